This design comes from an exercise in tuning for small area on the open sky130 flow, not from production work.
RTL that was checked went through simulation tests only; none was proved equivalent to the original.
The runs stand in the order in which they began. Some may have run side by side, so a run need not build on the results above it, and the first need not be the original design.
Not every run is shown, and edits may drop behaviour that the tests do not exercise.
The RTL of run 1 was laid out without a check of its function.
No activity file was given, so power comes from the tool's default toggle rates.

<file path="run.sh">
#!/bin/bash
# synth_recipe.tcl (not shown) runs the flow's synth.tcl, then flattens the netlist and writes it again
# the make line also repeats each setting of config.mk as NAME=value (left out here)
make -C /OpenROAD-flow-scripts/flow DESIGN_CONFIG=/design/flow/config.mk WORK_HOME=/design/flow/orfs CLKGATE_MAP_FILE= SYNTH_SCRIPT=/design/flow/synth_recipe.tcl finish
</file>
<file path="constraint.sdc">
create_clock -name core_clock -period 100.0 [get_ports {clk}]
set_input_delay 20.0000 -clock core_clock [delete_from_list [all_inputs] [get_ports {clk}]]
set_output_delay 20.0000 -clock core_clock [all_outputs]
set_load 0.01 [all_outputs]
</file>
<file path="config.mk">
export PLATFORM = sky130hd
export DESIGN_NAME = rccap
export DESIGN_NICKNAME = rccap
export VERILOG_FILES = /design/flow/design.v
export SDC_FILE = /design/flow/constraint.sdc
export NUM_CORES = 4
export LEC_CHECK = 0
export CAP_MARGIN = 20
export CORE_MARGIN = 2
export CORE_UTILIZATION = 40
export SLEW_MARGIN = 20
</file>
<file path="design.v">
module rccap_parse #(
  parameter CAP = 16
) (
  input  wire [CAP*8-1:0] line,       
  input  wire [4:0]       len,        
  output reg  [1:0]       kind,       
  output reg  [31:0]      dev         
);
  localparam K_DEV  = 2'd0;
  localparam K_STOP = 2'd1;
  localparam K_UNR  = 2'd2;
  function automatic is_ws(input [7:0] c);
    is_ws = (c == 8'h20) || (c >= 8'h09 && c <= 8'h0D);
  endfunction
  integer i;
  reg  [7:0]  c;
  reg  [4:0]  first_nws, last_nws;
  reg         any_nws;
  reg  [4:0]  k;
  reg  [7:0]  first_c;
  reg         colon_ok, bad, any_dig, neg, ovf;
  reg  [31:0] val;
  reg  [35:0] nv;
  always @* begin
    any_nws   = 1'b0;
    first_nws = 5'd0;
    last_nws  = 5'd0;
    for (i = 0; i < CAP; i = i + 1) begin
      c = line[8*i +: 8];
      if (i < len && !is_ws(c)) begin
        if (!any_nws) first_nws = i[4:0];
        last_nws = i[4:0];
        any_nws  = 1'b1;
      end
    end
    k        = 5'd0;
    first_c  = 8'h00;
    colon_ok = 1'b0;
    bad      = 1'b0;
    any_dig  = 1'b0;
    neg      = 1'b0;
    ovf      = 1'b0;
    val      = 32'd0;
    nv       = 36'd0;
    for (i = 0; i < CAP; i = i + 1) begin
      c = line[8*i +: 8];
      if (any_nws && i >= first_nws && i <= last_nws) begin
        if (k == 5'd0) begin
          first_c = c;
        end else if (k == 5'd1) begin
          colon_ok = (c == 8'h3A);
        end else if (k == 5'd2 && (c == 8'h2D || c == 8'h2B)) begin
          neg = (c == 8'h2D);
        end else if (c >= 8'h30 && c <= 8'h39) begin
          any_dig = 1'b1;
          if (!ovf) begin
            nv = {4'd0, val} * 36'd10 + {32'd0, c[3:0]};
            if (nv > 36'h080000000) ovf = 1'b1;
            else val = nv[31:0];
          end
        end else begin
          bad = 1'b1;
        end
        k = k + 5'd1;
      end
    end
    kind = K_UNR;
    dev  = 32'd0;
    if (k == 5'd1 && (first_c == 8'h53 || first_c == 8'h4E)) begin
      kind = K_STOP;
    end else if (first_c == 8'h44 && colon_ok && any_dig && !bad && !ovf) begin
      if (neg) begin
        kind = K_DEV;
        dev  = -val;
      end else if (!val[31]) begin
        kind = K_DEV;
        dev  = val;
      end
    end
  end
endmodule
module rccap_devmap (
  input  wire [31:0] dev,          
  output reg         issue,        
  output reg  [31:0] steer,
  output reg  [31:0] throttle
);
  wire signed [31:0] d = dev;
  reg  signed [31:0] prop;
  always @* begin
    prop     = 32'sd1500 - 32'sd40 * d;
    issue    = 1'b1;
    steer    = 32'd1500;
    throttle = 32'd1500;
    if (d == 32'sd0) begin
      issue = 1'b0;
    end else if (d > -32'sd40 && d < 32'sd40) begin
      if (prop < 32'sd1400)      steer = 32'd1400;
      else if (prop > 32'sd1600) steer = 32'd1600;
      else                       steer = prop;
      throttle = 32'd1560;
    end else if (d >= 32'sd40 && d < 32'sd80) begin
      steer = 32'd1000; throttle = 32'd1550;
    end else if (d <= -32'sd40 && d > -32'sd80) begin
      steer = 32'd2000; throttle = 32'd1550;
    end else if (d >= 32'sd80 && d < 32'sd100) begin
      steer = 32'd1800; throttle = 32'd1440;
    end else if (d <= -32'sd80 && d > -32'sd100) begin
      steer = 32'd1200; throttle = 32'd1440;
    end else if (d >= 32'sd100) begin
      steer = 32'd1800; throttle = 32'd1430;
    end else begin
      steer = 32'd1200; throttle = 32'd1430;
    end
  end
endmodule
module rccap (
  input  wire        clk,
  input  wire        rst,           
  input  wire        op_valid,
  input  wire [47:0] op,            
  output reg         res_valid,
  output reg  [31:0] res_a,
  output reg  [31:0] res_b,
  output reg         refused,
  output wire [31:0] act_steer,
  output wire [31:0] act_thr,
  output wire        mode_auto,
  output wire [2:0]  seq_phase,
  output wire        line_complete,
  output wire        ind_l,
  output wire        ind_r,
  output wire        bcn_r,
  output wire        bcn_b,
  output wire        bcn_3,
  output wire        srn_on,
  output wire [9:0]  srn_freq
);
  localparam [7:0] OP_TICK  = 8'h01, OP_RISE  = 8'h02, OP_FALL  = 8'h03,
                   OP_READ  = 8'h04, OP_MODE  = 8'h05, OP_MANT  = 8'h06,
                   OP_MANS  = 8'h07, OP_MAPDEV= 8'h08, OP_MAPSTOP = 8'h09,
                   OP_MAPUNR= 8'h0A, OP_MAPNONE = 8'h0B, OP_ACTWR = 8'h0C,
                   OP_FRAME = 8'h0D, OP_STEP  = 8'h0E, OP_RESET = 8'h0F,
                   OP_BYTE  = 8'h10, OP_TAKE  = 8'h11, OP_IND   = 8'h12,
                   OP_BCN   = 8'h13, OP_SRN   = 8'h14;
  localparam [7:0] OP_NOP   = 8'h00;    
  localparam [31:0] NEUTRAL    = 32'd1500;
  localparam [31:0] MODE_THR   = 32'd1500;
  localparam [31:0] THR_LO     = 32'd1440;
  localparam [31:0] THR_HI     = 32'd1560;
  localparam [31:0] STEER_LO   = 32'd1000;
  localparam [31:0] STEER_HI   = 32'd2000;
  localparam [31:0] STOP_THR   = 32'd1440;
  localparam [31:0] BEACON_THR = 32'd1600;
  localparam [31:0] SIREN_THR  = 32'd1500;
  localparam [31:0] T_BLINK    = 32'd200000;
  localparam [31:0] T_BEACON   = 32'd300000;
  localparam [31:0] T_SIREN    = 32'd5000;
  localparam        BUF_CAP    = 16;
  localparam [1:0] IND_KEEP = 2'd0, IND_OFF = 2'd1, IND_RUN = 2'd2;
  reg [31:0] now;
  reg [31:0] start [0:4];
  reg [4:0]  armed;
  reg [31:0] width [0:4];
  reg        mode;
  reg [31:0] cmd_steer, cmd_thr;
  reg        cmd_issue;
  reg [1:0]  cmd_ind;
  reg [31:0] act0, act1;
  reg [2:0]  seq;
  reg [7:0]  buf_mem [0:BUF_CAP-1];
  reg [4:0]  buf_len;
  reg        complete;
  reg        ind_inhibit, ind_l_q, ind_r_q;
  reg [31:0] t_l, t_r, t_b, t_s;
  reg        bcn_phase, bcn_r_q, bcn_b_q, bcn_3_q;
  reg        srn_on_q, srn_dir;
  reg [9:0]  srn_f;
  wire [7:0]  opc = op[47:40];
  wire [7:0]  arg = op[39:32];
  wire [31:0] imm = op[31:0];
  wire [2:0]  ch  = arg[2:0];
  reg well_formed;
  always @* begin
    case (opc)
      OP_TICK, OP_MAPDEV:           well_formed = (arg == 8'd0);
      OP_RISE, OP_FALL, OP_READ:    well_formed = (arg <= 8'd4) && (imm == 32'd0);
      OP_BYTE:                      well_formed = (arg == 8'd0) && (imm[31:8] == 24'd0);
      OP_MODE, OP_MANT, OP_MANS, OP_MAPSTOP, OP_MAPUNR, OP_MAPNONE,
      OP_ACTWR, OP_FRAME, OP_STEP, OP_RESET,
      OP_TAKE, OP_IND, OP_BCN, OP_SRN:
                                    well_formed = (arg == 8'd0) && (imm == 32'd0);
      default:                      well_formed = 1'b0;
    endcase
  end
  reg [7:0] eop;
  always @* begin
    eop = opc;
    if (opc == OP_STEP) begin
      case (seq)
        3'd0:    eop = OP_MODE;
        3'd1:    eop = mode ? OP_TAKE : OP_MANT;
        3'd2:    eop = mode ? OP_NOP  : OP_MANS;
        3'd3:    eop = OP_ACTWR;
        3'd4:    eop = OP_IND;
        3'd5:    eop = OP_BCN;
        default: eop = OP_SRN;
      endcase
    end
  end
  wire do_op = op_valid && well_formed;
  wire [31:0] w0 = width[0];
  wire [31:0] w1 = width[1];
  wire [31:0] w2 = width[2];
  wire [31:0] w3 = width[3];
  wire [31:0] w4 = width[4];
  wire [31:0] man_thr   = (w1 < THR_LO)   ? THR_LO   : (w1 > THR_HI)   ? THR_HI   : w1;
  wire [31:0] man_steer = (w0 < STEER_LO) ? STEER_LO : (w0 > STEER_HI) ? STEER_HI : w0;
  wire [BUF_CAP*8-1:0] line_flat;
  genvar g;
  generate
    for (g = 0; g < BUF_CAP; g = g + 1) begin : g_flat
      assign line_flat[8*g +: 8] = buf_mem[g];
    end
  endgenerate
  wire [1:0]  p_kind;
  wire [31:0] p_dev;
  rccap_parse #(.CAP(BUF_CAP)) u_parse (
    .line (line_flat),
    .len  (buf_len),
    .kind (p_kind),
    .dev  (p_dev)
  );
  wire [31:0] dm_in = (eop == OP_TAKE) ? p_dev : imm;
  wire        dm_issue;
  wire [31:0] dm_steer, dm_thr;
  rccap_devmap u_devmap (
    .dev      (dm_in),
    .issue    (dm_issue),
    .steer    (dm_steer),
    .throttle (dm_thr)
  );
  wire rev   = act1 < 32'd1500;
  wire left  = !rev && act0 < 32'd1450;
  wire right = !rev && act0 > 32'd1550;
  wire [31:0] el_l = now - t_l;
  wire [31:0] el_r = now - t_r;
  wire [31:0] el_b = now - t_b;
  wire [31:0] el_s = now - t_s;
  integer n;
  always @(posedge clk) begin
    res_valid <= 1'b0;
    refused   <= 1'b0;
    if (rst || (do_op && opc == OP_RESET)) begin
      now <= 32'd0;
      for (n = 0; n < 5; n = n + 1) begin
        start[n] <= 32'd0;
        width[n] <= NEUTRAL;
      end
      armed       <= 5'd0;
      mode        <= 1'b0;
      cmd_steer   <= NEUTRAL;
      cmd_thr     <= NEUTRAL;
      cmd_issue   <= 1'b0;
      cmd_ind     <= IND_KEEP;
      act0        <= NEUTRAL;
      act1        <= NEUTRAL;
      seq         <= 3'd0;
      buf_len     <= 5'd0;
      complete    <= 1'b0;
      ind_inhibit <= 1'b0;
      ind_l_q     <= 1'b0;
      ind_r_q     <= 1'b0;
      t_l         <= 32'd0;
      t_r         <= 32'd0;
      t_b         <= 32'd0;
      t_s         <= 32'd0;
      bcn_phase   <= 1'b0;
      bcn_r_q     <= 1'b0;
      bcn_b_q     <= 1'b0;
      bcn_3_q     <= 1'b0;
      srn_on_q    <= 1'b0;
      srn_dir     <= 1'b0;
      srn_f       <= 10'd500;
      res_a       <= 32'd0;
      res_b       <= 32'd0;
    end else if (op_valid && !well_formed) begin
      refused <= 1'b1;
    end else if (do_op) begin
      if (opc == OP_STEP)
        seq <= (seq == 3'd6) ? 3'd0 : seq + 3'd1;
      case (eop)
        OP_TICK: now <= now + imm;
        OP_RISE: begin
          start[ch]  <= now;
          armed[ch]  <= 1'b1;
        end
        OP_FALL: begin
          if (armed[ch]) begin
            width[ch] <= now - start[ch];
            armed[ch] <= 1'b0;
          end
        end
        OP_READ: begin
          res_valid <= 1'b1;
          res_a     <= width[ch];
          res_b     <= 32'd0;
        end
        OP_MODE: mode <= (w2 > MODE_THR);
        OP_MANT: begin
          cmd_thr   <= man_thr;
          cmd_issue <= 1'b1;
          cmd_ind   <= IND_RUN;
        end
        OP_MANS: begin
          cmd_steer <= man_steer;
          cmd_issue <= 1'b1;
          cmd_ind   <= IND_RUN;
        end
        OP_MAPDEV: begin
          if (dm_issue) begin
            cmd_steer <= dm_steer;
            cmd_thr   <= dm_thr;
            cmd_issue <= 1'b1;
            cmd_ind   <= IND_RUN;
          end else begin
            cmd_issue <= 1'b0;
            cmd_ind   <= IND_KEEP;
          end
        end
        OP_MAPSTOP: begin
          cmd_steer <= NEUTRAL;
          cmd_thr   <= STOP_THR;
          cmd_issue <= 1'b1;
          cmd_ind   <= IND_OFF;
        end
        OP_MAPUNR: begin
          cmd_issue <= 1'b0;
          cmd_ind   <= IND_OFF;
        end
        OP_MAPNONE: begin
          cmd_issue <= 1'b0;
          cmd_ind   <= IND_KEEP;
        end
        OP_ACTWR: begin
          if (cmd_issue) begin
            act0 <= cmd_steer;
            act1 <= cmd_thr;
          end
          if (cmd_ind == IND_OFF) ind_inhibit <= 1'b1;
          if (cmd_ind == IND_RUN) ind_inhibit <= 1'b0;
        end
        OP_FRAME: begin
          res_valid <= 1'b1;
          res_a     <= act0;
          res_b     <= act1;
        end
        OP_BYTE: begin
          if (imm[7:0] == 8'h0A) begin
            complete <= 1'b1;
          end else if (buf_len < BUF_CAP) begin
            buf_mem[buf_len[3:0]] <= imm[7:0];
            buf_len <= buf_len + 5'd1;
          end
        end
        OP_TAKE: begin
          res_valid <= 1'b1;
          res_b     <= 32'd0;
          if (complete) begin
            res_a    <= 32'd1;
            buf_len  <= 5'd0;
            complete <= 1'b0;
            case (p_kind)
              2'd0: begin                        
                if (dm_issue) begin
                  cmd_steer <= dm_steer;
                  cmd_thr   <= dm_thr;
                  cmd_issue <= 1'b1;
                  cmd_ind   <= IND_RUN;
                end else begin
                  cmd_issue <= 1'b0;
                  cmd_ind   <= IND_KEEP;
                end
              end
              2'd1: begin                        
                cmd_steer <= NEUTRAL;
                cmd_thr   <= STOP_THR;
                cmd_issue <= 1'b1;
                cmd_ind   <= IND_OFF;
              end
              default: begin                     
                cmd_issue <= 1'b0;
                cmd_ind   <= IND_OFF;
              end
            endcase
          end else begin                         
            res_a     <= 32'd0;
            cmd_issue <= 1'b0;
            cmd_ind   <= IND_KEEP;
          end
        end
        OP_IND: begin
          if (ind_inhibit) begin
            ind_l_q <= 1'b0;
            ind_r_q <= 1'b0;
          end else if (rev) begin
            ind_l_q <= 1'b1;
            ind_r_q <= 1'b1;
          end else if (left) begin
            ind_r_q <= 1'b0;
            if (el_l >= T_BLINK) begin
              ind_l_q <= !ind_l_q;
              t_l     <= now;
            end
          end else if (right) begin
            ind_l_q <= 1'b0;
            if (el_r >= T_BLINK) begin
              ind_r_q <= !ind_r_q;
              t_r     <= now;
            end
          end else begin
            ind_l_q <= 1'b0;
            ind_r_q <= 1'b0;
          end
        end
        OP_BCN: begin
          if (w3 > BEACON_THR) begin
            if (el_b >= T_BEACON) begin
              bcn_phase <= !bcn_phase;
              t_b       <= now;
              bcn_r_q   <= bcn_phase;
              bcn_b_q   <= !bcn_phase;
            end else begin
              bcn_r_q   <= !bcn_phase;
              bcn_b_q   <= bcn_phase;
            end
          end else begin
            bcn_r_q <= 1'b0;
            bcn_b_q <= 1'b0;
          end
          bcn_3_q <= 1'b0;
        end
        OP_SRN: begin
          if (w4 > SIREN_THR) begin
            srn_on_q <= 1'b1;
            if (el_s >= T_SIREN) begin
              t_s <= now;
              if (!srn_dir) begin
                srn_f <= srn_f + 10'd10;
                if (srn_f + 10'd10 >= 10'd1000) srn_dir <= 1'b1;
              end else begin
                srn_f <= srn_f - 10'd10;
                if (srn_f - 10'd10 <= 10'd500) srn_dir <= 1'b0;
              end
            end
          end else begin
            srn_on_q <= 1'b0;
          end
        end
        default: ;                               
      endcase
    end
  end
  assign act_steer     = act0;
  assign act_thr       = act1;
  assign mode_auto     = mode;
  assign seq_phase     = seq;
  assign line_complete = complete;
  assign ind_l         = ind_l_q;
  assign ind_r         = ind_r_q;
  assign bcn_r         = bcn_r_q;
  assign bcn_b         = bcn_b_q;
  assign bcn_3         = bcn_3_q;
  assign srn_on        = srn_on_q;
  assign srn_freq      = srn_f;
endmodule
</file>
==> run summary, run 1 <==
post-CTS setup buffer count = 0
Post-synth top cells = nor2_1, ha_1, nand2_1
cts repair resizes = 0
most numerous cell in the Yosys netlist = nor2_1
met2 Track Usage GR = 0.4014
slowest stage delay, CP = 0.77 ns
fin crit period = 79.37 ns
Place WS = 21.54 ns
CP max-delay cell = nor4_1
IO buf count = 199
worst r2r src = buf_mem[9][4]$_DFFE_PP_
die area = 238100 um2
Async SR Flop Fraction = 0
core area = 232800 um2
register share of total power = 0.472
Post-DRT Antenna Nets = 0
DRT Wirelength = 322300 um
R2R depth = 287
Min-Delay Path Class = flop to flop
area growth from synthesis to layout = 10.67%
nets = 12130
gr busiest metal = met2
H-tree depth = 3
register-to-register setup slack = 20.63 ns
gr usage total = 0.2608
RSZ-0062 raised after global routing = false
total power = 0.9808 mW
post-synth cell types = 125
Peak VDD IR = 15.59 uV
met1 GRT Util = 0.3809
#FFs+latches synth = 1029
Post-Syn Area per Cell = 8.551 um2
Min-Delay Endpoint = act0[11]$_SDFFE_PP0P_
GR Layer Usage met3 = 0.03394
required time worst endpoint = 100.70 ns
Rel. slew slack = 0.1871
Max-Cap Viols = 0
First-pass DRT Iterations = 7
Post-Syn Area = 93690 um2
kind of critical path = flop to flop
DR DRC count = 0
TritonCTS clock tree = built
I/O Pins = 202
total gr overflow = 0
CTS root buf = clkbuf_16
Int Pwr = 0.7359 mW
post-DR wirelength/cell = 22.47 um
Least-Margin Pin Slew = 1.211 ns
critical path launch point type = flop
Layout Skew = 0.08615 ns
TNS Setup = 0 ns
final core occ = 0.4455
Switching Fraction = 0.2496
Worst-path clk slew = 0.06 ns
cts hold-fix bufs = 0
Post-synth top flop = edfxtp_1
EDFF count, synth = 640
Comb pwr share = 0.074
Max Root-Sink Buffers = 3
dpl hpwl = 246000 um
net switching power figure = 0.2448 mW
critical-path maximum fanout = 38
vias per cell = 6.010
share of the synthesized area in the top cell type = 0.2051
run status = no timing/DRC/antenna violations
Cell Pwr Density = 9.459 nW/um2
Synth area leader = edfxtp_1
final hold violations = 0
Die Wd = 488.0 um
Synth area leaders = edfxtp_1, ha_1, dfxtp_1, xnor2_1, nor2_1
share of cells above drive strength 1 = 0.06789
initial DRC count = 8643
vias = 86190
Mapped Cells = 10960
vias in the first global route = 81340
GP Congestion = 0.9393
site row count = 177
Final setup violation count = 0
Top cell by count, worst path = a21oi_1
hold path start = cmd_steer[11]$_SDFFE_PP0P_
WHS = 0.4338 ns
largest net degree at the start of global routing = 98
first-pass GRT wire length = 488900 um
initial core utilization = 0.4025
Tcrit/Tclk final = 0.7937
clock sinks = 1029
Max Fclk = 0.01260 GHz
Syn. warnings = 3
CP Data Arrival Time = 80.07 ns
die height = 488.0 um
P_leak = 41.69 nW
critical path startpoint = buf_mem[9][4]$_DFFE_PP_
hold depth = 2
initial antenna violation count = 6
reg2reg end = cmd_steer[12]$_SDFFE_PP0P_
CTS buffer count = 109
CP Capture Type = flop
clock latency on the worst-skew pair = 0.80 ns
register area share after synthesis = 0.2883
min setup slack post-route = 20.63 ns
Slew Limit Fails = 0
clock share of power = 0.454
-- area by class of cell --
class                      instances  area, um2
antenna                            1      2.502
clock buffer                     147       3088
clock inverter                    60      822.0
fill                           22680     129100
inverter                         644       2417
multi-input combinational       8970      63240
sequential                      1029      27010
tap                             3132       3919
timing repair buffer             359       3191
-- worst max-delay path by stage --
stage	to	slack, ns	cells after the start
after global routing	cmd_steer[12]$_SDFFE_PP0P_	13.48	286
after CTS	cmd_steer[12]$_SDFFE_PP0P_	21.18	287
after detailed placement	cmd_steer[12]$_SDFFE_PP0P_	21.54	286
after global placement	cmd_steer[12]$_SDFFE_PP0P_	23.77	286
after floorplan	cmd_steer[12]$_SDFFE_PP0P_	31.51	303
final	cmd_steer[12]$_SDFFE_PP0P_	20.63	287
-- cell families after synthesis --
logic type      count (synthesis)  synth area share
simple gates                 4006            0.2177
mux                           474           0.05429
other cells                     1        0.00004003
buf+inv                      1059           0.04414
compound gates               2691            0.1945
flops                        1029            0.2883
xor+xnor                      731           0.06957
fa+ha+maj                     965            0.1315
-- sequential cells by signal, indices dropped and copies added (netlist names), 2 cells and up, named ones only --
name / count
act0: 32
buf_mem: 128
cmd_thr: 32
now: 32
t_s: 32
t_r: 32
res_a: 32
act1: 32
start: 256
t_l: 32
buf_len: 5
srn_f: 9
t_b: 32
cmd_steer: 32
seq: 3
res_b: 32
cmd_ind: 2
width: 256
-- layout by cell type (no fill, tap or decap), types with 305 or more instances in the layout --
| master | n |
|---|---|
| nor2_1 | 1049 |
| ha_1 | 931 |
| nand2_1 | 845 |
| edfxtp_1 | 640 |
| inv_1 | 636 |
| a21oi_1 | 632 |
| xnor2_1 | 468 |
| o21ai_0 | 467 |
| dfxtp_1 | 389 |
| nor3_1 | 329 |
| nand3_1 | 305 |
-- power by group through the flow --
stage          clock [mW]  combinational, mW  sequential, mW
6_report            0.446             0.0723           0.463
5_1_grt             0.467             0.0772           0.463
4_1_cts             0.452             0.0704           0.463
3_5_place_dp            0             0.0700           0.472
3_3_place_gp            0             0.0695           0.472
2_1_floorplan           0             0.0419           0.471
-- critical path, delay by kind of cell (launching register included) --
kind            cells  cell delay (ns)
xor+xnor           18             3.61
fa+ha+maj          37            11.82
compound gates    123            30.60
mux                 4             1.70
simple gates       89            27.63
buf+inv            16             3.26
flops               1             0.45
-- metrics by stage --
step,instance area [um2],std cells
4_1_cts,103600,14340
3_3_place_gp,99720,14130
5_1_grt,103700,14340
3_5_place_dp,99730,14130
6_report,103700,14340
2_1_floorplan,94070,11060
-- per-layer routing --
metal	routed length [um]	part of all wire
met5	39	0.00012
met1	149300	0.46
met2	139000	0.43
met4	8856	0.027
met3	25080	0.078
==> inputs of run 2 (changes only) <==
==> design.v (replaced) <==
module rccap_parse (
  input  wire       clk,
  input  wire       clr,         
  input  wire       push,        
  input  wire [7:0] b,
  output wire       full,        
  output reg  [1:0] kind,        
  output wire       zero,        
  output wire       neg,
  output reg  [2:0] band
);
  localparam [2:0] P_EMPTY = 3'd0, P_SN = 3'd1, P_D = 3'd2, P_DC = 3'd3,
                   P_DCS = 3'd4, P_NUM = 3'd5, P_BAD = 3'd6;
  reg [4:0] cnt;      
  reg [2:0] pst;      
  reg       tw;       
  reg       neg_q;
  reg [4:0] mag;      
  reg [1:0] cmp;      
  assign full = cnt[4];
  assign neg  = neg_q;
  assign zero = (mag == 5'd0);
  wire is_ws  = (b == 8'h20) || (b >= 8'h09 && b <= 8'h0D);
  wire is_dig = (b >= 8'h30 && b <= 8'h39);
  wire [3:0] dg = b[3:0];
  reg [3:0] lim;
  reg [3:0] pos;
  always @* begin
    if (mag == 5'd0)       pos = 4'd0;
    else if (mag < 5'd10)  pos = 4'd1;
    else if (mag < 5'd13)  pos = 4'd2;
    else                   pos = mag[3:0] - 4'd10;    
    case (pos)
      4'd0: lim = 4'd2; 4'd1: lim = 4'd1; 4'd2: lim = 4'd4; 4'd3: lim = 4'd7;
      4'd4: lim = 4'd4; 4'd5: lim = 4'd8; 4'd6: lim = 4'd3; 4'd7: lim = 4'd6;
      4'd8: lim = 4'd4; default: lim = 4'd8;
    endcase
  end
  reg [4:0] mag_n;
  always @* begin
    if (mag == 5'd0)                     mag_n = {1'b0, dg};
    else if (mag <= 5'd3)                mag_n = 5'd10;
    else if (mag <= 5'd7)                mag_n = 5'd11;
    else if (mag <= 5'd9)                mag_n = 5'd12;
    else if (mag <= 5'd12)               mag_n = 5'd13;
    else if (mag <= 5'd20)               mag_n = mag + 5'd1;
    else                                 mag_n = 5'd21;
  end
  wire sig = (mag != 5'd0) || (dg != 4'd0);
  reg [1:0] cmp_n;
  always @* begin
    cmp_n = cmp;
    if (sig && cmp == 2'd0 && mag <= 5'd19)
      cmp_n = (dg < lim) ? 2'd1 : (dg > lim) ? 2'd2 : 2'd0;
  end
  always @(posedge clk) begin
    if (clr) begin
      cnt   <= 5'd0;
      pst   <= P_EMPTY;
      tw    <= 1'b0;
      neg_q <= 1'b0;
      mag   <= 5'd0;
      cmp   <= 2'd0;
    end else if (push) begin
      cnt <= cnt + 5'd1;
      if (is_ws) begin
        if (pst == P_SN || pst == P_NUM) tw <= 1'b1;
        else if (pst != P_EMPTY)         pst <= P_BAD;
      end else if (tw) begin
        pst <= P_BAD;
      end else begin
        case (pst)
          P_EMPTY: pst <= (b == 8'h53 || b == 8'h4E) ? P_SN :
                          (b == 8'h44) ? P_D : P_BAD;
          P_D:     pst <= (b == 8'h3A) ? P_DC : P_BAD;
          P_DC:    begin
                     if (b == 8'h2B || b == 8'h2D) begin
                       pst   <= P_DCS;
                       neg_q <= b[2];
                     end else if (!is_dig) pst <= P_BAD;
                   end
          default: ;
        endcase
        if (is_dig && (pst == P_DC || pst == P_DCS || pst == P_NUM)) begin
          pst <= P_NUM;
          mag <= mag_n;
          cmp <= cmp_n;
        end else if (pst == P_SN || pst == P_NUM || pst == P_DCS) begin
          pst <= P_BAD;
        end
      end
    end
  end
  wire ovf = (mag == 5'd21) || (mag == 5'd20 && (cmp == 2'd2 || (cmp == 2'd0 && !neg_q)));
  always @* begin
    if (pst == P_SN)                 kind = 2'd1;
    else if (pst == P_NUM && !ovf)   kind = 2'd0;
    else                             kind = 2'd2;
    if (mag == 5'd1)       band = 3'd1;
    else if (mag == 5'd2)  band = 3'd2;
    else if (mag <= 5'd10) band = 3'd3;
    else if (mag == 5'd11) band = 3'd4;
    else if (mag == 5'd12) band = 3'd5;
    else                   band = 3'd6;
  end
endmodule
module rccap_devclass (
  input  wire [31:0] dev,
  output wire        zero,
  output wire        neg,
  output reg  [2:0]  band
);
  wire       hi0 = (dev[31:7] == 25'd0);
  wire       hi1 = (dev[31:7] == {25{1'b1}});
  wire [6:0] lo  = dev[6:0];
  assign neg  = dev[31];
  assign zero = hi0 && (lo == 7'd0);
  always @* begin
    band = 3'd6;
    if (!neg) begin
      if (hi0) begin
        if      (lo == 7'd1)  band = 3'd1;
        else if (lo == 7'd2)  band = 3'd2;
        else if (lo < 7'd40)  band = 3'd3;
        else if (lo < 7'd80)  band = 3'd4;
        else if (lo < 7'd100) band = 3'd5;
      end
    end else begin
      if (hi1) begin
        if      (lo == 7'd127) band = 3'd1;
        else if (lo == 7'd126) band = 3'd2;
        else if (lo > 7'd88)   band = 3'd3;
        else if (lo > 7'd48)   band = 3'd4;
        else if (lo > 7'd28)   band = 3'd5;
      end
    end
  end
endmodule
module rccap_devmap (
  input  wire        neg,
  input  wire [2:0]  band,
  output reg  [10:0] steer,       
  output reg  [9:0]  throttle     
);
  reg [10:0] thr;
  always @* begin
    case (band)
      3'd1:    begin steer = neg ? 11'd1540 : 11'd1460; thr = 11'd1560; end
      3'd2:    begin steer = neg ? 11'd1580 : 11'd1420; thr = 11'd1560; end
      3'd3:    begin steer = neg ? 11'd1600 : 11'd1400; thr = 11'd1560; end
      3'd4:    begin steer = neg ? 11'd2000 : 11'd1000; thr = 11'd1550; end
      3'd5:    begin steer = neg ? 11'd1200 : 11'd1800; thr = 11'd1440; end
      default: begin steer = neg ? 11'd1200 : 11'd1800; thr = 11'd1430; end
    endcase
    throttle = thr[9:0];
  end
endmodule
module rccap (
  input  wire        clk,
  input  wire        rst,           
  input  wire        op_valid,
  input  wire [47:0] op,            
  output reg         res_valid,
  output reg  [31:0] res_a,
  output reg  [31:0] res_b,
  output reg         refused,
  output wire [31:0] act_steer,
  output wire [31:0] act_thr,
  output wire        mode_auto,
  output wire [2:0]  seq_phase,
  output wire        line_complete,
  output wire        ind_l,
  output wire        ind_r,
  output wire        bcn_r,
  output wire        bcn_b,
  output wire        bcn_3,
  output wire        srn_on,
  output wire [9:0]  srn_freq
);
  localparam [7:0] OP_TICK  = 8'h01, OP_RISE  = 8'h02, OP_FALL  = 8'h03,
                   OP_READ  = 8'h04, OP_MODE  = 8'h05, OP_MANT  = 8'h06,
                   OP_MANS  = 8'h07, OP_MAPDEV= 8'h08, OP_MAPSTOP = 8'h09,
                   OP_MAPUNR= 8'h0A, OP_MAPNONE = 8'h0B, OP_ACTWR = 8'h0C,
                   OP_FRAME = 8'h0D, OP_STEP  = 8'h0E, OP_RESET = 8'h0F,
                   OP_BYTE  = 8'h10, OP_TAKE  = 8'h11, OP_IND   = 8'h12,
                   OP_BCN   = 8'h13, OP_SRN   = 8'h14;
  localparam [31:0] NEUTRAL = 32'd1500;
  localparam [1:0]  IND_KEEP = 2'd0, IND_OFF = 2'd1, IND_RUN = 2'd2;
  reg [31:0] now;
  reg [31:0] start [0:4];           
  reg [4:0]  armed;
  reg [31:0] width [0:4];           
  reg [4:0]  wv;
  reg        mode;
  reg [10:0] cmd_steer;
  reg [9:0]  cmd_thr;               
  reg        cmd_issue;
  reg [1:0]  cmd_ind;
  reg [10:0] act0;
  reg [9:0]  act1;
  reg [2:0]  seq;
  reg        complete;
  reg        ind_inhibit, ind_l_q, ind_r_q;
  reg [31:0] t_l, t_r, t_b, t_s;    
  reg [3:0]  tv;                    
  reg        bcn_phase, bcn_r_q, bcn_b_q;
  reg        srn_on_q, srn_dir;
  reg [9:1]  srn_f;                 
  reg [2:0]  rsel;                  
  wire [7:0]  opc = op[47:40];
  wire [7:0]  arg = op[39:32];
  wire [31:0] imm = op[31:0];
  wire [2:0]  ch  = arg[2:0];
  wire arg0 = (arg == 8'd0);
  wire imm0 = (imm == 32'd0);
  reg well_formed;
  always @* begin
    case (opc)
      OP_TICK, OP_MAPDEV:           well_formed = arg0;
      OP_RISE, OP_FALL, OP_READ:    well_formed = (arg <= 8'd4) && imm0;
      OP_BYTE:                      well_formed = arg0 && (imm[31:8] == 24'd0);
      OP_MODE, OP_MANT, OP_MANS, OP_MAPSTOP, OP_MAPUNR, OP_MAPNONE,
      OP_ACTWR, OP_FRAME, OP_STEP, OP_RESET,
      OP_TAKE, OP_IND, OP_BCN, OP_SRN:
                                    well_formed = arg0 && imm0;
      default:                      well_formed = 1'b0;
    endcase
  end
  wire do_op  = op_valid && well_formed;
  wire do_rst = rst || (do_op && opc == OP_RESET);
  wire act    = do_op && !rst;
  wire step   = (opc == OP_STEP);
  wire e_tick   = act && opc == OP_TICK;
  wire e_rise   = act && opc == OP_RISE;
  wire e_fall   = act && opc == OP_FALL;
  wire e_read   = act && opc == OP_READ;
  wire e_mode   = act && (opc == OP_MODE   || (step && seq == 3'd0));
  wire e_mant   = act && (opc == OP_MANT   || (step && seq == 3'd1 && !mode));
  wire e_take   = act && (opc == OP_TAKE   || (step && seq == 3'd1 &&  mode));
  wire e_mans   = act && (opc == OP_MANS   || (step && seq == 3'd2 && !mode));
  wire e_actwr  = act && (opc == OP_ACTWR  || (step && seq == 3'd3));
  wire e_ind    = act && (opc == OP_IND    || (step && seq == 3'd4));
  wire e_bcn    = act && (opc == OP_BCN    || (step && seq == 3'd5));
  wire e_srn    = act && (opc == OP_SRN    || (step && seq == 3'd6));
  wire e_mapdev = act && opc == OP_MAPDEV;
  wire e_stop   = act && opc == OP_MAPSTOP;
  wire e_unr    = act && opc == OP_MAPUNR;
  wire e_none   = act && opc == OP_MAPNONE;
  wire e_frame  = act && opc == OP_FRAME;
  wire e_byte   = act && opc == OP_BYTE;
  wire       p_full, p_zero, p_neg;
  wire [1:0] p_kind;
  wire [2:0] p_band;
  wire       byte_lf = (imm[7:0] == 8'h0A);
  rccap_parse u_parse (
    .clk  (clk),
    .clr  (do_rst || (e_take && complete)),
    .push (e_byte && !byte_lf && !p_full),
    .b    (imm[7:0]),
    .full (p_full),
    .kind (p_kind),
    .zero (p_zero),
    .neg  (p_neg),
    .band (p_band)
  );
  wire       i_zero, i_neg;
  wire [2:0] i_band;
  rccap_devclass u_class (.dev(imm), .zero(i_zero), .neg(i_neg), .band(i_band));
  wire        dm_take = (opc != OP_MAPDEV);
  wire        dm_zero = dm_take ? p_zero : i_zero;
  wire        dm_neg  = dm_take ? p_neg  : i_neg;
  wire [2:0]  dm_band = dm_take ? p_band : i_band;
  wire [10:0] dm_steer;
  wire [9:0]  dm_thr;
  rccap_devmap u_devmap (.neg(dm_neg), .band(dm_band), .steer(dm_steer), .throttle(dm_thr));
  wire [31:0] w0 = wv[0] ? width[0] : NEUTRAL;
  wire [31:0] w1 = wv[1] ? width[1] : NEUTRAL;
  wire [31:0] w2 = wv[2] ? width[2] : NEUTRAL;
  wire [31:0] w3 = wv[3] ? width[3] : NEUTRAL;
  wire [31:0] w4 = wv[4] ? width[4] : NEUTRAL;
  wire [9:0]  man_thr   = (w1 < 32'd1440) ? 10'd416 : (w1 > 32'd1560) ? 10'd536 : w1[9:0];
  wire [10:0] man_steer = (w0 < 32'd1000) ? 11'd1000 : (w0 > 32'd2000) ? 11'd2000 : w0[10:0];
  wire rev   = act1 < 10'd476;                  
  wire left  = !rev && act0 < 11'd1450;
  wire right = !rev && act0 > 11'd1550;
  wire o_ind = (opc == OP_IND) || (step && seq == 3'd4);
  wire o_bcn = (opc == OP_BCN) || (step && seq == 3'd5);
  wire o_srn = (opc == OP_SRN) || (step && seq == 3'd6);
  wire o_fall = (opc == OP_FALL);
  wire o_tick = (opc == OP_TICK);
  wire [31:0] sub_x =
      ({32{o_fall && ch == 3'd0}} & start[0]) |
      ({32{o_fall && ch == 3'd1}} & start[1]) |
      ({32{o_fall && ch == 3'd2}} & start[2]) |
      ({32{o_fall && ch == 3'd3}} & start[3]) |
      ({32{o_fall && ch == 3'd4}} & start[4]) |
      ({32{o_ind && left  && tv[0]}} & t_l) |
      ({32{o_ind && !left && tv[1]}} & t_r) |
      ({32{o_bcn && tv[2]}} & t_b) |
      ({32{o_srn && tv[3]}} & t_s);
  wire [31:0] add_b = o_tick ? imm : ~sub_x;
  wire [31:0] sum   = now + add_b + {31'd0, !o_tick};
  wire ge_blink  = sum >= 32'd200000;
  wire ge_beacon = sum >= 32'd300000;
  wire ge_siren  = sum >= 32'd5000;
  reg        c_set, c_load_s, c_load_t, c_clr;
  reg [10:0] c_steer;
  reg [9:0]  c_thr;
  reg [1:0]  c_ind;
  always @* begin
    c_set = 1'b0; c_clr = 1'b0; c_load_s = 1'b0; c_load_t = 1'b0;
    c_steer = dm_steer; c_thr = dm_thr; c_ind = IND_KEEP;
    if (e_mant) begin
      c_set = 1'b1; c_load_t = 1'b1; c_thr = man_thr; c_ind = IND_RUN;
    end else if (e_mans) begin
      c_set = 1'b1; c_load_s = 1'b1; c_steer = man_steer; c_ind = IND_RUN;
    end else if (e_stop || (e_take && complete && p_kind == 2'd1)) begin
      c_set = 1'b1; c_load_s = 1'b1; c_load_t = 1'b1;
      c_steer = 11'd1500; c_thr = 10'd416; c_ind = IND_OFF;
    end else if (e_unr || (e_take && complete && p_kind == 2'd2)) begin
      c_clr = 1'b1; c_ind = IND_OFF;
    end else if (e_none || (e_take && !complete)) begin
      c_clr = 1'b1; c_ind = IND_KEEP;
    end else if (e_mapdev || (e_take && complete && p_kind == 2'd0)) begin
      if (dm_zero) begin
        c_clr = 1'b1; c_ind = IND_KEEP;
      end else begin
        c_set = 1'b1; c_load_s = 1'b1; c_load_t = 1'b1; c_ind = IND_RUN;
      end
    end
  end
  integer n;
  always @(posedge clk) begin
    res_valid <= 1'b0;
    refused   <= 1'b0;
    if (e_read)  rsel <= ch;
    if (e_frame) rsel <= 3'd5;
    if (e_take)  rsel <= {2'b11, complete};
    for (n = 0; n < 5; n = n + 1) begin
      if (e_rise && ch == n) start[n] <= now;
      if (e_fall && ch == n && armed[n]) width[n] <= sum;
    end
    if (e_ind && !ind_inhibit && !rev && left && ge_blink)            t_l <= now;
    if (e_ind && !ind_inhibit && !rev && !left && right && ge_blink)  t_r <= now;
    if (e_bcn && w3 > 32'd1600 && ge_beacon)                           t_b <= now;
    if (e_srn && w4 > 32'd1500 && ge_siren)                            t_s <= now;
    if (do_rst) begin
      now <= 32'd0;
      wv          <= 5'd0;
      tv          <= 4'd0;
      armed       <= 5'd0;
      mode        <= 1'b0;
      cmd_steer   <= 11'd1500;
      cmd_thr     <= 10'd476;
      cmd_issue   <= 1'b0;
      cmd_ind     <= IND_KEEP;
      act0        <= 11'd1500;
      act1        <= 10'd476;
      seq         <= 3'd0;
      complete    <= 1'b0;
      ind_inhibit <= 1'b0;
      ind_l_q     <= 1'b0;
      ind_r_q     <= 1'b0;
      bcn_phase   <= 1'b0;
      bcn_r_q     <= 1'b0;
      bcn_b_q     <= 1'b0;
      srn_on_q    <= 1'b0;
      srn_dir     <= 1'b0;
      srn_f       <= 9'd250;
    end else if (op_valid && !well_formed) begin
      refused <= 1'b1;
    end else if (act) begin
      if (step)
        seq <= (seq == 3'd6) ? 3'd0 : seq + 3'd1;
      if (e_tick) now <= sum;
      if (e_rise) armed[ch] <= 1'b1;
      if (e_fall && armed[ch]) begin
        armed[ch] <= 1'b0;
        wv[ch]    <= 1'b1;
      end
      if (e_read || e_frame || e_take) res_valid <= 1'b1;
      if (e_mode) mode <= (w2 > 32'd1500);
      if (c_set)    cmd_issue <= 1'b1;
      if (c_clr)    cmd_issue <= 1'b0;
      if (c_set || c_clr) cmd_ind <= c_ind;
      if (c_load_s) cmd_steer <= c_steer;
      if (c_load_t) cmd_thr   <= c_thr;
      if (e_actwr) begin
        if (cmd_issue) begin
          act0 <= cmd_steer;
          act1 <= cmd_thr;
        end
        if (cmd_ind == IND_OFF) ind_inhibit <= 1'b1;
        if (cmd_ind == IND_RUN) ind_inhibit <= 1'b0;
      end
      if (e_byte && byte_lf) complete <= 1'b1;
      if (e_take) complete <= 1'b0;
      if (e_ind) begin
        if (ind_inhibit) begin
          ind_l_q <= 1'b0;
          ind_r_q <= 1'b0;
        end else if (rev) begin
          ind_l_q <= 1'b1;
          ind_r_q <= 1'b1;
        end else if (left) begin
          ind_r_q <= 1'b0;
          if (ge_blink) begin
            ind_l_q <= !ind_l_q;
            tv[0]   <= 1'b1;
          end
        end else if (right) begin
          ind_l_q <= 1'b0;
          if (ge_blink) begin
            ind_r_q <= !ind_r_q;
            tv[1]   <= 1'b1;
          end
        end else begin
          ind_l_q <= 1'b0;
          ind_r_q <= 1'b0;
        end
      end
      if (e_bcn) begin
        if (w3 > 32'd1600) begin
          if (ge_beacon) begin
            bcn_phase <= !bcn_phase;
            tv[2]     <= 1'b1;
            bcn_r_q   <= bcn_phase;
            bcn_b_q   <= !bcn_phase;
          end else begin
            bcn_r_q   <= !bcn_phase;
            bcn_b_q   <= bcn_phase;
          end
        end else begin
          bcn_r_q <= 1'b0;
          bcn_b_q <= 1'b0;
        end
      end
      if (e_srn) begin
        if (w4 > 32'd1500) begin
          srn_on_q <= 1'b1;
          if (ge_siren) begin
            tv[3] <= 1'b1;
            if (!srn_dir) begin
              srn_f <= srn_f + 9'd5;
              if (srn_f + 9'd5 >= 9'd500) srn_dir <= 1'b1;
            end else begin
              srn_f <= srn_f - 9'd5;
              if (srn_f - 9'd5 <= 9'd250) srn_dir <= 1'b0;
            end
          end
        end else begin
          srn_on_q <= 1'b0;
        end
      end
    end
  end
  always @* begin
    case (rsel)
      3'd0: res_a = w0;
      3'd1: res_a = w1;
      3'd2: res_a = w2;
      3'd3: res_a = w3;
      3'd4: res_a = w4;
      3'd5: res_a = {21'd0, act0};
      3'd6: res_a = 32'd0;
      default: res_a = 32'd1;
    endcase
    res_b = (rsel == 3'd5) ? {21'd0, 1'b1, act1} : 32'd0;
  end
  assign act_steer     = {21'd0, act0};
  assign act_thr       = {21'd0, 1'b1, act1};
  assign mode_auto     = mode;
  assign seq_phase     = seq;
  assign line_complete = complete;
  assign ind_l         = ind_l_q;
  assign ind_r         = ind_r_q;
  assign bcn_r         = bcn_r_q;
  assign bcn_b         = bcn_b_q;
  assign bcn_3         = 1'b0;
  assign srn_on        = srn_on_q;
  assign srn_freq      = {srn_f, 1'b0};
endmodule
==> run 2 against run 1 <==
- clock power is 45% lower
- clock skew is 0.055 ns lower
- synthesized cell count is 77% lower
- first-iteration DRC count is 73% lower
- utilization is 2.1 points higher
- synthesized area is 70% lower
- sequential share of layout area is 24 points higher
- worst hold slack better by 0.022 ns
- die area is 70% lower
- combinational power is 75% lower
- worst setup slack better by 52 ns
- critical path type is now input port to flop
- largest power group unchanged
==> run summary, run 2 <==
#FFs+latches synth = 583 (-43%)
share of the synthesized area in the top cell type = 0.4823 (+0.2772)
Post-synth top flop = edfxtp_1
initial core utilization = 0.4054 (+0.002917)
total gr overflow = 0 (unchanged)
Async SR Flop Fraction = 0 (unchanged)
Die Wd = 268.4 um (-45%)
cts repair resizes = 0 (unchanged)
run status = no timing/DRC/antenna violations
Worst-path clk slew = 0.06 ns (about the same)
gr usage total = 0.2331 (-0.02767)
Cell Pwr Density = 16.19 nW/um2 (+71%)
Final setup violation count = 0 (unchanged)
Mapped Cells = 2522 (-77%)
H-tree depth = 2 (-1)
Max-Cap Viols = 0 (unchanged)
die height = 268.4 um (-45%)
Layout Skew = 0.03130 ns (-0.05485 ns)
CP Data Arrival Time = 27.51 ns (-52.56 ns)
final hold violations = 0 (unchanged)
Synth area leaders = edfxtp_1, dfxtp_1, nand2_1, a21oi_1, ha_1
share of cells above drive strength 1 = 0.07741 (+0.009520)
most frequent cells in the layout = edfxtp_1, nand2_1, a21oi_1, nor2_1, clkdlybuf4s50_1
Min-Delay Path Class = flop to flop
Syn. warnings = 6 (+3)
initial DRC count = 2359 (-73%)
nets = 2734 (-77%)
CP Capture Type = flop
final core occ = 0.4664 (+0.02098)
required time worst endpoint = 100.26 ns (-0.44 ns)
Post-Syn Area per Cell = 11.08 um2 (+30%)
clock sinks = 583 (-43%)
Post-DRT Antenna Nets = 0 (unchanged)
P_leak = 11.39 nW (-73%)
Max Fclk = 0.03669 GHz (+190%)
post-CTS setup buffer count = 0 (unchanged)
RSZ-0062 raised after global routing = false
site row count = 96 (-46%)
vias = 21380 (-75%)
critical path launch point type = input port
most numerous cell in the Yosys netlist = edfxtp_1
die area = 72010 um2 (-70%)
CP bufs+invs = 3 (-13)
vias per cell = 5.931 (-1.3%)
first-pass GRT wire length = 127300 um (-74%)
core area = 68950 um2 (-70%)
Rel. slew slack = 0.1933 (+0.006168)
critical-path maximum fanout = 33 (-13%)
Tcrit/Tclk final = 0.2725 (-0.5212)
register area share after synthesis = 0.5783 (+0.2901)
post-synth cell types = 109 (-13%)
Least-Margin Pin Slew = 1.194 ns (-0.01618 ns)
most common cell after layout, fill and taps aside = edfxtp_1
EDFF count, synth = 449 (-30%)
fin crit period = 27.25 ns (-52.12 ns)
Peak VDD IR = 11.40 uV (-27%)
CTS root buf = clkbuf_16
CTS buffer count = 60 (-45%)
Slew Limit Fails = 0 (unchanged)
n_diodes = 0 (-1)
vias in the first global route = 20630 (-75%)
I/O Pins = 202 (unchanged)
Post-synth top cells = edfxtp_1, nand2_1, a21oi_1
Max Root-Sink Buffers = 3 (unchanged)
kind of critical path = input port to flop
CP max-delay cell = and3_2
Crit path max-delay family = simple AND/OR/NAND/NOR gates
dpl hpwl = 58220 um (-76%)
Post-Syn Area = 27950 um2 (-70%)
IO buf count = 135 (-32%)
DR DRC count = 0 (unchanged)
First-pass DRT Iterations = 8 (+1)
initial antenna violation count = 0 (-6)
slowest stage delay, CP = 0.92 ns (+0.15 ns)
cts hold-fix bufs = 0 (unchanged)
TNS Setup = 0 ns (unchanged)
Synth area leader = edfxtp_1
largest net degree at the start of global routing = 74 (-24%)
TritonCTS clock tree = built
area growth from synthesis to layout = 15.05%
GP Congestion = 0.9270 (-1.3%)
crit-path cells = clkdlybuf4s50_1, nor4_1, and2_0, nand3_1, o32ai_1, and2_1, buf_4, a222oi_1, nand2_1, o21ai_0, fa_1, inv_1, fa_1, nor2b_1, o2111ai_2, a21boi_4, o31ai_1, o21ai_0, xor2_1, a21oi_1, o2111ai_2, and3_2
clock latency on the worst-skew pair = 0.64 ns (-0.16 ns)
DRT Wirelength = 85960 um (-73%)
post-DR wirelength/cell = 23.85 um (+6.1%)
run 2: cell types whose count changed after synthesis, moves of 237 or more:
cell,change
dfxtp_1,-255
ha_1,-872
a21oi_1,-444
nor2_1,-878
inv_1,-562
and2_1,-237
xor2_1,-239
mux2i_1,-238
o21ai_0,-374
nand2_1,-562
nor3_1,-277
xnor2_1,-447
run 2: kinds of logic after synthesis:
kind of cell	Yosys count	share of synthesized area
adder cells (fa/ha/maj)	63	0.02856
other	2	0.0002687
AND/OR/NAND/NOR	855	0.1480
flip-flops	583	0.5783
AO/OA/AOI/OAI	685	0.1746
buffers and inverters	272	0.04883
XOR/XNOR	36	0.01128
multiplexers	26	0.01012
run 2: path summary, 6_finish.rpt:
path	cells past startpoint	startpoint	slack, ns	end
max	22	op[44]	72.75	t_r[26]$_DFFE_PP_
max reg2reg	21	seq[2]$_SDFFE_PP0P_	93.03	t_r[26]$_DFFE_PP_
min reg2reg	1	cmd_thr[7]$_SDFFE_PP1P_	0.46	cmd_thr[7]$_SDFFE_PP1P_
min	1	cmd_thr[7]$_SDFFE_PP1P_	0.46	cmd_thr[7]$_SDFFE_PP1P_
run 2: where the power goes:
group	switching, mW	internal, mW
combinational	0.0122	0.00595
clock	0.0966	0.147
sequential	0.00000435	0.259
run 2: area by class of cell:
class / instances / area (um2)
clock inverters: 43 / 588.1
clock buffers: 71 / 1583
well taps: 931 / 1165
multi-input cells: 1731 / 10760
repair buffers: 171 / 1622
fillers: 6257 / 36790
inverters: 75 / 281.5
flip-flops and latches: 583 / 16170
run 2: layer usage:
layer | vias to the layer above | track usage | routed length, um
met5 | - | 0 | 0
met4 | 0 | 0.09144 | 3249
met3 | 167 | 0.03464 | 5403
met2 | 848 | 0.3935 | 41650
met1 | 10620 | 0.3024 | 35660
li1 | 9748 | - | -
run 2: stage by stage:
| stage | worst slack [ns] | instances | total power, mW | hold slack, ns | cell area, um2 |
|---|---|---|---|---|---|
| 2_1_floorplan | 73.23 | 2586 | 0.2762 | 0.4263 | 28190 |
| 3_3_place_gp | 72.48 | 3490 | 0.2814 | 0.4414 | 29970 |
| 3_5_place_dp | 72.23 | 3490 | 0.2817 | 0.4496 | 29980 |
| 4_1_cts | 72.86 | 3604 | 0.5239 | 0.4588 | 32150 |
| 5_1_grt | 72.35 | 3605 | 0.5342 | 0.4735 | 32160 |
| 6_report | 72.75 | 3605 | 0.5205 | 0.4563 | 32160 |
==> inputs of run 3 (changes only) <==
--- a/design.v
+++ b/design.v
@@ -193,2 +193,5 @@
   reg [4:0]  wv;
+  reg        w0_lo, w0_hi;           
+  reg        w1_lo, w1_hi;           
+  reg        w2_gt, w3_gt, w4_gt;    
   reg        mode;
@@ -275,9 +278,4 @@
   rccap_devmap u_devmap (.neg(dm_neg), .band(dm_band), .steer(dm_steer), .throttle(dm_thr));
-  wire [31:0] w0 = wv[0] ? width[0] : NEUTRAL;
-  wire [31:0] w1 = wv[1] ? width[1] : NEUTRAL;
-  wire [31:0] w2 = wv[2] ? width[2] : NEUTRAL;
-  wire [31:0] w3 = wv[3] ? width[3] : NEUTRAL;
-  wire [31:0] w4 = wv[4] ? width[4] : NEUTRAL;
-  wire [9:0]  man_thr   = (w1 < 32'd1440) ? 10'd416 : (w1 > 32'd1560) ? 10'd536 : w1[9:0];
-  wire [10:0] man_steer = (w0 < 32'd1000) ? 11'd1000 : (w0 > 32'd2000) ? 11'd2000 : w0[10:0];
+  wire [9:0]  man_thr   = !wv[1] ? 10'd476  : w1_lo ? 10'd416  : w1_hi ? 10'd536  : width[1][9:0];
+  wire [10:0] man_steer = !wv[0] ? 11'd1500 : w0_lo ? 11'd1000 : w0_hi ? 11'd2000 : width[0][10:0];
   wire rev   = act1 < 10'd476;                  
@@ -301,3 +299,10 @@
   wire [31:0] add_b = o_tick ? imm : ~sub_x;
-  wire [31:0] sum   = now + add_b + {31'd0, !o_tick};
+  wire [31:0] sum;
+  wire [32:0] cy;
+  assign cy[0] = !o_tick;
+  genvar gi;
+  generate for (gi = 0; gi < 32; gi = gi + 1) begin : g_add
+    assign sum[gi] = now[gi] ^ add_b[gi] ^ cy[gi];
+    assign cy[gi+1] = (now[gi]&add_b[gi])|(now[gi]&cy[gi])|(add_b[gi]&cy[gi]);
+  end endgenerate
   wire ge_blink  = sum >= 32'd200000;
@@ -305,2 +310,9 @@
   wire ge_siren  = sum >= 32'd5000;
+  wire s_hi0     = (sum[31:11] == 21'd0);
+  wire s_lt1000  = s_hi0 && sum[10:0] < 11'd1000;
+  wire s_gt2000  = !s_hi0 || sum[10:0] > 11'd2000;
+  wire s_lt1440  = s_hi0 && sum[10:0] < 11'd1440;
+  wire s_gt1560  = !s_hi0 || sum[10:0] > 11'd1560;
+  wire s_gt1500  = !s_hi0 || sum[10:0] > 11'd1500;
+  wire s_gt1600  = !s_hi0 || sum[10:0] > 11'd1600;
   reg        c_set, c_load_s, c_load_t, c_clr;
@@ -335,5 +347,3 @@
     refused   <= 1'b0;
-    if (e_read)  rsel <= ch;
-    if (e_frame) rsel <= 3'd5;
-    if (e_take)  rsel <= {2'b11, complete};
+    rsel <= (opc == OP_READ) ? ch : (opc == OP_FRAME) ? 3'd5 : {2'b11, complete};
     for (n = 0; n < 5; n = n + 1) begin
@@ -342,6 +352,11 @@
     end
+    if (e_fall && ch == 3'd0 && armed[0]) begin w0_lo <= s_lt1000; w0_hi <= s_gt2000; end
+    if (e_fall && ch == 3'd1 && armed[1]) begin w1_lo <= s_lt1440; w1_hi <= s_gt1560; end
+    if (e_fall && ch == 3'd2 && armed[2]) w2_gt <= s_gt1500;
+    if (e_fall && ch == 3'd3 && armed[3]) w3_gt <= s_gt1600;
+    if (e_fall && ch == 3'd4 && armed[4]) w4_gt <= s_gt1500;
     if (e_ind && !ind_inhibit && !rev && left && ge_blink)            t_l <= now;
     if (e_ind && !ind_inhibit && !rev && !left && right && ge_blink)  t_r <= now;
-    if (e_bcn && w3 > 32'd1600 && ge_beacon)                           t_b <= now;
-    if (e_srn && w4 > 32'd1500 && ge_siren)                            t_s <= now;
+    if (e_bcn && wv[3] && w3_gt && ge_beacon)                           t_b <= now;
+    if (e_srn && wv[4] && w4_gt && ge_siren)                            t_s <= now;
     if (do_rst) begin
@@ -381,3 +396,3 @@
       if (e_read || e_frame || e_take) res_valid <= 1'b1;
-      if (e_mode) mode <= (w2 > 32'd1500);
+      if (e_mode) mode <= wv[2] && w2_gt;
       if (c_set)    cmd_issue <= 1'b1;
@@ -422,3 +437,3 @@
       if (e_bcn) begin
-        if (w3 > 32'd1600) begin
+        if (wv[3] && w3_gt) begin
           if (ge_beacon) begin
@@ -438,3 +453,3 @@
       if (e_srn) begin
-        if (w4 > 32'd1500) begin
+        if (wv[4] && w4_gt) begin
           srn_on_q <= 1'b1;
@@ -456,13 +471,17 @@
   end
+  wire [4:0] rs_w;
+  genvar gr;
+  generate for (gr = 0; gr < 5; gr = gr + 1) begin : g_rs
+    assign rs_w[gr] = (rsel == gr);
+  end endgenerate
+  wire rs_neutral = |(rs_w & ~wv);
   always @* begin
-    case (rsel)
-      3'd0: res_a = w0;
-      3'd1: res_a = w1;
-      3'd2: res_a = w2;
-      3'd3: res_a = w3;
-      3'd4: res_a = w4;
-      3'd5: res_a = {21'd0, act0};
-      3'd6: res_a = 32'd0;
-      default: res_a = 32'd1;
-    endcase
+    res_a = ({32{rs_w[0] & wv[0]}} & width[0]) |
+            ({32{rs_w[1] & wv[1]}} & width[1]) |
+            ({32{rs_w[2] & wv[2]}} & width[2]) |
+            ({32{rs_w[3] & wv[3]}} & width[3]) |
+            ({32{rs_w[4] & wv[4]}} & width[4]) |
+            ({32{rs_neutral}} & NEUTRAL) |
+            ({32{rsel == 3'd5}} & {21'd0, act0}) |
+            {31'd0, rsel == 3'd7};
     res_b = (rsel == 3'd5) ? {21'd0, 1'b1, act1} : 32'd0;
--- a/config.mk
+++ b/config.mk
@@ -10,2 +10,3 @@
 export CORE_UTILIZATION = 40
+export CTS_BUF_LIST = sky130_fd_sc_hd__clkbuf_4
 export SLEW_MARGIN = 20
==> run 3 against run 2 <==
- still clean on timing, DRC and antenna
- clock power decreased by 19%
- die area decreased by 4.5%
- via count decreased by 8.2%
- sequential power about the same
- non-clock buffer count decreased by 3
- first-iteration DRC count decreased by 7.4%
- sequential share of layout area increased by 3.4 points
- critical path depth increased by 33
- synthesized cell count decreased by 13%
- sequential cell count increased by 7
- global-route usage decreased by 1.4 points
- wire length decreased by 10%
==> run summary, run 3 <==
Post-DRT Antenna Nets = 0 (unchanged)
critical path launch point type = input port
post-synth cell types = 94 (-14%)
Post-Syn Area per Cell = 12.11 um2 (+9.2%)
Top cell by count, worst path = fa_1
Post-Place Cell Area = 28630 um2 (-4.5%)
initial antenna violation count = 2 (+2)
Max Fclk = 0.02879 GHz (-22%)
WHS = 0.4580 ns (+0.001692 ns)
DRT Wirelength = 76970 um (-10%)
Worst-path clk slew = 0.06 ns (about the same)
largest net degree at the start of global routing = 68 (-8.1%)
clock sinks = 590 (+1.2%)
RSZ-0062 raised after global routing = false
kind of critical path = input port to flop
# fillers = 5993 (-4.2%)
Least-Margin Pin Slew = 1.014 ns (-0.1803 ns)
vias = 19630 (-8.2%)
area growth from synthesis to layout = 14.24%
nets = 2497 (-8.7%)
worst r2r src = act0[5]$_SDFFE_PP0P_
Min-Delay Path Class = flop to flop
I/O Pins = 202 (unchanged)
required time worst endpoint = 100.65 ns (+0.39 ns)
post-placement cell count = 3101 (-11%)
gr usage total = 0.2190 (-0.01412)
Peak VDD IR = 5.876 uV (-48%)
die area = 68750 um2 (-4.5%)
Min-Delay Endpoint = cmd_thr[0]$_SDFFE_PP0P_
most common cell after layout, fill and taps aside = edfxtp_1
H-tree depth = 4 (+2)
Max-Cap Viols = 0 (unchanged)
final hold violations = 0 (unchanged)
clock latency on the worst-skew pair = 1.00 ns (+0.36 ns)
Tcrit/Tclk final = 0.3473 (+0.07477)
P_leak = 10.38 nW (-8.8%)
initial DRC count = 2185 (-7.4%)
die height = 262.2 um (-2.3%)
register area share after synthesis = 0.6137 (+0.03534)
IO buf count = 135 (unchanged)
critical-path maximum fanout = 32 (-3.0%)
reg2reg end = t_s[5]$_DFFE_PP_
core area = 65860 um2 (-4.5%)
vias in the first global route = 18680 (-9.4%)
Post-synth top flop = edfxtp_1
most numerous cell in the Yosys netlist = edfxtp_1
Mapped Cells = 2203 (-13%)
Layout Skew = 0.06318 ns (+0.03188 ns)
CP Capture Type = flop
Post-Syn Area = 26670 um2 (-4.6%)
site row count = 94 (-2.1%)
CTS buffer count = 148 (+150%)
Rel. slew slack = 0.3177 (+0.1244)
cts hold-fix bufs = 0 (unchanged)
share of cells above drive strength 1 = 0.1295 (+0.05210)
Syn. warnings = 6 (unchanged)
Async SR Flop Fraction = 0 (unchanged)
share of the synthesized area in the top cell type = 0.5123 (+0.02997)
CP max-delay cell = clkdlybuf4s50_1
vias per cell = 5.841 (-1.5%)
Post-synth top cells = edfxtp_1, nand2_1, dfxtp_1
post-route cell area = 30470 um2 (-5.3%)
Synth area leaders = edfxtp_1, dfxtp_1, nand2_1, a22oi_1, fa_1
DR DRC count = 0 (unchanged)
Slew Limit Fails = 0 (unchanged)
post-CTS setup buffer count = 0 (unchanged)
CTS root buf = clkbuf_4
Cell Pwr Density = 15.75 nW/um2 (-2.7%)
total gr overflow = 0 (unchanged)
slowest stage delay, CP = 0.90 ns (-0.02 ns)
TNS Setup = 0 ns (unchanged)
#FFs+latches synth = 590 (+1.2%)
CP Data Arrival Time = 35.38 ns (+7.87 ns)
TritonCTS clock tree = built
initial core utilization = 0.4049 (-0.0005131)
First-pass DRT Iterations = 8 (unchanged)
register-to-register setup slack = 84.65 ns (-8.38 ns)
Layout Cells excl Fill = 3361 (-6.8%)
GP Congestion = 0.9164 (-1.1%)
Synth area leader = edfxtp_1
fin crit period = 34.73 ns (+7.477 ns)
first-pass GRT wire length = 115700 um (-9.1%)
post-DR wirelength/cell = 22.90 um (-4.0%)
most frequent cells in the layout = edfxtp_1, clkbuf_4, nand2_1, dfxtp_1, clkdlybuf4s50_1
hold depth = 2 (+1)
Die Wd = 262.2 um (-2.3%)
run status = no timing/DRC/antenna violations
cts repair resizes = 0 (unchanged)
R2R depth = 56 (+170%)
hold path start = cmd_thr[0]$_SDFFE_PP0P_
Max Root-Sink Buffers = 3 (unchanged)
EDFF count, synth = 455 (+1.3%)
Final setup violation count = 0 (unchanged)
dpl hpwl = 52340 um (-10%)
## run 3: changes by cell type in the layout (fill, tap and decap cells not counted), moves of 29 or more
cell and delta:
nor2_1 -52, ha_1 -31, a22oi_1 +40, nand2_1 -94, clkbuf_4 +213, a21oi_1 -82
fa_1 +29, clkbuf_16 -60, a222oi_1 -37
## run 3: worst max-delay path, delay by kind of cell
family,cells,cell delay (ns)
adders and majority gates,31,9.94
buffers and inverters,15,2.25
and+or+nand+nor,5,2.11
AOI/OAI and AO/OA,4,1.07
## run 3: worst max path at each step
stage                       from  slack [ns]  cells past startpoint           endpoint
after floorplan           op[44]       63.87                     53   t_r[0]$_DFFE_PP_
after global placement    op[43]       64.70                     56  t_s[21]$_DFFE_PP_
after detailed placement  op[43]       64.47                     56  t_s[25]$_DFFE_PP_
after CTS                 op[43]       65.47                     56   t_s[3]$_DFFE_PP_
after global routing      op[43]       64.60                     56   t_s[2]$_DFFE_PP_
final                     op[42]       65.27                     55   t_s[5]$_DFFE_PP_
## run 3: layout make-up
class	count	area, um2	share of cell area
Clock buffer	214	1607	0.05273
Inverter	85	319.1	0.01047
Tap cell	864	1081	0.03548
Clock inverter	43	224.0	0.007351
Multi-Input combinational cell	1394	9265	0.3041
Sequential cell	590	16370	0.5371
Timing Repair Buffer	168	1599	0.05248
Antenna cell	3	7.507	0.0002464
## run 3: cells by family after synthesis
family                   after synthesis  share of synthesized area
other                                  2                  0.0002816
AND/OR/NAND/NOR                      644                     0.1217
multiplexers                          23                   0.008820
buffers and inverters                283                    0.05034
flip-flops                           590                     0.6137
adder cells (fa/ha/maj)               59                    0.03641
AO/OA/AOI/OAI                        590                     0.1649
XOR/XNOR                              12                   0.003941
## run 3: where the power goes
group / switching (mW) / leakage, nW / internal, mW / total, mW
clock: 0.0973 / 1.08 / 0.101 / 0.198
sequential: 0.0000552 / 5.30 / 0.262 / 0.262
combinational: 0.0131 / 4.00 / 0.00622 / 0.0193
## run 3: routing by layer
metal,GRT usage,routed length (um)
met1,0.3124,33460
met2,0.3294,35000
met3,0.05219,6862
met4,0.06987,1647
met5,0,0
## run 3: metrics by stage
stage,setup WS (ns),utilization,total power [mW]
CTS,65.47,0.4625,0.4854
global placement,64.70,0.4347,0.2860
floorplan,63.87,-,0.2804
finish,65.27,0.4626,0.4798
global route,64.60,0.4626,0.4995
detailed placement,64.47,0.4347,0.2864
==> inputs of run 4 (changes only) <==
==> flow/run.sh (new file) <==
#!/bin/bash
# Layout: the standard flow (standard.sh), with
#  - synthesis mapped by ABC with an area-oriented script (flow/my_synth.tcl),
#  - port buffers of the smallest buffer cell,
#  - clock tree of small clock buffers without dummy loads.
# Every tool's output goes to the ORFS logs under orfs/logs; make's own
# output goes to standard.log.
set -euo pipefail
HERE=$(pwd)
bash standard.sh finish \
  SYNTH_SCRIPT="$HERE/flow/my_synth.tcl" \
  BUFFER_PORTS_ARGS="-buffer_cell sky130_fd_sc_hd__buf_1" \
  CTS_ARGS="-sink_clustering_enable -repair_clock_nets -buf_list sky130_fd_sc_hd__clkbuf_4 -dont_use_dummy_load" \
  > standard.log 2>&1
==> flow/abc_amap.script (new file) <==
strash; dch; amap; topo
==> flow/my_synth.tcl (new file) <==
# The standard flow's synthesis script with one change: ABC maps the logic with an
# area-oriented script (amap).  Registers are untouched by ABC.
proc synth {args} { yosys synth -nofsm -noshare {*}$args }
set ::my_abc_script [file join [file dirname [file normalize [info script]]] abc_amap.script]
proc abc {args} {
  set i [lsearch $args -script]
  if {$i >= 0} { lset args [expr {$i + 1}] $::my_abc_script }
  yosys abc {*}$args
}
source $::env(SCRIPTS_DIR)/synth.tcl
# left out here: clear keep_hierarchy, flatten, clean up, hide names made inside functions, write 1_2_yosys.v
==> standard.sh (new file) <==
#!/bin/bash
# synth_recipe.tcl (not shown) runs the flow's synth.tcl, then flattens the netlist and writes it again
# the make line also repeats each setting of config.mk as NAME=value (left out here)
make -C /OpenROAD-flow-scripts/flow DESIGN_CONFIG=/design/flow/config.mk WORK_HOME=/design/flow/orfs CLKGATE_MAP_FILE= SYNTH_SCRIPT=/design/flow/synth_recipe.tcl "${@:-finish}"
--- a/config.mk
+++ b/config.mk
@@ -10,3 +10,2 @@
 export CORE_UTILIZATION = 40
-export CTS_BUF_LIST = sky130_fd_sc_hd__clkbuf_4
 export SLEW_MARGIN = 20
removed: run.sh
==> run 4 against run 3 <==
- still clean
- critical path depth grew 4
- die area shrank 5.2%
- first-iteration DRC count down 8.1%
- cell area shrank 7.5%
- worst setup slack lost 0.29 ns
- synthesized area fell by 5.3%
- count of clock-buffer cells in the layout fell by 63
- power decreased by 10%
- critical path type unchanged
==> run summary, run 4 <==
first-pass GRT wire length = 107300 um (-7.3%)
total power = 0.4295 mW (-10%)
Post-DRT Antenna Nets = 0 (unchanged)
Tcrit/Tclk final = 0.3502 (+0.002929)
critical-path maximum fanout = 32 (unchanged)
post-synth cell types = 58 (-38%)
register-to-register setup slack = 83.75 ns (-0.90 ns)
vias = 18450 (-6.0%)
most numerous cell in the Yosys netlist = edfxtp_1
CP Capture Type = flop
CP max-delay cell = or4_1
initial antenna violation count = 2 (unchanged)
share of cells above drive strength 1 = 0.08939 (-0.04013)
post-placement cell count = 3021 (-2.6%)
Worst-path clk slew = 0.06 ns (about the same)
CP Data Arrival Time = 35.70 ns (+0.32 ns)
initial DRC count = 2007 (-8.1%)
dpl hpwl = 47640 um (-9.0%)
Die Wd = 255.3 um (-2.7%)
CTS root buf = clkbuf_4
slowest stage delay, CP = 0.57 ns (-0.33 ns)
TNS Setup = 0 ns (unchanged)
Cell Pwr Density = 15.24 nW/um2 (-3.2%)
gr usage total = 0.2190 (about the same)
critical path startpoint = op[46]
EDFF count, synth = 455 (unchanged)
site row count = 92 (-2.1%)
critical path launch point type = input port
Post-synth top cells = edfxtp_1, clkinv_1, nor2_1
Layout Skew = 0.08884 ns (+0.02566 ns)
Final setup violation count = 0 (unchanged)
Post-synth top flop = edfxtp_1
DRT Wirelength = 70780 um (-8.0%)
initial core utilization = 0.4025 (-0.002387)
CTS buffer count = 151 (+2.0%)
vias per cell = 5.806 (-0.59%)
First-pass DRT Iterations = 5 (-3)
Max-Cap Viols = 0 (unchanged)
TritonCTS clock tree = built
Top cell by count, worst path = fa_1
Synth area leader = edfxtp_1
area growth from synthesis to layout = 11.58%
required time worst endpoint = 100.68 ns (+0.03 ns)
WHS = 0.4378 ns (-0.02028 ns)
nets = 2439 (-2.3%)
vias in the first global route = 18100 (-3.1%)
reg2reg end = w4_gt$_DFFE_PP_
Layout Cells excl Fill = 3177 (-5.5%)
Max Root-Sink Buffers = 3 (unchanged)
DR DRC count = 0 (unchanged)
worst r2r src = act1[3]$_SDFFE_PP1P_
Peak VDD IR = 10.30 uV (+75%)
RSZ-0062 raised after global routing = false
cts hold-fix bufs = 0 (unchanged)
largest net degree at the start of global routing = 63 (-7.4%)
Mapped Cells = 2010 (-8.8%)
most common cell after layout, fill and taps aside = edfxtp_1
most frequent cells in the layout = edfxtp_1, clkinv_1, nor2_1, nand2_1, clkbuf_4
die height = 255.3 um (-2.7%)
P_leak = 9.129 nW (-12%)
H-tree depth = 4 (unchanged)
GP Congestion = 0.9130 (-0.37%)
post-CTS setup buffer count = 0 (unchanged)
Synth area leaders = edfxtp_1, dfxtp_1, clkinv_1, nor2_1, a222oi_1
Post-Syn Area per Cell = 12.56 um2 (+3.8%)
Async SR Flop Fraction = 0 (unchanged)
Rel. slew slack = 0.2944 (-0.02330)
cts repair resizes = 0 (unchanged)
Least-Margin Pin Slew = 1.050 ns (+0.03623 ns)
Min-Delay Path Class = flop to flop
register area share after synthesis = 0.6481 (+0.03442)
Setup crit end = w4_gt$_DFFE_PP_
#FFs+latches synth = 590 (unchanged)
final core occ = 0.4491 (-0.01345)
fin crit period = 35.02 ns (+0.2929 ns)
Syn. warnings = 6 (unchanged)
kind of critical path = input port to flop
final hold violations = 0 (unchanged)
Post-Syn Area = 25250 um2 (-5.3%)
Max Fclk = 0.02855 GHz (-0.84%)
Slew Limit Fails = 0 (unchanged)
total gr overflow = 0 (unchanged)
share of the synthesized area in the top cell type = 0.5410 (+0.02873)
clock latency on the worst-skew pair = 1.00 ns (about the same)
R2R depth = 58 (+3.6%)
run status = no timing/DRC/antenna violations
core area = 62740 um2 (-4.7%)
I/O Pins = 202 (unchanged)
clock sinks = 590 (unchanged)
post-DR wirelength/cell = 22.28 um (-2.7%)
die area = 65160 um2 (-5.2%)
IO buf count = 135 (unchanged)
run 4: worst min path at each step:
| stage | slack, ns | from | to | depth (start not counted) |
|---|---|---|---|---|
| 4_1_cts | 0.44 | u_parse.cnt[4]$_SDFFE_PP0P_ | u_parse.cnt[4]$_SDFFE_PP0P_ | 2 |
| 3_3_place_gp | 0.43 | u_parse.cnt[4]$_SDFFE_PP0P_ | u_parse.cnt[4]$_SDFFE_PP0P_ | 2 |
| 3_5_place_dp | 0.43 | u_parse.cnt[4]$_SDFFE_PP0P_ | u_parse.cnt[4]$_SDFFE_PP0P_ | 2 |
| 6_report | 0.44 | u_parse.cnt[4]$_SDFFE_PP0P_ | u_parse.cnt[4]$_SDFFE_PP0P_ | 2 |
| 2_1_floorplan | 0.42 | u_parse.cnt[4]$_SDFFE_PP0P_ | u_parse.cnt[4]$_SDFFE_PP0P_ | 2 |
| 5_1_grt | 0.48 | u_parse.cnt[4]$_SDFFE_PP0P_ | u_parse.cnt[4]$_SDFFE_PP0P_ | 2 |
run 4: critical path: cells and delay by family:
kind / cells / cell delay (ns)
adders and majority gates: 30 / 9.60
and+or+nand+nor: 9 / 3.07
AOI/OAI and AO/OA: 6 / 1.74
buffers and inverters: 14 / 1.27
run 4: cell type report:
cell class | count | area (um2)
fillers | 5731 | 34560
flip-flops and latches | 590 | 16370
multi-input cells | 1205 | 7969
clock buffers | 151 | 1134
well taps | 846 | 1059
repair buffers | 168 | 839.6
inverters | 213 | 800.8
diodes | 4 | 10.01
run 4: cell families (layout without fill, tap and decap cells):
logic type                 count (synthesis)  after routing  share of synthesized area
adders and majority gates                 59             59                    0.03845
and+or+nand+nor                          555            555                     0.1003
DFF                                      590            590                     0.6481
xor gates and xnor gates                   2              2                  0.0006938
buffers and inverters                    279            532                    0.05128
AOI/OAI and AO/OA                        523            523                     0.1609
other                                      2             70                  0.0002974
run 4: layer usage:
metal	global-route usage	wire, um	vias to the layer above
li1	-	-	8443
met1	0.2963	30090	9013
met2	0.3429	32940	876
met3	0.05949	6230	114
met4	0.07051	1516	0
met5	0	0	-
run 4: stage by stage:
| stage | cell area [um2] | setup slack (ns) |
|---|---|---|
| 2_1_floorplan | 25490 | 63.52 |
| 3_3_place_gp | 26910 | 64.44 |
| 3_5_place_dp | 27000 | 64.14 |
| 4_1_cts | 28140 | 65.14 |
| 5_1_grt | 28180 | 64.17 |
| 6_report | 28180 | 64.98 |
run 4: where the power goes:
part	total [mW]	switching, mW	internal, mW
Sequential	0.262	0.0000198	0.262
Combinational	0.0146	0.0107	0.00390
Clock	0.153	0.0843	0.0684
Total	0.429	0.0950	0.334
==> inputs of run 5 (changes only) <==
--- a/design.v
+++ b/design.v
@@ -22,29 +22,32 @@
   assign zero = (mag == 5'd0);
-  wire is_ws  = (b == 8'h20) || (b >= 8'h09 && b <= 8'h0D);
-  wire is_dig = (b >= 8'h30 && b <= 8'h39);
+  wire is_ws  = (b == 8'h20) || (b[7:4] == 4'h0 && (b[3:0] == 4'h9 || (b[3] && b[2:0] != 3'd0 && !(b[2] && b[1]))));
+  wire is_dig = (b[7:4] == 4'h3) && (!b[3] || b[2:1] == 2'b00);
   wire [3:0] dg = b[3:0];
-  reg [3:0] lim;
-  reg [3:0] pos;
-  always @* begin
-    if (mag == 5'd0)       pos = 4'd0;
-    else if (mag < 5'd10)  pos = 4'd1;
-    else if (mag < 5'd13)  pos = 4'd2;
-    else                   pos = mag[3:0] - 4'd10;    
-    case (pos)
-      4'd0: lim = 4'd2; 4'd1: lim = 4'd1; 4'd2: lim = 4'd4; 4'd3: lim = 4'd7;
-      4'd4: lim = 4'd4; 4'd5: lim = 4'd8; 4'd6: lim = 4'd3; 4'd7: lim = 4'd6;
-      4'd8: lim = 4'd4; default: lim = 4'd8;
-    endcase
-  end
-  reg [4:0] mag_n;
-  always @* begin
-    if (mag == 5'd0)                     mag_n = {1'b0, dg};
-    else if (mag <= 5'd3)                mag_n = 5'd10;
-    else if (mag <= 5'd7)                mag_n = 5'd11;
-    else if (mag <= 5'd9)                mag_n = 5'd12;
-    else if (mag <= 5'd12)               mag_n = 5'd13;
-    else if (mag <= 5'd20)               mag_n = mag + 5'd1;
-    else                                 mag_n = 5'd21;
-  end
+  wire m_0   = (mag == 5'd0);
+  wire m_lt4 = (mag[4:2] == 3'd0);                  
+  wire m_lt8 = (mag[4:3] == 2'd0);                  
+  wire m_lt10 = m_lt8 || mag == 5'd8 || mag == 5'd9;
+  wire m_lt13 = m_lt10 || mag == 5'd10 || mag == 5'd11 || mag == 5'd12;
+  wire [3:0] lim =
+      m_0    ? 4'd2 :
+      m_lt10 ? 4'd1 :
+      m_lt13 ? 4'd4 :
+      (mag == 5'd13) ? 4'd7 :
+      (mag == 5'd14) ? 4'd4 :
+      (mag == 5'd15) ? 4'd8 :
+      (mag == 5'd16) ? 4'd3 :
+      (mag == 5'd17) ? 4'd6 :
+      (mag == 5'd18) ? 4'd4 : 4'd8;
+  wire [4:0] mag_inc = {mag[4] | (&mag[3:0]), mag[3] ^ (&mag[2:0]), mag[2] ^ (&mag[1:0]), mag[1] ^ mag[0], ~mag[0]};
+  wire [4:0] mag_n =
+      m_0    ? {1'b0, dg} :
+      m_lt4  ? 5'd10 :
+      m_lt8  ? 5'd11 :
+      m_lt10 ? 5'd12 :
+      m_lt13 ? 5'd13 :
+      (mag[4] && mag[2] && mag[0]) ? 5'd21 : mag_inc;    
   wire sig = (mag != 5'd0) || (dg != 4'd0);
+  wire d_lt, d_gt;
+  rccap_cmp #(.N(4)) u_dcmp (.a(dg), .b(lim), .lt(d_lt), .gt(d_gt));
+  wire mag_ok = !(mag[4] && mag[2]);                  
   reg [1:0] cmp_n;
@@ -52,5 +55,6 @@
     cmp_n = cmp;
-    if (sig && cmp == 2'd0 && mag <= 5'd19)
-      cmp_n = (dg < lim) ? 2'd1 : (dg > lim) ? 2'd2 : 2'd0;
+    if (sig && cmp == 2'd0 && mag_ok)
+      cmp_n = d_lt ? 2'd1 : d_gt ? 2'd2 : 2'd0;
   end
+  wire [4:0] cnt_n = {cnt[4] | (&cnt[3:0]), cnt[3] ^ (&cnt[2:0]), cnt[2] ^ (&cnt[1:0]), cnt[1] ^ cnt[0], ~cnt[0]};
   always @(posedge clk) begin
@@ -64,3 +68,3 @@
     end else if (push) begin
-      cnt <= cnt + 5'd1;
+      cnt <= cnt_n;
       if (is_ws) begin
@@ -98,8 +102,7 @@
     else                             kind = 2'd2;
-    if (mag == 5'd1)       band = 3'd1;
-    else if (mag == 5'd2)  band = 3'd2;
-    else if (mag <= 5'd10) band = 3'd3;
-    else if (mag == 5'd11) band = 3'd4;
-    else if (mag == 5'd12) band = 3'd5;
-    else                   band = 3'd6;
+    band = (mag == 5'd1) ? 3'd1 :
+           (mag == 5'd2) ? 3'd2 :
+           (m_lt13 && mag != 5'd11 && mag != 5'd12) ? 3'd3 :
+           (mag == 5'd11) ? 3'd4 :
+           (mag == 5'd12) ? 3'd5 : 3'd6;
   end
@@ -116,2 +119,9 @@
   assign neg  = dev[31];
+  wire lt40, lt80, lt100, gt88, gt48, gt28, nc0, nc1, nc2, nc3, nc4, nc5;
+  rccap_cmp #(.N(7)) u_c40  (.a(lo), .b(7'd40),  .lt(lt40),  .gt(nc0));
+  rccap_cmp #(.N(7)) u_c80  (.a(lo), .b(7'd80),  .lt(lt80),  .gt(nc1));
+  rccap_cmp #(.N(7)) u_c100 (.a(lo), .b(7'd100), .lt(lt100), .gt(nc2));
+  rccap_cmp #(.N(7)) u_c88  (.a(lo), .b(7'd88),  .lt(nc3),   .gt(gt88));
+  rccap_cmp #(.N(7)) u_c48  (.a(lo), .b(7'd48),  .lt(nc4),   .gt(gt48));
+  rccap_cmp #(.N(7)) u_c28  (.a(lo), .b(7'd28),  .lt(nc5),   .gt(gt28));
   assign zero = hi0 && (lo == 7'd0);
@@ -121,7 +131,7 @@
       if (hi0) begin
-        if      (lo == 7'd1)  band = 3'd1;
-        else if (lo == 7'd2)  band = 3'd2;
-        else if (lo < 7'd40)  band = 3'd3;
-        else if (lo < 7'd80)  band = 3'd4;
-        else if (lo < 7'd100) band = 3'd5;
+        if      (lo == 7'd1)              band = 3'd1;
+        else if (lo == 7'd2)              band = 3'd2;
+        else if (lt40)       band = 3'd3;
+        else if (lt80)       band = 3'd4;
+        else if (lt100)      band = 3'd5;
       end
@@ -129,7 +139,7 @@
       if (hi1) begin
-        if      (lo == 7'd127) band = 3'd1;
-        else if (lo == 7'd126) band = 3'd2;
-        else if (lo > 7'd88)   band = 3'd3;
-        else if (lo > 7'd48)   band = 3'd4;
-        else if (lo > 7'd28)   band = 3'd5;
+        if      (lo == 7'd127)            band = 3'd1;
+        else if (lo == 7'd126)            band = 3'd2;
+        else if (gt88)       band = 3'd3;
+        else if (gt48)       band = 3'd4;
+        else if (gt28)       band = 3'd5;
       end
@@ -222,3 +232,3 @@
       OP_TICK, OP_MAPDEV:           well_formed = arg0;
-      OP_RISE, OP_FALL, OP_READ:    well_formed = (arg <= 8'd4) && imm0;
+      OP_RISE, OP_FALL, OP_READ:    well_formed = (arg[7:3] == 5'd0) && !(arg[2] && arg[1:0] != 2'd0) && imm0;
       OP_BYTE:                      well_formed = arg0 && (imm[31:8] == 24'd0);
@@ -280,5 +290,11 @@
   wire [10:0] man_steer = !wv[0] ? 11'd1500 : w0_lo ? 11'd1000 : w0_hi ? 11'd2000 : width[0][10:0];
-  wire rev   = act1 < 10'd476;                  
-  wire left  = !rev && act0 < 11'd1450;
-  wire right = !rev && act0 > 11'd1550;
+  wire c_rev_lt, c_rev_gt;
+  rccap_cmp #(.N(10)) u_c_rev (.a(act1), .b(10'd476), .lt(c_rev_lt), .gt(c_rev_gt));
+  wire c_left_lt, c_left_gt;
+  rccap_cmp #(.N(11)) u_c_left (.a(act0), .b(11'd1450), .lt(c_left_lt), .gt(c_left_gt));
+  wire c_right_lt, c_right_gt;
+  rccap_cmp #(.N(11)) u_c_right (.a(act0), .b(11'd1550), .lt(c_right_lt), .gt(c_right_gt));
+  wire rev   = c_rev_lt;                  
+  wire left  = !rev && c_left_lt;
+  wire right = !rev && c_right_gt;
   wire o_ind = (opc == OP_IND) || (step && seq == 3'd4);
@@ -307,12 +323,30 @@
   end endgenerate
-  wire ge_blink  = sum >= 32'd200000;
-  wire ge_beacon = sum >= 32'd300000;
-  wire ge_siren  = sum >= 32'd5000;
+  wire c_blink_lt, c_blink_gt;
+  rccap_cmp #(.N(32)) u_c_blink (.a(sum), .b(32'd200000), .lt(c_blink_lt), .gt(c_blink_gt));
+  wire c_beacon_lt, c_beacon_gt;
+  rccap_cmp #(.N(32)) u_c_beacon (.a(sum), .b(32'd300000), .lt(c_beacon_lt), .gt(c_beacon_gt));
+  wire c_siren_lt, c_siren_gt;
+  rccap_cmp #(.N(32)) u_c_siren (.a(sum), .b(32'd5000), .lt(c_siren_lt), .gt(c_siren_gt));
+  wire c_s1000_lt, c_s1000_gt;
+  rccap_cmp #(.N(11)) u_c_s1000 (.a(sum[10:0]), .b(11'd1000), .lt(c_s1000_lt), .gt(c_s1000_gt));
+  wire c_s2000_lt, c_s2000_gt;
+  rccap_cmp #(.N(11)) u_c_s2000 (.a(sum[10:0]), .b(11'd2000), .lt(c_s2000_lt), .gt(c_s2000_gt));
+  wire c_s1440_lt, c_s1440_gt;
+  rccap_cmp #(.N(11)) u_c_s1440 (.a(sum[10:0]), .b(11'd1440), .lt(c_s1440_lt), .gt(c_s1440_gt));
+  wire c_s1560_lt, c_s1560_gt;
+  rccap_cmp #(.N(11)) u_c_s1560 (.a(sum[10:0]), .b(11'd1560), .lt(c_s1560_lt), .gt(c_s1560_gt));
+  wire c_s1500_lt, c_s1500_gt;
+  rccap_cmp #(.N(11)) u_c_s1500 (.a(sum[10:0]), .b(11'd1500), .lt(c_s1500_lt), .gt(c_s1500_gt));
+  wire c_s1600_lt, c_s1600_gt;
+  rccap_cmp #(.N(11)) u_c_s1600 (.a(sum[10:0]), .b(11'd1600), .lt(c_s1600_lt), .gt(c_s1600_gt));
+  wire ge_blink  = !c_blink_lt;
+  wire ge_beacon = !c_beacon_lt;
+  wire ge_siren  = !c_siren_lt;
   wire s_hi0     = (sum[31:11] == 21'd0);
-  wire s_lt1000  = s_hi0 && sum[10:0] < 11'd1000;
-  wire s_gt2000  = !s_hi0 || sum[10:0] > 11'd2000;
-  wire s_lt1440  = s_hi0 && sum[10:0] < 11'd1440;
-  wire s_gt1560  = !s_hi0 || sum[10:0] > 11'd1560;
-  wire s_gt1500  = !s_hi0 || sum[10:0] > 11'd1500;
-  wire s_gt1600  = !s_hi0 || sum[10:0] > 11'd1600;
+  wire s_lt1000  = s_hi0 && c_s1000_lt;
+  wire s_gt2000  = !s_hi0 || c_s2000_gt;
+  wire s_lt1440  = s_hi0 && c_s1440_lt;
+  wire s_gt1560  = !s_hi0 || c_s1560_gt;
+  wire s_gt1500  = !s_hi0 || c_s1500_gt;
+  wire s_gt1600  = !s_hi0 || c_s1600_gt;
   reg        c_set, c_load_s, c_load_t, c_clr;
@@ -344,2 +378,16 @@
   integer n;
+  wire [8:0] srn_d = srn_dir ? 9'h1FB : 9'h005;      
+  wire [8:0] srn_n;
+  wire [9:0] srn_c;
+  assign srn_c[0] = 1'b0;
+  generate for (gi = 0; gi < 9; gi = gi + 1) begin : g_srn
+    assign srn_n[gi]   = srn_f[gi+1] ^ srn_d[gi] ^ srn_c[gi];
+    assign srn_c[gi+1] = (srn_f[gi+1] & srn_d[gi]) | (srn_c[gi] & (srn_f[gi+1] ^ srn_d[gi]));
+  end endgenerate
+  wire c_stop_lt, c_stop_gt;
+  rccap_cmp #(.N(9)) u_c_stop (.a(srn_n), .b(9'd500), .lt(c_stop_lt), .gt(c_stop_gt));
+  wire c_sbot_lt, c_sbot_gt;
+  rccap_cmp #(.N(9)) u_c_sbot (.a(srn_n), .b(9'd250), .lt(c_sbot_lt), .gt(c_sbot_gt));
+  wire srn_top = !c_stop_lt;               
+  wire srn_bot = !c_sbot_gt;               
   always @(posedge clk) begin
@@ -457,9 +505,5 @@
             tv[3] <= 1'b1;
-            if (!srn_dir) begin
-              srn_f <= srn_f + 9'd5;
-              if (srn_f + 9'd5 >= 9'd500) srn_dir <= 1'b1;
-            end else begin
-              srn_f <= srn_f - 9'd5;
-              if (srn_f - 9'd5 <= 9'd250) srn_dir <= 1'b0;
-            end
+            srn_f <= srn_n;
+            if (!srn_dir && srn_top) srn_dir <= 1'b1;
+            if ( srn_dir && srn_bot) srn_dir <= 1'b0;
           end
@@ -501 +545,22 @@
 endmodule
+module rccap_cmp #(
+  parameter N = 32
+) (
+  input  wire [N-1:0] a,
+  input  wire [N-1:0] b,
+  output wire         lt,
+  output wire         gt
+);
+  wire [N:0] e, l, g;
+  assign e[N] = 1'b1;
+  assign l[N] = 1'b0;
+  assign g[N] = 1'b0;
+  genvar i;
+  generate for (i = N - 1; i >= 0; i = i - 1) begin : g_bit
+    assign l[i] = l[i+1] | (e[i+1] & ~a[i] &  b[i]);
+    assign g[i] = g[i+1] | (e[i+1] &  a[i] & ~b[i]);
+    assign e[i] = e[i+1] & ~(a[i] ^ b[i]);
+  end endgenerate
+  assign lt = l[0];
+  assign gt = g[0];
+endmodule
--- a/flow/run.sh
+++ b/flow/run.sh
@@ -4,3 +4,4 @@
 #  - port buffers of the smallest buffer cell,
-#  - clock tree of small clock buffers without dummy loads.
+#  - a clock tree of small clock buffers in larger clusters, without dummy loads,
+#  - one tie cell per constant instead of one per constant output.
 # Every tool's output goes to the ORFS logs under orfs/logs; make's own
@@ -12,3 +13,4 @@
   BUFFER_PORTS_ARGS="-buffer_cell sky130_fd_sc_hd__buf_1" \
-  CTS_ARGS="-sink_clustering_enable -repair_clock_nets -buf_list sky130_fd_sc_hd__clkbuf_4 -dont_use_dummy_load" \
+  SKIP_REPAIR_TIE_FANOUT=1 \
+  CTS_ARGS="-sink_clustering_enable -repair_clock_nets -dont_use_dummy_load -buf_list {sky130_fd_sc_hd__clkbuf_4 sky130_fd_sc_hd__clkbuf_8} -sink_clustering_size 15 -sink_clustering_max_diameter 60" \
   > standard.log 2>&1
==> flow/abc_area.script (new file) <==
strash; ifraig; dc2; dch -f; amap; topo
--- a/flow/my_synth.tcl
+++ b/flow/my_synth.tcl
@@ -1,5 +1,5 @@
 # The standard flow's synthesis script with one change: ABC maps the logic with an
-# area-oriented script (amap).  Registers are untouched by ABC.
+# area-oriented script (flow/abc_area.script).  Registers are untouched by ABC.
 proc synth {args} { yosys synth -nofsm -noshare {*}$args }
-set ::my_abc_script [file join [file dirname [file normalize [info script]]] abc_amap.script]
+set ::my_abc_script [file join [file dirname [file normalize [info script]]] abc_area.script]
 proc abc {args} {
--- a/config.mk
+++ b/config.mk
@@ -7,5 +7,5 @@
 export LEC_CHECK = 0
-export CAP_MARGIN = 20
+export CAP_MARGIN = 5
 export CORE_MARGIN = 2
-export CORE_UTILIZATION = 40
-export SLEW_MARGIN = 20
+export CORE_UTILIZATION = 65
+export SLEW_MARGIN = 5
removed: flow/abc_amap.script
==> run 5 against run 4 <==
- still clean
- utilization grew 26 points
- clock power decreased by 25%
- count of clock-buffer cells in the layout shrank 104
- power down 9.1%
- critical path type unchanged
==> run summary, run 5 <==
Synth area leaders = edfxtp_1, dfxtp_1, a222oi_1, fa_1, nor2_1
Int Pwr = 0.3077 mW (-8.0%)
DRT Wirelength = 67260 um (-5.0%)
post-CTS setup buffer count = 0 (unchanged)
clock latency on the worst-skew pair = 0.67 ns (-0.33 ns)
Mapped Cells = 1898 (-5.6%)
total power = 0.3902 mW (-9.1%)
site row count = 71 (-23%)
fin crit period = 35.15 ns (+0.1241 ns)
Worst-path clk slew = 0.09 ns (+0.03 ns)
Cell Pwr Density = 14.73 nW/um2 (-3.3%)
TNS Setup = 0 ns (unchanged)
CTS buffer count = 47 (-69%)
slowest stage delay, CP = 0.54 ns (-0.03 ns)
critical path launch point type = input port
gr usage total = 0.3454 (+0.1264)
Max Fclk = 0.02845 GHz (-0.35%)
P_leak = 8.265 nW (-9.5%)
EDFF count, synth = 455 (unchanged)
first-pass GRT wire length = 101200 um (-5.7%)
TritonCTS clock tree = built
post-synth cell types = 57 (-1.7%)
Post-Syn Area per Cell = 13.04 um2 (+3.8%)
clock share of power = 0.292 (-0.063)
largest net degree at the start of global routing = 66 (+4.8%)
Max Root-Sink Buffers = 3 (unchanged)
net switching power figure = 0.08248 mW (-13%)
# fillers = 2609 (-54%)
Post-synth top flop = edfxtp_1
Max-Cap Viols = 0 (unchanged)
Synth area leader = edfxtp_1
GP Congestion = 0.9568 (+4.8%)
Syn. warnings = 6 (unchanged)
Least-Margin Pin Slew = 1.202 ns (+0.1516 ns)
Peak VDD IR = 17.30 uV (+68%)
vias in the first global route = 16830 (-7.0%)
Switching Fraction = 0.2114 (-0.009932)
simple-gate share of the synthesized area = 0.09703 (-0.003303)
Slew Limit Fails = 0 (unchanged)
area growth from synthesis to layout = 6.979%
most numerous cell in the Yosys netlist = edfxtp_1
RSZ-0062 raised after global routing = false
clock sinks = 590 (unchanged)
cts repair resizes = 0 (unchanged)
initial DRC count = 2218 (+11%)
core area = 37580 um2 (-40%)
Tcrit/Tclk final = 0.3515 (+0.001241)
initial core utilization = 0.6589 (+0.2563)
initial antenna violation count = 1 (-1)
Min-Delay Path Class = flop to flop
adder-cell area share of the yosys netlist = 0.04033 (+0.001879)
mux share of post-synthesis cell area = 0 (unchanged)
dpl hpwl = 44870 um (-5.8%)
critical-path maximum fanout = 33 (+3.1%)
kind of critical path = input port to flop
final hold violations = 0 (unchanged)
Layout Skew = 0.08669 ns (-0.002155 ns)
compound-gate portion of the synthesized area = 0.1536 (-0.007300)
die area = 39670 um2 (-39%)
most frequent cells in the layout = edfxtp_1, nor2_1, clkinv_1, dfxtp_1, buf_1
final core occ = 0.7049 (+0.2557)
CP max-delay cell = fa_1
Top cell by count, worst path = fa_1
largest family of logic cells by synthesized area = compound AO/OA/AOI/OAI gates
vias = 17490 (-5.2%)
most common cell after layout, fill and taps aside = edfxtp_1
Post-synth top cells = edfxtp_1, nor2_1, clkinv_1
XOR/XNOR share of the synthesized area = 0 (-0.0006937)
Comb pwr share = 0.038 (+0.004)
I/O Pins = 202 (unchanged)
WHS = 0.4668 ns (+0.02903 ns)
post-DR wirelength/cell = 26.26 um (+18%)
IO buf count = 135 (unchanged)
share of the synthesized area in the top cell type = 0.5518 (+0.01080)
#FFs+latches synth = 590 (unchanged)
register area share after synthesis = 0.6610 (+0.01294)
run status = no timing/DRC/antenna violations
nets = 2160 (-11%)
Die Wd = 199.2 um (-22%)
CP bufs+invs = 12 (-2)
Post-DRT Antenna Nets = 0 (unchanged)
DR DRC count = 0 (unchanged)
First-pass DRT Iterations = 6 (+1)
Rel. slew slack = 0.1968 (-0.09755)
total gr overflow = 0 (unchanged)
register share of total power = 0.671 (+0.061)
required time worst endpoint = 100.47 ns (-0.21 ns)
CP Data Arrival Time = 35.61 ns (-0.09 ns)
CP Capture Type = flop
Async SR Flop Fraction = 0 (unchanged)
die height = 199.2 um (-22%)
vias per cell = 6.830 (+18%)
Crit path max-delay family = adder cells
H-tree depth = 2 (-2)
cts hold-fix bufs = 0 (unchanged)
Post-Syn Area = 24760 um2 (-2.0%)
Final setup violation count = 0 (unchanged)
n_diodes = 0 (-4)
CTS root buf = clkbuf_8
share of cells above drive strength 1 = 0.05366 (-0.03573)
-- run 5: per-layer routing --
layer  up-vias  share of wire  GRT usage
li1       7691              -          -
met1      8611           0.39     0.4722
met2      1019           0.47     0.5570
met3       169          0.094    0.05266
met4         2          0.041     0.1504
met5         -        0.00082          0
-- run 5: area by class of cell --
cell class / instances / area (um2) / area share
sequential: 590 / 16370 / 0.6179
multi-input combinational: 1059 / 7371 / 0.2783
timing repair buffer: 171 / 777.0 / 0.02934
inverter: 183 / 686.9 / 0.02593
clock buffer: 47 / 646.9 / 0.02442
tap: 511 / 639.4 / 0.02414
-- run 5: cells by family (layout without fill, tap and decap cells) --
logic type | Yosys count | in the layout
buf+inv | 249 | 401
fa+ha+maj | 57 | 57
simple gates | 522 | 522
other cells | 2 | 2
flops | 590 | 590
compound gates | 478 | 478
-- run 5: final timing paths --
path | cells past startpoint | start | slack, ns | to
worst max-delay path | 59 | op[47] | 64.85 | tv[0]$_SDFFE_PP0P_
worst min-delay path | 2 | tv[2]$_SDFFE_PP0P_ | 0.47 | tv[2]$_SDFFE_PP0P_
worst max register to register | 61 | act0[3]$_SDFFE_PP1P_ | 84.34 | tv[0]$_SDFFE_PP0P_
worst min register to register | 2 | tv[2]$_SDFFE_PP0P_ | 0.47 | tv[2]$_SDFFE_PP0P_
-- run 5: power groups by stage --
stage	combinational, mW	sequential [mW]	clock [mW]
global route	0.0162	0.262	0.123
finish	0.0147	0.262	0.114
CTS	0.0144	0.262	0.116
detailed placement	0.0144	0.267	0
global placement	0.0139	0.267	0
floorplan	0.0105	0.267	0
-- run 5: tightest hold or removal path: stages, from the launching register on --
cell     delay (ns)
dfxtp_1        0.32
nor2_1         0.05
nor2_1         0.07
-- run 5: metrics by stage --
step                      setup slack [ns]  std cells  area (um2)
after floorplan                      63.46       1898       24760
after global placement               64.76       2514       25840
after detailed placement             64.34       2514       25840
after CTS                            64.93       2561       26490
after global routing                 64.05       2561       26490
final                                64.85       2561       26490
==> inputs of run 6 (changes only) <==
==> design.v: back to that of run 3 <==
==> flow/abc_amap.script (new file) <==
strash; dch; amap; topo
--- a/flow/my_synth.tcl
+++ b/flow/my_synth.tcl
@@ -1,5 +1,5 @@
 # The standard flow's synthesis script with one change: ABC maps the logic with an
-# area-oriented script (flow/abc_area.script).  Registers are untouched by ABC.
+# area-oriented script (amap).  Registers are untouched by ABC.
 proc synth {args} { yosys synth -nofsm -noshare {*}$args }
-set ::my_abc_script [file join [file dirname [file normalize [info script]]] abc_area.script]
+set ::my_abc_script [file join [file dirname [file normalize [info script]]] abc_amap.script]
 proc abc {args} {
--- a/config.mk
+++ b/config.mk
@@ -7,5 +7,5 @@
 export LEC_CHECK = 0
-export CAP_MARGIN = 5
+export CAP_MARGIN = 10
 export CORE_MARGIN = 2
-export CORE_UTILIZATION = 65
-export SLEW_MARGIN = 5
+export CORE_UTILIZATION = 55
+export SLEW_MARGIN = 10
removed: flow/abc_area.script
==> run 6 against run 5 <==
- still clean
- sequential share of layout area shrank 1.2 points
- maximum frequency shrank 0.54%
- clock power is essentially flat
- wire length is essentially flat
- via count grew 1.7%
- clock skew grew 0.018 ns
- cell area grew 2.0%
- worst hold slack lost 0.022 ns
- largest cell class unchanged
==> run summary, run 6 <==
Max Root-Sink Buffers = 3 (unchanged)
H-tree depth = 2 (unchanged)
core area = 45380 um2 (+21%)
vias in the first global route = 16650 (-1.1%)
TNS Setup = 0 ns (unchanged)
dpl hpwl = 45780 um (+2.0%)
CP max-delay cell = o31ai_1
Layout Cells excl Fill = 2757 (+7.7%)
total gr overflow = 0 (unchanged)
EDFF count, synth = 455 (unchanged)
Post-Place Cell Area = 26360 um2 (+2.0%)
I/O Pins = 202 (unchanged)
Mapped Cells = 2010 (+5.9%)
#FFs+latches synth = 590 (unchanged)
post-placement cell count = 2709 (+7.8%)
Cell Pwr Density = 14.51 nW/um2 (-1.5%)
area growth from synthesis to layout = 7.011% (about the same)
IO buf count = 135 (unchanged)
total power = 0.3922 mW (+0.51%)
post-CTS setup buffer count = 0 (unchanged)
share of cells above drive strength 1 = 0.04636 (-0.007298)
Die Wd = 218.3 um (+9.6%)
First-pass DRT Iterations = 6 (unchanged)
Rel. slew slack = 0.2638 (+0.06696)
initial antenna violation count = 0 (-1)
cts hold-fix bufs = 0 (unchanged)
CTS buffer count = 48 (+2.1%)
Synth area leaders = edfxtp_1, dfxtp_1, clkinv_1, nor2_1, a222oi_1
site row count = 78 (+9.9%)
first-pass GRT wire length = 101500 um (+0.32%)
most numerous cell in the Yosys netlist = edfxtp_1
Least-Margin Pin Slew = 1.102 ns (-0.1002 ns)
DRT Wirelength = 67220 um (about the same)
Synth area leader = edfxtp_1
run status = no timing/DRC/antenna violations
Post-Syn Area per Cell = 12.56 um2 (-3.7%)
vias per cell = 6.453 (-5.5%)
Min-Delay Path Class = flop to flop
gr usage total = 0.2824 (-0.06296)
cts repair resizes = 0 (unchanged)
Syn. warnings = 6 (unchanged)
GP Congestion = 0.9467 (-1.1%)
share of the synthesized area in the top cell type = 0.5410 (-0.01080)
die area = 47640 um2 (+20%)
Tcrit/Tclk final = 0.3534 (+0.001918)
Slew Limit Fails = 0 (unchanged)
initial core utilization = 0.5565 (-0.1024)
largest net degree at the start of global routing = 66 (unchanged)
register area share after synthesis = 0.6481 (-0.01294)
DR DRC count = 0 (unchanged)
Place WS = 64.12 ns (-0.2201 ns)
Peak VDD IR = 14.81 uV (-14%)
Post-synth top cells = edfxtp_1, clkinv_1, nor2_1
critical-path maximum fanout = 33 (unchanged)
post-synth cell types = 58 (+1.8%)
n_diodes = 0 (unchanged)
kind of critical path = input port to flop
clock sinks = 590 (unchanged)
P_leak = 8.527 nW (+3.2%)
slowest stage delay, CP = 0.82 ns (+0.28 ns)
RSZ-0062 raised after global routing = false
die height = 218.3 um (+9.6%)
most common cell after layout, fill and taps aside = edfxtp_1
TritonCTS clock tree = built
final hold violations = 0 (unchanged)
Max Fclk = 0.02830 GHz (-0.54%)
clock latency on the worst-skew pair = 0.68 ns (about the same)
initial DRC count = 1923 (-13%)
Post-Syn Area = 25250 um2 (+2.0%)
Final setup violation count = 0 (unchanged)
Layout Skew = 0.1049 ns (+0.01823 ns)
required time worst endpoint = 100.28 ns (-0.19 ns)
min setup slack post-route = 64.66 ns (-0.1918 ns)
CP Data Arrival Time = 35.62 ns (about the same)
Worst-path clk slew = 0.09 ns (about the same)
nets = 2269 (+5.0%)
post-route cell area = 27020 um2 (+2.0%)
Post-synth top flop = edfxtp_1
post-DR wirelength/cell = 24.38 um (-7.2%)
most frequent cells in the layout = edfxtp_1, clkinv_1, nor2_1, nand2_1
CTS root buf = clkbuf_8
Async SR Flop Fraction = 0 (unchanged)
critical path launch point type = input port
fin crit period = 35.34 ns (+0.1918 ns)
Top cell by count, worst path = fa_1
CP Capture Type = flop
Max-Cap Viols = 0 (unchanged)
Post-DRT Antenna Nets = 0 (unchanged)
vias = 17790 (+1.7%)
==> run 6: cell types whose count changed after synthesis, moves of 11 or more <==
cell	before	now
nor3_1	51	68
clkinv_1	183	213
or3_1	29	7
o221ai_1	29	46
o22ai_1	15	26
o21ai_0	47	67
nand2_1	117	151
nor2_1	193	181
and3_1	1	12
a222oi_1	77	66
a221oi_1	39	52
==> run 6: cell families after synthesis <==
logic type / Yosys count / synth area share
AOI/OAI and AO/OA: 523 / 0.1609
DFF: 590 / 0.6481
other: 2 / 0.0002974
buffers and inverters: 279 / 0.05128
and+or+nand+nor: 555 / 0.1003
xor gates and xnor gates: 2 / 0.0006938
adders and majority gates: 59 / 0.03845
==> run 6: cell type report <==
cell class              instances  area (um2)
clock buffers                  48       660.6
multi-input cells            1141        7715
well taps                     600       750.7
flip-flops and latches        590       16370
repair buffers                165       732.0
inverters                     213       799.5
fillers                      3731       18360
==> run 6: worst paths after layout <==
check | startpoint | to | slack, ns | depth (start not counted)
worst max-delay path | op[46] | t_r[5]$_DFFE_PP_ | 64.66 | 58
worst min-delay path | u_parse.cnt[4]$_SDFFE_PP0P_ | u_parse.cnt[4]$_SDFFE_PP0P_ | 0.44 | 2
worst max register to register | act1[3]$_SDFFE_PP1P_ | t_r[5]$_DFFE_PP_ | 83.69 | 54
worst min register to register | u_parse.cnt[4]$_SDFFE_PP0P_ | u_parse.cnt[4]$_SDFFE_PP0P_ | 0.44 | 2
==> run 6: critical path: cells and delay by family <==
kind	cells	cell delay (ns)
AOI/OAI and AO/OA	4	1.82
adders and majority gates	31	9.93
buffers and inverters	14	1.18
and+or+nand+nor	9	2.63
==> run 6: per-stage QoR <==
step | util | hold WS (ns)
after floorplan | - | 0.4207
after global placement | 0.5809 | 0.4319
after detailed placement | 0.5809 | 0.4366
after CTS | 0.5955 | 0.4454
after global routing | 0.5955 | 0.4745
final | 0.5955 | 0.4448
==> run 6: report_power, final <==
group | switching, mW | leakage (nW) | total (mW) | internal (mW)
combinational | 0.0107 | 3.01 | 0.0146 | 0.00395
sequential | 0.0000198 | 5.17 | 0.262 | 0.262
clock | 0.0731 | 0.345 | 0.116 | 0.0428
==> run 6: per-layer routing <==
metal | vias up | GRT usage | wire [um]
li1 | 8063 | - | -
met1 | 8810 | 0.4274 | 29560
met2 | 790 | 0.4193 | 29790
met3 | 128 | 0.04064 | 5632
met4 | 0 | 0.09751 | 2239
met5 | - | 0 | 0
==> inputs of run 7 (changes only) <==
--- a/design.v
+++ b/design.v
@@ -22,29 +22,32 @@
   assign zero = (mag == 5'd0);
-  wire is_ws  = (b == 8'h20) || (b >= 8'h09 && b <= 8'h0D);
-  wire is_dig = (b >= 8'h30 && b <= 8'h39);
+  wire is_ws  = (b == 8'h20) || (b[7:4] == 4'h0 && (b[3:0] == 4'h9 || (b[3] && b[2:0] != 3'd0 && !(b[2] && b[1]))));
+  wire is_dig = (b[7:4] == 4'h3) && (!b[3] || b[2:1] == 2'b00);
   wire [3:0] dg = b[3:0];
-  reg [3:0] lim;
-  reg [3:0] pos;
-  always @* begin
-    if (mag == 5'd0)       pos = 4'd0;
-    else if (mag < 5'd10)  pos = 4'd1;
-    else if (mag < 5'd13)  pos = 4'd2;
-    else                   pos = mag[3:0] - 4'd10;    
-    case (pos)
-      4'd0: lim = 4'd2; 4'd1: lim = 4'd1; 4'd2: lim = 4'd4; 4'd3: lim = 4'd7;
-      4'd4: lim = 4'd4; 4'd5: lim = 4'd8; 4'd6: lim = 4'd3; 4'd7: lim = 4'd6;
-      4'd8: lim = 4'd4; default: lim = 4'd8;
-    endcase
-  end
-  reg [4:0] mag_n;
-  always @* begin
-    if (mag == 5'd0)                     mag_n = {1'b0, dg};
-    else if (mag <= 5'd3)                mag_n = 5'd10;
-    else if (mag <= 5'd7)                mag_n = 5'd11;
-    else if (mag <= 5'd9)                mag_n = 5'd12;
-    else if (mag <= 5'd12)               mag_n = 5'd13;
-    else if (mag <= 5'd20)               mag_n = mag + 5'd1;
-    else                                 mag_n = 5'd21;
-  end
+  wire m_0   = (mag == 5'd0);
+  wire m_lt4 = (mag[4:2] == 3'd0);                  
+  wire m_lt8 = (mag[4:3] == 2'd0);                  
+  wire m_lt10 = m_lt8 || mag == 5'd8 || mag == 5'd9;
+  wire m_lt13 = m_lt10 || mag == 5'd10 || mag == 5'd11 || mag == 5'd12;
+  wire [3:0] lim =
+      m_0    ? 4'd2 :
+      m_lt10 ? 4'd1 :
+      m_lt13 ? 4'd4 :
+      (mag == 5'd13) ? 4'd7 :
+      (mag == 5'd14) ? 4'd4 :
+      (mag == 5'd15) ? 4'd8 :
+      (mag == 5'd16) ? 4'd3 :
+      (mag == 5'd17) ? 4'd6 :
+      (mag == 5'd18) ? 4'd4 : 4'd8;
+  wire [4:0] mag_inc = {mag[4] | (&mag[3:0]), mag[3] ^ (&mag[2:0]), mag[2] ^ (&mag[1:0]), mag[1] ^ mag[0], ~mag[0]};
+  wire [4:0] mag_n =
+      m_0    ? {1'b0, dg} :
+      m_lt4  ? 5'd10 :
+      m_lt8  ? 5'd11 :
+      m_lt10 ? 5'd12 :
+      m_lt13 ? 5'd13 :
+      (mag[4] && mag[2] && mag[0]) ? 5'd21 : mag_inc;    
   wire sig = (mag != 5'd0) || (dg != 4'd0);
+  wire d_lt, d_gt;
+  rccap_cmp #(.N(4)) u_dcmp (.a(dg), .b(lim), .lt(d_lt), .gt(d_gt));
+  wire mag_ok = !(mag[4] && mag[2]);                  
   reg [1:0] cmp_n;
@@ -52,5 +55,6 @@
     cmp_n = cmp;
-    if (sig && cmp == 2'd0 && mag <= 5'd19)
-      cmp_n = (dg < lim) ? 2'd1 : (dg > lim) ? 2'd2 : 2'd0;
+    if (sig && cmp == 2'd0 && mag_ok)
+      cmp_n = d_lt ? 2'd1 : d_gt ? 2'd2 : 2'd0;
   end
+  wire [4:0] cnt_n = {cnt[4] | (&cnt[3:0]), cnt[3] ^ (&cnt[2:0]), cnt[2] ^ (&cnt[1:0]), cnt[1] ^ cnt[0], ~cnt[0]};
   always @(posedge clk) begin
@@ -64,3 +68,3 @@
     end else if (push) begin
-      cnt <= cnt + 5'd1;
+      cnt <= cnt_n;
       if (is_ws) begin
@@ -98,8 +102,7 @@
     else                             kind = 2'd2;
-    if (mag == 5'd1)       band = 3'd1;
-    else if (mag == 5'd2)  band = 3'd2;
-    else if (mag <= 5'd10) band = 3'd3;
-    else if (mag == 5'd11) band = 3'd4;
-    else if (mag == 5'd12) band = 3'd5;
-    else                   band = 3'd6;
+    band = (mag == 5'd1) ? 3'd1 :
+           (mag == 5'd2) ? 3'd2 :
+           (m_lt13 && mag != 5'd11 && mag != 5'd12) ? 3'd3 :
+           (mag == 5'd11) ? 3'd4 :
+           (mag == 5'd12) ? 3'd5 : 3'd6;
   end
@@ -116,2 +119,9 @@
   assign neg  = dev[31];
+  wire lt40, lt80, lt100, gt88, gt48, gt28, nc0, nc1, nc2, nc3, nc4, nc5;
+  rccap_cmp #(.N(7)) u_c40  (.a(lo), .b(7'd40),  .lt(lt40),  .gt(nc0));
+  rccap_cmp #(.N(7)) u_c80  (.a(lo), .b(7'd80),  .lt(lt80),  .gt(nc1));
+  rccap_cmp #(.N(7)) u_c100 (.a(lo), .b(7'd100), .lt(lt100), .gt(nc2));
+  rccap_cmp #(.N(7)) u_c88  (.a(lo), .b(7'd88),  .lt(nc3),   .gt(gt88));
+  rccap_cmp #(.N(7)) u_c48  (.a(lo), .b(7'd48),  .lt(nc4),   .gt(gt48));
+  rccap_cmp #(.N(7)) u_c28  (.a(lo), .b(7'd28),  .lt(nc5),   .gt(gt28));
   assign zero = hi0 && (lo == 7'd0);
@@ -121,7 +131,7 @@
       if (hi0) begin
-        if      (lo == 7'd1)  band = 3'd1;
-        else if (lo == 7'd2)  band = 3'd2;
-        else if (lo < 7'd40)  band = 3'd3;
-        else if (lo < 7'd80)  band = 3'd4;
-        else if (lo < 7'd100) band = 3'd5;
+        if      (lo == 7'd1)              band = 3'd1;
+        else if (lo == 7'd2)              band = 3'd2;
+        else if (lt40)       band = 3'd3;
+        else if (lt80)       band = 3'd4;
+        else if (lt100)      band = 3'd5;
       end
@@ -129,7 +139,7 @@
       if (hi1) begin
-        if      (lo == 7'd127) band = 3'd1;
-        else if (lo == 7'd126) band = 3'd2;
-        else if (lo > 7'd88)   band = 3'd3;
-        else if (lo > 7'd48)   band = 3'd4;
-        else if (lo > 7'd28)   band = 3'd5;
+        if      (lo == 7'd127)            band = 3'd1;
+        else if (lo == 7'd126)            band = 3'd2;
+        else if (gt88)       band = 3'd3;
+        else if (gt48)       band = 3'd4;
+        else if (gt28)       band = 3'd5;
       end
@@ -208,3 +218,3 @@
   reg [3:0]  tv;                    
-  reg        bcn_phase, bcn_r_q, bcn_b_q;
+  reg        bcn_phase, bcn_on;       
   reg        srn_on_q, srn_dir;
@@ -222,3 +232,3 @@
       OP_TICK, OP_MAPDEV:           well_formed = arg0;
-      OP_RISE, OP_FALL, OP_READ:    well_formed = (arg <= 8'd4) && imm0;
+      OP_RISE, OP_FALL, OP_READ:    well_formed = (arg[7:3] == 5'd0) && !(arg[2] && arg[1:0] != 2'd0) && imm0;
       OP_BYTE:                      well_formed = arg0 && (imm[31:8] == 24'd0);
@@ -280,5 +290,11 @@
   wire [10:0] man_steer = !wv[0] ? 11'd1500 : w0_lo ? 11'd1000 : w0_hi ? 11'd2000 : width[0][10:0];
-  wire rev   = act1 < 10'd476;                  
-  wire left  = !rev && act0 < 11'd1450;
-  wire right = !rev && act0 > 11'd1550;
+  wire c_rev_lt, c_rev_gt;
+  rccap_cmp #(.N(10)) u_c_rev (.a(act1), .b(10'd476), .lt(c_rev_lt), .gt(c_rev_gt));
+  wire c_left_lt, c_left_gt;
+  rccap_cmp #(.N(11)) u_c_left (.a(act0), .b(11'd1450), .lt(c_left_lt), .gt(c_left_gt));
+  wire c_right_lt, c_right_gt;
+  rccap_cmp #(.N(11)) u_c_right (.a(act0), .b(11'd1550), .lt(c_right_lt), .gt(c_right_gt));
+  wire rev   = c_rev_lt;                  
+  wire left  = !rev && c_left_lt;
+  wire right = !rev && c_right_gt;
   wire o_ind = (opc == OP_IND) || (step && seq == 3'd4);
@@ -307,12 +323,30 @@
   end endgenerate
-  wire ge_blink  = sum >= 32'd200000;
-  wire ge_beacon = sum >= 32'd300000;
-  wire ge_siren  = sum >= 32'd5000;
+  wire c_blink_lt, c_blink_gt;
+  rccap_cmp #(.N(32)) u_c_blink (.a(sum), .b(32'd200000), .lt(c_blink_lt), .gt(c_blink_gt));
+  wire c_beacon_lt, c_beacon_gt;
+  rccap_cmp #(.N(32)) u_c_beacon (.a(sum), .b(32'd300000), .lt(c_beacon_lt), .gt(c_beacon_gt));
+  wire c_siren_lt, c_siren_gt;
+  rccap_cmp #(.N(32)) u_c_siren (.a(sum), .b(32'd5000), .lt(c_siren_lt), .gt(c_siren_gt));
+  wire c_s1000_lt, c_s1000_gt;
+  rccap_cmp #(.N(11)) u_c_s1000 (.a(sum[10:0]), .b(11'd1000), .lt(c_s1000_lt), .gt(c_s1000_gt));
+  wire c_s2000_lt, c_s2000_gt;
+  rccap_cmp #(.N(11)) u_c_s2000 (.a(sum[10:0]), .b(11'd2000), .lt(c_s2000_lt), .gt(c_s2000_gt));
+  wire c_s1440_lt, c_s1440_gt;
+  rccap_cmp #(.N(11)) u_c_s1440 (.a(sum[10:0]), .b(11'd1440), .lt(c_s1440_lt), .gt(c_s1440_gt));
+  wire c_s1560_lt, c_s1560_gt;
+  rccap_cmp #(.N(11)) u_c_s1560 (.a(sum[10:0]), .b(11'd1560), .lt(c_s1560_lt), .gt(c_s1560_gt));
+  wire c_s1500_lt, c_s1500_gt;
+  rccap_cmp #(.N(11)) u_c_s1500 (.a(sum[10:0]), .b(11'd1500), .lt(c_s1500_lt), .gt(c_s1500_gt));
+  wire c_s1600_lt, c_s1600_gt;
+  rccap_cmp #(.N(11)) u_c_s1600 (.a(sum[10:0]), .b(11'd1600), .lt(c_s1600_lt), .gt(c_s1600_gt));
+  wire ge_blink  = !c_blink_lt;
+  wire ge_beacon = !c_beacon_lt;
+  wire ge_siren  = !c_siren_lt;
   wire s_hi0     = (sum[31:11] == 21'd0);
-  wire s_lt1000  = s_hi0 && sum[10:0] < 11'd1000;
-  wire s_gt2000  = !s_hi0 || sum[10:0] > 11'd2000;
-  wire s_lt1440  = s_hi0 && sum[10:0] < 11'd1440;
-  wire s_gt1560  = !s_hi0 || sum[10:0] > 11'd1560;
-  wire s_gt1500  = !s_hi0 || sum[10:0] > 11'd1500;
-  wire s_gt1600  = !s_hi0 || sum[10:0] > 11'd1600;
+  wire s_lt1000  = s_hi0 && c_s1000_lt;
+  wire s_gt2000  = !s_hi0 || c_s2000_gt;
+  wire s_lt1440  = s_hi0 && c_s1440_lt;
+  wire s_gt1560  = !s_hi0 || c_s1560_gt;
+  wire s_gt1500  = !s_hi0 || c_s1500_gt;
+  wire s_gt1600  = !s_hi0 || c_s1600_gt;
   reg        c_set, c_load_s, c_load_t, c_clr;
@@ -344,2 +378,16 @@
   integer n;
+  wire [8:0] srn_d = srn_dir ? 9'h1FB : 9'h005;      
+  wire [8:0] srn_n;
+  wire [9:0] srn_c;
+  assign srn_c[0] = 1'b0;
+  generate for (gi = 0; gi < 9; gi = gi + 1) begin : g_srn
+    assign srn_n[gi]   = srn_f[gi+1] ^ srn_d[gi] ^ srn_c[gi];
+    assign srn_c[gi+1] = (srn_f[gi+1] & srn_d[gi]) | (srn_c[gi] & (srn_f[gi+1] ^ srn_d[gi]));
+  end endgenerate
+  wire c_stop_lt, c_stop_gt;
+  rccap_cmp #(.N(9)) u_c_stop (.a(srn_n), .b(9'd500), .lt(c_stop_lt), .gt(c_stop_gt));
+  wire c_sbot_lt, c_sbot_gt;
+  rccap_cmp #(.N(9)) u_c_sbot (.a(srn_n), .b(9'd250), .lt(c_sbot_lt), .gt(c_sbot_gt));
+  wire srn_top = !c_stop_lt;               
+  wire srn_bot = !c_sbot_gt;               
   always @(posedge clk) begin
@@ -379,4 +427,3 @@
       bcn_phase   <= 1'b0;
-      bcn_r_q     <= 1'b0;
-      bcn_b_q     <= 1'b0;
+      bcn_on      <= 1'b0;
       srn_on_q    <= 1'b0;
@@ -437,15 +484,6 @@
       if (e_bcn) begin
-        if (wv[3] && w3_gt) begin
-          if (ge_beacon) begin
-            bcn_phase <= !bcn_phase;
-            tv[2]     <= 1'b1;
-            bcn_r_q   <= bcn_phase;
-            bcn_b_q   <= !bcn_phase;
-          end else begin
-            bcn_r_q   <= !bcn_phase;
-            bcn_b_q   <= bcn_phase;
-          end
-        end else begin
-          bcn_r_q <= 1'b0;
-          bcn_b_q <= 1'b0;
+        bcn_on <= wv[3] && w3_gt;
+        if (wv[3] && w3_gt && ge_beacon) begin
+          bcn_phase <= !bcn_phase;
+          tv[2]     <= 1'b1;
         end
@@ -457,9 +495,5 @@
             tv[3] <= 1'b1;
-            if (!srn_dir) begin
-              srn_f <= srn_f + 9'd5;
-              if (srn_f + 9'd5 >= 9'd500) srn_dir <= 1'b1;
-            end else begin
-              srn_f <= srn_f - 9'd5;
-              if (srn_f - 9'd5 <= 9'd250) srn_dir <= 1'b0;
-            end
+            srn_f <= srn_n;
+            if (!srn_dir && srn_top) srn_dir <= 1'b1;
+            if ( srn_dir && srn_bot) srn_dir <= 1'b0;
           end
@@ -495,4 +529,4 @@
   assign ind_r         = ind_r_q;
-  assign bcn_r         = bcn_r_q;
-  assign bcn_b         = bcn_b_q;
+  assign bcn_r         = bcn_on && !bcn_phase;
+  assign bcn_b         = bcn_on &&  bcn_phase;
   assign bcn_3         = 1'b0;
@@ -501 +535,22 @@
 endmodule
+module rccap_cmp #(
+  parameter N = 32
+) (
+  input  wire [N-1:0] a,
+  input  wire [N-1:0] b,
+  output wire         lt,
+  output wire         gt
+);
+  wire [N:0] e, l, g;
+  assign e[N] = 1'b1;
+  assign l[N] = 1'b0;
+  assign g[N] = 1'b0;
+  genvar i;
+  generate for (i = N - 1; i >= 0; i = i - 1) begin : g_bit
+    assign l[i] = l[i+1] | (e[i+1] & ~a[i] &  b[i]);
+    assign g[i] = g[i+1] | (e[i+1] &  a[i] & ~b[i]);
+    assign e[i] = e[i+1] & ~(a[i] ^ b[i]);
+  end endgenerate
+  assign lt = l[0];
+  assign gt = g[0];
+endmodule
==> flow/abc_area.script (new file) <==
strash; ifraig; dc2; dch -f; amap; topo
--- a/flow/my_synth.tcl
+++ b/flow/my_synth.tcl
@@ -1,5 +1,5 @@
 # The standard flow's synthesis script with one change: ABC maps the logic with an
-# area-oriented script (amap).  Registers are untouched by ABC.
+# area-oriented script (flow/abc_area.script).  Registers are untouched by ABC.
 proc synth {args} { yosys synth -nofsm -noshare {*}$args }
-set ::my_abc_script [file join [file dirname [file normalize [info script]]] abc_amap.script]
+set ::my_abc_script [file join [file dirname [file normalize [info script]]] abc_area.script]
 proc abc {args} {
--- a/config.mk
+++ b/config.mk
@@ -7,5 +7,5 @@
 export LEC_CHECK = 0
-export CAP_MARGIN = 10
+export CAP_MARGIN = 5
 export CORE_MARGIN = 2
-export CORE_UTILIZATION = 55
-export SLEW_MARGIN = 10
+export CORE_UTILIZATION = 65
+export SLEW_MARGIN = 5
removed: flow/abc_amap.script
==> run 7 against run 6 <==
- global-route usage up 5.7 points
- clock skew down 0.029 ns
- die area down 17%
- largest cell class unchanged
==> run summary, run 7 <==
share of cells above drive strength 1 = 0.04950 (+0.003144)
area growth from synthesis to layout = 6.604%
post-synth cell types = 59 (+1.7%)
most frequent cells in the layout = edfxtp_1, nor2_1, clkinv_1, buf_1, dfxtp_1
Layout Skew = 0.07619 ns (-0.02872 ns)
initial DRC count = 2440 (+27%)
post-DR wirelength/cell = 26.26 um (+7.7%)
CP max-delay cell = nor2_4
RSZ-0062 raised after global routing = false
Post-Syn Area = 24670 um2 (-2.3%)
P_leak = 8.201 nW (-3.8%)
CTS buffer count = 47 (-2.1%)
Die Wd = 198.8 um (-8.9%)
Post-synth top flop = edfxtp_1
Final setup violation count = 0 (unchanged)
site row count = 71 (-9.0%)
#FFs+latches synth = 589 (-0.17%)
nets = 2130 (-6.1%)
Post-Place Cell Area = 25650 um2 (-2.7%)
Max Fclk = 0.02873 GHz (+1.5%)
fin crit period = 34.81 ns (-0.5261 ns)
most numerous cell in the Yosys netlist = edfxtp_1
vias in the first global route = 16230 (-2.5%)
Syn. warnings = 6 (unchanged)
CP Data Arrival Time = 35.06 ns (-0.56 ns)
dpl hpwl = 44000 um (-3.9%)
IO buf count = 135 (unchanged)
slowest stage delay, CP = 0.81 ns (about the same)
Min-Delay Path Class = flop to flop
Least-Margin Pin Slew = 1.277 ns (+0.1754 ns)
CP bufs+invs = 9 (-5)
critical path launch point type = input port
gr usage total = 0.3393 (+0.05688)
Place WS = 64.70 ns (+0.5803 ns)
EDFF count, synth = 455 (unchanged)
First-pass DRT Iterations = 9 (+3)
register area share after synthesis = 0.6626 (+0.01454)
vias per cell = 6.921 (+7.3%)
CP Capture Type = flop
required time worst endpoint = 100.25 ns (-0.03 ns)
most common cell after layout, fill and taps aside = edfxtp_1
Mapped Cells = 1877 (-6.6%)
n_diodes = 0 (unchanged)
I/O Pins = 202 (unchanged)
largest net degree at the start of global routing = 66 (unchanged)
post-route cell area = 26300 um2 (-2.7%)
Crit path max-delay family = adder cells
total power = 0.3892 mW (-0.75%)
Rel. slew slack = 0.1439 (-0.1198)
Slew Limit Fails = 0 (unchanged)
DRT Wirelength = 66450 um (-1.1%)
H-tree depth = 2 (unchanged)
Post-Syn Area per Cell = 13.14 um2 (+4.6%)
critical-path maximum fanout = 33 (unchanged)
Max Root-Sink Buffers = 3 (unchanged)
TritonCTS clock tree = built
vias = 17520 (-1.5%)
die area = 39530 um2 (-17%)
initial core utilization = 0.6580 (+0.1016)
Synth area leader = edfxtp_1
Async SR Flop Fraction = 0 (unchanged)
min setup slack post-route = 65.19 ns (+0.5261 ns)
DR DRC count = 0 (unchanged)
cts repair resizes = 0 (unchanged)
initial antenna violation count = 1 (+1)
TNS Setup = 0 ns (unchanged)
clock sinks = 589 (-0.17%)
kind of critical path = input port to flop
core area = 37490 um2 (-17%)
# fillers = 2654 (-29%)
first-pass GRT wire length = 99450 um (-2.0%)
run status = no timing/DRC/antenna violations
Post-synth top cells = edfxtp_1, nor2_1, clkinv_1
WHS = 0.4702 ns (+0.02540 ns)
Tcrit/Tclk final = 0.3481 (-0.005261)
share of the synthesized area in the top cell type = 0.5539 (+0.01282)
Max-Cap Viols = 0 (unchanged)
post-CTS setup buffer count = 0 (unchanged)
Synth area leaders = edfxtp_1, dfxtp_1, a222oi_1, fa_1, nor2_1
clock latency on the worst-skew pair = 0.67 ns (about the same)
Top cell by count, worst path = fa_1
Cell Pwr Density = 14.80 nW/um2 (+2.0%)
final hold violations = 0 (unchanged)
Worst-path clk slew = 0.09 ns (about the same)
Post-DRT Antenna Nets = 0 (unchanged)
die height = 198.8 um (-8.9%)
CTS root buf = clkbuf_8
GP Congestion = 0.9159 (-3.3%)
total gr overflow = 0 (unchanged)
Peak VDD IR = 11.57 uV (-22%)
cts hold-fix bufs = 0 (unchanged)
-- run 7: logic make-up after synthesis --
family / Yosys count / share of synthesized area
adders and majority gates: 57 / 0.04047
AOI/OAI and AO/OA: 480 / 0.1538
buffers and inverters: 237 / 0.04611
other: 2 / 0.0003044
DFF: 589 / 0.6626
and+or+nand+nor: 512 / 0.09672
-- run 7: per-stage QoR --
| step | instances | utilization |
|---|---|---|
| after global placement | 2484 | 0.6842 |
| final | 2531 | 0.7015 |
| after global routing | 2531 | 0.7015 |
| after floorplan | 1877 | - |
| after detailed placement | 2484 | 0.6842 |
| after CTS | 2531 | 0.7015 |
-- run 7: cell type report --
cell class | count | area [um2] | share of cell area
Sequential cell | 589 | 16350 | 0.6216
Multi-Input combinational cell | 1051 | 7315 | 0.2781
Timing Repair Buffer | 162 | 709.4 | 0.02698
Clock buffer | 47 | 646.9 | 0.02460
Inverter | 171 | 641.9 | 0.02441
Tap cell | 511 | 639.4 | 0.02431
-- run 7: power by group --
part / leakage (nW) / internal (mW) / switching (mW) / total, mW
registers: 5.16 / 0.261 / 0.0000125 / 0.261
clock network: 0.338 / 0.0421 / 0.0721 / 0.114
logic: 2.70 / 0.00381 / 0.00992 / 0.0137
-- run 7: tightest hold or removal path: cells and delay by family (launching register included) --
family | cells | cell delay, ns
flip-flops | 1 | 0.33
AND/OR/NAND/NOR | 2 | 0.11
-- run 7: final timing paths --
path,slack [ns],cells past startpoint,endpoint,from
worst min register to register,0.47,2,tv[1]$_SDFFE_PP0P_,tv[1]$_SDFFE_PP0P_
worst max register to register,84.14,55,t_r[0]$_DFFE_PP_,act1[5]$_SDFFE_PP0P_
worst min-delay path,0.47,2,tv[1]$_SDFFE_PP0P_,tv[1]$_SDFFE_PP0P_
worst max-delay path,65.19,56,t_r[0]$_DFFE_PP_,op[47]
-- run 7: layer usage --
metal	part of all wire	GRT usage	up-vias	wire length, um
met5	0	0	-	0
met4	0.037	0.1305	0	2477
met3	0.11	0.06239	146	7362
met2	0.44	0.4991	1094	29470
met1	0.41	0.5076	8672	27150
li1	-	-	7606	-
==> inputs of run 8 (changes only) <==
--- a/flow/run.sh
+++ b/flow/run.sh
@@ -2,3 +2,4 @@
 # Layout: the standard flow (standard.sh), with
-#  - synthesis mapped by ABC with an area-oriented script (flow/my_synth.tcl),
+#  - synthesis mapped by ABC with an area-oriented script, full adders only
+#    (flow/my_synth.tcl),
 #  - port buffers of the smallest buffer cell,
--- a/flow/my_synth.tcl
+++ b/flow/my_synth.tcl
@@ -1,4 +1,7 @@
-# The standard flow's synthesis script with one change: ABC maps the logic with an
-# area-oriented script (flow/abc_area.script).  Registers are untouched by ABC.
+# The standard flow's synthesis script with two changes, neither of which touches the
+# registers: ABC maps the logic with an area-oriented script
+# (flow/abc_area.script), and only full adders (not half adders) are
+# extracted as adder cells, leaving the rest of the logic to ABC.
 proc synth {args} { yosys synth -nofsm -noshare {*}$args }
+proc extract_fa {args} { yosys extract_fa -fa {*}$args }
 set ::my_abc_script [file join [file dirname [file normalize [info script]]] abc_area.script]
==> run 8 against run 7 <==
- register-to-register slack gained 0.06 ns
- count of clock-buffer cells in the layout is the same
- still clean
- largest power group unchanged
- cell area shrank 1.0%
- critical endpoint is now srn_f[2]$_SDFFE_PP1P_
- power shrank 0.36%
- via count shrank 2.9%
- worst setup slack lost 0.11 ns
- die area shrank 1.2%
==> run summary, run 8 <==
DR DRC count = 0 (unchanged)
area growth from synthesis to layout = 6.812%
final hold violations = 0 (unchanged)
min setup slack post-route = 65.08 ns (-0.1064 ns)
vias in the first global route = 16140 (-0.61%)
critical-path maximum fanout = 32 (-3.0%)
net switching power figure = 0.08095 mW (-1.3%)
I/O Pins = 202 (unchanged)
initial core utilization = 0.6626 (+0.004586)
most common cell after layout, fill and taps aside = edfxtp_1
worst r2r src = act1[6]$_SDFFE_PP1P_
cts repair resizes = 0 (unchanged)
Int Pwr = 0.3068 mW (-0.11%)
run status = no timing/DRC/antenna violations
share of the synthesized area in the top cell type = 0.5605 (+0.006681)
core area = 36790 um2 (-1.9%)
die height = 197.6 um (-0.59%)
RSZ-0062 raised after global routing = false
n_diodes = 0 (unchanged)
IO buf count = 135 (unchanged)
Synth area leaders = edfxtp_1, dfxtp_1, a222oi_1, fa_1, nor2_1
CP Capture Type = flop
Max Root-Sink Buffers = 3 (unchanged)
critical path launch point type = input port
CTS buffer count = 47 (unchanged)
Post-synth top flop = edfxtp_1
TritonCTS clock tree = built
Layout Skew = 0.04847 ns (-0.02772 ns)
final core occ = 0.7078 (+0.006266)
cts hold-fix bufs = 0 (unchanged)
H-tree depth = 2 (unchanged)
Die Wd = 197.6 um (-0.59%)
post-synth cell types = 55 (-6.8%)
#FFs+latches synth = 589 (unchanged)
nets = 2091 (-1.8%)
clock latency on the worst-skew pair = 0.65 ns (-0.02 ns)
Max Fclk = 0.02864 GHz (-0.30%)
share of cells above drive strength 1 = 0.05600 (+0.006495)
most frequent cells in the layout = edfxtp_1, nor2_1, clkinv_1, buf_1, dfxtp_1
required time worst endpoint = 100.53 ns (+0.28 ns)
Max-Cap Viols = 0 (unchanged)
site row count = 70 (-1.4%)
die area = 39060 um2 (-1.2%)
DRT Wirelength = 63020 um (-5.2%)
Synth area leader = edfxtp_1
First-pass DRT Iterations = 6 (-3)
total gr overflow = 0 (unchanged)
Cell Pwr Density = 14.90 nW/um2 (+0.64%)
dpl hpwl = 42130 um (-4.2%)
Syn. warnings = 6 (unchanged)
Async SR Flop Fraction = 0 (unchanged)
reg2reg end = srn_f[2]$_SDFFE_PP1P_
register-to-register setup slack = 84.20 ns (+0.06 ns)
kind of critical path = input port to flop
Comb pwr share = 0.034 (about the same)
vias per cell = 6.893 (-0.40%)
gr usage total = 0.3282 (-0.01116)
Post-Syn Area = 24370 um2 (-1.2%)
CTS root buf = clkbuf_8
fin crit period = 34.92 ns (+0.1064 ns)
Top cell by count, worst path = fa_1
Worst-path clk slew = 0.09 ns (about the same)
register area share after synthesis = 0.6706 (+0.007993)
Post-DRT Antenna Nets = 0 (unchanged)
vias = 17010 (-2.9%)
CP max-delay cell = nor2_1
Peak VDD IR = 12.75 uV (+10%)
GP Congestion = 1.009 (+10%)
post-CTS setup buffer count = 0 (unchanged)
Slew Limit Fails = 0 (unchanged)
slowest stage delay, CP = 0.72 ns (-0.09 ns)
Min-Delay Path Class = flop to flop
Least-Margin Pin Slew = 1.140 ns (-0.1375 ns)
first-pass GRT wire length = 96030 um (-3.4%)
post-DR wirelength/cell = 25.54 um (-2.7%)
Switching Fraction = 0.2087 (-0.002015)
Final setup violation count = 0 (unchanged)
initial antenna violation count = 0 (-1)
Place WS = 64.63 ns (-0.07180 ns)
Post-Syn Area per Cell = 13.17 um2 (+0.20%)
clock share of power = 0.292 (about the same)
initial DRC count = 2036 (-17%)
register share of total power = 0.674 (+0.003)
TNS Setup = 0 ns (unchanged)
Mapped Cells = 1851 (-1.4%)
EDFF count, synth = 455 (unchanged)
R2R depth = 56 (+1.8%)
Setup crit end = srn_f[2]$_SDFFE_PP1P_
most numerous cell in the Yosys netlist = edfxtp_1
critical path startpoint = op[47]
CP Data Arrival Time = 35.45 ns (+0.39 ns)
Post-synth top cells = edfxtp_1, nor2_1, clkinv_1
Tcrit/Tclk final = 0.3492 (+0.001064)
clock sinks = 589 (unchanged)
P_leak = 7.930 nW (-3.3%)
Rel. slew slack = 0.2384 (+0.09449)
largest net degree at the start of global routing = 66 (unchanged)
-- run 8: changes by cell type after synthesis, sizes merged, moves of 7 or more --
cell,previous run,this run
o221ai,32,24
nor2,188,195
o2111ai,5,12
nand2,108,93
nand3b,8,1
and3,9,1
nand4,23,34
o22ai,9,18
a221oi,40,33
ha,19,0
-- run 8: worst max-delay path: cells and delay by family --
family | cells | cell delay, ns
fa+ha+maj | 31 | 9.39
simple gates | 11 | 3.08
compound gates | 5 | 1.57
buf+inv | 10 | 1.41
-- run 8: kinds of logic after synthesis --
kind of cell / synth area share
flops: 0.6706
simple gates: 0.09845
compound gates: 0.1534
buf+inv: 0.04605
fa+ha+maj: 0.03121
other cells: 0.0003081
-- run 8: worst min path at each step --
stage	startpoint	slack, ns	cells after the start	endpoint
after CTS	cmd_thr[0]$_SDFFE_PP0P_	0.48	2	cmd_thr[0]$_SDFFE_PP0P_
final	u_parse.mag[4]$_SDFFE_PP0P_	0.48	2	u_parse.mag[4]$_SDFFE_PP0P_
after global placement	tv[2]$_SDFFE_PP0P_	0.45	2	tv[2]$_SDFFE_PP0P_
after detailed placement	tv[0]$_SDFFE_PP0P_	0.46	2	tv[0]$_SDFFE_PP0P_
after global routing	tv[2]$_SDFFE_PP0P_	0.51	2	tv[2]$_SDFFE_PP0P_
after floorplan	tv[0]$_SDFFE_PP0P_	0.43	2	tv[0]$_SDFFE_PP0P_
-- run 8: routing by layer --
layer / up-vias / global-route usage / wire (um)
met5: - / 0 / 0
met4: 0 / 0.1320 / 2439
met3: 147 / 0.04507 / 5301
met2: 931 / 0.5443 / 31000
met1: 8384 / 0.4439 / 24280
li1: 7551 / - / -
-- run 8: layout make-up --
type                    instances  area [um2]
well taps                     468       585.6
clock buffers                  47       646.9
flip-flops and latches        589       16350
fillers                      2601       10750
multi-input cells            1029        7076
inverters                     167       626.9
repair buffers                168       754.5
-- run 8: power by group through the flow --
stage	Clock (mW)	Combinational (mW)	Sequential [mW]
after CTS	0.116	0.0129	0.261
after detailed placement	0	0.0129	0.267
after floorplan	0	0.00973	0.267
final	0.113	0.0132	0.261
after global routing	0.123	0.0146	0.261
after global placement	0	0.0125	0.267
-- run 8: through the flow --
| step | hold slack, ns | cells | power, mW | instance area, um2 |
|---|---|---|---|---|
| 6_report | 0.4786 | 2468 | 0.3878 | 26040 |
| 5_1_grt | 0.5105 | 2468 | 0.3990 | 26040 |
| 4_1_cts | 0.4807 | 2468 | 0.3898 | 26040 |
| 3_5_place_dp | 0.4594 | 2421 | 0.2798 | 25390 |
| 3_3_place_gp | 0.4477 | 2421 | 0.2794 | 25390 |
| 2_1_floorplan | 0.4319 | 1851 | 0.2767 | 24370 |
==> inputs of run 9 (changes only) <==
--- a/config.mk
+++ b/config.mk
@@ -7,5 +7,5 @@
 export LEC_CHECK = 0
-export CAP_MARGIN = 5
+export CAP_MARGIN = 0
 export CORE_MARGIN = 2
-export CORE_UTILIZATION = 65
-export SLEW_MARGIN = 5
+export CORE_UTILIZATION = 70
+export SLEW_MARGIN = 0
==> run 9 against run 8 <==
- utilization increased by 4.6 points
- cell area fell by 0.28%
- sequential share of layout area is 0.18 points higher
- still clean
- register-to-register slack worse by 0.40 ns
==> run summary, run 9 <==
core area = 34460 um2 (-6.3%)
cts hold-fix bufs = 0 (unchanged)
Syn. warnings = 6 (unchanged)
post-DR wirelength/cell = 26.19 um (+2.6%)
hold path start = act1[9]$_SDFFE_PP0P_
Final setup violation count = 0 (unchanged)
WHS = 0.4775 ns (-0.001107 ns)
DR DRC count = 0 (unchanged)
hold depth = 2 (unchanged)
initial DRC count = 2364 (+16%)
first-pass GRT wire length = 96880 um (+0.88%)
clock latency on the worst-skew pair = 0.66 ns (about the same)
share of the synthesized area in the top cell type = 0.5605 (unchanged)
initial antenna violation count = 1 (+1)
Post-Place Cell Area = 25330 um2 (-0.24%)
most common cell after layout, fill and taps aside = edfxtp_1
CP Capture Type = flop
critical path launch point type = input port
Post-DRT Antenna Nets = 0 (unchanged)
site row count = 68 (-2.9%)
register area share after synthesis = 0.6706 (unchanged)
Peak VDD IR = 20.88 uV (+64%)
clock share of power = 0.291 (about the same)
First-pass DRT Iterations = 8 (+2)
Layout Skew = 0.07167 ns (+0.02319 ns)
share of cells above drive strength 1 = 0.05266 (-0.003342)
gr usage total = 0.3573 (+0.02910)
most frequent cells in the layout = edfxtp_1, nor2_1, clkinv_1, buf_1, dfxtp_1
final core occ = 0.7534 (+0.04566)
vias per cell = 6.993 (+1.4%)
largest net degree at the start of global routing = 66 (unchanged)
H-tree depth = 2 (unchanged)
Max-Cap Viols = 0 (unchanged)
Async SR Flop Fraction = 0 (unchanged)
Layout Cells excl Fill = 2449 (-0.77%)
dpl hpwl = 42590 um (+1.1%)
reg2reg end = srn_f[2]$_SDFFE_PP1P_
Cell Pwr Density = 14.92 nW/um2 (+0.18%)
Synth area leader = edfxtp_1
Die Wd = 190.6 um (-3.6%)
Place WS = 64.60 ns (-0.03460 ns)
register-to-register setup slack = 83.80 ns (-0.40 ns)
total power = 0.3874 mW (-0.11%)
post-synth cell types = 55 (unchanged)
initial core utilization = 0.7074 (+0.04475)
Slew Limit Fails = 0 (unchanged)
P_leak = 7.892 nW (-0.49%)
Post-synth top cells = edfxtp_1, nor2_1, clkinv_1
Least-Margin Pin Slew = 1.193 ns (+0.05316 ns)
Rel. slew slack = 0.2029 (-0.03552)
Post-Syn Area = 24370 um2 (unchanged)
CTS buffer count = 46 (-2.1%)
TritonCTS clock tree = built
register share of total power = 0.675 (about the same)
Tcrit/Tclk final = 0.3509 (+0.001746)
slowest stage delay, CP = 0.67 ns (-0.05 ns)
nets = 2085 (-0.29%)
cts repair resizes = 0 (unchanged)
CP Data Arrival Time = 35.63 ns (+0.18 ns)
clock sinks = 589 (unchanged)
area growth from synthesis to layout = 6.509%
Comb pwr share = 0.034 (about the same)
RSZ-0062 raised after global routing = false
post-placement cell count = 2403 (-0.74%)
Int Pwr = 0.3060 mW (-0.26%)
Max Root-Sink Buffers = 3 (unchanged)
#FFs+latches synth = 589 (unchanged)
R2R depth = 56 (unchanged)
TNS Setup = 0 ns (unchanged)
vias in the first global route = 16240 (+0.63%)
worst r2r src = act1[6]$_SDFFE_PP1P_
most numerous cell in the Yosys netlist = edfxtp_1
CP max-delay cell = nor2_1
final hold violations = 0 (unchanged)
register area = 16350 um2 (unchanged)
GP Congestion = 0.9195 (-8.9%)
Min-Delay Endpoint = act1[9]$_SDFFE_PP0P_
critical-path maximum fanout = 32 (unchanged)
total gr overflow = 0 (unchanged)
Synth area leaders = edfxtp_1, dfxtp_1, a222oi_1, fa_1, nor2_1
Min-Delay Path Class = flop to flop
Multi-input gate area = 7069 um2 (about the same)
CTS root buf = clkbuf_8
Post-Syn Area per Cell = 13.17 um2 (unchanged)
vias = 17130 (+0.66%)
post-route cell area = 25960 um2 (-0.28%)
required time worst endpoint = 100.54 ns (about the same)
post-CTS setup buffer count = 0 (unchanged)
run status = no timing/DRC/antenna violations
Mapped Cells = 1851 (unchanged)
kind of critical path = input port to flop
IO buf count = 135 (unchanged)
Post-synth top flop = edfxtp_1
die area = 36330 um2 (-7.0%)
min setup slack post-route = 64.91 ns (-0.1746 ns)
net switching power figure = 0.08134 mW (+0.48%)
die height = 190.6 um (-3.6%)
Max Fclk = 0.02850 GHz (-0.50%)
EDFF count, synth = 455 (unchanged)
Switching Fraction = 0.2100 (+0.001221)
n_diodes = 0 (unchanged)
DRT Wirelength = 64150 um (+1.8%)
Worst-path clk slew = 0.09 ns (about the same)
# fillers = 2196 (-16%)
Top cell by count, worst path = fa_1
fin crit period = 35.09 ns (+0.1746 ns)
I/O Pins = 202 (unchanged)
[run 9: layer usage]
| metal | GRT usage | wire length, um | vias up |
|---|---|---|---|
| met5 | 0 | 13 | - |
| met4 | 0.1446 | 2788 | 2 |
| met3 | 0.05981 | 6349 | 176 |
| met2 | 0.5815 | 31150 | 1166 |
| met1 | 0.4867 | 23840 | 8248 |
| li1 | - | - | 7534 |
[run 9: kinds of logic after synthesis]
kind of cell | share of synthesized area
AO/OA/AOI/OAI | 0.1534
adder cells (fa/ha/maj) | 0.03121
buffers and inverters | 0.04605
flip-flops | 0.6706
other | 0.0003081
AND/OR/NAND/NOR | 0.09845
[run 9: how the worst max path moves through the flow]
stage | endpoint | start | cells after the start | slack [ns]
detailed placement | srn_f[6]$_SDFFE_PP1P_ | op[47] | 55 | 64.60
global route | srn_f[2]$_SDFFE_PP1P_ | op[47] | 57 | 64.21
global placement | srn_f[2]$_SDFFE_PP1P_ | op[47] | 57 | 65.09
finish | srn_f[2]$_SDFFE_PP1P_ | op[47] | 57 | 64.91
floorplan | t_r[0]$_DFFE_PP_ | op[47] | 53 | 63.64
CTS | t_l[22]$_DFFE_PP_ | op[47] | 56 | 65.11
[run 9: cell type report]
| class | instances | share of cell area |
|---|---|---|
| Tap cell | 455 | 0.02193 |
| Multi-Input combinational cell | 1029 | 0.2723 |
| Timing Repair Buffer | 163 | 0.02762 |
| Inverter | 167 | 0.02415 |
| Sequential cell | 589 | 0.6296 |
| Clock buffer | 46 | 0.02439 |
[run 9: power groups by stage]
stage                     sequential (mW)  clock, mW  combinational (mW)
after floorplan                     0.267          0             0.00973
after global placement              0.267          0              0.0124
after detailed placement            0.267          0              0.0128
after CTS                           0.261      0.114              0.0129
after global routing                0.261      0.122              0.0146
final                               0.261      0.113              0.0133
[run 9: critical path, delay by kind of cell]
kind | cells | cell delay (ns)
AOI/OAI and AO/OA | 5 | 1.61
and+or+nand+nor | 11 | 3.02
adders and majority gates | 31 | 9.59
buffers and inverters | 10 | 1.40

## separate check: timing with driven ports
The results above use ideal ports. As a check the final layouts listed here were re-extracted and re-timed, cells and wires unchanged. Step 1 (the two cells are an assumption about what drives the block):
set clk [get_ports {clk}]
set_driving_cell -lib_cell sky130_fd_sc_hd__clkbuf_16 $clk
set_driving_cell -lib_cell sky130_fd_sc_hd__buf_2 [delete_from_list [all_inputs] $clk]
Step 2, shift: input delay + t, output delay - t, t = (earliest + latest rising clock arrival at the registers) / 2. This alone moves slack from input paths to output paths. Three values: no drivers, after step 1, after step 2; two values: the first two.
run | shift t [ns] | slack for setup (ns) | worst setup path after step 2 | worst slew at a driven data input, ns | pins driven straight from the clock port
run 1 | 0.851 | 20.630 / 20.630 / 20.630 | register to register | 0.14 | 1
run 2 | 0.694 | 72.748 / 72.789 / 72.095 | input to register | 0.06 | 1
run 3 | 1.031 | 65.271 / 65.304 / 64.272 | input to register | 0.15 | 1
run 4 | 1.008 | 64.978 / 65.006 / 63.998 | input to register | 0.08 | 1
run 5 | 0.675 | 64.854 / 64.881 / 64.206 | input to register | 0.04 | 1
run 6 | 0.676 | 64.662 / 64.693 / 64.017 | input to register | 0.06 | 1
run 7 | 0.678 | 65.188 / 65.216 / 64.537 | input to register | 0.07 | 1
run 8 | 0.673 | 65.082 / 65.113 / 64.439 | input to register | 0.06 | 1
run 9 | 0.684 | 64.907 / 64.942 / 64.258 | input to register | 0.06 | 1
After both steps every run listed still meets setup and hold. The setup slack of run 3, which loses most, moves by +0.033 ns with the drivers and by -0.999 ns with both steps.
